Source: an optimization exercise on an open RTL-to-GDS flow (aim: small area, a short achievable clock period and few clock cycles per item). Production flows keep margins and buffers that such runs may drop. At most, simulation tests tie the RTL to the original design; equivalence was not proved. Order is by start time. A run may have started before the one above it ended, and the first run may already hold edits. Not every run is shown, and edits may drop behaviour that the tests do not exercise. The RTL of runs 5 to 8 and 13 to 20 was laid out without a check of its function. Power is estimated from default activity; no workload was simulated.

## design/flow/design.v

```verilog
module gsc_preds (
    input  wire [63:0] w,
    output wire [6:0]  p
);
    assign p[0] = (w == 64'd0);
    assign p[1] = (w == {64{1'b1}});
    assign p[2] = (w == {8{w[7:0]}});
    assign p[3] = (w != 64'd0) && ((w & (w - 64'd1)) == 64'd0);
    assign p[4] = (w[63:7]  == {57{1'b0}}) || (w[63:7]  == {57{1'b1}});
    assign p[5] = (w[63:15] == {49{1'b0}}) || (w[63:15] == {49{1'b1}});
    assign p[6] = (w[63:31] == {33{1'b0}}) || (w[63:31] == {33{1'b1}});
endmodule
module gsc_classify (
    input  wire [63:0] w,
    input  wire [63:0] h0,      
    input  wire [63:0] h1,
    input  wire [63:0] h2,
    input  wire [63:0] h3,      
    output reg  [4:0]  id,
    output reg  [6:0]  cost
);
    wire [63:0] d [0:14];
    assign d[0]  = w;
    assign d[1]  = w ^ h0;
    assign d[2]  = w ^ h1;
    assign d[3]  = w ^ h2;
    assign d[4]  = w ^ h3;
    assign d[5]  = w ^ h0 ^ h1;
    assign d[6]  = w ^ h0 ^ h2;
    assign d[7]  = w ^ h0 ^ h3;
    assign d[8]  = w ^ h1 ^ h2;
    assign d[9]  = w ^ h1 ^ h3;
    assign d[10] = w ^ h2 ^ h3;
    assign d[11] = w ^ h0 ^ h1 ^ h2;
    assign d[12] = w ^ h0 ^ h1 ^ h3;
    assign d[13] = w ^ h0 ^ h2 ^ h3;
    assign d[14] = w ^ h1 ^ h2 ^ h3;
    wire [6:0] p [0:14];
    genvar g;
    generate
        for (g = 0; g < 15; g = g + 1) begin : g_pred
            gsc_preds u_preds (.w(d[g]), .p(p[g]));
        end
    endgenerate
    wire [6:0] lv0 = p[0];
    wire [6:0] lv1 = p[1] | p[2] | p[3] | p[4];
    wire [6:0] lv2 = p[5] | p[6] | p[7] | p[8] | p[9] | p[10];
    wire [6:0] lv3 = p[11] | p[12] | p[13] | p[14];
    wire [27:0] match;
    generate
        for (g = 0; g < 7; g = g + 1) begin : g_match
            assign match[4*g + 0] = lv0[g];
            assign match[4*g + 1] = lv1[g];
            assign match[4*g + 2] = lv2[g];
            assign match[4*g + 3] = lv3[g];
        end
    endgenerate
    localparam [139:0] CAT_IDS = {
        5'd27, 5'd26, 5'd25, 5'd24, 5'd23, 5'd22, 5'd21, 5'd20,
        5'd19, 5'd11, 5'd18, 5'd15, 5'd10, 5'd17, 5'd14, 5'd9,
        5'd13, 5'd16, 5'd8,  5'd7,  5'd12, 5'd3,  5'd6,  5'd2,
        5'd5,  5'd1,  5'd4,  5'd0 };
    localparam [48:0] DATA_SIZE = {
        7'd35, 7'd19, 7'd11, 7'd9, 7'd11, 7'd3, 7'd2 };
    integer c;
    reg [4:0] pid;
    always @(*) begin
        id   = 5'd31;
        cost = 7'd65;
        for (c = 27; c >= 0; c = c - 1) begin
            pid = CAT_IDS[5*c +: 5];
            if (match[pid]) begin
                id   = pid;
                cost = DATA_SIZE[7*pid[4:2] +: 7] + {4'd0, pid[1:0], 1'b0};
            end
        end
    end
endmodule
module gsc_compressor (
    input  wire        clk,
    input  wire        rst,         
    input  wire        in_valid,
    output wire        in_ready,
    input  wire [1:0]  in_sid,
    input  wire [63:0] in_word,
    output reg         out_valid,
    output reg  [4:0]  out_id,      
    output reg  [6:0]  out_cost,
    output reg         out_last,    
    output reg  [10:0] out_total    
);
    localparam [63:0] M64 = {64{1'b1}};
    reg [63:0] win0 [0:3];
    reg [63:0] win1 [0:3];
    reg [63:0] win2 [0:3];
    reg [63:0] win3 [0:3];
    reg [3:0]  word_cnt;    
    reg [10:0] acc;         
    wire accept = in_valid && in_ready;
    assign in_ready = 1'b1;
    reg [63:0] h0, h1, h2, h3;
    always @(*) begin
        case (in_sid)
            2'd0: begin h0 = win0[0]; h1 = win0[1]; h2 = win0[2]; h3 = win0[3]; end
            2'd1: begin h0 = win1[0]; h1 = win1[1]; h2 = win1[2]; h3 = win1[3]; end
            2'd2: begin h0 = win2[0]; h1 = win2[1]; h2 = win2[2]; h3 = win2[3]; end
            default: begin h0 = win3[0]; h1 = win3[1]; h2 = win3[2]; h3 = win3[3]; end
        endcase
    end
    wire [4:0] cls_id;
    wire [6:0] cls_cost;
    gsc_classify u_classify (
        .w   (in_word),
        .h0  (h0),
        .h1  (h1),
        .h2  (h2),
        .h3  (h3),
        .id  (cls_id),
        .cost(cls_cost)
    );
    wire [10:0] sum = acc + {4'd0, cls_cost};
    always @(posedge clk) begin
        if (rst) begin
            win0[0] <= M64; win0[1] <= 64'd0; win0[2] <= 64'd0; win0[3] <= 64'd0;
            win1[0] <= M64; win1[1] <= 64'd0; win1[2] <= 64'd0; win1[3] <= 64'd0;
            win2[0] <= M64; win2[1] <= 64'd0; win2[2] <= 64'd0; win2[3] <= 64'd0;
            win3[0] <= M64; win3[1] <= 64'd0; win3[2] <= 64'd0; win3[3] <= 64'd0;
            word_cnt  <= 4'd0;
            acc       <= 11'd0;
            out_valid <= 1'b0;
            out_id    <= 5'd0;
            out_cost  <= 7'd0;
            out_last  <= 1'b0;
            out_total <= 11'd0;
        end else begin
            out_valid <= accept;
            if (accept) begin
                case (in_sid)
                    2'd0: begin win0[0] <= win0[1]; win0[1] <= win0[2]; win0[2] <= win0[3]; win0[3] <= in_word; end
                    2'd1: begin win1[0] <= win1[1]; win1[1] <= win1[2]; win1[2] <= win1[3]; win1[3] <= in_word; end
                    2'd2: begin win2[0] <= win2[1]; win2[1] <= win2[2]; win2[2] <= win2[3]; win2[3] <= in_word; end
                    default: begin win3[0] <= win3[1]; win3[1] <= win3[2]; win3[2] <= win3[3]; win3[3] <= in_word; end
                endcase
                out_id    <= cls_id;
                out_cost  <= cls_cost;
                out_last  <= (word_cnt == 4'd15);
                out_total <= sum;
                word_cnt  <= word_cnt + 4'd1;
                acc       <= (word_cnt == 4'd15) ? 11'd0 : sum;
            end
        end
    end
endmodule
```

## design/flow/run.sh

```bash
#!/bin/bash
# synth_recipe.tcl (not shown) runs the flow's synth.tcl, then flattens the netlist and writes it again
# the make line also repeats each setting of config.mk as NAME=value (left out here)
make -C /OpenROAD-flow-scripts/flow DESIGN_CONFIG=/design/flow/config.mk WORK_HOME=/design/flow/orfs CLKGATE_MAP_FILE= SYNTH_SCRIPT=/design/flow/synth_recipe.tcl finish
```

## design/flow/config.mk

```make
export PLATFORM = sky130hd
export DESIGN_NAME = gsc_compressor
export DESIGN_NICKNAME = gsc_compressor
export VERILOG_FILES = /design/flow/design.v
export SDC_FILE = /design/flow/constraint.sdc
export NUM_CORES = 8
export LEC_CHECK = 0
export CAP_MARGIN = 20
export CORE_MARGIN = 2
export CORE_UTILIZATION = 40
export SETUP_SLACK_MARGIN = 1.0
export SLEW_MARGIN = 20
```

## design/flow/constraint.sdc

```tcl
create_clock -name core_clock -period 10.0 [get_ports {clk}]
set_input_delay 2.0000 -clock core_clock [delete_from_list [all_inputs] [get_ports {clk}]]
set_output_delay 2.0000 -clock core_clock [all_outputs]
set_load 0.01 [all_outputs]
```

==> results of run 1 <==
-- cell usage after synthesis, types with 31 or more instances --
library cell     n  share of area [%]
a211oi_1        32               0.28
and2_1          67               0.50
mux4_2         254                6.8
buf_2          127               0.75
o31ai_1         52               0.46
nand4b_1        32               0.33
nor2_1         440                2.0
mux2i_1         64               0.76
buf_4           31               0.28
a31oi_1        143                1.1
nor4b_1         35               0.36
a22oi_1         40               0.36
buf_6           36               0.48
or4_1          107               0.95
and3_1         101               0.75
o211ai_1        34               0.30
nor4_1         324                2.4
o21ai_0        176                1.0
nand3_1        334                2.0
nor3_1         305                1.8
nand2b_1        32               0.24
inv_1           48               0.21
or3_1           70               0.52
clkbuf_1       547                2.4
a2111oi_0       55               0.57
o22ai_1         75               0.56
xor2_1         251                2.6
and4_1          64               0.66
nand2_1       2476                 11
nand4_1        332                2.5
xnor2_1        986                 10
xnor3_1         69                1.8
o2111ai_1       57               0.59
a21oi_1       1000                5.9
o41ai_1         31               0.32
nand3b_1       272                2.4
xnor2_2         83                1.6
dfxtp_1       1064                 25
a41oi_1         45               0.47
-- kinds of logic after synthesis --
family	after synthesis
xor+xnor	1426
mux	349
buf+inv	820
flops	1064
compound gates	1998
simple gates	5140
other cells	1
fa+ha+maj	37
-- routing by layer --
metal / GRT usage (%) / part of all wire (%)
met5: 13.64 / 0.52
met4: 49.85 / 12
met3: 32.07 / 16
met2: 76.44 / 38
met1: 62.42 / 34
-- cell type report --
cell class              instances  area share, %
diodes                         64         0.1336
clock buffers                 156          2.670
clock inverters                43         0.5647
inverters                      48         0.1503
multi-input cells            8951          51.57
flip-flops and latches       1064          17.77
well taps                    2805          2.928
repair buffers               3354          24.22
-- critical path, delay by kind of cell --
kind,cells,cell delay [ns]
adder cells (fa/ha/maj),1,0.32
buffers and inverters,7,1.26
multiplexers,1,0.62
XOR/XNOR,1,0.57
AO/OA/AOI/OAI,9,1.31
AND/OR/NAND/NOR,13,3.80
-- final timing paths --
kind	cells after the start	to	slack, ns	start
hold / removal	2	win3[1][46]	0.42	win3[2][46]
hold reg to reg	2	win3[1][46]	0.42	win3[2][46]
setup reg to reg	29	acc[9]	2.01	win3[2][30]
setup / recovery	32	acc[9]	0.81	in_sid[1]
-- cells in the final DEF, fill, tap and decap left out, types with 75 or more instances in the layout --
| cell | count |
|---|---|
| a21oi_1 | 997 |
| buf_12 | 260 |
| xnor2_2 | 177 |
| nor3_1 | 294 |
| o22ai_1 | 75 |
| nand4_1 | 332 |
| or4_1 | 104 |
| a31oi_1 | 142 |
| nand2_1 | 2476 |
| nor2_1 | 438 |
| o21ai_0 | 173 |
| nand3b_1 | 272 |
| buf_4 | 2965 |
| dfxtp_1 | 1064 |
| nand3_1 | 331 |
| clkdlybuf4s50_1 | 87 |
| mux4_2 | 254 |
| clkbuf_16 | 114 |
| and3_1 | 99 |
| nor4_1 | 290 |
| xor2_1 | 220 |
| xnor2_1 | 852 |
-- where the power goes --
part           switching, µW  internal, µW
Clock                   1870          2500
Sequential              77.5          4340
Combinational           4230          2490
-- flip-flops by register name, summed over array words and instances, names as in the netlist --
| name | flops |
|---|---|
| out_id | 5 |
| out_cost | 7 |
| win3 | 256 |
| out_valid | 1 |
| out_total | 11 |
| win1 | 256 |
| word_cnt | 4 |
| acc | 11 |
| win0 | 256 |
| win2 | 256 |
| out_last | 1 |
-- stage by stage --
step                power, µW  cell area (µm²)  util [%]
finish                  15510           119900     57.14
floorplan                6787            84490         -
CTS                     14870           117800     56.14
global route            15550           119700     57.07
detailed placement      10520           112900     53.84
global placement        10530           112800     53.77
-- repair_timing --
| item | 4_1_cts | 5_1_grt |
|---|---|---|
| resized for setup | 110 | 212 |
| gates cloned | 1 | 8 |
| setup endpoints to repair | 16 | 13 |
| pin swaps | 14 | 44 |
| setup buffers | 9 | 39 |
==> impl_metrics.csv, run 1 <==
group,metric,value,unit
run_status,status,"timing/DRC/antenna clean",
drt,drt.antenna.violating_nets,0,
sta,fin_skew,0.1535,ns
sta,setup_violations,0,
pwr,peakVddDrop,169.0,µV
logic_synthesis,synthMuxAreaShare,7.977,%
pwr,powerDensity,129.4,nW/µm²
clock_tree,cts.sinks,1064,
logic_synthesis,syn_avg_cell_area,7.798,µm²
logic_synthesis,async_flop_share,0,%
logic_synthesis,synth-simple-area-share,29.89,%
finish,multi_input_area,61810,µm²
sta,max_freq,108.8,MHz
logic_synthesis,synth-xor-area-share,17.28,%
setup_path,critPathLaunchType,"input pin",
pwr,power.leakage,0.04571,µW
finish,syn2layout_area_growth,41.87,%
drt,dr.pass1.iters,12,
logic_synthesis,synth_seq_cells,1064,
die,core_area,209800,µm²
sta,slew_headroom,8.129,%
die,die-area,214900,µm²
global_routing,grt_pass1_vias,102800,
finish,layout-drive-gt1-share,30.98,%
global_routing,grt_antenna_before_repair,53,
placed_design,post-dp-hpwl,520300,µm
drt,routed_wl,643800,µm
setup_path,max_stage_delay,0.62,ns
sta,slew_viol_final,0,
drt,route.detailed.drc,0,
logic_synthesis,synth_compound_area_share,14.62,%
logic_synthesis,ys_seq_area_share,25.21,%
logic_synthesis,synth-edff-count,0,
setup_path,cp_max_fo,9,
logic_synthesis,ys.warnings.count,6,
clock_tree,hold_buffers,0,
drt,drt_iter0_drc,18690,
sta,post-route-period-util,91.87,%
die,pin_count,95,
logic_synthesis,synth_cells,10840,
drt,vias,111500,
finish,stdcell_count,16490,
drt,routedWlPerCell,39.05,µm
setup_path,crit_slowest_cell,"mux4_2",
placed_design,dpl_worst_slack,-0.7697,ns
setup_path,setup.worst_path.class,"in -> reg",
logic_synthesis,ys.flop_type,"dfxtp_1",
sta,min_period,9.187,ns
clock_tree,cts_max_path_buffers,3,
global_routing,gr-usage-all-layers,56.83,%
placed_design,placed_cells_incl_taps,16160,
sta,worst_slack,0.8129,ns
logic_synthesis,ys_types,118,
sta,worst_pin_slew,1.368,ns
logic_synthesis,synth_comb_area_leader,"simple AND/OR/NAND/NOR gates",
setup_path,crit_arrival,9.93,ns
clock_tree,cts_tree,"done",
clock_tree,htree_levels,3,
worst_hold_path,hold_path_class,"reg -> reg",
finish,finalNetCount,13600,
clock_tree,clk_latency,0.88,ns
global_routing,grt_pass1_wl,847900,µm
die,initial_core_util,40.28,%
setup_path,required,10.74,ns
setup_path,cp-end-kind,"register",
global_routing,grt_max_degree,255,
finish,regArea,21300,µm²
drt,via_per_inst,6.761,
setup_path,path_common_cell,"buf_4",
sta,finalSetupTns,0,ns
die,chipWidth,463.6,µm
finish,fill_cells,18660,
sta,grt_setup_unrepaired,"false",
die,std_cell_rows,168,
placed_design,globalplace.congestion,1.333,
global_routing,overflow,0,
logic_synthesis,netlist_area,84490,µm²
clock_tree,cts_made_buffers,106,
clock_tree,clkTransAtPathRegs,0.07,ns
clock_tree,root_buffer,"clkbuf_16",
run,cap_violations,0,
sta,hold_violations,0,
logic_synthesis,synthAdderAreaFrac,0.4739,%
placed_design,numPortBuffers,93,
sta,whs,0.4194,ns
die,die_h,463.6,µm
Testbench counts, summed over its fixed seeds: cycles 32,776, items 32,768.
==> inputs of run 2 (changes only) <==
==> design/flow/design.v (replaced) <==
module gsc_preds (
    input  wire [63:0] w,
    output wire [6:0]  p
);
    wire [7:0] rz, ro;    
    wire [7:0] cz, co;    
    genvar j;
    generate
        for (j = 0; j < 8; j = j + 1) begin : g_rc
            wire [7:0] col = {w[56+j], w[48+j], w[40+j], w[32+j],
                              w[24+j], w[16+j], w[8+j],  w[j]};
            assign rz[j] = ~|w[8*j +: 8];
            assign ro[j] =  &w[8*j +: 8];
            assign cz[j] = ~|col;
            assign co[j] =  &col;
        end
    endgenerate
    function automatic one8(input [7:0] v);
        reg [3:0] a2, m2;
        reg [1:0] a4, m4;
        integer k;
        begin
            for (k = 0; k < 4; k = k + 1) begin
                a2[k] = v[2*k] | v[2*k+1];
                m2[k] = v[2*k] & v[2*k+1];
            end
            for (k = 0; k < 2; k = k + 1) begin
                a4[k] = a2[2*k] | a2[2*k+1];
                m4[k] = m2[2*k] | m2[2*k+1] | (a2[2*k] & a2[2*k+1]);
            end
            one8 = (a4[0] ^ a4[1]) & ~m4[0] & ~m4[1];
        end
    endfunction
    assign p[0] = &cz;
    assign p[1] = &co;
    assign p[2] = &(cz | co);
    assign p[3] = one8(~rz) & one8(~cz);
    assign p[4] = (&rz[7:1] & ~w[7])  | (&ro[7:1] & w[7]);
    assign p[5] = (&rz[7:2] & ~w[15]) | (&ro[7:2] & w[15]);
    assign p[6] = (&rz[7:4] & ~w[31]) | (&ro[7:4] & w[31]);
endmodule
module gsc_classify (
    input  wire [63:0] w,
    input  wire [63:0] h0,
    input  wire [63:0] h1,
    input  wire [63:0] h2,
    input  wire [63:0] h3,
    output wire [27:0] match
);
    wire [63:0] d [0:14];
    assign d[0] = w;
    gsc_xor64 u_x1  (.a(w),    .b(h0), .y(d[1]));
    gsc_xor64 u_x2  (.a(w),    .b(h1), .y(d[2]));
    gsc_xor64 u_x3  (.a(w),    .b(h2), .y(d[3]));
    gsc_xor64 u_x4  (.a(w),    .b(h3), .y(d[4]));
    gsc_xor64 u_x5  (.a(d[1]), .b(h1), .y(d[5]));
    gsc_xor64 u_x6  (.a(d[1]), .b(h2), .y(d[6]));
    gsc_xor64 u_x7  (.a(d[1]), .b(h3), .y(d[7]));
    gsc_xor64 u_x8  (.a(d[2]), .b(h2), .y(d[8]));
    gsc_xor64 u_x9  (.a(d[2]), .b(h3), .y(d[9]));
    gsc_xor64 u_x10 (.a(d[3]), .b(h3), .y(d[10]));
    gsc_xor64 u_x11 (.a(d[5]), .b(h2), .y(d[11]));
    gsc_xor64 u_x12 (.a(d[5]), .b(h3), .y(d[12]));
    gsc_xor64 u_x13 (.a(d[6]), .b(h3), .y(d[13]));
    gsc_xor64 u_x14 (.a(d[8]), .b(h3), .y(d[14]));
    wire [6:0] p [0:14];
    genvar g;
    generate
        for (g = 0; g < 15; g = g + 1) begin : g_pred
            gsc_preds u_preds (.w(d[g]), .p(p[g]));
        end
    endgenerate
    wire [6:0] lv0 = p[0];
    wire [6:0] lv1 = p[1] | p[2] | p[3] | p[4];
    wire [6:0] lv2 = p[5] | p[6] | p[7] | p[8] | p[9] | p[10];
    wire [6:0] lv3 = p[11] | p[12] | p[13] | p[14];
    generate
        for (g = 0; g < 7; g = g + 1) begin : g_match
            assign match[4*g + 0] = lv0[g];
            assign match[4*g + 1] = lv1[g];
            assign match[4*g + 2] = lv2[g];
            assign match[4*g + 3] = lv3[g];
        end
    endgenerate
endmodule
module gsc_xor64 (
    input  wire [63:0] a,
    input  wire [63:0] b,
    output wire [63:0] y
);
    assign y = a ^ b;
endmodule
module gsc_rdmux (
    input  wire [3:0]  pick,
    input  wire        set,
    input  wire [63:0] e0,
    input  wire [63:0] e1,
    input  wire [63:0] e2,
    input  wire [63:0] e3,
    output wire [63:0] y
);
    assign y = ({64{pick[0]}} & e0) | ({64{pick[1]}} & e1) |
               ({64{pick[2]}} & e2) | ({64{pick[3]}} & e3) | {64{set}};
endmodule
module gsc_select (
    input  wire [27:0] match,
    output reg  [4:0]  id,
    output reg  [6:0]  cost
);
    localparam [139:0] CAT_IDS = {
        5'd27, 5'd26, 5'd25, 5'd24, 5'd23, 5'd22, 5'd21, 5'd20,
        5'd19, 5'd11, 5'd18, 5'd15, 5'd10, 5'd17, 5'd14, 5'd9,
        5'd13, 5'd16, 5'd8,  5'd7,  5'd12, 5'd3,  5'd6,  5'd2,
        5'd5,  5'd1,  5'd4,  5'd0 };
    localparam [48:0] DATA_SIZE = {
        7'd35, 7'd19, 7'd11, 7'd9, 7'd11, 7'd3, 7'd2 };
    integer c;
    reg [4:0] pid;
    always @(*) begin
        id   = 5'd31;
        cost = 7'd65;
        for (c = 27; c >= 0; c = c - 1) begin
            pid = CAT_IDS[5*c +: 5];
            if (match[pid]) begin
                id   = pid;
                cost = DATA_SIZE[7*pid[4:2] +: 7] + {4'd0, pid[1:0], 1'b0};
            end
        end
    end
endmodule
module gsc_compressor (
    input  wire        clk,
    input  wire        rst,         
    input  wire        in_valid,
    output wire        in_ready,
    input  wire [1:0]  in_sid,
    input  wire [63:0] in_word,
    output reg         out_valid,
    output reg  [4:0]  out_id,      
    output reg  [6:0]  out_cost,
    output reg         out_last,    
    output reg  [10:0] out_total    
);
    assign in_ready = 1'b1;
    reg [63:0] win [0:15];          
    reg [3:0]  vld [0:3];           
    reg [1:0]  ptr [0:3];           
    reg        v1;
    reg [63:0] w1;
    reg [15:0] we1;                 
    reg [15:0] use1;                
    reg        set1;                
    reg [3:0] vld_n [0:3];
    reg [1:0] ptr_n [0:3];
    integer s, k;
    always @(*) begin
        for (s = 0; s < 4; s = s + 1) begin
            vld_n[s] = vld[s];
            ptr_n[s] = ptr[s];
            for (k = 0; k < 4; k = k + 1)
                if (we1[4*s + k]) begin
                    vld_n[s][k] = 1'b1;
                    ptr_n[s]    = ptr[s] + 2'd1;
                end
        end
    end
    always @(posedge clk) begin
        for (s = 0; s < 4; s = s + 1) begin
            if (rst) begin
                vld[s] <= 4'd0;
                ptr[s] <= 2'd0;
            end else begin
                vld[s] <= vld_n[s];
                ptr[s] <= ptr_n[s];
            end
        end
    end
    always @(posedge clk) begin
        v1 <= in_valid && !rst;
        w1 <= in_word;
        for (s = 0; s < 4; s = s + 1)
            for (k = 0; k < 4; k = k + 1) begin
                we1[4*s + k]  <= in_valid && !rst && in_sid == s && ptr_n[s] == k;
                use1[4*k + s] <= in_sid == s && vld_n[s][k];
            end
        set1 <= !vld_n[in_sid][0];
    end
    genvar gs, gk;
    generate
        for (gs = 0; gs < 16; gs = gs + 1) begin : g_w
            always @(posedge clk)
                if (we1[gs])
                    win[gs] <= w1;
        end
    endgenerate
    wire [63:0] h [0:3];
    generate
        for (gk = 0; gk < 4; gk = gk + 1) begin : g_rd
            gsc_rdmux u_rd (
                .pick(use1[4*gk +: 4]), .set(gk == 0 ? set1 : 1'b0),
                .e0(win[gk]), .e1(win[4 + gk]), .e2(win[8 + gk]), .e3(win[12 + gk]),
                .y(h[gk])
            );
        end
    endgenerate
    wire [27:0] match1;
    gsc_classify u_classify (
        .w(w1), .h0(h[0]), .h1(h[1]), .h2(h[2]), .h3(h[3]), .match(match1)
    );
    reg        v2;
    reg [27:0] match2;
    always @(posedge clk) begin
        v2     <= v1 && !rst;
        match2 <= match1;
    end
    wire [4:0] sel_id;
    wire [6:0] sel_cost;
    gsc_select u_select (.match(match2), .id(sel_id), .cost(sel_cost));
    reg [3:0]  word_cnt;    
    reg [10:0] acc;         
    wire [10:0] sum = acc + {4'd0, sel_cost};
    always @(posedge clk) begin
        if (rst) begin
            out_valid <= 1'b0;
            word_cnt  <= 4'd0;
            acc       <= 11'd0;
        end else begin
            out_valid <= v2;
            if (v2) begin
                word_cnt <= word_cnt + 4'd1;
                acc      <= (word_cnt == 4'd15) ? 11'd0 : sum;
            end
        end
    end
    always @(posedge clk) begin
        if (v2) begin
            out_id    <= sel_id;
            out_cost  <= sel_cost;
            out_last  <= (word_cnt == 4'd15);
            out_total <= sum;
        end
    end
endmodule
==> design/flow/flow/run.sh (new file) <==
#!/bin/bash
set -euo pipefail
MARGIN=7
bash standard.sh SETUP_SLACK_MARGIN=$MARGIN finish > standard_finish.log 2>&1
==> design/flow/standard.sh (new file) <==
#!/bin/bash
# synth_recipe.tcl (not shown) runs the flow's synth.tcl, then flattens the netlist and writes it again
# the make line also repeats each setting of config.mk as NAME=value (left out here)
make -C /OpenROAD-flow-scripts/flow DESIGN_CONFIG=/design/flow/config.mk WORK_HOME=/design/flow/orfs CLKGATE_MAP_FILE= SYNTH_SCRIPT=/design/flow/synth_recipe.tcl "${@:-finish}"
==> design/flow/config.mk (replaced) <==
export PLATFORM = sky130hd
export DESIGN_NAME = gsc_compressor
export DESIGN_NICKNAME = gsc_compressor
export VERILOG_FILES = /design/flow/design.v
export SDC_FILE = /design/flow/constraint.sdc
export NUM_CORES = 8
export LEC_CHECK = 0
export CAP_MARGIN = 30
export CORE_MARGIN = 2
export CORE_UTILIZATION = 40
export SLEW_MARGIN = 30
export SYNTH_HIERARCHICAL = 1
removed: design/flow/run.sh
==> run 2 against run 1 <==
  * Synthesized cell count fell by 53%
  * Clock power rose by 9.4%
  * Clock skew down 0.080 ns
  * Sequential power rose by 26%
  * Final area decreased by 26%
  * Wire length is 44% lower
  * Cell count is 51% lower
  * Largest cell class unchanged
  * Register-to-register slack better by 3.4 ns
  * Critical path type is now reg -> reg
==> impl_metrics.csv, run 2 <==
group,metric,value,unit
clock_tree,clkTransAtPathRegs,0.06,ns
clock_tree,clk_latency,0.81,ns
clock_tree,cts_tree,"done",
sta,max_freq,219.6,MHz
placed_design,placed_cells_incl_taps,7314,
drt,vias,56290,
clock_tree,htree_levels,3,
global_routing,grt_max_degree,65,
logic_synthesis,synth_most_common_cell,"edfxtp_1",
die,die-area,159400,µm²
global_routing,grt_pass1_vias,52690,
setup_path,crit_arrival,5.28,ns
finish,stdcell_count,8095,
die,std_cell_rows,145,
pwr,peakVddDrop,196.0,µV
logic_synthesis,synth_top_area_cell,"edfxtp_1",
sta,post-route-period-util,45.54,%
setup_path,required,10.72,ns
clock_tree,cts_made_buffers,121,
sta,fin_skew,0.07389,ns
pwr,power.leakage,0.02799,µW
logic_synthesis,ys.flop_type,"edfxtp_1",
drt,via_per_inst,6.954,
drt,routedWlPerCell,44.65,µm
die,core_area,155700,µm²
placed_design,globalplace.congestion,1.162,
global_routing,grt_pass1_wl,472200,µm
worst_hold_path,hold_path_class,"reg -> reg",
global_routing,grt_antenna_before_repair,22,
pwr,power,14480,µW
global_routing,overflow,0,
placed_design,post_dp_cell_area,69410,µm²
logic_synthesis,synth_cells,5111,
sta,worst_pin_slew,0.9741,ns
die,die_h,399.3,µm
logic_synthesis,ys_seq_area_share,55.71,%
setup_path,max_stage_delay,0.50,ns
setup_path,cp-end-kind,"register",
sta,slew_viol_final,0,
sta,finalSetupTns,0,ns
logic_synthesis,ys.warnings.count,20,
drt,drt_iter0_drc,9570,
finish,layout_common_cells,"edfxtp_1 (1048), buf_4 (562), nand2_1 (397)",
logic_synthesis,synth_area_leaders,"edfxtp_1 (50%), xor2_1 (13%), dfxtp_1 (5.3%)",
logic_synthesis,async_flop_share,0,%
drt,routed_wl,361400,µm
finish,layout-drive-gt1-share,39.65,%
setup_path,setup.worst_path.class,"reg -> reg",
setup_path,worstPathCellList,"buf_12 > a222oi_1 > nand2_1 > xor2_4 > xor2_1 > nand4_1 > nor4_2 > nand3_1 > or4_4 > nor3_4 > nor4_2 > nand2_1",
logic_synthesis,netlist_area,62490,µm²
drt,drt.antenna.violating_nets,0,
finish,finalNetCount,6007,
drt,dr.pass1.iters,10,
clock_tree,root_buffer,"clkbuf_16",
logic_synthesis,synth_seq_cells,1215,
run,cap_violations,0,
sta,grt_setup_unrepaired,"true",
die,pin_count,95,
run_status,status,"timing/DRC/antenna clean",
pwr,powerDensity,162.1,nW/µm²
global_routing,gr-usage-all-layers,44.49,%
sta,min_period,4.554,ns
clock_tree,hold_buffers,0,
logic_synthesis,synth.top_cell.area_share,50.36,%
sta,hold_violations,0,
logic_synthesis,synth-edff-count,1048,
placed_design,post-dp-hpwl,261400,µm
clock_tree,cts_max_path_buffers,3,
logic_synthesis,ys_types,71,
logic_synthesis,syn_avg_cell_area,12.23,µm²
finish,syn2layout_area_growth,42.86,%
clock_tree,cts.sinks,1215,
die,initial_core_util,40.15,%
logic_synthesis,synth_top_cells_by_count,"edfxtp_1 (1048), xor2_1 (925), nand2_1 (552)",
drt,route.detailed.drc,0,
placed_design,numPortBuffers,93,
finish,final_area,89280,µm²
setup_path,critPathLaunchType,"register",
finish,largestRegisters,"win: 1024 flops, w1: 64 flops, match2: 28 flops",
finish,fill_cells,12320,
setup_path,cp_max_fo,37,
setup_path,crit_slowest_cell,"or4_4",
finish,layout_commonest_cell,"edfxtp_1",
sta,setup_violations,0,
die,chipWidth,399.3,µm
finish,largest_reg_flops,1024,
finish,regMostFlops,"win",
sta,slew_headroom,35.06,%
run 2: changes by cell type after synthesis, moves of 271 or more:
cell / change
clkbuf_1: -537
xnor2_1: -981
nand3b_1: -271
nor2_1: -323
nor3_1: -292
a21oi_1: -724
dfxtp_1: -897
edfxtp_1: +1048
xor2_1: +674
nand2_1: -1924
run 2: metal layers:
layer / track usage (%) / wire length [µm]
met4: 28.75 / 30270
met3: 14.60 / 46080
met2: 66.71 / 156900
met5: 0.3329 / 295
met1: 55.11 / 127900
run 2: per-module statistics from Yosys (local to each module, per instance):
module,cells inside,copies in the design
gsc_classify,35,1
gsc_compressor,1443,1
gsc_preds,116,15
gsc_rdmux,227,4
gsc_select,89,1
gsc_xor64,64,14
run 2: worst paths after layout:
kind                            slack [ns]  cells after the start  startpoint         to
worst max-delay path                  5.45                     12     use1[7]  match2[6]
worst min-delay path                  0.46                      2   vld[2][3]   use1[14]
worst max register to register        5.45                     12     use1[7]  match2[6]
worst min register to register        0.46                      2   vld[2][3]   use1[14]
run 2: final cells by class:
type | count | area [µm²] | share of cell area [%]
tap | 2058 | 2575 | 2.884
clock inverter | 65 | 872.1 | 0.9768
inverter | 11 | 41.29 | 0.04625
clock buffer | 166 | 3348 | 3.750
timing repair buffer | 832 | 8203 | 9.188
multi-input combinational | 3733 | 39270 | 43.99
antenna | 15 | 37.54 | 0.04204
sequential | 1215 | 34930 | 39.12
run 2: kinds of logic after synthesis:
kind of cell,Yosys count,share of synthesized area [%]
compound gates,819,9.350
xor+xnor,930,13.03
fa+ha+maj,24,0.4925
buf+inv,165,1.874
flops,1215,55.71
mux,16,0.2563
other cells,2,0.01202
simple gates,1940,19.28
run 2: stage by stage:
stage	hold WS [ns]	utilization [%]	setup WS (ns)
CTS	0.4514	54.44	5.732
detailed placement	0.4386	44.59	4.362
global route	0.4768	57.33	5.494
finish	0.4566	57.35	5.446
floorplan	0.4138	-	6.596
global placement	0.4268	44.45	4.099
run 2: what timing repair did:
| item | CTS | global route |
|---|---|---|
| endpoints found under the setup margin | 62 | 62 |
| cloned | 4 | 0 |
| endpoints found under the hold margin | 0 | 0 |
| setup buffers | 371 | 160 |
| resized for setup | 1121 | 423 |
| pin swaps | 254 | 186 |
run 2: where the power goes:
group | total, µW | switching [µW] | internal (µW) | leakage (µW)
Combinational | 4110 | 2900 | 1210 | 0.0151
Clock | 4780 | 2070 | 2710 | 0.00203
Sequential | 5580 | 36.5 | 5540 | 0.0108
Total | 14500 | 5010 | 9460 | 0.0280
run 2: worst max-delay path: cells and delay by family, from the launching register on:
| kind | cells | cell delay [ns] |
|---|---|---|
| DFF | 1 | 0.37 |
| AOI/OAI and AO/OA | 1 | 0.39 |
| buffers and inverters | 1 | 0.18 |
| and+or+nand+nor | 8 | 2.59 |
| xor gates and xnor gates | 2 | 0.85 |
Testbench counts for the RTL of run 2, summed over its fixed seeds: cycles 32,792, items 32,768.
==> inputs of run 3 (changes only) <==
==> design/flow/flow/run.sh (replaced) <==
#!/bin/bash
set -euo pipefail
MARGIN=6.5
CTS="-sink_clustering_enable -repair_clock_nets -dont_use_dummy_load"
bash standard.sh SETUP_SLACK_MARGIN=$MARGIN "CTS_ARGS=$CTS" finish > standard_finish.log 2>&1
--- a/design/flow/config.mk
+++ b/design/flow/config.mk
@@ -7,6 +7,7 @@
 export LEC_CHECK = 0
 export CAP_MARGIN = 30
 export CORE_MARGIN = 2
-export CORE_UTILIZATION = 40
+export CORE_UTILIZATION = 65
+export PLACE_DENSITY = 0.75
 export SLEW_MARGIN = 30
 export SYNTH_HIERARCHICAL = 1
==> run 3 against run 2 <==
  * The run now fails in global routing
  * Synthesized area unchanged
  * Synthesized cell count unchanged
==> impl_metrics.csv, run 3 <==
group,metric,value,unit
placed_design,placed_cells_incl_taps,6501,
logic_synthesis,async_flop_share,0,%
run_status,tool.error,"[ERROR GRT-0116] Global routing finished with congestion. Check the congestion regions in the DRC Viewer.",
clock_tree,cts_max_path_buffers,3,
clock_tree,root_buffer,"clkbuf_16",
logic_synthesis,synth_cells,5111,
run_status,haltStage,"global routing",
placed_design,numPortBuffers,93,
placed_design,post-dp-hpwl,208400,µm
global_routing,gr-usage-all-layers,74.93,%
logic_synthesis,synth_seq_cells,1215,
clock_tree,htree_levels,3,
placed_design,post_dp_cell_area,66460,µm²
logic_synthesis,ys_types,71,
global_routing,grt_max_degree,66,
clock_tree,hold_buffers,0,
logic_synthesis,synth_area_leaders,"edfxtp_1 (50%), xor2_1 (13%), dfxtp_1 (5.3%)",
logic_synthesis,synth_most_common_cell,"edfxtp_1",
die,chipWidth,314.1,µm
global_routing,grt_pass1_wl,514900,µm
logic_synthesis,synth-edff-count,1048,
logic_synthesis,synth_top_area_cell,"edfxtp_1",
logic_synthesis,synth.top_cell.area_share,50.36,%
run_status,status,"stopped before the end",
logic_synthesis,synth_top_cells_by_count,"edfxtp_1 (1048), xor2_1 (925), nand2_1 (552)",
die,initial_core_util,65.68,%
clock_tree,cts_made_buffers,111,
logic_synthesis,ys_seq_area_share,55.71,%
logic_synthesis,syn_avg_cell_area,12.23,µm²
placed_design,globalplace.congestion,1.293,
clock_tree,cts.sinks,1215,
logic_synthesis,ys.flop_type,"edfxtp_1",
die,die_h,314.1,µm
global_routing,overflow,138,
global_routing,grt_pass1_vias,65570,
die,std_cell_rows,113,
logic_synthesis,netlist_area,62490,µm²
die,pin_count,95,
logic_synthesis,ys.warnings.count,20,
## run 3: worst max path at each step
stage              from    endpoint
2_1_floorplan   use1[6]  match2[15]
3_3_place_gp    use1[9]  match2[15]
3_5_place_dp    use1[6]  match2[15]
4_1_cts        use1[10]  match2[15]
## run 3: kinds of logic after synthesis
group	Yosys count	synth area share, %
AO/OA/AOI/OAI	819	9.350
flip-flops	1215	55.71
adder cells (fa/ha/maj)	24	0.4925
buffers and inverters	165	1.874
XOR/XNOR	930	13.03
AND/OR/NAND/NOR	1940	19.28
other	2	0.01202
multiplexers	16	0.2563
## run 3: per-stage QoR
| stage | power, µW | hold WS (ns) | worst slack, ns |
|---|---|---|---|
| after floorplan | 7070 | 0.4138 | 6.504 |
| after global placement | 8104 | 0.4300 | 4.751 |
| after detailed placement | 8129 | 0.4547 | 4.564 |
| after CTS | 12210 | 0.4846 | 5.724 |
## run 3: Yosys stat by module, one instance, submodules excluded
module	cell area, µm²	times used	cells inside
gsc_classify	201.4	1	35
gsc_xor64	560.5	14	64
gsc_select	554.3	1	89
gsc_rdmux	1464	4	227
gsc_compressor	36170	1	1443
gsc_preds	790.8	15	116
## run 3: power groups by stage
stage / Clock (µW) / Combinational [µW] / Sequential, µW
detailed placement: 0 / 2450 / 5680
global placement: 0 / 2430 / 5680
CTS: 3660 / 2980 / 5580
floorplan: 0 / 1320 / 5750
## run 3: what timing repair did
| item | in CTS |
|---|---|
| cloned | 0 |
| setup endpoints to repair | 46 |
| pin swaps | 95 |
| setup buffers | 159 |
| resized for setup | 787 |
## run 3: layer usage
| layer | global-route usage, % | GRT overflow |
|---|---|---|
| met5 | 40.23 | 0 |
| met4 | 67.08 | 47 |
| met3 | 60.55 | 11 |
| met2 | 90.43 | 72 |
| met1 | 77.34 | 8 |
==> inputs of run 4 (changes only) <==
==> design/flow/run.sh (new file) <==
#!/bin/bash
# synth_recipe.tcl (not shown) runs the flow's synth.tcl, then flattens the netlist and writes it again
# the make line also repeats each setting of config.mk as NAME=value (left out here)
make -C /OpenROAD-flow-scripts/flow DESIGN_CONFIG=/design/flow/config.mk WORK_HOME=/design/flow/orfs CLKGATE_MAP_FILE= SYNTH_SCRIPT=/design/flow/synth_recipe.tcl finish
--- a/design/flow/config.mk
+++ b/design/flow/config.mk
@@ -7,7 +7,7 @@
 export LEC_CHECK = 0
 export CAP_MARGIN = 30
 export CORE_MARGIN = 2
-export CORE_UTILIZATION = 65
-export PLACE_DENSITY = 0.75
+export CORE_UTILIZATION = 40
+export SETUP_SLACK_MARGIN = 5
 export SLEW_MARGIN = 30
 export SYNTH_HIERARCHICAL = 1
removed: design/flow/flow/run.sh
removed: design/flow/standard.sh
==> run 4 against run 3 <==
  * Now clean on timing, DRC and antenna
  * Synthesized area unchanged
  * Synthesized cell count did not move
==> impl_metrics.csv, run 4 <==
group,metric,value,unit
drt,route.detailed.drc,0,
sta,grt_setup_unrepaired,"true",
finish,largest_reg_flops,1024,
logic_synthesis,synth_top_area_cell,"edfxtp_1",
clock_tree,cts_made_buffers,119,
clock_tree,clk_latency,0.82,ns
sta,post-route-period-util,51.90,%
logic_synthesis,synth_top_cells_by_count,"edfxtp_1 (1048), xor2_1 (925), nand2_1 (552)",
placed_design,numPortBuffers,93,
setup_path,r2r-end,"match2[6]",
pwr,peakVddDrop,168.9,µV
setup_path,path_common_cell,"nand2_1",
placed_design,post-dp-hpwl,251300,µm
logic_synthesis,synth_most_common_cell,"edfxtp_1",
logic_synthesis,ys_types,71,
clock_tree,hold_buffers,0,
worst_hold_path,hold_path_class,"reg -> reg",
die,core_area,155700,µm²
die,pin_count,95,
pwr,seq_power_share,42.8,%
finish,final_area,73640,µm²
logic_synthesis,synth-edff-count,1048,
setup_path,reg2reg_setup_slack,4.81,ns
global_routing,grt_pass1_wl,450200,µm
logic_synthesis,synth_cells,5111,
pwr,pwr-share-clk,34.7,%
drt,drt_iter0_drc,9465,
worst_hold_path,hold_end,"use1[11]",
global_routing,grt_pass1_vias,49810,
setup_path,critPathLaunchType,"register",
logic_synthesis,synth-xor-area-share,13.03,%
sta,setup_violations,0,
finish,layout-drive-gt1-share,18.94,%
drt,routedWlPerCell,44.58,µm
global_routing,gr-usage-all-layers,41.99,%
drt,routed_wl,342000,µm
drt,via_per_inst,6.971,
logic_synthesis,synth_area_leaders,"edfxtp_1 (50%), xor2_1 (13%), dfxtp_1 (5.3%)",
setup_path,setup.worst_path.class,"reg -> reg",
pwr,p_sw,4325,µW
global_routing,grt_max_degree,65,
finish,syn2layout_area_growth,17.83,%
drt,vias,53480,
sta,max_freq,192.7,MHz
finish,largestRegisters,"win: 1024 flops, w1: 64 flops, match2: 28 flops",
setup_path,rr_worst_depth,11,
clock_tree,clkTransAtPathRegs,0.06,ns
worst_hold_path,hold_start,"vld[3][2]",
setup_path,crit_arrival,5.84,ns
die,initial_core_util,40.15,%
placed_design,post_dp_cell_area,67610,µm²
die,chipWidth,399.3,µm
clock_tree,cts_max_path_buffers,3,
setup_path,cp_max_fo,27,
finish,finalNetCount,5592,
logic_synthesis,synthMuxAreaShare,0.2563,%
logic_synthesis,async_flop_share,0,%
setup_path,crit_slowest_cell,"nand2_1",
setup_path,worstPathCellList,"buf_4 > a222oi_1 > nand2_1 > xor2_1 > nand4_1 > nor4_2 > nand3_1 > or4_4 > nor3_4 > nor4_1 > nand2_1",
finish,regMostFlops,"win",
logic_synthesis,ys_seq_area_share,55.71,%
pwr,powerDensity,177.2,nW/µm²
sta,finalSetupTns,0,ns
logic_synthesis,synthAdderAreaFrac,0.4925,%
pwr,power,13050,µW
logic_synthesis,synth_comb_area_leader,"simple AND/OR/NAND/NOR gates",
logic_synthesis,synth.top_cell.area_share,50.36,%
pwr,power.leakage,0.02323,µW
logic_synthesis,ys.warnings.count,20,
setup_path,cp-end-kind,"register",
pwr,switching_share,33.14,%
setup_path,r2r-start,"use1[15]",
finish,final_core_util,47.31,%
drt,drt.antenna.violating_nets,0,
pwr,intPower,8726,µW
worst_hold_path,hold_depth,2,
finish,stdcell_count,7672,
die,die_h,399.3,µm
clock_tree,root_buffer,"clkbuf_16",
sta,fin_skew,0.1252,ns
logic_synthesis,ys.flop_type,"edfxtp_1",
global_routing,overflow,0,
sta,slew_viol_final,0,
logic_synthesis,synth_seq_cells,1215,
sta,hold_violations,0,
logic_synthesis,synth_compound_area_share,9.350,%
clock_tree,htree_levels,3,
setup_path,max_stage_delay,0.72,ns
setup_path,required,10.65,ns
logic_synthesis,netlist_area,62490,µm²
die,std_cell_rows,145,
placed_design,globalplace.congestion,1.158,
finish,layout_common_cells,"edfxtp_1 (1048), xor2_1 (769), nand2_1 (504)",
run,cap_violations,0,
sta,slew_headroom,24.23,%
pwr,combPwrFrac,22.5,%
sta,worst_pin_slew,1.126,ns
die,die-area,159400,µm²
clock_tree,cts.sinks,1215,
logic_synthesis,synth-simple-area-share,19.28,%
placed_design,placed_cells_incl_taps,7421,
clock_tree,cts_tree,"done",
drt,dr.pass1.iters,10,
global_routing,grt_antenna_before_repair,25,
logic_synthesis,syn_avg_cell_area,12.23,µm²
sta,min_period,5.190,ns
run_status,status,"timing/DRC/antenna clean",
finish,layout_commonest_cell,"edfxtp_1",
[run 4: cell counts after synthesis]
Identical to the previous run, type by type.
[run 4: logic make-up (layout without fill, tap and decap cells)]
| logic type | Yosys count | count (layout) |
|---|---|---|
| AND/OR/NAND/NOR | 1940 | 1940 |
| flip-flops | 1215 | 1215 |
| XOR/XNOR | 930 | 930 |
| AO/OA/AOI/OAI | 819 | 819 |
| buffers and inverters | 165 | 653 |
| adder cells (fa/ha/maj) | 24 | 24 |
| multiplexers | 16 | 16 |
| other | 2 | 17 |
[run 4: what timing repair did]
item,in CTS,in global routing
endpoints found under the setup margin,16,12
setup buffers,9,6
gates cloned,0,0
pin swaps,6,9
gates resized for setup,91,182
[run 4: per-layer routing]
| metal | global-route usage (%) | vias up | wire (µm) |
|---|---|---|---|
| li1 | - | 21300 | - |
| met1 | 56.20 | 27200 | 132300 |
| met2 | 60.34 | 4099 | 142600 |
| met3 | 12.75 | 871 | 42790 |
| met4 | 23.61 | 12 | 24170 |
| met5 | 0.1211 | - | 203 |
[run 4: per-module statistics from Yosys, one instance, submodules excluded]
module          area [µm²]  flops+latches  times used  cells
gsc_classify         201.4              0           1     35
gsc_xor64            560.5              0          14     64
gsc_rdmux             1464              0           4    227
gsc_preds            790.8              0          15    116
gsc_compressor       36170           1215           1   1443
gsc_select           554.3              0           1     89
[run 4: worst max-delay path by stage]
| stage | slack [ns] | start | cells past startpoint | to |
|---|---|---|---|---|
| after detailed placement | 4.21 | use1[2] | 13 | match2[15] |
| after global placement | 4.29 | use1[2] | 13 | match2[15] |
| after floorplan | 6.08 | use1[2] | 14 | match2[15] |
| final | 4.81 | use1[15] | 11 | match2[6] |
| after CTS | 4.99 | use1[10] | 12 | match2[15] |
| after global routing | 4.97 | use1[4] | 13 | match2[15] |
[run 4: final cells by class]
class	instances	area, µm²
sequential	1215	34910
multi-input combinational	3733	28620
clock inverter	64	740.7
timing repair buffer	419	3460
inverter	11	41.29
tap	2058	2575
antenna	13	32.53
fill	14100	82020
clock buffer	159	3258
[run 4: power by group through the flow]
stage                     clock network, µW  registers, µW  logic, µW
after floorplan                           0           5740       1280
after global placement                    0           5690       2650
after detailed placement                  0           5690       2630
after CTS                              4590           5580       2680
after global routing                   4780           5580       2930
final                                  4530           5580       2940
[run 4: through the flow]
stage	hold slack (ns)	setup slack [ns]
floorplan	0.4138	6.083
finish	0.4402	4.810
CTS	0.4441	4.990
detailed placement	0.4344	4.208
global placement	0.4299	4.286
global route	0.4620	4.967
[run 4: worst max-delay path: cells and delay by family (launching register included)]
| family | cells | cell delay [ns] |
|---|---|---|
| flops | 1 | 0.63 |
| xor+xnor | 1 | 0.38 |
| simple gates | 8 | 3.23 |
| buf+inv | 1 | 0.51 |
| compound gates | 1 | 0.18 |
==> inputs of run 5 (changes only) <==
--- a/design/flow/design.v
+++ b/design/flow/design.v
@@ -31,9 +31,10 @@
             one8 = (a4[0] ^ a4[1]) & ~m4[0] & ~m4[1];
         end
     endfunction
-    assign p[0] = &cz;
-    assign p[1] = &co;
-    assign p[2] = &(cz | co);
+    wire rep = &(cz | co);
+    assign p[0] = rep & rz[0];
+    assign p[1] = rep & ro[0];
+    assign p[2] = rep;
     assign p[3] = one8(~rz) & one8(~cz);
     assign p[4] = (&rz[7:1] & ~w[7])  | (&ro[7:1] & w[7]);
     assign p[5] = (&rz[7:2] & ~w[15]) | (&ro[7:2] & w[15]);
@@ -203,19 +204,30 @@
             );
         end
     endgenerate
-    wire [27:0] match1;
+    reg        v2;
+    reg [63:0] w2;
+    reg [63:0] h2 [0:3];
+    always @(posedge clk) begin
+        v2    <= v1 && !rst;
+        w2    <= w1;
+        h2[0] <= h[0];
+        h2[1] <= h[1];
+        h2[2] <= h[2];
+        h2[3] <= h[3];
+    end
+    wire [27:0] match2;
     gsc_classify u_classify (
-        .w(w1), .h0(h[0]), .h1(h[1]), .h2(h[2]), .h3(h[3]), .match(match1)
+        .w(w2), .h0(h2[0]), .h1(h2[1]), .h2(h2[2]), .h3(h2[3]), .match(match2)
     );
-    reg        v2;
-    reg [27:0] match2;
-    always @(posedge clk) begin
-        v2     <= v1 && !rst;
-        match2 <= match1;
+    reg        v3;
+    reg [27:0] match3;
+    always @(posedge clk) begin
+        v3     <= v2 && !rst;
+        match3 <= match2;
     end
     wire [4:0] sel_id;
     wire [6:0] sel_cost;
-    gsc_select u_select (.match(match2), .id(sel_id), .cost(sel_cost));
+    gsc_select u_select (.match(match3), .id(sel_id), .cost(sel_cost));
     reg [3:0]  word_cnt;    
     reg [10:0] acc;         
     wire [10:0] sum = acc + {4'd0, sel_cost};
@@ -225,15 +237,15 @@
             word_cnt  <= 4'd0;
             acc       <= 11'd0;
         end else begin
-            out_valid <= v2;
-            if (v2) begin
+            out_valid <= v3;
+            if (v3) begin
                 word_cnt <= word_cnt + 4'd1;
                 acc      <= (word_cnt == 4'd15) ? 11'd0 : sum;
             end
         end
     end
     always @(posedge clk) begin
-        if (v2) begin
+        if (v3) begin
             out_id    <= sel_id;
             out_cost  <= sel_cost;
             out_last  <= (word_cnt == 4'd15);
==> design/flow/flow/run.sh (new file) <==
#!/bin/bash
set -euo pipefail
MARGIN=6.5
CTS="-sink_clustering_enable -repair_clock_nets -dont_use_dummy_load"
bash standard.sh SETUP_SLACK_MARGIN=$MARGIN "CTS_ARGS=$CTS" finish > standard_finish.log 2>&1
==> design/flow/standard.sh (new file) <==
#!/bin/bash
# synth_recipe.tcl (not shown) runs the flow's synth.tcl, then flattens the netlist and writes it again
# the make line also repeats each setting of config.mk as NAME=value (left out here)
make -C /OpenROAD-flow-scripts/flow DESIGN_CONFIG=/design/flow/config.mk WORK_HOME=/design/flow/orfs CLKGATE_MAP_FILE= SYNTH_SCRIPT=/design/flow/synth_recipe.tcl "${@:-finish}"
--- a/design/flow/config.mk
+++ b/design/flow/config.mk
@@ -7,7 +7,7 @@
 export LEC_CHECK = 0
 export CAP_MARGIN = 30
 export CORE_MARGIN = 2
-export CORE_UTILIZATION = 40
-export SETUP_SLACK_MARGIN = 5
+export CORE_UTILIZATION = 50
+export PLACE_DENSITY = 0.65
 export SLEW_MARGIN = 30
 export SYNTH_HIERARCHICAL = 1
removed: design/flow/run.sh
==> run 5 against run 4 <==
  * Still clean on timing, DRC and antenna
  * Sequential cell count up 321
  * Non-clock buffer count shrank 37
  * Combinational power fell by 8.2%
  * Clock skew down 0.0019 ns
  * Wire length grew 9.0%
  * Power is 14% higher
  * Sequential share of layout area rose by 4.3 points
  * Highest routed layer unchanged
  * Final area increased by 9.2%
  * Sequential power rose by 31%
  * Die area is 13% lower
==> impl_metrics.csv, run 5 <==
group,metric,value,unit
run_status,status,"timing/DRC/antenna clean",
placed_design,numPortBuffers,93,
global_routing,gr-usage-all-layers,52.55,%
global_routing,overflow,0,
finish,stdcell_count,7647,
global_routing,grt_max_degree,65,
setup_path,max_stage_delay,0.83,ns
setup_path,setup.worst_path.class,"reg -> reg",
global_routing,grt_pass1_vias,56290,
clock_tree,cts_max_path_buffers,3,
drt,dr.pass1.iters,14,
setup_path,r2r-start,"h2[3][39]",
logic_synthesis,synth-simple-area-share,16.21,%
die,chipWidth,372.5,µm
drt,via_per_inst,7.824,
setup_path,rr_worst_depth,8,
run,cap_violations,0,
setup_path,crit_arrival,4.35,ns
finish,largest_reg_flops,1024,
drt,drt_iter0_drc,12570,
sta,fin_skew,0.1233,ns
sta,setup_violations,0,
logic_synthesis,netlist_area,67900,µm²
logic_synthesis,synth_compound_area_share,8.495,%
logic_synthesis,synth_cells,5493,
setup_path,cp-end-kind,"register",
drt,route.detailed.drc,0,
die,pin_count,95,
logic_synthesis,syn_avg_cell_area,12.36,µm²
finish,syn2layout_area_growth,18.44,%
sta,post-route-period-util,37.36,%
die,die-area,138800,µm²
finish,multi_input_area,29780,µm²
logic_synthesis,ys.flop_type,"edfxtp_1",
logic_synthesis,ys.warnings.count,22,
pwr,powerDensity,184.4,nW/µm²
sta,hold_violations,0,
logic_synthesis,synth_area_leaders,"edfxtp_1 (46%), dfxtp_1 (14%), xor2_1 (12%)",
clock_tree,cts_made_buffers,144,
finish,regArea,41570,µm²
logic_synthesis,async_flop_share,0,%
global_routing,grt_antenna_before_repair,20,
clock_tree,hold_buffers,0,
sta,grt_setup_unrepaired,"true",
die,std_cell_rows,135,
sta,worst_pin_slew,1.111,ns
clock_tree,htree_levels,4,
clock_tree,root_buffer,"clkbuf_16",
setup_path,crit_slowest_cell,"or4_1",
sta,slew_headroom,25.32,%
logic_synthesis,synth_most_common_cell,"edfxtp_1",
finish,fill_cells,9916,
die,core_area,135100,µm²
clock_tree,cts_tree,"done",
placed_design,globalplace.congestion,1.185,
drt,routed_wl,372700,µm
setup_path,required,10.61,ns
logic_synthesis,synth-xor-area-share,12.00,%
logic_synthesis,synthAdderAreaFrac,0.1769,%
placed_design,post-dp-hpwl,263900,µm
logic_synthesis,synth-edff-count,1048,
logic_synthesis,ys_seq_area_share,60.74,%
worst_hold_path,hold_path_class,"reg -> reg",
drt,vias,59830,
sta,min_period,3.736,ns
setup_path,cp_max_fo,7,
global_routing,grt_pass1_wl,488900,µm
finish,layout_commonest_cell,"edfxtp_1",
clock_tree,cts.sinks,1536,
finish,layout_common_cells,"edfxtp_1 (1048), xor2_1 (624), nand2_1 (521)",
logic_synthesis,ys_types,71,
logic_synthesis,synth_top_cells_by_count,"edfxtp_1 (1048), xor2_1 (910), nand2_1 (522)",
setup_path,r2r-end,"match3[13]",
clock_tree,clkTransAtPathRegs,0.06,ns
logic_synthesis,synth_seq_cells,1536,
setup_path,worstSetupStartpoint,"h2[3][39]",
logic_synthesis,synth.top_cell.area_share,46.35,%
logic_synthesis,synthMuxAreaShare,0.4847,%
die,initial_core_util,50.25,%
sta,max_freq,267.7,MHz
drt,drt.antenna.violating_nets,0,
die,die_h,372.5,µm
clock_tree,clk_latency,0.83,ns
sta,finalSetupTns,0,ns
setup_path,reg2reg_setup_slack,6.26,ns
logic_synthesis,synth_comb_area_leader,"simple AND/OR/NAND/NOR gates",
setup_path,critPathLaunchType,"register",
finish,layout-drive-gt1-share,19.55,%
drt,routedWlPerCell,48.74,µm
finish,largestRegisters,"win: 1024 flops, h2: 256 flops",
placed_design,placed_cells_incl_taps,7435,
pwr,peakVddDrop,241.3,µV
pwr,power.leakage,0.02550,µW
setup_path,worstPathCellList,"xor2_1 > or4_1 > nor2_2 > nand2_1 > a222oi_1 > nand4_1 > nor2_1 > or4_1",
logic_synthesis,synth_top_area_cell,"edfxtp_1",
finish,regMostFlops,"win",
finish,finalNetCount,5932,
setup_path,path_common_cell,"or4_1",
sta,slew_viol_final,0,
setup_path,worstSetupEndpoint,"match3[13]",
## run 5: cells by family (layout without fill, tap and decap cells)
group / Yosys count / after routing
xor+xnor: 930 / 930
simple gates: 2016 / 2016
mux: 31 / 31
flops: 1536 / 1536
buf+inv: 180 / 537
other cells: 2 / 18
compound gates: 789 / 789
fa+ha+maj: 9 / 9
## run 5: layout make-up
cell class	count	area share (%)
flip-flops and latches	1536	51.69
multi-input cells	3779	37.04
clock buffers	144	4.481
repair buffers	382	3.925
well taps	1781	2.771
inverters	11	0.05134
diodes	14	0.04356
## run 5: modules after synthesis, one instance, submodules excluded
module | flip-flops and latches | cells
gsc_rdmux | 0 | 227
gsc_xor64 | 0 | 64
gsc_select | 0 | 89
gsc_compressor | 1536 | 1765
gsc_preds | 0 | 120
gsc_classify | 0 | 35
## run 5: per-layer routing
layer | part of all wire [%] | GRT usage (%) | up-vias
met3 | 16 | 21.91 | 1872
met2 | 41 | 74.74 | 6732
met5 | 0.013 | 0 | -
met4 | 10 | 40.34 | 8
met1 | 33 | 63.18 | 29190
li1 | - | - | 22030
## run 5: how the worst min path moves through the flow
stage,from,end,cells after the start
5_1_grt,win[0][57],h2[0][57],2
3_3_place_gp,vld[3][2],use1[11],2
4_1_cts,win[0][57],h2[0][57],2
6_report,win[12][2],h2[0][2],2
2_1_floorplan,v1,v2,1
3_5_place_dp,win[1][62],h2[1][62],2
## run 5: what timing repair did
action                                  in CTS  in global routing
endpoints found under the setup margin      46                 21
pin swaps                                   18                 21
hold endpoints to repair                     0                  0
setup buffers                               23                 31
gates resized for setup                    443                265
## run 5: worst max-delay path, delay by kind of cell, from the launching register on
family           cells  cell delay, ns
AO/OA/AOI/OAI        1            0.34
XOR/XNOR             1            0.30
flip-flops           1            0.73
AND/OR/NAND/NOR      6            2.11
## run 5: power by group
part | leakage (µW) | switching (µW) | internal [µW]
combinational | 0.0102 | 2010 | 696
sequential | 0.0135 | 407 | 6910
clock | 0.00177 | 2290 | 2520
## run 5: metrics by stage
step	hold WS (ns)	setup slack, ns	area, µm²	util [%]	total power (µW)
6_report	0.4508	6.264	80420	59.51	14830
5_1_grt	0.4333	6.348	80390	59.49	14940
4_1_cts	0.4400	6.367	78320	57.96	14380
3_5_place_dp	0.4387	5.083	71990	53.27	9553
3_3_place_gp	0.4290	4.921	71840	53.16	9547
2_1_floorplan	0.4138	7.014	67900	-	8292
==> inputs of run 6 (changes only) <==
--- a/design/flow/design.v
+++ b/design/flow/design.v
@@ -46,24 +46,28 @@
     input  wire [63:0] h1,
     input  wire [63:0] h2,
     input  wire [63:0] h3,
-    output wire [27:0] match
+    output wire [55:0] pm
 );
     wire [63:0] d [0:14];
+    wire [63:0] p12, p13, p23;
     assign d[0] = w;
-    gsc_xor64 u_x1  (.a(w),    .b(h0), .y(d[1]));
-    gsc_xor64 u_x2  (.a(w),    .b(h1), .y(d[2]));
-    gsc_xor64 u_x3  (.a(w),    .b(h2), .y(d[3]));
-    gsc_xor64 u_x4  (.a(w),    .b(h3), .y(d[4]));
-    gsc_xor64 u_x5  (.a(d[1]), .b(h1), .y(d[5]));
-    gsc_xor64 u_x6  (.a(d[1]), .b(h2), .y(d[6]));
-    gsc_xor64 u_x7  (.a(d[1]), .b(h3), .y(d[7]));
-    gsc_xor64 u_x8  (.a(d[2]), .b(h2), .y(d[8]));
-    gsc_xor64 u_x9  (.a(d[2]), .b(h3), .y(d[9]));
-    gsc_xor64 u_x10 (.a(d[3]), .b(h3), .y(d[10]));
-    gsc_xor64 u_x11 (.a(d[5]), .b(h2), .y(d[11]));
-    gsc_xor64 u_x12 (.a(d[5]), .b(h3), .y(d[12]));
-    gsc_xor64 u_x13 (.a(d[6]), .b(h3), .y(d[13]));
-    gsc_xor64 u_x14 (.a(d[8]), .b(h3), .y(d[14]));
+    gsc_xor64 u_x1  (.a(w),    .b(h0),  .y(d[1]));
+    gsc_xor64 u_x2  (.a(w),    .b(h1),  .y(d[2]));
+    gsc_xor64 u_x3  (.a(w),    .b(h2),  .y(d[3]));
+    gsc_xor64 u_x4  (.a(w),    .b(h3),  .y(d[4]));
+    gsc_xor64 u_p12 (.a(h1),   .b(h2),  .y(p12));
+    gsc_xor64 u_p13 (.a(h1),   .b(h3),  .y(p13));
+    gsc_xor64 u_p23 (.a(h2),   .b(h3),  .y(p23));
+    gsc_xor64 u_x5  (.a(d[1]), .b(h1),  .y(d[5]));     
+    gsc_xor64 u_x6  (.a(d[1]), .b(h2),  .y(d[6]));     
+    gsc_xor64 u_x7  (.a(d[1]), .b(h3),  .y(d[7]));     
+    gsc_xor64 u_x8  (.a(d[2]), .b(h2),  .y(d[8]));     
+    gsc_xor64 u_x9  (.a(d[2]), .b(h3),  .y(d[9]));     
+    gsc_xor64 u_x10 (.a(d[3]), .b(h3),  .y(d[10]));    
+    gsc_xor64 u_x11 (.a(d[1]), .b(p12), .y(d[11]));    
+    gsc_xor64 u_x12 (.a(d[1]), .b(p13), .y(d[12]));    
+    gsc_xor64 u_x13 (.a(d[1]), .b(p23), .y(d[13]));    
+    gsc_xor64 u_x14 (.a(d[2]), .b(p23), .y(d[14]));    
     wire [6:0] p [0:14];
     genvar g;
     generate
@@ -71,18 +75,14 @@
             gsc_preds u_preds (.w(d[g]), .p(p[g]));
         end
     endgenerate
-    wire [6:0] lv0 = p[0];
-    wire [6:0] lv1 = p[1] | p[2] | p[3] | p[4];
-    wire [6:0] lv2 = p[5] | p[6] | p[7] | p[8] | p[9] | p[10];
-    wire [6:0] lv3 = p[11] | p[12] | p[13] | p[14];
-    generate
-        for (g = 0; g < 7; g = g + 1) begin : g_match
-            assign match[4*g + 0] = lv0[g];
-            assign match[4*g + 1] = lv1[g];
-            assign match[4*g + 2] = lv2[g];
-            assign match[4*g + 3] = lv3[g];
-        end
-    endgenerate
+    assign pm[ 6: 0] = p[0];
+    assign pm[13: 7] = p[1]  | p[2];
+    assign pm[20:14] = p[3]  | p[4];
+    assign pm[27:21] = p[5]  | p[6];
+    assign pm[34:28] = p[7]  | p[8];
+    assign pm[41:35] = p[9]  | p[10];
+    assign pm[48:42] = p[11] | p[12];
+    assign pm[55:49] = p[13] | p[14];
 endmodule
 module gsc_xor64 (
     input  wire [63:0] a,
@@ -104,10 +104,24 @@
                ({64{pick[2]}} & e2) | ({64{pick[3]}} & e3) | {64{set}};
 endmodule
 module gsc_select (
-    input  wire [27:0] match,
+    input  wire [55:0] pm,
     output reg  [4:0]  id,
     output reg  [6:0]  cost
 );
+    wire [6:0] lv0 = pm[6:0];
+    wire [6:0] lv1 = pm[13:7]  | pm[20:14];
+    wire [6:0] lv2 = pm[27:21] | pm[34:28] | pm[41:35];
+    wire [6:0] lv3 = pm[48:42] | pm[55:49];
+    wire [27:0] match;
+    genvar g;
+    generate
+        for (g = 0; g < 7; g = g + 1) begin : g_match
+            assign match[4*g + 0] = lv0[g];
+            assign match[4*g + 1] = lv1[g];
+            assign match[4*g + 2] = lv2[g];
+            assign match[4*g + 3] = lv3[g];
+        end
+    endgenerate
     localparam [139:0] CAT_IDS = {
         5'd27, 5'd26, 5'd25, 5'd24, 5'd23, 5'd22, 5'd21, 5'd20,
         5'd19, 5'd11, 5'd18, 5'd15, 5'd10, 5'd17, 5'd14, 5'd9,
@@ -215,19 +229,19 @@
         h2[2] <= h[2];
         h2[3] <= h[3];
     end
-    wire [27:0] match2;
+    wire [55:0] pm2;
     gsc_classify u_classify (
-        .w(w2), .h0(h2[0]), .h1(h2[1]), .h2(h2[2]), .h3(h2[3]), .match(match2)
+        .w(w2), .h0(h2[0]), .h1(h2[1]), .h2(h2[2]), .h3(h2[3]), .pm(pm2)
     );
     reg        v3;
-    reg [27:0] match3;
-    always @(posedge clk) begin
-        v3     <= v2 && !rst;
-        match3 <= match2;
+    reg [55:0] pm3;
+    always @(posedge clk) begin
+        v3  <= v2 && !rst;
+        pm3 <= pm2;
     end
     wire [4:0] sel_id;
     wire [6:0] sel_cost;
-    gsc_select u_select (.match(match3), .id(sel_id), .cost(sel_cost));
+    gsc_select u_select (.pm(pm3), .id(sel_id), .cost(sel_cost));
     reg [3:0]  word_cnt;    
     reg [10:0] acc;         
     wire [10:0] sum = acc + {4'd0, sel_cost};
==> run 6 against run 5 <==
  * Sequential share of layout area rose by 0.84 points
  * Synthesized cell count increased by 4.8%
  * Power is 0.76% higher
  * Global-route usage shrank 1.1 points
  * First-iteration DRC count rose by 3.2%
  * Count of clock-buffer cells in the layout grew 7
  * Register-to-register slack about the same
  * Core utilization down 2.3 points
  * Fmax rose by 0.30%
  * Critical path type unchanged
  * Highest routed layer unchanged
==> impl_metrics.csv, run 6 <==
group,metric,value,unit
logic_synthesis,synth_most_common_cell,"xor2_1",
pwr,power.leakage,0.02608,µW
setup_path,r2r-end,"pm3[38]",
clock_tree,root_buffer,"clkbuf_16",
drt,routed_wl,374800,µm
setup_path,max_stage_delay,0.68,ns
worst_hold_path,hold_path_class,"reg -> reg",
logic_synthesis,ys.warnings.count,22,
drt,routedWlPerCell,46.92,µm
setup_path,crit_slowest_cell,"dfxtp_2",
finish,largest_reg_flops,1024,
placed_design,numPortBuffers,93,
die,chipWidth,379.3,µm
die,core_area,139700,µm²
die,std_cell_rows,137,
sta,setup_violations,0,
placed_design,post-dp-hpwl,263900,µm
logic_synthesis,synth_cells,5755,
finish,final_area,79890,µm²
setup_path,reg2reg_setup_slack,6.28,ns
pwr,peakVddDrop,253.1,µV
finish,layout_common_cells,"edfxtp_1 (1048), xor2_1 (1033), nand2_1 (516)",
setup_path,setup.worst_path.class,"reg -> reg",
worst_hold_path,hold_depth,2,
die,pin_count,95,
worst_hold_path,hold_end,"h2[0][43]",
clock_tree,htree_levels,4,
setup_path,crit_family,"simple AND/OR/NAND/NOR gates",
clock_tree,clkTransAtPathRegs,0.06,ns
logic_synthesis,synth_top_area_cell,"edfxtp_1",
drt,vias,60210,
sta,finalSetupTns,0,ns
global_routing,gr-usage-all-layers,51.45,%
drt,dr.pass1.iters,13,
sta,min_period,3.725,ns
logic_synthesis,async_flop_share,0,%
logic_synthesis,synth_top_cells_by_count,"xor2_1 (1102), edfxtp_1 (1048), dfxtp_1 (516), nand2_1 (516), nand4_1 (394)",
logic_synthesis,ys_seq_area_share,59.35,%
clock_tree,cts_max_path_buffers,3,
logic_synthesis,synth-edff-count,1048,
clock_tree,hold_buffers,0,
placed_design,post_dp_cell_area,74730,µm²
setup_path,critPathLaunchType,"register",
sta,worst_pin_slew,1.039,ns
finish,stdcell_count,7988,
setup_path,cp-end-kind,"register",
setup_path,crit_arrival,4.39,ns
logic_synthesis,syn_avg_cell_area,12.24,µm²
sta,slew_headroom,30.12,%
logic_synthesis,synth.top_cell.area_share,44.69,%
die,initial_core_util,50.41,%
finish,regMostFlops,"win",
placed_design,placed_cells_incl_taps,7780,
drt,drt.antenna.violating_nets,0,
sta,post-route-period-util,37.25,%
global_routing,grt_pass1_vias,56280,
drt,route.detailed.drc,0,
finish,layout_commonest_cell,"edfxtp_1",
clock_tree,cts.sinks,1564,
sta,fin_skew,0.1231,ns
run_status,status,"timing/DRC/antenna clean",
logic_synthesis,ys_types,74,
run,cap_violations,0,
die,die-area,143900,µm²
setup_path,required,10.67,ns
die,die_h,379.3,µm
global_routing,grt_max_degree,65,
worst_hold_path,hold_start,"win[4][43]",
sta,max_freq,268.5,MHz
logic_synthesis,synth_seq_cells,1564,
sta,grt_setup_unrepaired,"true",
logic_synthesis,netlist_area,70430,µm²
setup_path,r2r-start,"h2[2][32]",
logic_synthesis,synth_area_leaders,"edfxtp_1 (45%), dfxtp_1 (15%), xor2_1 (14%)",
global_routing,grt_pass1_wl,494100,µm
sta,hold_violations,0,
setup_path,cp_max_fo,5,
finish,layout-drive-gt1-share,12.75,%
drt,via_per_inst,7.538,
placed_design,globalplace.congestion,1.211,
setup_path,cp_num_buf_inv,0,
finish,largestRegisters,"win: 1024 flops, h2: 256 flops",
setup_path,rr_worst_depth,9,
clock_tree,clk_latency,0.83,ns
finish,syn2layout_area_growth,13.44,%
sta,slew_viol_final,0,
setup_path,worstPathCellList,"xor2_1 > xor2_1 > nor4_1 > nand4_1 > nor2_1 > nand2_1 > mux2_2 > nor2_1 > or2_1",
global_routing,overflow,0,
drt,drt_iter0_drc,12980,
pwr,powerDensity,187.1,nW/µm²
global_routing,grt_antenna_before_repair,19,
logic_synthesis,ys.flop_type,"edfxtp_1",
clock_tree,cts_tree,"done",
clock_tree,cts_made_buffers,151,
finish,finalNetCount,6173,
run 6: area by class of cell:
type                    instances  area, µm²
diodes                         19      47.55
clock buffers                 151       3779
fillers                     10880      59810
inverters                       9      33.78
multi-input cells            4014      28790
flip-flops and latches       1564      41970
well taps                    1876       2347
repair buffers                355       2924
run 6: report_power, final:
group	switching [µW]	total, µW	leakage, µW	internal, µW
registers	357	7380	0.0137	7020
clock network	2330	4970	0.00186	2640
logic	1980	2600	0.0105	620
total	4670	14900	0.0261	10300
run 6: through the flow:
step | util (%) | setup slack [ns] | power (µW) | hold WS, ns
after floorplan | - | 7.150 | 8469 | 0.4138
after global placement | 53.35 | 5.760 | 9737 | 0.4261
after detailed placement | 53.49 | 6.001 | 9739 | 0.4396
after CTS | 56.59 | 6.400 | 14610 | 0.4044
after global routing | 57.15 | 6.371 | 15080 | 0.4224
final | 57.19 | 6.275 | 14940 | 0.4077
run 6: cells by family after synthesis:
kind of cell | synth area share, %
DFF | 59.35
buffers and inverters | 1.819
and+or+nand+nor | 15.99
AOI/OAI and AO/OA | 8.236
muxes | 0.4672
adders and majority gates | 0.1706
other | 0.01066
xor gates and xnor gates | 13.95
run 6: per-module statistics from Yosys (local to each module, per instance):
| module | cells | area [µm²] |
|---|---|---|
| gsc_compressor | 1793 | 43170 |
| gsc_rdmux | 227 | 1464 |
| gsc_select | 117 | 737.0 |
| gsc_preds | 120 | 721.9 |
| gsc_classify | 49 | 306.5 |
| gsc_xor64 | 64 | 560.5 |
run 6: how the worst max path moves through the flow:
stage | startpoint | endpoint | slack, ns | depth (start not counted)
6_report | h2[2][32] | pm3[38] | 6.28 | 9
5_1_grt | w2[44] | pm3[46] | 6.37 | 9
3_3_place_gp | w2[10] | pm3[45] | 5.76 | 9
2_1_floorplan | pm3[51] | acc[8] | 7.15 | 11
3_5_place_dp | w2[56] | pm3[32] | 6.00 | 9
4_1_cts | w2[48] | pm3[32] | 6.40 | 9
run 6: worst reg2reg max path, stage by stage, from the launching register on:
cell and delay [ns]:
dfxtp_2 0.68, xor2_1 0.55, xor2_1 0.24, nor4_1 0.61, nand4_1 0.30, nor2_1 0.25, nand2_1 0.13, mux2_2 0.27
nor2_1 0.41, or2_1 0.18
run 6: what timing repair did:
action,4_1_cts,5_1_grt
setup endpoints to repair,63,43
pin swaps,8,18
setup buffers,12,25
resized for setup,107,96
run 6: per-layer routing:
metal | vias to the layer above | share of wire (%) | global-route usage (%)
met3 | 1520 | 15 | 20.61
met5 | - | 0.10 | 0.8919
met2 | 6224 | 41 | 72.43
met4 | 12 | 10 | 38.97
met1 | 29550 | 34 | 63.08
li1 | 22910 | - | -
==> inputs of run 7 (changes only) <==
==> design/flow/flow/run.sh (replaced) <==
#!/bin/bash
set -euo pipefail
MARGIN=6.7
CTS="-sink_clustering_enable -repair_clock_nets -dont_use_dummy_load"
PORTS="-buffer_cell sky130_fd_sc_hd__buf_2"
bash standard.sh SETUP_SLACK_MARGIN=$MARGIN "CTS_ARGS=$CTS" "BUFFER_PORTS_ARGS=$PORTS" finish > standard_finish.log 2>&1
==> run 7 against run 6 <==
  * Synthesized cell count unchanged
  * Power decreased by 0.64%
  * Sequential power about the same
  * Core utilization increased by 0.25 points
  * Clock skew decreased by 0.018 ns
  * Clock power decreased by 2%
  * First-iteration DRC count decreased by 13%
  * Non-clock buffer count increased by 2
  * Cell count decreased by 0.13%
  * Critical path type unchanged
==> impl_metrics.csv, run 7 <==
group,metric,value,unit
clock_tree,htree_levels,4,
setup_path,reg2reg_setup_slack,6.52,ns
setup_path,cp-end-kind,"register",
finish,regMostFlops,"win",
worst_hold_path,hold_path_class,"reg -> reg",
logic_synthesis,synth_cells,5755,
logic_synthesis,synth.top_cell.area_share,44.69,%
placed_design,post-dp-hpwl,254800,µm
die,std_cell_rows,137,
die,pin_count,95,
logic_synthesis,synth_most_common_cell,"xor2_1",
logic_synthesis,ys_types,74,
setup_path,crit_arrival,4.15,ns
logic_synthesis,synth_seq_cells,1564,
clock_tree,root_buffer,"clkbuf_16",
logic_synthesis,synth_top_area_cell,"edfxtp_1",
sta,fin_skew,0.1051,ns
sta,post-route-period-util,34.75,%
run_status,status,"timing/DRC/antenna clean",
sta,slew_headroom,23.43,%
finish,regArea,42070,µm²
logic_synthesis,netlist_area,70430,µm²
sta,grt_setup_unrepaired,"true",
setup_path,setup.worst_path.class,"reg -> reg",
sta,hold_violations,0,
sta,setup_violations,0,
clock_tree,cts_max_path_buffers,3,
logic_synthesis,synth_area_leaders,"edfxtp_1 (45%), dfxtp_1 (15%), xor2_1 (14%)",
drt,route.detailed.drc,0,
placed_design,numPortBuffers,93,
sta,min_period,3.475,ns
die,die-area,143900,µm²
die,die_h,379.3,µm
clock_tree,hold_buffers,0,
finish,syn2layout_area_growth,13.92,%
finish,fill_cells,11250,
global_routing,grt_pass1_wl,458700,µm
drt,drt.antenna.violating_nets,0,
setup_path,r2r-start,"h2[3][57]",
sta,worst_slack,6.525,ns
finish,finalNetCount,6175,
logic_synthesis,ys_seq_area_share,59.35,%
setup_path,r2r-end,"pm3[46]",
finish,layout_commonest_cell,"edfxtp_1",
setup_path,cp_max_fo,6,
sta,worst_pin_slew,1.149,ns
sta,max_freq,287.7,MHz
finish,largest_reg_flops,1024,
die,core_area,139700,µm²
global_routing,overflow,0,
global_routing,grt_max_degree,65,
die,chipWidth,379.3,µm
sta,slew_viol_final,0,
pwr,powerDensity,185.1,nW/µm²
clock_tree,clkTransAtPathRegs,0.06,ns
setup_path,required,10.67,ns
die,initial_core_util,50.41,%
setup_path,critPathLaunchType,"register",
logic_synthesis,synth_top_cells_by_count,"xor2_1 (1102), edfxtp_1 (1048), dfxtp_1 (516), nand2_1 (516), nand4_1 (394)",
global_routing,grt_pass1_vias,53960,
clock_tree,cts_made_buffers,151,
drt,dr.pass1.iters,8,
global_routing,gr-usage-all-layers,47.57,%
setup_path,worstSetupEndpoint,"pm3[46]",
pwr,power,14850,µW
drt,routed_wl,346500,µm
drt,drt_iter0_drc,11310,
clock_tree,cts.sinks,1564,
logic_synthesis,async_flop_share,0,%
finish,layout-drive-gt1-share,16.78,%
setup_path,worstSetupStartpoint,"h2[3][57]",
drt,vias,58170,
setup_path,rr_worst_depth,8,
clock_tree,clk_latency,0.82,ns
finish,largestRegisters,"win: 1024 flops, h2: 256 flops",
logic_synthesis,syn_avg_cell_area,12.24,µm²
pwr,peakVddDrop,205.8,µV
clock_tree,cts_tree,"done",
drt,via_per_inst,7.292,
finish,multi_input_area,29500,µm²
logic_synthesis,ys.warnings.count,22,
run,cap_violations,0,
sta,finalSetupTns,0,ns
logic_synthesis,ys.flop_type,"edfxtp_1",
placed_design,dpl_worst_slack,5.892,ns
logic_synthesis,synth-edff-count,1048,
finish,layout_common_cells,"edfxtp_1 (1048), xor2_1 (970), nand2_1 (513)",
placed_design,globalplace.congestion,1.230,
drt,routedWlPerCell,43.44,µm
global_routing,grt_antenna_before_repair,20,
finish,final_core_util,57.43,%
pwr,power.leakage,0.02623,µW
==> run 7: metrics by stage <==
step,std cells,hold WS [ns],area (µm²)
2_1_floorplan,5757,0.4138,70430
3_3_place_gp,7770,0.4168,73830
3_5_place_dp,7770,0.4239,74000
4_1_cts,7941,0.3878,78650
5_1_grt,7971,0.4155,80210
6_report,7978,0.3910,80230
==> run 7: what timing repair did <==
action	CTS	global route
resized for setup	129	253
hold endpoints to repair	0	0
endpoints found under the setup margin	56	60
setup buffers	20	30
pin swaps	16	26
==> run 7: logic make-up after synthesis <==
group                      synth area share, %
AOI/OAI and AO/OA                        8.236
xor gates and xnor gates                 13.95
adders and majority gates               0.1706
buffers and inverters                    1.819
DFF                                      59.35
muxes                                   0.4672
other                                  0.01066
and+or+nand+nor                          15.99
==> run 7: routing by layer <==
layer,global-route usage [%],vias up,part of all wire [%]
met5,0.6175,-,0.097
met4,31.90,18,8.6
met3,16.81,1208,14
met2,67.46,5428,41
met1,61.09,28660,36
li1,-,22860,-
==> run 7: critical path, cell delays in order, from the launching register on <==
cell and delay [ns]:
dfxtp_2 0.60, xor2_1 0.21, xor2_1 0.47, nand4_1 0.63, nor4_2 0.52, nand3_1 0.18, or4_1 0.46, o31ai_1 0.10
or2_1 0.14
==> run 7: Yosys stat by module (local to each module, per instance) <==
| module | times used | cells | cell area, µm² |
|---|---|---|---|
| gsc_compressor | 1 | 1793 | 43170 |
| gsc_preds | 15 | 120 | 721.9 |
| gsc_select | 1 | 117 | 737.0 |
| gsc_classify | 1 | 49 | 306.5 |
| gsc_rdmux | 4 | 227 | 1464 |
| gsc_xor64 | 17 | 64 | 560.5 |
==> run 7: worst min-delay path by stage <==
| stage | from | to | cells past startpoint |
|---|---|---|---|
| 4_1_cts | win[5][57] | h2[1][57] | 2 |
| 3_3_place_gp | v2 | v3 | 1 |
| 6_report | win[5][57] | h2[1][57] | 2 |
| 3_5_place_dp | v1 | v2 | 1 |
| 5_1_grt | win[5][57] | h2[1][57] | 2 |
| 2_1_floorplan | v1 | v2 | 1 |
==> run 7: area by class of cell <==
type | count | share of cell area [%]
Timing Repair Buffer | 357 | 3.097
Clock buffer | 151 | 4.710
Multi-Input combinational cell | 4014 | 36.77
Sequential cell | 1564 | 52.43
Inverter | 9 | 0.04211
Tap cell | 1876 | 2.926
Antenna cell | 7 | 0.02183
==> run 7: report_power, final <==
group	internal, µW	switching [µW]	leakage, µW
Sequential	7020	375	0.0137
Clock	2640	2210	0.00186
Combinational	631	1970	0.0106
Total	10300	4560	0.0262
==> inputs of run 8 (changes only) <==
--- a/design/flow/design.v
+++ b/design/flow/design.v
@@ -41,12 +41,12 @@
     assign p[6] = (&rz[7:4] & ~w[31]) | (&ro[7:4] & w[31]);
 endmodule
 module gsc_classify (
-    input  wire [63:0] w,
-    input  wire [63:0] h0,
-    input  wire [63:0] h1,
-    input  wire [63:0] h2,
-    input  wire [63:0] h3,
-    output wire [55:0] pm
+    input  wire [63:0]  w,
+    input  wire [63:0]  h0,
+    input  wire [63:0]  h1,
+    input  wire [63:0]  h2,
+    input  wire [63:0]  h3,
+    output wire [104:0] pp
 );
     wire [63:0] d [0:14];
     wire [63:0] p12, p13, p23;
@@ -68,21 +68,12 @@
     gsc_xor64 u_x12 (.a(d[1]), .b(p13), .y(d[12]));    
     gsc_xor64 u_x13 (.a(d[1]), .b(p23), .y(d[13]));    
     gsc_xor64 u_x14 (.a(d[2]), .b(p23), .y(d[14]));    
-    wire [6:0] p [0:14];
     genvar g;
     generate
         for (g = 0; g < 15; g = g + 1) begin : g_pred
-            gsc_preds u_preds (.w(d[g]), .p(p[g]));
-        end
-    endgenerate
-    assign pm[ 6: 0] = p[0];
-    assign pm[13: 7] = p[1]  | p[2];
-    assign pm[20:14] = p[3]  | p[4];
-    assign pm[27:21] = p[5]  | p[6];
-    assign pm[34:28] = p[7]  | p[8];
-    assign pm[41:35] = p[9]  | p[10];
-    assign pm[48:42] = p[11] | p[12];
-    assign pm[55:49] = p[13] | p[14];
+            gsc_preds u_preds (.w(d[g]), .p(pp[7*g +: 7]));
+        end
+    endgenerate
 endmodule
 module gsc_xor64 (
     input  wire [63:0] a,
@@ -104,14 +95,15 @@
                ({64{pick[2]}} & e2) | ({64{pick[3]}} & e3) | {64{set}};
 endmodule
 module gsc_select (
-    input  wire [55:0] pm,
-    output reg  [4:0]  id,
-    output reg  [6:0]  cost
-);
-    wire [6:0] lv0 = pm[6:0];
-    wire [6:0] lv1 = pm[13:7]  | pm[20:14];
-    wire [6:0] lv2 = pm[27:21] | pm[34:28] | pm[41:35];
-    wire [6:0] lv3 = pm[48:42] | pm[55:49];
+    input  wire [104:0] pp,
+    output reg  [4:0]   id,
+    output reg  [6:0]   cost
+);
+    wire [6:0] lv0 = pp[6:0];
+    wire [6:0] lv1 = pp[13:7]  | pp[20:14] | pp[27:21] | pp[34:28];
+    wire [6:0] lv2 = pp[41:35] | pp[48:42] | pp[55:49] | pp[62:56] |
+                     pp[69:63] | pp[76:70];
+    wire [6:0] lv3 = pp[83:77] | pp[90:84] | pp[97:91] | pp[104:98];
     wire [27:0] match;
     genvar g;
     generate
@@ -158,61 +150,49 @@
 );
     assign in_ready = 1'b1;
     reg [63:0] win [0:15];          
-    reg [3:0]  vld [0:3];           
     reg [1:0]  ptr [0:3];           
+    reg [3:0]  full;                
     reg        v1;
     reg [63:0] w1;
-    reg [15:0] we1;                 
-    reg [15:0] use1;                
-    reg        set1;                
-    reg [3:0] vld_n [0:3];
-    reg [1:0] ptr_n [0:3];
-    integer s, k;
-    always @(*) begin
-        for (s = 0; s < 4; s = s + 1) begin
-            vld_n[s] = vld[s];
-            ptr_n[s] = ptr[s];
-            for (k = 0; k < 4; k = k + 1)
-                if (we1[4*s + k]) begin
-                    vld_n[s][k] = 1'b1;
-                    ptr_n[s]    = ptr[s] + 2'd1;
+    reg [3:0]  sel1;                
+    always @(posedge clk) begin
+        v1   <= in_valid && !rst;
+        w1   <= in_word;
+        sel1 <= 4'b0001 << in_sid;
+    end
+    wire [3:0] vld [0:3];
+    wire [15:0] we;                 
+    genvar gs, gk;
+    generate
+        for (gs = 0; gs < 4; gs = gs + 1) begin : g_st
+            assign vld[gs] = {4{full[gs]}} |
+                             {1'b0, &ptr[gs], ptr[gs][1], |ptr[gs]};
+            for (gk = 0; gk < 4; gk = gk + 1) begin : g_we
+                assign we[4*gs + gk] = v1 && sel1[gs] && ptr[gs] == gk;
+            end
+            always @(posedge clk) begin
+                if (rst) begin
+                    ptr[gs]  <= 2'd0;
+                    full[gs] <= 1'b0;
+                end else if (v1 && sel1[gs]) begin
+                    ptr[gs] <= ptr[gs] + 2'd1;
+                    if (&ptr[gs])
+                        full[gs] <= 1'b1;
                 end
-        end
-    end
-    always @(posedge clk) begin
-        for (s = 0; s < 4; s = s + 1) begin
-            if (rst) begin
-                vld[s] <= 4'd0;
-                ptr[s] <= 2'd0;
-            end else begin
-                vld[s] <= vld_n[s];
-                ptr[s] <= ptr_n[s];
-            end
-        end
-    end
-    always @(posedge clk) begin
-        v1 <= in_valid && !rst;
-        w1 <= in_word;
-        for (s = 0; s < 4; s = s + 1)
-            for (k = 0; k < 4; k = k + 1) begin
-                we1[4*s + k]  <= in_valid && !rst && in_sid == s && ptr_n[s] == k;
-                use1[4*k + s] <= in_sid == s && vld_n[s][k];
-            end
-        set1 <= !vld_n[in_sid][0];
-    end
-    genvar gs, gk;
-    generate
+            end
+        end
         for (gs = 0; gs < 16; gs = gs + 1) begin : g_w
             always @(posedge clk)
-                if (we1[gs])
+                if (we[gs])
                     win[gs] <= w1;
         end
     endgenerate
     wire [63:0] h [0:3];
     generate
         for (gk = 0; gk < 4; gk = gk + 1) begin : g_rd
+            wire [3:0] pick = sel1 & {vld[3][gk], vld[2][gk], vld[1][gk], vld[0][gk]};
             gsc_rdmux u_rd (
-                .pick(use1[4*gk +: 4]), .set(gk == 0 ? set1 : 1'b0),
+                .pick(pick), .set(gk == 0 ? ~|pick : 1'b0),
                 .e0(win[gk]), .e1(win[4 + gk]), .e2(win[8 + gk]), .e3(win[12 + gk]),
                 .y(h[gk])
             );
@@ -229,41 +209,36 @@
         h2[2] <= h[2];
         h2[3] <= h[3];
     end
-    wire [55:0] pm2;
+    wire [104:0] pp2;
     gsc_classify u_classify (
-        .w(w2), .h0(h2[0]), .h1(h2[1]), .h2(h2[2]), .h3(h2[3]), .pm(pm2)
+        .w(w2), .h0(h2[0]), .h1(h2[1]), .h2(h2[2]), .h3(h2[3]), .pp(pp2)
     );
     reg        v3;
-    reg [55:0] pm3;
+    reg [104:0] pp3;
     always @(posedge clk) begin
         v3  <= v2 && !rst;
-        pm3 <= pm2;
+        pp3 <= pp2;
     end
     wire [4:0] sel_id;
     wire [6:0] sel_cost;
-    gsc_select u_select (.pm(pm3), .id(sel_id), .cost(sel_cost));
-    reg [3:0]  word_cnt;    
-    reg [10:0] acc;         
-    wire [10:0] sum = acc + {4'd0, sel_cost};
+    gsc_select u_select (.pp(pp3), .id(sel_id), .cost(sel_cost));
+    reg  [3:0]  word_cnt;
+    wire [10:0] sum = (word_cnt == 4'd0 ? 11'd0 : out_total) + {4'd0, sel_cost};
     always @(posedge clk) begin
         if (rst) begin
             out_valid <= 1'b0;
             word_cnt  <= 4'd0;
-            acc       <= 11'd0;
         end else begin
             out_valid <= v3;
-            if (v3) begin
+            if (v3)
                 word_cnt <= word_cnt + 4'd1;
-                acc      <= (word_cnt == 4'd15) ? 11'd0 : sum;
-            end
-        end
-    end
-    always @(posedge clk) begin
-        if (v3) begin
-            out_id    <= sel_id;
-            out_cost  <= sel_cost;
-            out_last  <= (word_cnt == 4'd15);
+        end
+    end
+    always @(posedge clk) begin
+        out_id   <= sel_id;
+        out_cost <= sel_cost;
+        out_last <= (word_cnt == 4'd15);
+        if (v3)
             out_total <= sum;
-        end
-    end
-endmodule
+    end
+endmodule
==> design/flow/flow/run.sh (replaced) <==
#!/bin/bash
set -euo pipefail
MARGIN=6.7
CTS="-sink_clustering_enable -repair_clock_nets -dont_use_dummy_load -sink_clustering_size 20 -sink_clustering_max_diameter 100"
PORTS="-buffer_cell sky130_fd_sc_hd__buf_2"
bash standard.sh SETUP_SLACK_MARGIN=$MARGIN "CTS_ARGS=$CTS" "BUFFER_PORTS_ARGS=$PORTS" finish > standard_finish.log 2>&1
==> run 8 against run 7 <==
  * Synthesized cell count down 1.3%
  * Core utilization down 0.89 points
  * Power down 10%
  * Clock skew up 0.0076 ns
  * Global-route usage up 0.054 points
  * Combinational power down 11%
  * Count of clock-buffer cells in the layout down 57
  * Worst hold slack better by 0.030 ns
  * Die area down 0.75%
  * Critical endpoint is now out_total[9]
==> impl_metrics.csv, run 8 <==
group,metric,value,unit
clock_tree,cts_tree,"done",
pwr,combPwrFrac,17.4,%
sta,setup_violations,0,
placed_design,post_dp_cell_area,74220,µm²
global_routing,grt_max_degree,65,
pwr,seq_power_share,55.0,%
worst_hold_path,hold_start,"win[1][54]",
sta,grt_setup_unrepaired,"true",
placed_design,post-dp-hpwl,249400,µm
logic_synthesis,synthAdderAreaFrac,0.4762,%
finish,final_area,78700,µm²
setup_path,r2r-end,"out_total[9]",
setup_path,cp-end-kind,"register",
setup_path,crit_slowest_cell,"or4_4",
run_status,status,"timing/DRC/antenna clean",
finish,layout_commonest_cell,"edfxtp_1",
drt,via_per_inst,7.268,
logic_synthesis,synth_seq_cells,1561,
worst_hold_path,hold_path_class,"reg -> reg",
finish,fill_cells,11480,
finish,regArea,41770,µm²
pwr,intPower,9211,µW
drt,vias,57300,
logic_synthesis,synth_compound_area_share,8.144,%
sta,worst_pin_slew,1.054,ns
setup_path,setup.worst_path.class,"reg -> reg",
worst_hold_path,hold_end,"h2[1][54]",
placed_design,placed_cells_incl_taps,7711,
logic_synthesis,synthMuxAreaShare,0.4708,%
logic_synthesis,synth.top_cell.area_share,44.47,%
sta,slew_headroom,27.74,%
setup_path,cp_max_fo,3,
logic_synthesis,synth_top_area_cell,"edfxtp_1",
finish,layout-drive-gt1-share,15.82,%
logic_synthesis,synth_cells,5678,
sta,min_period,3.651,ns
setup_path,reg2reg_setup_slack,6.35,ns
clock_tree,cts_max_path_buffers,3,
logic_synthesis,synth_most_common_cell,"xor2_1",
finish,largest_reg_flops,1024,
drt,drt.antenna.violating_nets,0,
setup_path,max_stage_delay,0.53,ns
logic_synthesis,synth_top_cells_by_count,"xor2_1 (1093), edfxtp_1 (1035), nand2_1 (530)",
pwr,powerDensity,169.5,nW/µm²
logic_synthesis,synth-simple-area-share,15.48,%
die,die_h,377.9,µm
setup_path,rr_worst_depth,12,
sta,fin_skew,0.1127,ns
placed_design,dpl_worst_slack,6.047,ns
setup_path,crit_arrival,4.12,ns
sta,worst_slack,6.349,ns
pwr,p_sw,4132,µW
die,initial_core_util,50.21,%
pwr,pwr-share-clk,27.6,%
clock_tree,clkTransAtPathRegs,0.08,ns
global_routing,grt_pass1_wl,455000,µm
pwr,switching_share,30.96,%
finish,regMostFlops,"win",
logic_synthesis,async_flop_share,0,%
clock_tree,clk_latency,0.78,ns
logic_synthesis,synth_area_leaders,"edfxtp_1 (44%), dfxtp_1 (15%), xor2_1 (14%)",
setup_path,required,10.47,ns
global_routing,gr-usage-all-layers,47.63,%
run,cap_violations,0,
die,core_area,139200,µm²
logic_synthesis,ys.flop_type,"edfxtp_1",
logic_synthesis,ys.warnings.count,16,
logic_synthesis,ys_types,66,
drt,route.detailed.drc,0,
clock_tree,htree_levels,3,
global_routing,grt_antenna_before_repair,18,
sta,max_freq,273.9,MHz
finish,multi_input_area,29300,µm²
pwr,peakVddDrop,185.0,µV
finish,layout_common_cells,"edfxtp_1 (1035), xor2_1 (978), nand2_1 (530)",
die,chipWidth,377.9,µm
drt,routed_wl,346200,µm
sta,hold_violations,0,
drt,dr.pass1.iters,11,
clock_tree,root_buffer,"clkbuf_16",
finish,syn2layout_area_growth,12.60,%
sta,slew_viol_final,0,
die,std_cell_rows,137,
die,pin_count,95,
global_routing,grt_pass1_vias,52640,
sta,finalSetupTns,0,ns
die,die-area,142800,µm²
sta,post-route-period-util,36.51,%
worst_hold_path,hold_depth,2,
finish,largestRegisters,"win: 1024 flops, h2: 256 flops, pp3: 105 flops",
logic_synthesis,ys_seq_area_share,59.53,%
placed_design,globalplace.congestion,1.151,
placed_design,numPortBuffers,93,
drt,drt_iter0_drc,11460,
logic_synthesis,synth-edff-count,1035,
logic_synthesis,syn_avg_cell_area,12.31,µm²
finish,stdcell_count,7883,
pwr,power,13340,µW
finish,finalNetCount,6094,
global_routing,overflow,0,
clock_tree,hold_buffers,0,
logic_synthesis,synth-xor-area-share,14.01,%
setup_path,worstPathCellList,"or4_4 > or4b_4 > or3_4 > nor3_4 > nand4_2 > nor4_4 > ha_1 > a21oi_2 > o211ai_1 > nand4_1 > xor2_1 > nor2_1",
drt,routedWlPerCell,43.92,µm
logic_synthesis,netlist_area,69890,µm²
pwr,power.leakage,0.02554,µW
setup_path,r2r-start,"pp3[66]",
clock_tree,cts_made_buffers,94,
clock_tree,cts.sinks,1561,
setup_path,critPathLaunchType,"register",
logic_synthesis,synth_comb_area_leader,"simple AND/OR/NAND/NOR gates",
[run 8: changes by cell type in the layout (fill, tap and decap cells not counted), sizes merged, moves of 17 or more]
cell / previous run / this run
clkbuf: 151 / 95
ha: 8 / 25
nor2: 343 / 296
buf: 357 / 387
or2: 52 / 0
nor3: 44 / 24
[run 8: how the worst max path moves through the flow]
stage	depth (start not counted)	slack, ns	startpoint	end
2_1_floorplan	12	6.70	pp3[52]	out_total[10]
3_3_place_gp	8	5.92	w2[44]	pp3[94]
3_5_place_dp	13	6.05	pp3[89]	out_total[8]
4_1_cts	12	6.32	pp3[66]	out_total[9]
5_1_grt	12	6.25	pp3[66]	out_total[9]
6_report	12	6.35	pp3[66]	out_total[9]
[run 8: modules after synthesis (local to each module, per instance), a selection]
module,copies in the design,flip-flops and latches,cells inside
gsc_compressor,1,1561,1748
gsc_select,1,0,134
gsc_xor64,17,0,64
gsc_rdmux,4,0,227
gsc_preds,15,0,120
[run 8: critical path: cells and delay by family (launching register included)]
family | cells | cell delay, ns
flip-flops | 1 | 0.37
AND/OR/NAND/NOR | 8 | 2.15
adder cells (fa/ha/maj) | 1 | 0.33
XOR/XNOR | 1 | 0.16
AO/OA/AOI/OAI | 2 | 0.35
[run 8: metal layers]
layer	global-route usage [%]	routed length, µm	vias to the layer above
met3	20.18	52730	1118
met2	65.26	138500	5122
met5	0.6518	296	-
met1	61.29	126600	28490
met4	30.97	28090	23
li1	-	-	22550
[run 8: timing repair]
| action | 4_1_cts | 5_1_grt |
|---|---|---|
| pin swaps | 31 | 24 |
| gates resized for setup | 159 | 116 |
| cloned | 0 | 1 |
| setup buffers | 33 | 34 |
| setup endpoints to repair | 83 | 68 |
[run 8: power groups by stage]
stage               sequential (µW)  clock (µW)  combinational (µW)
floorplan                      7270           0                1050
global placement               7430           0                2020
detailed placement             7440           0                2010
CTS                            7300        3690                2060
global route                   7330        3890                2300
finish                         7340        3680                2320
[run 8: through the flow]
step	util, %	hold WS, ns
final	56.54	0.4208
after global routing	56.52	0.4308
after CTS	55.87	0.4214
after detailed placement	53.33	0.4313
after global placement	53.19	0.4218
after floorplan	-	0.4138
[run 8: layout make-up]
| class | count | area share (%) |
|---|---|---|
| antenna | 10 | 0.03180 |
| clock buffer | 94 | 2.989 |
| inverter | 27 | 0.1367 |
| multi-input combinational | 3927 | 37.23 |
| sequential | 1561 | 53.07 |
| tap | 1876 | 2.983 |
| timing repair buffer | 388 | 3.555 |
[run 8: cell families after synthesis]
logic type / after synthesis
compound gates: 783
flops: 1561
mux: 31
simple gates: 1964
xor+xnor: 1118
other cells: 2
buf+inv: 193
fa+ha+maj: 26
==> inputs of run 9 (changes only) <==
--- a/design/flow/design.v
+++ b/design/flow/design.v
@@ -41,12 +41,12 @@
     assign p[6] = (&rz[7:4] & ~w[31]) | (&ro[7:4] & w[31]);
 endmodule
 module gsc_classify (
-    input  wire [63:0]  w,
-    input  wire [63:0]  h0,
-    input  wire [63:0]  h1,
-    input  wire [63:0]  h2,
-    input  wire [63:0]  h3,
-    output wire [104:0] pp
+    input  wire [63:0] w,
+    input  wire [63:0] h0,
+    input  wire [63:0] h1,
+    input  wire [63:0] h2,
+    input  wire [63:0] h3,
+    output wire [55:0] pm
 );
     wire [63:0] d [0:14];
     wire [63:0] p12, p13, p23;
@@ -68,12 +68,21 @@
     gsc_xor64 u_x12 (.a(d[1]), .b(p13), .y(d[12]));    
     gsc_xor64 u_x13 (.a(d[1]), .b(p23), .y(d[13]));    
     gsc_xor64 u_x14 (.a(d[2]), .b(p23), .y(d[14]));    
+    wire [6:0] p [0:14];
     genvar g;
     generate
         for (g = 0; g < 15; g = g + 1) begin : g_pred
-            gsc_preds u_preds (.w(d[g]), .p(pp[7*g +: 7]));
-        end
-    endgenerate
+            gsc_preds u_preds (.w(d[g]), .p(p[g]));
+        end
+    endgenerate
+    assign pm[ 6: 0] = p[0];
+    assign pm[13: 7] = p[1]  | p[2];
+    assign pm[20:14] = p[3]  | p[4];
+    assign pm[27:21] = p[5]  | p[6];
+    assign pm[34:28] = p[7]  | p[8];
+    assign pm[41:35] = p[9]  | p[10];
+    assign pm[48:42] = p[11] | p[12];
+    assign pm[55:49] = p[13] | p[14];
 endmodule
 module gsc_xor64 (
     input  wire [63:0] a,
@@ -95,15 +104,14 @@
                ({64{pick[2]}} & e2) | ({64{pick[3]}} & e3) | {64{set}};
 endmodule
 module gsc_select (
-    input  wire [104:0] pp,
-    output reg  [4:0]   id,
-    output reg  [6:0]   cost
-);
-    wire [6:0] lv0 = pp[6:0];
-    wire [6:0] lv1 = pp[13:7]  | pp[20:14] | pp[27:21] | pp[34:28];
-    wire [6:0] lv2 = pp[41:35] | pp[48:42] | pp[55:49] | pp[62:56] |
-                     pp[69:63] | pp[76:70];
-    wire [6:0] lv3 = pp[83:77] | pp[90:84] | pp[97:91] | pp[104:98];
+    input  wire [55:0] pm,
+    output reg  [4:0]  id,
+    output reg  [6:0]  cost
+);
+    wire [6:0] lv0 = pm[6:0];
+    wire [6:0] lv1 = pm[13:7]  | pm[20:14];
+    wire [6:0] lv2 = pm[27:21] | pm[34:28] | pm[41:35];
+    wire [6:0] lv3 = pm[48:42] | pm[55:49];
     wire [27:0] match;
     genvar g;
     generate
@@ -209,19 +217,19 @@
         h2[2] <= h[2];
         h2[3] <= h[3];
     end
-    wire [104:0] pp2;
+    wire [55:0] pm2;
     gsc_classify u_classify (
-        .w(w2), .h0(h2[0]), .h1(h2[1]), .h2(h2[2]), .h3(h2[3]), .pp(pp2)
+        .w(w2), .h0(h2[0]), .h1(h2[1]), .h2(h2[2]), .h3(h2[3]), .pm(pm2)
     );
     reg        v3;
-    reg [104:0] pp3;
+    reg [55:0] pm3;
     always @(posedge clk) begin
         v3  <= v2 && !rst;
-        pp3 <= pp2;
+        pm3 <= pm2;
     end
     wire [4:0] sel_id;
     wire [6:0] sel_cost;
-    gsc_select u_select (.pp(pp3), .id(sel_id), .cost(sel_cost));
+    gsc_select u_select (.pm(pm3), .id(sel_id), .cost(sel_cost));
     reg  [3:0]  word_cnt;
     wire [10:0] sum = (word_cnt == 4'd0 ? 11'd0 : out_total) + {4'd0, sel_cost};
     always @(posedge clk) begin
==> design/flow/flow/run.sh (replaced) <==
#!/bin/bash
set -euo pipefail
MARGIN=6.7
CTS="-sink_clustering_enable -repair_clock_nets -dont_use_dummy_load"
PORTS="-buffer_cell sky130_fd_sc_hd__buf_2"
bash standard.sh SETUP_SLACK_MARGIN=$MARGIN "CTS_ARGS=$CTS" "BUFFER_PORTS_ARGS=$PORTS" finish > standard_finish.log 2>&1
==> run 9 against run 8 <==
  * Still clean on timing, DRC and antenna
  * Worst hold slack better by 0.0096 ns
  * Clock skew is 0.018 ns higher
  * Cell count down 0.34%
  * Count of clock-buffer cells in the layout is 55 higher
  * Sequential cell count down 49
  * Setup slack improved by 0.24 ns
  * Via count is 1.8% higher
  * Fmax rose by 6.9%
  * Critical path type unchanged
  * Critical endpoint is now pm3[39]
  * Largest power group unchanged
  * Highest routed layer unchanged
==> impl_metrics.csv, run 9 <==
group,metric,value,unit
run_status,status,"timing/DRC/antenna clean",
logic_synthesis,syn_avg_cell_area,12.21,µm²
drt,dr.pass1.iters,10,
clock_tree,cts_made_buffers,149,
clock_tree,clkTransAtPathRegs,0.06,ns
pwr,pwr-share-clk,33.6,%
pwr,p_sw,4374,µW
finish,multi_input_area,29440,µm²
finish,regMostFlops,"win",
global_routing,overflow,0,
die,die_h,375.8,µm
setup_path,worstPathCellList,"buf_4 > xor2_1 > xor2_1 > nor4_1 > nand4_1 > nor2_1 > nand2_1 > o31ai_1 > or2_1",
finish,layout_commonest_cell,"edfxtp_1",
setup_path,crit_family,"simple AND/OR/NAND/NOR gates",
pwr,switching_share,30.46,%
global_routing,grt_antenna_before_repair,21,
placed_design,post-dp-hpwl,261000,µm
die,core_area,137300,µm²
setup_path,max_stage_delay,0.61,ns
drt,routed_wl,354700,µm
sta,max_freq,292.9,MHz
logic_synthesis,synth.top_cell.area_share,44.96,%
sta,slew_headroom,28.25,%
placed_design,globalplace.congestion,1.168,
sta,worst_pin_slew,1.067,ns
sta,setup_violations,0,
clock_tree,cts_max_path_buffers,3,
die,initial_core_util,50.34,%
run,cap_violations,0,
pwr,seq_power_share,49.2,%
clock_tree,htree_levels,4,
logic_synthesis,synth_cells,5661,
sta,post-route-period-util,34.14,%
drt,drt_iter0_drc,11810,
global_routing,gr-usage-all-layers,49.40,%
global_routing,grt_pass1_vias,55320,
clock_tree,hold_buffers,0,
finish,syn2layout_area_growth,14.62,%
finish,fill_cells,10690,
logic_synthesis,ys.warnings.count,16,
pwr,intPower,9987,µW
finish,layout_common_cells,"edfxtp_1 (1035), xor2_1 (950), nand2_1 (514)",
setup_path,crit_slowest_cell,"o31ai_1",
pwr,combPwrFrac,17.2,%
logic_synthesis,synth_top_area_cell,"edfxtp_1",
logic_synthesis,synth_most_common_cell,"xor2_1",
pwr,power.leakage,0.02599,µW
finish,regArea,40800,µm²
sta,hold_violations,0,
sta,finalSetupTns,0,ns
finish,largestRegisters,"win: 1024 flops, h2: 256 flops",
sta,whs,0.4304,ns
clock_tree,cts.sinks,1512,
setup_path,cp_max_fo,5,
pwr,peakVddDrop,225.3,µV
die,die-area,141200,µm²
worst_hold_path,hold_start,"win[2][54]",
setup_path,critPathLaunchType,"register",
global_routing,grt_pass1_wl,471800,µm
sta,min_period,3.414,ns
setup_path,cp_num_buf_inv,1,
setup_path,worstSetupStartpoint,"h2[2][41]",
drt,vias,58300,
finish,layout-drive-gt1-share,17.15,%
finish,finalNetCount,6154,
logic_synthesis,netlist_area,69130,µm²
clock_tree,clk_latency,0.82,ns
sta,slew_viol_final,0,
logic_synthesis,synth_top_cells_by_count,"xor2_1 (1093), edfxtp_1 (1035), nand2_1 (515)",
logic_synthesis,ys.flop_type,"edfxtp_1",
sta,fin_skew,0.1310,ns
logic_synthesis,async_flop_share,0,%
worst_hold_path,hold_path_class,"reg -> reg",
finish,largest_reg_flops,1024,
setup_path,path_common_cell,"xor2_1",
global_routing,grt_max_degree,65,
setup_path,required,10.67,ns
logic_synthesis,ys_types,67,
clock_tree,cts_tree,"done",
drt,routedWlPerCell,45.15,µm
setup_path,crit_arrival,4.09,ns
die,pin_count,95,
die,chipWidth,375.8,µm
drt,drt.antenna.violating_nets,0,
logic_synthesis,synth-edff-count,1035,
sta,grt_setup_unrepaired,"true",
die,std_cell_rows,136,
drt,via_per_inst,7.421,
setup_path,r2r-start,"h2[2][41]",
clock_tree,root_buffer,"clkbuf_16",
pwr,powerDensity,181.3,nW/µm²
setup_path,cp-end-kind,"register",
placed_design,numPortBuffers,93,
logic_synthesis,synth_seq_cells,1512,
logic_synthesis,ys_seq_area_share,58.78,%
setup_path,setup.worst_path.class,"reg -> reg",
drt,route.detailed.drc,0,
logic_synthesis,synth_area_leaders,"edfxtp_1 (45%), xor2_1 (14%), dfxtp_1 (14%)",
-- run 9: layer usage --
| layer | global-route usage [%] | part of all wire (%) |
|---|---|---|
| met2 | 71.82 | 42 |
| met1 | 61.31 | 34 |
| met5 | 0 | 0.036 |
| met3 | 17.19 | 15 |
| met4 | 35.20 | 9.1 |
-- run 9: final cells by class --
cell class | instances | area share [%]
flip-flops and latches | 1512 | 51.50
multi-input cells | 3961 | 37.16
clock buffers | 149 | 4.706
repair buffers | 411 | 3.672
well taps | 1794 | 2.833
inverters | 24 | 0.1200
diodes | 5 | 0.01579
-- run 9: stage by stage --
step	std cells	setup WS, ns	total power (µW)	util [%]	instance area (µm²)
after floorplan	5663	7.216	8115	-	69130
after global placement	7650	5.746	9310	53.12	72950
after detailed placement	7650	6.026	9300	53.19	73050
after CTS	7832	6.628	14060	56.68	77840
after global routing	7852	6.588	14540	57.69	79220
final	7856	6.586	14360	57.70	79230
-- run 9: logic make-up after synthesis --
logic type                 synth area share (%)
AOI/OAI and AO/OA                         8.330
xor gates and xnor gates                  14.17
adders and majority gates                0.4815
buffers and inverters                     1.882
DFF                                       58.78
muxes                                    0.4760
other                                   0.01086
and+or+nand+nor                           15.88
-- run 9: power groups by stage --
stage / registers [µW] / clock network [µW] / logic [µW]
after CTS: 7050 / 4820 / 2200
after detailed placement: 7170 / 0 / 2130
final: 7070 / 4820 / 2470
after global routing: 7070 / 5020 / 2450
after floorplan: 7070 / 0 / 1050
after global placement: 7160 / 0 / 2150
-- run 9: final timing paths --
path	endpoint	slack, ns	cells after the start
worst max-delay path	pm3[39]	6.59	9
worst min-delay path	h2[2][54]	0.43	2
worst max register to register	pm3[39]	6.59	9
worst min register to register	h2[2][54]	0.43	2
-- run 9: timing repair --
item / CTS / global route
pin swaps: 22 / 23
hold endpoints to repair: 0 / 0
setup buffers: 33 / 19
gates resized for setup: 162 / 216
setup endpoints to repair: 51 / 48
-- run 9: worst min-delay path, cell delays in order (launching register included) --
cell	delay, ns
edfxtp_1	0.32
a21oi_1	0.06
nand2_1	0.06
-- run 9: per-module statistics from Yosys (local to each module, per instance) --
| module | cells inside | times used |
|---|---|---|
| gsc_classify | 49 | 1 |
| gsc_compressor | 1699 | 1 |
| gsc_preds | 120 | 15 |
| gsc_rdmux | 227 | 4 |
| gsc_select | 117 | 1 |
| gsc_xor64 | 64 | 17 |
Testbench counts for the RTL of run 9, summed over its fixed seeds: cycles 32,800, items 32,768.
==> inputs of run 10 (changes only) <==
==> design/flow/flow/run.sh (replaced) <==
#!/bin/bash
set -euo pipefail
MARGIN=6.7
CTS="-sink_clustering_enable -repair_clock_nets -dont_use_dummy_load -sink_clustering_size 20 -sink_clustering_max_diameter 100"
PORTS="-buffer_cell sky130_fd_sc_hd__buf_2"
bash standard.sh SETUP_SLACK_MARGIN=$MARGIN "CTS_ARGS=$CTS" "BUFFER_PORTS_ARGS=$PORTS" finish > standard_finish.log 2>&1
--- a/design/flow/config.mk
+++ b/design/flow/config.mk
@@ -7,7 +7,7 @@
 export LEC_CHECK = 0
 export CAP_MARGIN = 30
 export CORE_MARGIN = 2
-export CORE_UTILIZATION = 50
-export PLACE_DENSITY = 0.65
+export CORE_UTILIZATION = 55
+export PLACE_DENSITY = 0.68
 export SLEW_MARGIN = 30
 export SYNTH_HIERARCHICAL = 1
==> run 10 against run 9 <==
  * First-iteration DRC count is 21% higher
  * Critical path depth unchanged
  * Count of clock-buffer cells in the layout decreased by 60
  * Synthesized area did not move
  * Sequential cell count unchanged
  * Via count increased by 3.3%
  * Global-route usage up 4.7 points
  * Final area down 2.5%
  * Cell count fell by 3.2%
  * Combinational power decreased by 4%
  * Sequential power increased by 1%
==> impl_metrics.csv, run 10 <==
group,metric,value,unit
run_status,status,"timing/DRC/antenna clean",
finish,finalNetCount,6041,
die,pin_count,95,
clock_tree,cts_made_buffers,89,
logic_synthesis,synth_most_common_cell,"xor2_1",
logic_synthesis,ys.flop_type,"edfxtp_1",
pwr,peakVddDrop,213.1,µV
sta,worst_pin_slew,1.174,ns
setup_path,crit_arrival,4.20,ns
worst_hold_path,hold_end,"h2[1][6]",
finish,final_area,77280,µm²
pwr,power.leakage,0.02501,µW
drt,dr.pass1.iters,10,
sta,hold_violations,0,
finish,layout_commonest_cell,"edfxtp_1",
drt,drt.antenna.violating_nets,0,
sta,min_period,3.531,ns
drt,via_per_inst,7.925,
drt,routed_wl,357000,µm
setup_path,setup.worst_path.class,"reg -> reg",
worst_hold_path,hold_start,"win[1][6]",
finish,largestRegisters,"win: 1024 flops, h2: 256 flops",
drt,vias,60240,
finish,layout_common_cells,"edfxtp_1 (1035), xor2_1 (972), nand2_1 (513)",
pwr,p_sw,4180,µW
pwr,intPower,8938,µW
placed_design,post_dp_cell_area,72470,µm²
global_routing,grt_pass1_wl,469100,µm
die,die_h,358.5,µm
finish,layout-drive-gt1-share,16.00,%
logic_synthesis,synth_area_leaders,"edfxtp_1 (45%), xor2_1 (14%), dfxtp_1 (14%)",
placed_design,numPortBuffers,93,
logic_synthesis,synth-edff-count,1035,
sta,setup_violations,0,
sta,slew_viol_final,0,
logic_synthesis,async_flop_share,0,%
logic_synthesis,synth_top_cells_by_count,"xor2_1 (1093), edfxtp_1 (1035), nand2_1 (515)",
setup_path,critPathLaunchType,"register",
finish,largest_reg_flops,1024,
pwr,switching_share,31.86,%
logic_synthesis,ys_types,67,
setup_path,cp_max_fo,7,
worst_hold_path,hold_path_class,"reg -> reg",
die,core_area,125200,µm²
global_routing,gr-usage-all-layers,54.14,%
sta,fin_skew,0.1057,ns
global_routing,grt_pass1_vias,55810,
setup_path,r2r-start,"w2[34]",
global_routing,grt_max_degree,65,
logic_synthesis,netlist_area,69130,µm²
placed_design,globalplace.congestion,1.171,
global_routing,overflow,0,
drt,routedWlPerCell,46.96,µm
sta,slew_headroom,21.46,%
clock_tree,cts.sinks,1512,
drt,drt_iter0_drc,14230,
pwr,combPwrFrac,18.0,%
logic_synthesis,synth.top_cell.area_share,44.96,%
clock_tree,cts_max_path_buffers,3,
logic_synthesis,synth_seq_cells,1512,
worst_hold_path,hold_depth,2,
clock_tree,clk_latency,0.79,ns
logic_synthesis,syn_avg_cell_area,12.21,µm²
pwr,pwr-share-clk,27.5,%
placed_design,post-dp-hpwl,250900,µm
sta,grt_setup_unrepaired,"true",
die,initial_core_util,55.19,%
setup_path,reg2reg_setup_slack,6.47,ns
clock_tree,cts_tree,"done",
logic_synthesis,ys.warnings.count,16,
setup_path,rr_worst_depth,9,
clock_tree,htree_levels,3,
setup_path,cp-end-kind,"register",
sta,finalSetupTns,0,ns
pwr,powerDensity,169.7,nW/µm²
setup_path,required,10.67,ns
sta,post-route-period-util,35.31,%
clock_tree,root_buffer,"clkbuf_16",
logic_synthesis,synth_top_area_cell,"edfxtp_1",
global_routing,grt_antenna_before_repair,21,
die,die-area,128500,µm²
finish,syn2layout_area_growth,11.80,%
die,std_cell_rows,130,
die,chipWidth,358.5,µm
clock_tree,clkTransAtPathRegs,0.09,ns
pwr,seq_power_share,54.4,%
sta,max_freq,283.2,MHz
run,cap_violations,0,
finish,regMostFlops,"win",
drt,route.detailed.drc,0,
logic_synthesis,synth_cells,5661,
logic_synthesis,ys_seq_area_share,58.78,%
setup_path,r2r-end,"pm3[52]",
==> run 10: metrics by stage <==
step / utilization [%] / setup WS, ns / power, µW / hold WS, ns / cells
finish: 61.70 / 6.469 / 13120 / 0.4516 / 7602
global route: 61.69 / 6.582 / 13220 / 0.4680 / 7594
global placement: 57.76 / 5.507 / 9185 / 0.4320 / 7446
detailed placement: 57.86 / 6.064 / 9193 / 0.4402 / 7447
CTS: 60.52 / 6.607 / 12680 / 0.4266 / 7555
floorplan: - / 7.216 / 8115 / 0.4138 / 5663
==> run 10: what timing repair did <==
item,CTS,global route
endpoints found under the setup margin,48,46
pin swaps,12,27
hold buffers,0,0
setup buffers,19,37
gates resized for setup,194,198
==> run 10: worst max-delay path by stage <==
stage,startpoint,to,slack [ns]
finish,w2[34],pm3[52],6.47
global route,w2[36],pm3[46],6.58
CTS,w2[36],pm3[52],6.61
detailed placement,w2[37],pm3[52],6.06
global placement,w2[56],pm3[49],5.51
floorplan,pm3[51],out_total[8],7.22
==> run 10: modules after synthesis (local to each module, per instance) <==
module / cell area (µm²) / cells
gsc_select: 737.0 / 117
gsc_preds: 721.9 / 120
gsc_classify: 306.5 / 49
gsc_xor64: 560.5 / 64
gsc_rdmux: 1464 / 227
gsc_compressor: 41870 / 1699
==> run 10: cells by family (layout without fill, tap and decap cells) <==
kind of cell	after synthesis	in the layout	synth area share [%]
other	2	12	0.01086
xor gates and xnor gates	1118	1118	14.17
adders and majority gates	26	26	0.4815
buffers and inverters	190	471	1.882
muxes	31	31	0.4760
AOI/OAI and AO/OA	792	792	8.330
DFF	1512	1512	58.78
and+or+nand+nor	1990	1990	15.88
==> run 10: final cells by class <==
cell class / count / area, µm²
Fill cell: 9229 / 47970
Sequential cell: 1512 / 40830
Multi-Input combinational cell: 3961 / 29480
Timing Repair Buffer: 358 / 2559
Clock buffer: 89 / 2227
Tap cell: 1650 / 2064
Inverter: 24 / 95.09
Antenna cell: 8 / 20.02
==> run 10: worst max-delay path: stages (launching register included) <==
cell and delay (ns):
dfxtp_1 0.64, xor2_2 0.59, xor2_1 0.28, nor4_1 0.49, nand4_1 0.32, nor2_1 0.27, nand2_1 0.12, mux2_2 0.27
nor2_1 0.29, or2_1 0.17
==> run 10: metal layers <==
metal / global-route usage [%] / share of wire, % / vias to the layer above
li1: - / - / 22410
met1: 64.89 / 32 / 28990
met2: 75.82 / 41 / 7026
met3: 25.19 / 17 / 1803
met4: 39.87 / 9.7 / 23
met5: 3.148 / 0.19 / -
==> run 10: power groups by stage <==
stage          combinational [µW]  clock (µW)  sequential [µW]
2_1_floorplan                1050           0             7070
3_3_place_gp                 1980           0             7210
3_5_place_dp                 1970           0             7220
4_1_cts                      2050        3540             7090
5_1_grt                      2330        3760             7130
6_report                     2360        3610             7140
==> inputs of run 11 (changes only) <==
==> design/flow/flow/run.sh (replaced) <==
#!/bin/bash
set -euo pipefail
MARGIN=7.0
CTS="-sink_clustering_enable -repair_clock_nets -dont_use_dummy_load -sink_clustering_size 20 -sink_clustering_max_diameter 100"
PORTS="-buffer_cell sky130_fd_sc_hd__buf_2"
bash standard.sh SETUP_SLACK_MARGIN=$MARGIN "CTS_ARGS=$CTS" "BUFFER_PORTS_ARGS=$PORTS" finish > standard_finish.log 2>&1
--- a/design/flow/config.mk
+++ b/design/flow/config.mk
@@ -7,7 +7,7 @@
 export LEC_CHECK = 0
 export CAP_MARGIN = 30
 export CORE_MARGIN = 2
-export CORE_UTILIZATION = 55
-export PLACE_DENSITY = 0.68
+export CORE_UTILIZATION = 50
+export PLACE_DENSITY = 0.65
 export SLEW_MARGIN = 30
 export SYNTH_HIERARCHICAL = 1
==> run 11 against run 10 <==
  * Wire length fell by 0.30%
  * Largest cell class unchanged
  * Worst hold slack got worse by 0.011 ns
  * Critical path depth fell by 8
  * Still clean
  * Largest power group unchanged
  * Count of clock-buffer cells in the layout rose by 2
  * Combinational power rose by 18%
  * Cell count rose by 4.3%
  * Critical path type is now reg -> out
==> impl_metrics.csv, run 11 <==
group,metric,value,unit
finish,layout-drive-gt1-share,24.91,%
logic_synthesis,ys_seq_area_share,58.78,%
finish,regArea,40990,µm²
run,cap_violations,0,
placed_design,numPortBuffers,93,
sta,min_period,3.269,ns
finish,largestRegisters,"win: 1024 flops, h2: 256 flops",
global_routing,grt_antenna_before_repair,10,
logic_synthesis,synth_most_common_cell,"xor2_1",
die,pin_count,95,
logic_synthesis,ys_types,67,
logic_synthesis,async_flop_share,0,%
pwr,powerDensity,162.6,nW/µm²
clock_tree,clkTransAtPathRegs,0.08,ns
setup_path,crit_arrival,1.27,ns
setup_path,r2r-start,"h2[3][37]",
sta,slew_headroom,21.27,%
logic_synthesis,synth-edff-count,1035,
sta,fin_skew,0.1013,ns
global_routing,grt_pass1_vias,55000,
sta,post-route-period-util,32.69,%
setup_path,setup.worst_path.class,"reg -> out",
sta,whs,0.4404,ns
finish,layout_commonest_cell,"edfxtp_1",
setup_path,cp_max_fo,1,
logic_synthesis,netlist_area,69130,µm²
drt,drt.antenna.violating_nets,0,
drt,dr.pass1.iters,10,
global_routing,grt_max_degree,65,
drt,via_per_inst,7.417,
worst_hold_path,hold_start,"v2",
clock_tree,cts_max_path_buffers,3,
die,die-area,141200,µm²
setup_path,cp-end-kind,"output pin",
setup_path,worstPathCellList,"buf_6",
setup_path,critPathLaunchType,"register",
clock_tree,cts_tree,"done",
drt,wl_met3,54390,µm
die,chipWidth,375.8,µm
finish,finalNetCount,6231,
finish,multi_input_area,32780,µm²
logic_synthesis,synth_cells,5661,
placed_design,globalplace.congestion,1.168,
setup_path,required,8.00,ns
drt,route.detailed.drc,0,
finish,layout_common_cells,"edfxtp_1 (1035), xor2_1 (741), nand2_1 (508)",
global_routing,grt_pass1_wl,468000,µm
drt,highest_layer,"met5",
setup_path,r2r-end,"pm3[53]",
pwr,p_sw,4318,µW
die,core_area,137300,µm²
drt,drt_iter0_drc,12260,
sta,slew_viol_final,0,
pwr,combPwrFrac,20.7,%
logic_synthesis,synth_top_area_cell,"edfxtp_1",
setup_path,cp_num_buf_inv,1,
pwr,peakVddDrop,269.9,µV
logic_synthesis,synth.top_cell.area_share,44.96,%
setup_path,rr_worst_depth,9,
clock_tree,root_buffer,"clkbuf_16",
placed_design,post-dp-hpwl,261000,µm
pwr,intPower,9149,µW
pwr,switching_share,32.06,%
worst_hold_path,hold_path_class,"reg -> reg",
logic_synthesis,synth_seq_cells,1512,
finish,largest_reg_flops,1024,
sta,worst_pin_slew,1.181,ns
sta,hold_violations,0,
logic_synthesis,synth_area_leaders,"edfxtp_1 (45%), xor2_1 (14%), dfxtp_1 (14%)",
placed_design,placed_cells_incl_taps,7650,
global_routing,overflow,0,
sta,setup_violations,0,
setup_path,crit_slowest_cell,"dfxtp_4",
drt,met2_length,148900,µm
drt,routed_wl,355900,µm
clock_tree,clk_latency,0.77,ns
drt,wl_met1,119900,µm
finish,final_core_util,60.31,%
worst_hold_path,hold_depth,1,
global_routing,gr-usage-all-layers,48.99,%
finish,regMostFlops,"win",
finish,syn2layout_area_growth,19.81,%
setup_path,reg2reg_setup_slack,6.74,ns
die,die_h,375.8,µm
sta,max_freq,305.9,MHz
pwr,power.leakage,0.02675,µW
clock_tree,cts.sinks,1512,
drt,vias,58830,
pwr,pwr-share-clk,26.8,%
setup_path,max_stage_delay,0.42,ns
die,initial_core_util,50.34,%
logic_synthesis,ys.warnings.count,16,
clock_tree,htree_levels,3,
drt,routedWlPerCell,44.87,µm
finish,stdcell_count,7932,
setup_path,crit_family,"flip-flops",
logic_synthesis,synth_top_cells_by_count,"xor2_1 (1093), edfxtp_1 (1035), nand2_1 (515)",
logic_synthesis,ys.flop_type,"edfxtp_1",
finish,fill_cells,10430,
worst_hold_path,hold_end,"v3",
pwr,seq_power_share,52.5,%
clock_tree,cts_made_buffers,91,
die,std_cell_rows,136,
sta,grt_setup_unrepaired,"true",
run_status,status,"timing/DRC/antenna clean",
logic_synthesis,syn_avg_cell_area,12.21,µm²
sta,finalSetupTns,0,ns
## run 11: cell counts after synthesis
No cell type changed its count.
## run 11: cells by family (layout without fill, tap and decap cells)
kind of cell	after synthesis	count (layout)	share of synthesized area, %
buffers and inverters	190	661	1.882
multiplexers	31	31	0.4760
other	2	8	0.01086
AO/OA/AOI/OAI	792	792	8.330
XOR/XNOR	1118	1118	14.17
flip-flops	1512	1512	58.78
adder cells (fa/ha/maj)	26	26	0.4815
AND/OR/NAND/NOR	1990	1990	15.88
## run 11: power by group through the flow
stage                     Clock (µW)  Sequential [µW]  Combinational, µW
after floorplan                    0             7070               1050
after global placement             0             7160               2150
after detailed placement           0             7170               2130
after CTS                       3580             7040               2300
after global routing            3770             7070               2770
final                           3610             7070               2790
## run 11: stage by stage
stage	instance area [µm²]	worst slack (ns)	total power [µW]
3_3_place_gp	72950	5.746	9310
5_1_grt	82810	6.709	13610
6_report	82820	6.731	13470
2_1_floorplan	69130	7.216	8115
3_5_place_dp	73050	6.026	9300
4_1_cts	78260	6.720	12920
## run 11: worst max path at each step
| stage | start | to | slack, ns | cells past startpoint |
|---|---|---|---|---|
| floorplan | pm3[51] | out_total[8] | 7.22 | 11 |
| global placement | w2[19] | pm3[52] | 5.75 | 9 |
| detailed placement | w2[11] | pm3[52] | 6.03 | 9 |
| CTS | out_total[0] | out_total[0] | 6.72 | 1 |
| global route | out_total[1] | out_total[1] | 6.71 | 1 |
| finish | out_valid | out_valid | 6.73 | 1 |
## run 11: cell type report
class / count / area share, %
diodes: 4 / 0.01209
clock buffers: 91 / 2.750
inverters: 24 / 0.1148
multi-input cells: 3961 / 39.58
flip-flops and latches: 1512 / 49.49
well taps: 1794 / 2.710
repair buffers: 546 / 5.341
## run 11: per-layer routing
layer,vias to the layer above,global-route usage [%]
met4,8,34.28
li1,22560,-
met3,1291,17.56
met2,5948,71.14
met5,-,0
met1,29030,60.83
## run 11: modules after synthesis, one instance, submodules excluded
module / cells inside / flip-flops and latches / times used / cell area [µm²]
gsc_compressor: 1699 / 1512 / 1 / 41870
gsc_rdmux: 227 / 0 / 4 / 1464
gsc_select: 117 / 0 / 1 / 737.0
gsc_xor64: 64 / 0 / 17 / 560.5
gsc_preds: 120 / 0 / 15 / 721.9
gsc_classify: 49 / 0 / 1 / 306.5
## run 11: what timing repair did
action                     CTS  global route
setup endpoints to repair   86           186
setup buffers               66           119
pin swaps                   52            83
gates resized for setup    465           571
gates cloned                 0             2
hold buffers                 0             0
==> inputs of run 12 (changes only) <==
==> design/flow/flow/run.sh (replaced) <==
#!/bin/bash
set -euo pipefail
MARGIN=6.7
CTS="-sink_clustering_enable -repair_clock_nets -dont_use_dummy_load -sink_clustering_size 20 -sink_clustering_max_diameter 100"
PORTS="-buffer_cell sky130_fd_sc_hd__buf_2"
bash standard.sh SETUP_SLACK_MARGIN=$MARGIN "CTS_ARGS=$CTS" "BUFFER_PORTS_ARGS=$PORTS" finish > standard_finish.log 2>&1
==> run 12 against run 11 <==
  * Non-clock buffer count is 126 lower
  * Critical path type is now reg -> reg
  * Still clean
  * Worst hold slack lost 0.0056 ns
  * Core utilization shrank 3.6 points
  * Synthesized cell count is the same
  * Power fell by 2.6%
  * Fmax fell by 4.4%
  * Sequential cell count did not move
  * Highest routed layer unchanged
  * Count of clock-buffer cells in the layout is the same
==> impl_metrics.csv, run 12 <==
group,metric,value,unit
run_status,status,"timing/DRC/antenna clean",
global_routing,grt_pass1_vias,54560,
setup_path,cp_max_fo,5,
clock_tree,cts_max_path_buffers,3,
setup_path,path_common_cell,"xor2_1",
setup_path,required,10.66,ns
finish,largestRegisters,"win: 1024 flops, h2: 256 flops",
global_routing,grt_antenna_before_repair,20,
pwr,switching_share,31.48,%
global_routing,grt_pass1_wl,465400,µm
clock_tree,hold_buffers,0,
logic_synthesis,ys.flop_type,"edfxtp_1",
setup_path,r2r-end,"pm3[46]",
sta,finalSetupTns,0,ns
finish,syn2layout_area_growth,12.57,%
setup_path,setup.worst_path.class,"reg -> reg",
placed_design,globalplace.congestion,1.168,
setup_path,cp_num_buf_inv,0,
drt,vias,58110,
clock_tree,cts_tree,"done",
pwr,peakVddDrop,269.1,µV
sta,grt_setup_unrepaired,"true",
setup_path,critPathLaunchType,"register",
drt,routed_wl,350900,µm
setup_path,worstSetupEndpoint,"pm3[46]",
pwr,pwr-share-clk,27.4,%
finish,largest_reg_flops,1024,
drt,via_per_inst,7.442,
die,pin_count,95,
setup_path,r2r-start,"h2[2][52]",
sta,worst_pin_slew,1.102,ns
logic_synthesis,netlist_area,69130,µm²
sta,post-route-period-util,34.19,%
run,cap_violations,0,
pwr,seq_power_share,53.8,%
worst_hold_path,hold_path_class,"reg -> reg",
global_routing,grt_max_degree,65,
setup_path,crit_family,"simple AND/OR/NAND/NOR gates",
worst_hold_path,hold_depth,1,
pwr,combPwrFrac,18.8,%
sta,hold_violations,0,
placed_design,numPortBuffers,93,
finish,layout_commonest_cell,"edfxtp_1",
logic_synthesis,synth.top_cell.area_share,44.96,%
pwr,powerDensity,168.5,nW/µm²
logic_synthesis,ys_seq_area_share,58.78,%
die,core_area,137300,µm²
finish,finalNetCount,6105,
logic_synthesis,synth_top_area_cell,"edfxtp_1",
drt,drt_iter0_drc,12150,
clock_tree,clk_latency,0.77,ns
logic_synthesis,synth_most_common_cell,"xor2_1",
logic_synthesis,ys.warnings.count,16,
clock_tree,htree_levels,3,
clock_tree,cts_made_buffers,91,
pwr,p_sw,4129,µW
finish,layout_common_cells,"edfxtp_1 (1035), xor2_1 (956), nand2_1 (514)",
finish,fill_cells,10900,
setup_path,rr_worst_depth,8,
setup_path,crit_arrival,4.08,ns
pwr,intPower,8987,µW
sta,max_freq,292.5,MHz
logic_synthesis,syn_avg_cell_area,12.21,µm²
logic_synthesis,synth-edff-count,1035,
setup_path,worstPathCellList,"xor2_1 > xor2_1 > nor4_2 > nand4_1 > nor2_1 > nand2_1 > o31ai_1 > or2_1",
finish,layout-drive-gt1-share,16.49,%
die,std_cell_rows,136,
global_routing,gr-usage-all-layers,48.73,%
worst_hold_path,hold_start,"v2",
logic_synthesis,synth_area_leaders,"edfxtp_1 (45%), xor2_1 (14%), dfxtp_1 (14%)",
logic_synthesis,async_flop_share,0,%
setup_path,cp-end-kind,"register",
clock_tree,clkTransAtPathRegs,0.09,ns
pwr,power.leakage,0.02531,µW
global_routing,overflow,0,
drt,route.detailed.drc,0,
drt,dr.pass1.iters,12,
logic_synthesis,ys_types,67,
clock_tree,cts.sinks,1512,
setup_path,worstSetupStartpoint,"h2[2][52]",
setup_path,path_depth,8,
die,chipWidth,375.8,µm
die,die_h,375.8,µm
drt,routedWlPerCell,44.94,µm
sta,setup_violations,0,
sta,slew_viol_final,0,
placed_design,post-dp-hpwl,261000,µm
drt,drt.antenna.violating_nets,0,
sta,slew_headroom,26.31,%
die,initial_core_util,50.34,%
logic_synthesis,synth_seq_cells,1512,
finish,regMostFlops,"win",
logic_synthesis,synth_cells,5661,
setup_path,max_stage_delay,0.59,ns
sta,min_period,3.419,ns
setup_path,crit_slowest_cell,"dfxtp_1",
logic_synthesis,synth_top_cells_by_count,"xor2_1 (1093), edfxtp_1 (1035), nand2_1 (515)",
sta,whs,0.4348,ns
setup_path,reg2reg_setup_slack,6.58,ns
die,die-area,141200,µm²
clock_tree,root_buffer,"clkbuf_16",
sta,fin_skew,0.1004,ns
## run 12: kinds of logic after synthesis
| kind of cell | count (synthesis) | synth area share (%) |
|---|---|---|
| DFF | 1512 | 58.78 |
| other | 2 | 0.01086 |
| muxes | 31 | 0.4760 |
| buffers and inverters | 190 | 1.882 |
| adders and majority gates | 26 | 0.4815 |
| and+or+nand+nor | 1990 | 15.88 |
| AOI/OAI and AO/OA | 792 | 8.330 |
| xor gates and xnor gates | 1118 | 14.17 |
## run 12: how the worst min path moves through the flow
stage,end
6_report,v3
5_1_grt,v3
4_1_cts,v3
3_5_place_dp,v3
3_3_place_gp,v3
2_1_floorplan,v3
## run 12: layout make-up
type	count	area, µm²	area share (%)
Timing Repair Buffer	420	3014	3.873
Clock buffer	91	2277	2.926
Multi-Input combinational cell	3961	29350	37.72
Tap cell	1794	2245	2.885
Inverter	24	95.09	0.1222
Antenna cell	6	15.01	0.01929
Sequential cell	1512	40820	52.46
## run 12: stage by stage
step / cell area, µm² / instances / util (%) / setup WS [ns] / power [µW]
2_1_floorplan: 69130 / 5663 / - / 7.216 / 8115
3_3_place_gp: 72950 / 7650 / 53.12 / 5.746 / 9310
3_5_place_dp: 73050 / 7650 / 53.19 / 6.026 / 9300
4_1_cts: 76500 / 7774 / 55.71 / 6.628 / 12820
5_1_grt: 77800 / 7802 / 56.66 / 6.563 / 13270
6_report: 77820 / 7808 / 56.67 / 6.581 / 13120
## run 12: repair_timing
| item | 4_1_cts | 5_1_grt |
|---|---|---|
| endpoints found under the hold margin | 0 | 0 |
| pin swaps | 25 | 22 |
| setup buffers | 33 | 28 |
| endpoints found under the setup margin | 48 | 44 |
| gates resized for setup | 176 | 213 |
## run 12: modules after synthesis, one instance, submodules excluded
module | area [µm²] | flops+latches | cells inside
gsc_classify | 306.5 | 0 | 49
gsc_compressor | 41870 | 1512 | 1699
gsc_preds | 721.9 | 0 | 120
gsc_rdmux | 1464 | 0 | 227
gsc_select | 737.0 | 0 | 117
gsc_xor64 | 560.5 | 0 | 64
## run 12: power groups by stage
stage	clock [µW]	combinational, µW	sequential [µW]
2_1_floorplan	0	1050	7070
3_3_place_gp	0	2150	7160
3_5_place_dp	0	2130	7170
4_1_cts	3580	2210	7030
5_1_grt	3760	2450	7060
6_report	3590	2470	7060
## run 12: layer usage
layer / up-vias / GRT usage [%] / part of all wire, %
li1: 22490 / - / -
met1: 28730 / 61.21 / 35
met2: 5680 / 70.54 / 42
met3: 1191 / 16.41 / 14
met4: 20 / 34.49 / 9.0
met5: - / 0 / 0.043
==> inputs of run 13 (changes only) <==
--- a/design/flow/design.v
+++ b/design/flow/design.v
@@ -49,23 +49,22 @@
     output wire [55:0] pm
 );
     wire [63:0] d [0:14];
-    wire [63:0] p12, p13, p23;
+    wire [63:0] p01, p23;
     assign d[0] = w;
-    gsc_xor64 u_x1  (.a(w),    .b(h0),  .y(d[1]));
-    gsc_xor64 u_x2  (.a(w),    .b(h1),  .y(d[2]));
-    gsc_xor64 u_x3  (.a(w),    .b(h2),  .y(d[3]));
-    gsc_xor64 u_x4  (.a(w),    .b(h3),  .y(d[4]));
-    gsc_xor64 u_p12 (.a(h1),   .b(h2),  .y(p12));
-    gsc_xor64 u_p13 (.a(h1),   .b(h3),  .y(p13));
+    gsc_xor64 u_x1  (.a(w),    .b(h0),  .y(d[1]));     
+    gsc_xor64 u_x2  (.a(w),    .b(h1),  .y(d[2]));     
+    gsc_xor64 u_x3  (.a(w),    .b(h2),  .y(d[3]));     
+    gsc_xor64 u_x4  (.a(w),    .b(h3),  .y(d[4]));     
+    gsc_xor64 u_p01 (.a(h0),   .b(h1),  .y(p01));
     gsc_xor64 u_p23 (.a(h2),   .b(h3),  .y(p23));
     gsc_xor64 u_x5  (.a(d[1]), .b(h1),  .y(d[5]));     
     gsc_xor64 u_x6  (.a(d[1]), .b(h2),  .y(d[6]));     
-    gsc_xor64 u_x7  (.a(d[1]), .b(h3),  .y(d[7]));     
-    gsc_xor64 u_x8  (.a(d[2]), .b(h2),  .y(d[8]));     
+    gsc_xor64 u_x7  (.a(d[4]), .b(h0),  .y(d[7]));     
+    gsc_xor64 u_x8  (.a(d[3]), .b(h1),  .y(d[8]));     
     gsc_xor64 u_x9  (.a(d[2]), .b(h3),  .y(d[9]));     
     gsc_xor64 u_x10 (.a(d[3]), .b(h3),  .y(d[10]));    
-    gsc_xor64 u_x11 (.a(d[1]), .b(p12), .y(d[11]));    
-    gsc_xor64 u_x12 (.a(d[1]), .b(p13), .y(d[12]));    
+    gsc_xor64 u_x11 (.a(d[3]), .b(p01), .y(d[11]));    
+    gsc_xor64 u_x12 (.a(d[4]), .b(p01), .y(d[12]));    
     gsc_xor64 u_x13 (.a(d[1]), .b(p23), .y(d[13]));    
     gsc_xor64 u_x14 (.a(d[2]), .b(p23), .y(d[14]));    
     wire [6:0] p [0:14];
==> run 13 against run 12 <==
  * Sequential power is 2% higher
  * Final area up 0.70%
  * Highest routed layer unchanged
  * Wire length shrank 4.3%
  * Sequential cell count stayed put
  * Still clean on timing, DRC and antenna
  * Clock power about the same
==> impl_metrics.csv, run 13 <==
group,metric,value,unit
drt,vias,56740,
worst_hold_path,hold_depth,2,
pwr,p_sw,4167,µW
clock_tree,root_buffer,"clkbuf_16",
die,std_cell_rows,135,
die,die-area,140100,µm²
die,core_area,135800,µm²
global_routing,gr-usage-all-layers,46.60,%
run_status,status,"timing/DRC/antenna clean",
sta,min_period,3.550,ns
run,cap_violations,0,
sta,worst_slack,6.450,ns
die,initial_core_util,50.49,%
pwr,peakVddDrop,193.3,µV
finish,largestRegisters,"win: 1024 flops, h2: 256 flops",
drt,dr.pass1.iters,11,
finish,syn2layout_area_growth,14.29,%
logic_synthesis,synth_comb_area_leader,"simple AND/OR/NAND/NOR gates",
sta,slew_headroom,21.69,%
die,chipWidth,374.3,µm
finish,largest_reg_flops,1024,
sta,slew_viol_final,0,
global_routing,grt_pass1_vias,51390,
global_routing,grt_pass1_wl,442400,µm
placed_design,placed_cells_incl_taps,7427,
pwr,combPwrFrac,17.8,%
global_routing,overflow,0,
worst_hold_path,hold_path_class,"reg -> reg",
sta,fin_skew,0.1113,ns
logic_synthesis,ys_seq_area_share,59.26,%
logic_synthesis,synth_seq_cells,1512,
finish,layout_commonest_cell,"edfxtp_1",
logic_synthesis,syn_avg_cell_area,12.25,µm²
pwr,powerDensity,168.0,nW/µm²
logic_synthesis,synth_compound_area_share,8.398,%
setup_path,cp-end-kind,"register",
clock_tree,hold_buffers,0,
sta,setup_violations,0,
setup_path,cp_max_fo,5,
clock_tree,clk_latency,0.79,ns
finish,final_core_util,57.70,%
setup_path,r2r-start,"h2[3][37]",
setup_path,critPathLaunchType,"register",
setup_path,reg2reg_setup_slack,6.45,ns
pwr,seq_power_share,54.8,%
clock_tree,clkTransAtPathRegs,0.09,ns
setup_path,r2r-end,"pm3[18]",
drt,route.detailed.drc,0,
sta,finalSetupTns,0,ns
sta,grt_setup_unrepaired,"true",
drt,routedWlPerCell,44.34,µm
drt,drt_iter0_drc,11800,
die,die_h,374.3,µm
global_routing,grt_antenna_before_repair,21,
worst_hold_path,hold_start,"win[0][52]",
clock_tree,cts_made_buffers,94,
global_routing,grt_max_degree,65,
placed_design,numPortBuffers,93,
logic_synthesis,synthMuxAreaShare,0.4799,%
drt,drt.antenna.violating_nets,0,
logic_synthesis,synth-simple-area-share,16.01,%
drt,routed_wl,335700,µm
sta,max_freq,281.7,MHz
logic_synthesis,ys.flop_type,"edfxtp_1",
logic_synthesis,synth_most_common_cell,"edfxtp_1",
logic_synthesis,synth_cells,5597,
clock_tree,cts_max_path_buffers,3,
pwr,power.leakage,0.02441,µW
placed_design,dpl_worst_slack,5.689,ns
logic_synthesis,async_flop_share,0,%
logic_synthesis,synth-xor-area-share,13.46,%
setup_path,crit_arrival,4.21,ns
clock_tree,cts.sinks,1512,
die,pin_count,95,
sta,worst_pin_slew,1.165,ns
logic_synthesis,synth-edff-count,1035,
logic_synthesis,ys.warnings.count,16,
worst_hold_path,hold_end,"h2[0][52]",
logic_synthesis,synthAdderAreaFrac,0.4854,%
logic_synthesis,synth.top_cell.area_share,45.33,%
sta,post-route-period-util,35.50,%
drt,via_per_inst,7.494,
logic_synthesis,netlist_area,68560,µm²
placed_design,post_dp_cell_area,71380,µm²
logic_synthesis,ys_types,67,
placed_design,globalplace.congestion,1.316,
finish,finalNetCount,5873,
logic_synthesis,synth_top_cells_by_count,"edfxtp_1 (1035), xor2_1 (1029), nand2_1 (515)",
finish,regMostFlops,"win",
pwr,intPower,8997,µW
placed_design,post-dp-hpwl,256800,µm
finish,final_area,78360,µm²
setup_path,rr_worst_depth,7,
pwr,pwr-share-clk,27.4,%
clock_tree,cts_tree,"done",
pwr,switching_share,31.65,%
finish,stdcell_count,7571,
sta,hold_violations,0,
finish,layout-drive-gt1-share,18.07,%
setup_path,setup.worst_path.class,"reg -> reg",
finish,layout_common_cells,"edfxtp_1 (1035), xor2_1 (709), nand2_1 (514)",
logic_synthesis,synth_top_area_cell,"edfxtp_1",
clock_tree,htree_levels,3,
setup_path,required,10.66,ns
logic_synthesis,synth_area_leaders,"edfxtp_1 (45%), dfxtp_1 (14%), xor2_1 (13%)",
[run 13: cell count changes after synthesis, sizes merged]
| cell | change |
|---|---|
| xor2 | -64 |
[run 13: timing repair]
action | in CTS | in global routing
endpoints found under the setup margin | 88 | 60
pin swaps | 6 | 25
gates cloned | 1 | 0
resized for setup | 261 | 409
endpoints found under the hold margin | 0 | 0
setup buffers | 8 | 27
[run 13: layout make-up]
type                            instances  area, µm²
Sequential cell                      1512      40860
Timing Repair Buffer                  248       1647
Antenna cell                           14      35.03
Inverter                               24      95.09
Fill cell                           10930      57440
Clock buffer                           94       2352
Tap cell                             1781       2228
Multi-Input combinational cell       3898      31150
[run 13: worst max-delay path by stage]
stage | slack, ns | start | to
finish | 6.45 | h2[3][37] | pm3[18]
global route | 6.59 | h2[3][37] | pm3[18]
CTS | 6.57 | w2[62] | pm3[25]
detailed placement | 5.69 | w2[8] | pm3[42]
global placement | 5.66 | w2[8] | pm3[42]
floorplan | 7.22 | pm3[51] | out_total[8]
[run 13: power by group through the flow]
stage               logic [µW]  registers, µW  clock network (µW)
global placement          1950           7240                   0
global route              2280           7210                3830
floorplan                 1040           7060                   0
detailed placement        1940           7250                   0
finish                    2340           7220                3610
CTS                       2000           7140                3640
[run 13: critical path, stage by stage (launching register included)]
cell and delay [ns]:
dfxtp_1 0.58, xor2_2 0.43, nand4_1 0.58, nor4_1 0.70, nand3_1 0.26, or4_1 0.45, o31ai_1 0.20, or2_1 0.24
[run 13: logic make-up after synthesis]
| kind of cell | Yosys count |
|---|---|
| flops | 1512 |
| simple gates | 1990 |
| fa+ha+maj | 26 |
| compound gates | 792 |
| buf+inv | 190 |
| xor+xnor | 1054 |
| mux | 31 |
| other cells | 2 |
[run 13: modules after synthesis, one instance, submodules excluded]
module,cell area (µm²),times used,flip-flops and latches
gsc_xor64,560.5,16,0
gsc_select,737.0,1,0
gsc_rdmux,1464,4,0
gsc_preds,721.9,15,0
gsc_compressor,41870,1,1512
gsc_classify,306.5,1,0
[run 13: stage by stage]
stage | hold slack [ns] | total power (µW)
finish | 0.4125 | 13160
global route | 0.4386 | 13320
CTS | 0.4067 | 12780
detailed placement | 0.4417 | 9191
global placement | 0.4298 | 9195
floorplan | 0.4138 | 8097
[run 13: routing by layer]
layer	global-route usage [%]	vias up	wire, µm
met5	2.504	-	1122
met4	27.04	34	26190
met3	20.61	1208	55480
met2	62.63	5344	131200
met1	61.74	28260	121700
li1	-	21890	-
==> inputs of run 14 (changes only) <==
--- a/design/flow/config.mk
+++ b/design/flow/config.mk
@@ -5,9 +5,9 @@
 export SDC_FILE = /design/flow/constraint.sdc
 export NUM_CORES = 8
 export LEC_CHECK = 0
-export CAP_MARGIN = 30
+export CAP_MARGIN = 20
 export CORE_MARGIN = 2
 export CORE_UTILIZATION = 50
 export PLACE_DENSITY = 0.65
-export SLEW_MARGIN = 30
+export SLEW_MARGIN = 20
 export SYNTH_HIERARCHICAL = 1
==> run 14 against run 13 <==
  * Largest power group unchanged
  * Via count increased by 0.12%
  * Fmax up 1.1%
  * Setup slack improved by 0.040 ns
  * Cell count about the same
  * Power about the same
  * Still clean
  * Clock power about the same
  * Worst hold slack lost 0.021 ns
==> impl_metrics.csv, run 14 <==
group,metric,value,unit
pwr,powerDensity,168.1,nW/µm²
logic_synthesis,synthMuxAreaShare,0.4799,%
finish,layout_commonest_cell,"edfxtp_1",
logic_synthesis,syn_avg_cell_area,12.25,µm²
logic_synthesis,synth_top_cells_by_count,"edfxtp_1 (1035), xor2_1 (1029), nand2_1 (515)",
placed_design,post-dp-hpwl,256900,µm
setup_path,critPathLaunchType,"register",
logic_synthesis,ys_types,67,
die,chipWidth,374.3,µm
logic_synthesis,synth_seq_cells,1512,
finish,largest_reg_flops,1024,
finish,multi_input_area,31070,µm²
logic_synthesis,ys_seq_area_share,59.26,%
setup_path,r2r-start,"h2[3][53]",
finish,largestRegisters,"win: 1024 flops, h2: 256 flops",
setup_path,worstPathCellList,"xor2_2 > xor2_1 > nor4_4 > nand4_1 > nor2_1 > nand2_1 > mux2_2 > nor2_1 > or2_1",
logic_synthesis,synth_comb_area_leader,"simple AND/OR/NAND/NOR gates",
clock_tree,cts.sinks,1512,
finish,layout-drive-gt1-share,18.06,%
worst_hold_path,hold_start,"win[2][35]",
logic_synthesis,synth-xor-area-share,13.46,%
drt,routed_wl,336600,µm
run_status,status,"timing/DRC/antenna clean",
logic_synthesis,synth.top_cell.area_share,45.33,%
worst_hold_path,hold_depth,2,
logic_synthesis,ys.flop_type,"edfxtp_1",
sta,hold_violations,0,
pwr,power.leakage,0.02445,µW
finish,final_core_util,57.67,%
finish,syn2layout_area_growth,14.22,%
sta,worst_pin_slew,1.174,ns
setup_path,r2r-end,"pm3[31]",
logic_synthesis,ys.warnings.count,16,
die,pin_count,95,
setup_path,rr_worst_depth,9,
global_routing,overflow,0,
setup_path,setup.worst_path.class,"reg -> reg",
die,std_cell_rows,135,
drt,via_per_inst,7.504,
clock_tree,clkTransAtPathRegs,0.09,ns
clock_tree,htree_levels,3,
logic_synthesis,synth_compound_area_share,8.398,%
sta,slew_viol_final,0,
logic_synthesis,synthAdderAreaFrac,0.4854,%
finish,fill_cells,10930,
sta,finalSetupTns,0,ns
setup_path,path_common_cell,"nor2_1",
logic_synthesis,netlist_area,68560,µm²
logic_synthesis,synth_area_leaders,"edfxtp_1 (45%), dfxtp_1 (14%), xor2_1 (13%)",
finish,stdcell_count,7570,
die,die-area,140100,µm²
setup_path,cp_max_fo,5,
drt,route.detailed.drc,0,
pwr,peakVddDrop,196.4,µV
sta,fin_skew,0.09984,ns
worst_hold_path,hold_path_class,"reg -> reg",
drt,drt.antenna.violating_nets,0,
clock_tree,clk_latency,0.78,ns
sta,max_freq,284.9,MHz
sta,setup_violations,0,
setup_path,max_stage_delay,0.63,ns
sta,slew_headroom,21.26,%
drt,routedWlPerCell,44.46,µm
sta,min_period,3.510,ns
sta,post-route-period-util,35.10,%
die,die_h,374.3,µm
global_routing,grt_pass1_wl,445200,µm
setup_path,reg2reg_setup_slack,6.49,ns
clock_tree,cts_max_path_buffers,3,
global_routing,gr-usage-all-layers,46.94,%
die,core_area,135800,µm²
logic_synthesis,synth_cells,5597,
setup_path,crit_arrival,4.15,ns
finish,regArea,40870,µm²
placed_design,globalplace.congestion,1.316,
placed_design,numPortBuffers,93,
global_routing,grt_pass1_vias,51990,
clock_tree,cts_tree,"done",
logic_synthesis,synth_top_area_cell,"edfxtp_1",
die,initial_core_util,50.49,%
global_routing,grt_antenna_before_repair,21,
placed_design,placed_cells_incl_taps,7427,
global_routing,grt_max_degree,65,
drt,drt_iter0_drc,11850,
drt,dr.pass1.iters,17,
worst_hold_path,hold_end,"h2[2][35]",
logic_synthesis,async_flop_share,0,%
finish,regMostFlops,"win",
setup_path,crit_slowest_cell,"nor4_4",
drt,vias,56800,
logic_synthesis,synth-simple-area-share,16.01,%
finish,layout_common_cells,"edfxtp_1 (1035), xor2_1 (720), nand2_1 (515)",
setup_path,required,10.64,ns
run,cap_violations,0,
clock_tree,root_buffer,"clkbuf_16",
logic_synthesis,synth_most_common_cell,"edfxtp_1",
setup_path,cp-end-kind,"register",
finish,finalNetCount,5878,
sta,whs,0.3916,ns
sta,grt_setup_unrepaired,"true",
logic_synthesis,synth-edff-count,1035,
clock_tree,cts_made_buffers,93,
setup_path,cp_num_buf_inv,0,
setup_path,crit_family,"simple AND/OR/NAND/NOR gates",
run 14: cell counts after synthesis:
Identical to the previous run, type by type.
run 14: metal layers:
layer  global-route usage, %  up-vias  wire length, µm
li1                        -    21910                -
met1                   61.90    28190           121700
met2                   63.32     5431           132600
met3                   21.19     1241            55800
met4                   26.45       38            25310
met5                   3.877        -             1235
run 14: timing repair:
item	CTS	global route
setup buffers	20	20
endpoints found under the setup margin	84	51
cloned	1	0
pin swaps	14	24
hold buffers	0	0
resized for setup	399	289
run 14: cell type report:
cell class,count,share of cell area (%)
multi-input cells,3898,39.67
inverters,24,0.1214
diodes,8,0.02556
flip-flops and latches,1512,52.18
well taps,1781,2.845
clock buffers,93,2.972
repair buffers,254,2.187
run 14: worst max-delay path by stage:
stage / start / endpoint / depth (start not counted)
global route: w2[44] / pm3[32] / 8
global placement: w2[8] / pm3[42] / 8
detailed placement: w2[8] / pm3[42] / 8
finish: h2[3][53] / pm3[31] / 9
floorplan: pm3[51] / out_total[8] / 11
CTS: w2[44] / pm3[39] / 8
run 14: metrics by stage:
| stage | total power (µW) | setup WS, ns | instance area (µm²) |
|---|---|---|---|
| after global placement | 9195 | 5.664 | 71180 |
| after detailed placement | 9185 | 5.749 | 71230 |
| after global routing | 13320 | 6.598 | 78300 |
| after CTS | 12810 | 6.636 | 76320 |
| after floorplan | 8097 | 7.216 | 68570 |
| final | 13160 | 6.490 | 78320 |
run 14: power breakdown:
group	internal, µW	switching [µW]
combinational	557	1790
clock	1640	1960
sequential	6790	427
run 14: logic make-up after synthesis:
family | after synthesis
AO/OA/AOI/OAI | 792
XOR/XNOR | 1054
adder cells (fa/ha/maj) | 26
buffers and inverters | 190
flip-flops | 1512
multiplexers | 31
other | 2
AND/OR/NAND/NOR | 1990
run 14: modules after synthesis, one instance, submodules excluded:
| module | times used | flops+latches |
|---|---|---|
| gsc_compressor | 1 | 1512 |
| gsc_rdmux | 4 | 0 |
| gsc_select | 1 | 0 |
| gsc_preds | 15 | 0 |
| gsc_xor64 | 16 | 0 |
| gsc_classify | 1 | 0 |
run 14: worst register-to-register path, stage by stage, from the launching register on:
cell     delay (ns)
dfxtp_1        0.54
xor2_2         0.43
xor2_1         0.35
nor4_4         0.63
nand4_1        0.42
nor2_1         0.32
nand2_1        0.15
mux2_2         0.29
nor2_1         0.15
or2_1          0.12
==> inputs of run 15 (changes only) <==
==> design/flow/flow/run.sh (replaced) <==
#!/bin/bash
set -euo pipefail
MARGIN=7.0
CTS="-sink_clustering_enable -repair_clock_nets -dont_use_dummy_load -sink_clustering_size 20 -sink_clustering_max_diameter 100"
PORTS="-buffer_cell sky130_fd_sc_hd__buf_2"
bash standard.sh SETUP_SLACK_MARGIN=$MARGIN "CTS_ARGS=$CTS" "BUFFER_PORTS_ARGS=$PORTS" finish > standard_finish.log 2>&1
--- a/design/flow/config.mk
+++ b/design/flow/config.mk
@@ -5,9 +5,10 @@
 export SDC_FILE = /design/flow/constraint.sdc
 export NUM_CORES = 8
 export LEC_CHECK = 0
-export CAP_MARGIN = 20
+export CAP_MARGIN = 30
 export CORE_MARGIN = 2
 export CORE_UTILIZATION = 50
 export PLACE_DENSITY = 0.65
-export SLEW_MARGIN = 20
+export SLEW_MARGIN = 30
 export SYNTH_HIERARCHICAL = 1
+export TNS_END_PERCENT = 25
==> run 15 against run 14 <==
  * Worst hold slack improved by 0.018 ns
  * Non-clock buffer count increased by 130
  * Final area increased by 5.7%
==> impl_metrics.csv, run 15 <==
group,metric,value,unit
run_status,status,"timing/DRC/antenna clean",
die,die-area,140100,µm²
sta,worst_pin_slew,1.115,ns
die,initial_core_util,50.49,%
drt,wl_met3,55950,µm
pwr,peakVddDrop,193.7,µV
die,std_cell_rows,135,
drt,via_per_inst,7.425,
pwr,power.leakage,0.02570,µW
sta,fin_skew,0.1072,ns
finish,regArea,41310,µm²
sta,max_freq,296.5,MHz
logic_synthesis,synth_top_cells_by_count,"edfxtp_1 (1035), xor2_1 (1029), nand2_1 (515)",
finish,largest_reg_flops,1024,
setup_path,path_common_cell,"nor2_1",
sta,worst_slack,6.627,ns
sta,whs,0.4100,ns
global_routing,grt_antenna_before_repair,13,
drt,drt_iter0_drc,12150,
setup_path,cp_max_fo,5,
logic_synthesis,synth-edff-count,1035,
logic_synthesis,ys_seq_area_share,59.26,%
global_routing,overflow,0,
logic_synthesis,async_flop_share,0,%
setup_path,crit_slowest_cell,"nor4_2",
finish,layout_common_cells,"edfxtp_1 (1035), xor2_1 (588), nand2_1 (512)",
global_routing,gr-usage-all-layers,46.94,%
logic_synthesis,synth_top_area_cell,"edfxtp_1",
finish,regMostFlops,"win",
die,core_area,135800,µm²
global_routing,grt_max_degree,65,
logic_synthesis,ys_types,67,
die,die_h,374.3,µm
clock_tree,htree_levels,3,
pwr,pwr-share-clk,26.9,%
setup_path,setup.worst_path.class,"reg -> reg",
sta,finalSetupTns,0,ns
pwr,powerDensity,161.8,nW/µm²
pwr,combPwrFrac,19.1,%
setup_path,crit_arrival,4.03,ns
logic_synthesis,synth.top_cell.area_share,45.33,%
clock_tree,cts_made_buffers,94,
pwr,p_sw,4281,µW
logic_synthesis,ys.warnings.count,16,
setup_path,worstPathCellList,"xor2_2 > nor4_2 > nand4_1 > nor2_1 > nand2_1 > mux2_2 > nor2_1 > or2_1",
drt,routed_wl,338200,µm
logic_synthesis,ys.flop_type,"edfxtp_1",
placed_design,post-dp-hpwl,256800,µm
clock_tree,cts.sinks,1512,
setup_path,required,10.66,ns
drt,met2_length,132800,µm
clock_tree,cts_tree,"done",
finish,largestRegisters,"win: 1024 flops, h2: 256 flops",
clock_tree,root_buffer,"clkbuf_16",
global_routing,grt_pass1_vias,51870,
finish,fill_cells,10470,
drt,dr.pass1.iters,22,
die,chipWidth,374.3,µm
logic_synthesis,synth_seq_cells,1512,
sta,hold_violations,0,
setup_path,critPathLaunchType,"register",
clock_tree,clk_latency,0.78,ns
die,pin_count,95,
finish,multi_input_area,33930,µm²
drt,wl_met1,120500,µm
sta,min_period,3.373,ns
worst_hold_path,hold_path_class,"reg -> reg",
sta,post-route-period-util,33.73,%
drt,route.detailed.drc,0,
logic_synthesis,syn_avg_cell_area,12.25,µm²
logic_synthesis,netlist_area,68560,µm²
sta,setup_violations,0,
setup_path,cp-end-kind,"register",
global_routing,grt_pass1_wl,445300,µm
drt,routedWlPerCell,43.93,µm
clock_tree,clkTransAtPathRegs,0.09,ns
logic_synthesis,synth_most_common_cell,"edfxtp_1",
setup_path,max_stage_delay,0.72,ns
pwr,switching_share,31.94,%
run,cap_violations,0,
placed_design,numPortBuffers,93,
logic_synthesis,synth_cells,5597,
sta,grt_setup_unrepaired,"true",
finish,syn2layout_area_growth,20.76,%
drt,vias,57170,
clock_tree,hold_buffers,0,
drt,drt.antenna.violating_nets,0,
finish,layout_commonest_cell,"edfxtp_1",
finish,layout-drive-gt1-share,25.63,%
finish,finalNetCount,6009,
pwr,seq_power_share,54.0,%
pwr,intPower,9120,µW
placed_design,globalplace.congestion,1.316,
clock_tree,cts_max_path_buffers,3,
logic_synthesis,synth_area_leaders,"edfxtp_1 (45%), dfxtp_1 (14%), xor2_1 (13%)",
drt,highest_layer,"met5",
placed_design,dpl_worst_slack,5.689,ns
sta,slew_headroom,25.04,%
sta,slew_viol_final,0,
==> run 15: changes by cell type in the layout (fill, tap and decap cells not counted), sizes merged <==
cell	before	now
buf	253	384
diode	8	6
==> run 15: logic make-up (layout without fill, tap and decap cells) <==
| group | Yosys count | after routing | synth area share (%) |
|---|---|---|---|
| xor gates and xnor gates | 1054 | 1054 | 13.46 |
| adders and majority gates | 26 | 26 | 0.4854 |
| and+or+nand+nor | 1990 | 1990 | 16.01 |
| DFF | 1512 | 1512 | 59.26 |
| AOI/OAI and AO/OA | 792 | 793 | 8.398 |
| other | 2 | 10 | 0.01095 |
| muxes | 31 | 31 | 0.4799 |
| buffers and inverters | 190 | 502 | 1.898 |
==> run 15: Yosys stat by module, one instance, submodules excluded <==
module / cells inside / copies in the design / flip-flops and latches / area, µm²
gsc_compressor: 1699 / 1 / 1512 / 41870
gsc_rdmux: 227 / 4 / 0 / 1464
gsc_select: 117 / 1 / 0 / 737.0
gsc_preds: 120 / 15 / 0 / 721.9
gsc_xor64: 64 / 16 / 0 / 560.5
gsc_classify: 49 / 1 / 0 / 306.5
==> run 15: worst paths after layout <==
kind                                  from   endpoint  slack, ns  cells past startpoint
worst max-delay path             h2[3][44]    pm3[17]       6.63                      8
worst min-delay path            win[0][52]  h2[0][52]       0.41                      2
worst max register to register   h2[3][44]    pm3[17]       6.63                      8
worst min register to register  win[0][52]  h2[0][52]       0.41                      2
==> run 15: layout make-up <==
| class | count | area share, % |
|---|---|---|
| inverter | 24 | 0.1148 |
| clock buffer | 94 | 2.841 |
| antenna | 6 | 0.01813 |
| tap | 1781 | 2.691 |
| sequential | 1512 | 49.89 |
| timing repair buffer | 384 | 3.462 |
| multi-input combinational | 3898 | 40.98 |
==> run 15: per-stage QoR <==
| step | std cells | area [µm²] | utilization [%] | total power, µW |
|---|---|---|---|---|
| after global placement | 7426 | 71180 | 52.42 | 9195 |
| after detailed placement | 7427 | 71380 | 52.56 | 9191 |
| after CTS | 7565 | 78860 | 58.07 | 12950 |
| after global routing | 7698 | 82790 | 60.97 | 13560 |
| final | 7699 | 82800 | 60.97 | 13400 |
| after floorplan | 5599 | 68570 | - | 8097 |
==> run 15: power groups by stage <==
stage               sequential, µW  combinational [µW]  clock (µW)
CTS                           7190                2130        3640
global placement              7240                1950           0
global route                  7230                2500        3830
floorplan                     7060                1040           0
finish                        7240                2550        3610
detailed placement            7250                1940           0
==> run 15: per-layer routing <==
metal | vias up | track usage [%]
met5 | - | 4.254
met4 | 32 | 27.77
met3 | 1241 | 21.36
met2 | 5357 | 62.85
met1 | 28410 | 61.68
li1 | 22130 | -
==> run 15: critical path: cells and delay by family, from the launching register on <==
family        cells  cell delay [ns]
xor+xnor          1             0.26
flops             1             0.56
simple gates      6             2.21
mux               1             0.30
==> run 15: repair_timing <==
action / in CTS / in global routing
endpoints found under the setup margin: 142 / 167
cloned: 1 / 0
setup buffers: 43 / 128
resized for setup: 734 / 526
pin swaps: 32 / 70
==> inputs of run 16 (changes only) <==
==> design/flow/flow/run.sh (replaced) <==
#!/bin/bash
set -euo pipefail
MARGIN=6.6
GRT_MARGIN=7.0
CTS="-sink_clustering_enable -repair_clock_nets -dont_use_dummy_load -sink_clustering_size 20 -sink_clustering_max_diameter 100"
PORTS="-buffer_cell sky130_fd_sc_hd__buf_2"
bash standard.sh SETUP_SLACK_MARGIN=$MARGIN "CTS_ARGS=$CTS" "BUFFER_PORTS_ARGS=$PORTS" cts > standard_cts.log 2>&1
bash standard.sh SETUP_SLACK_MARGIN=$GRT_MARGIN "CTS_ARGS=$CTS" "BUFFER_PORTS_ARGS=$PORTS" finish > standard_finish.log 2>&1
--- a/design/flow/config.mk
+++ b/design/flow/config.mk
@@ -11,4 +11,3 @@
 export PLACE_DENSITY = 0.65
 export SLEW_MARGIN = 30
 export SYNTH_HIERARCHICAL = 1
-export TNS_END_PERCENT = 25
==> run 16 against run 15 <==
  * Largest power group unchanged
  * Critical endpoint is now pm3[45]
  * Register-to-register slack lost 0.097 ns
  * Worst hold slack got worse by 0.0028 ns
  * Sequential power is essentially flat
  * Sequential share of layout area increased by 0.92 points
  * Still clean on timing, DRC and antenna
  * Critical path depth rose by 1
==> impl_metrics.csv, run 16 <==
group,metric,value,unit
logic_synthesis,synth-xor-area-share,13.46,%
placed_design,numPortBuffers,93,
logic_synthesis,synthMuxAreaShare,0.4799,%
sta,grt_setup_unrepaired,"true",
clock_tree,cts_made_buffers,94,
logic_synthesis,ys_seq_area_share,59.26,%
die,pin_count,95,
global_routing,grt_max_degree,65,
logic_synthesis,ys.flop_type,"edfxtp_1",
global_routing,grt_use_met3,21.34,%
finish,largestRegisters,"win: 1024 flops, h2: 256 flops",
finish,layout_common_cells,"edfxtp_1 (1035), xor2_1 (650), nand2_1 (514)",
logic_synthesis,synth.top_cell.area_share,45.33,%
logic_synthesis,synth_cells,5597,
finish,final_area,80850,µm²
logic_synthesis,syn_avg_cell_area,12.25,µm²
drt,vias,57060,
sta,min_period,3.470,ns
clock_tree,cts_tree,"done",
finish,largest_reg_flops,1024,
pwr,peakVddDrop,193.5,µV
die,die_h,374.3,µm
die,chipWidth,374.3,µm
logic_synthesis,netlist_area,68560,µm²
logic_synthesis,synth_most_common_cell,"edfxtp_1",
sta,slew_viol_final,0,
run_status,status,"timing/DRC/antenna clean",
sta,worst_slack,6.530,ns
sta,worst_pin_slew,1.194,ns
logic_synthesis,synth_compound_area_share,8.398,%
global_routing,overflow,0,
pwr,power.leakage,0.02510,µW
placed_design,dpl_worst_slack,5.689,ns
finish,finalNetCount,5937,
drt,dr.pass1.iters,14,
drt,routedWlPerCell,44.20,µm
sta,setup_violations,0,
worst_hold_path,hold_path_class,"reg -> reg",
sta,finalSetupTns,0,ns
logic_synthesis,synth-simple-area-share,16.01,%
placed_design,post_dp_cell_area,71380,µm²
clock_tree,clk_latency,0.76,ns
clock_tree,root_buffer,"clkbuf_16",
setup_path,critPathLaunchType,"register",
drt,drt_iter0_drc,12140,
global_routing,grt_pass1_wl,443000,µm
run,cap_violations,0,
placed_design,post-dp-hpwl,256800,µm
clock_tree,hold_buffers,0,
finish,layout_commonest_cell,"edfxtp_1",
die,die-area,140100,µm²
clock_tree,cts.sinks,1512,
global_routing,grt_use_met2,62.55,%
drt,routed_wl,337300,µm
sta,post-route-period-util,34.70,%
die,core_area,135800,µm²
clock_tree,htree_levels,3,
global_routing,grt_antenna_before_repair,16,
sta,hold_violations,0,
drt,drt.antenna.violating_nets,0,
logic_synthesis,synth-edff-count,1035,
logic_synthesis,synth_seq_cells,1512,
setup_path,cp_max_fo,4,
sta,max_freq,288.2,MHz
finish,layout-drive-gt1-share,22.64,%
logic_synthesis,async_flop_share,0,%
sta,slew_headroom,19.71,%
finish,regMostFlops,"win",
logic_synthesis,synthAdderAreaFrac,0.4854,%
global_routing,grt_use_met1,61.76,%
logic_synthesis,synth_top_cells_by_count,"edfxtp_1 (1035), xor2_1 (1029), nand2_1 (515)",
pwr,powerDensity,164.4,nW/µm²
setup_path,cp-end-kind,"register",
setup_path,worstSetupStartpoint,"h2[1][59]",
worst_hold_path,hold_start,"win[0][52]",
clock_tree,cts_max_path_buffers,3,
sta,fin_skew,0.1086,ns
setup_path,setup.worst_path.class,"reg -> reg",
logic_synthesis,synth_top_area_cell,"edfxtp_1",
die,std_cell_rows,135,
global_routing,busiest_layer,"met2",
drt,via_per_inst,7.478,
logic_synthesis,ys.warnings.count,16,
global_routing,gr-usage-all-layers,46.71,%
logic_synthesis,ys_types,67,
setup_path,required,10.66,ns
clock_tree,clkTransAtPathRegs,0.08,ns
finish,syn2layout_area_growth,17.91,%
drt,route.detailed.drc,0,
placed_design,globalplace.congestion,1.316,
setup_path,crit_arrival,4.13,ns
setup_path,r2r-start,"h2[1][59]",
logic_synthesis,synth_comb_area_leader,"simple AND/OR/NAND/NOR gates",
sta,whs,0.4072,ns
finish,stdcell_count,7631,
logic_synthesis,synth_area_leaders,"edfxtp_1 (45%), dfxtp_1 (14%), xor2_1 (13%)",
die,initial_core_util,50.49,%
global_routing,grt_pass1_vias,51360,
placed_design,placed_cells_incl_taps,7427,
run 16: cell counts after synthesis:
No cell type changed its count.
run 16: final cells by class:
class,instances,area [µm²]
antenna,10,25.02
clock buffer,94,2352
fill,10640,54960
inverter,24,95.09
multi-input combinational,3898,32850
sequential,1512,41080
tap,1781,2228
timing repair buffer,312,2212
run 16: Yosys stat by module, one instance, submodules excluded:
module | flops+latches | area [µm²] | copies in the design | cells inside
gsc_classify | 0 | 306.5 | 1 | 49
gsc_compressor | 1512 | 41870 | 1 | 1699
gsc_preds | 0 | 721.9 | 15 | 120
gsc_rdmux | 0 | 1464 | 4 | 227
gsc_select | 0 | 737.0 | 1 | 117
gsc_xor64 | 0 | 560.5 | 16 | 64
run 16: per-stage QoR:
| step | total power (µW) | util (%) |
|---|---|---|
| global placement | 9195 | 52.42 |
| CTS | 12770 | 55.54 |
| finish | 13290 | 59.53 |
| global route | 13450 | 59.52 |
| floorplan | 8097 | - |
| detailed placement | 9191 | 52.56 |
run 16: path summary, 6_finish.rpt:
| check | slack (ns) | endpoint | cells after the start |
|---|---|---|---|
| setup reg to reg | 6.53 | pm3[45] | 9 |
| hold / removal | 0.41 | h2[0][52] | 2 |
| setup / recovery | 6.53 | pm3[45] | 9 |
| hold reg to reg | 0.41 | h2[0][52] | 2 |
run 16: cells by family after synthesis:
logic type	after synthesis
and+or+nand+nor	1990
muxes	31
adders and majority gates	26
DFF	1512
AOI/OAI and AO/OA	792
buffers and inverters	190
xor gates and xnor gates	1054
other	2
run 16: what timing repair did:
item                       in CTS  in global routing
setup buffers                   4                 95
setup endpoints to repair      43                233
pin swaps                       6                 51
gates resized for setup       249                771
cloned                          1                  0
run 16: per-layer routing:
layer / vias up / wire [µm]
li1: 22010 / -
met1: 28430 / 121000
met2: 5375 / 132600
met3: 1211 / 56600
met4: 35 / 26190
met5: - / 877
run 16: worst max-delay path: stages (launching register included):
cell	delay [ns]
dfxtp_1	0.55
xor2_1	0.64
xor2_1	0.31
nor4_1	0.41
nand4_1	0.40
nor2_1	0.31
nand2_1	0.14
mux2_2	0.29
nor2_1	0.17
or2_1	0.13
run 16: where the power goes:
group          total, µW  leakage, µW  switching [µW]  internal, µW
clock               3610      0.00116            1950          1660
combinational       2450       0.0106            1840           616
sequential          7230       0.0133             449          6780
total              13300       0.0251            4230          9060
==> inputs of run 17 (changes only) <==
==> design/flow/flow/run.sh (replaced) <==
#!/bin/bash
set -euo pipefail
MARGIN=6.7
CTS="-sink_clustering_enable -repair_clock_nets -dont_use_dummy_load -sink_clustering_size 20 -sink_clustering_max_diameter 100"
PORTS="-buffer_cell sky130_fd_sc_hd__buf_2"
bash standard.sh SETUP_SLACK_MARGIN=$MARGIN "CTS_ARGS=$CTS" "BUFFER_PORTS_ARGS=$PORTS" finish > standard_finish.log 2>&1
--- a/design/flow/config.mk
+++ b/design/flow/config.mk
@@ -7,7 +7,7 @@
 export LEC_CHECK = 0
 export CAP_MARGIN = 30
 export CORE_MARGIN = 2
-export CORE_UTILIZATION = 50
-export PLACE_DENSITY = 0.65
+export CORE_UTILIZATION = 45
+export PLACE_DENSITY = 0.6
 export SLEW_MARGIN = 30
 export SYNTH_HIERARCHICAL = 1
==> run 17 against run 16 <==
  * Via count decreased by 3.2%
  * Final area decreased by 2.4%
  * Clock power increased by 1%
  * Sequential cell count unchanged
  * Critical path depth decreased by 1
  * Wire length increased by 4.5%
  * Setup slack got worse by 0.046 ns
  * Die area increased by 11%
  * Clock skew increased by 0.0011 ns
==> impl_metrics.csv, run 17 <==
group,metric,value,unit
run_status,status,"timing/DRC/antenna clean",
finish,final_core_util,52.09,%
logic_synthesis,synth-edff-count,1035,
logic_synthesis,synth_top_cells_by_count,"edfxtp_1 (1035), xor2_1 (1029), nand2_1 (515)",
setup_path,required,10.65,ns
finish,regMostFlops,"win",
die,pin_count,95,
finish,fill_cells,13040,
pwr,powerDensity,168.3,nW/µm²
clock_tree,clkTransAtPathRegs,0.08,ns
sta,hold_violations,0,
finish,regArea,40870,µm²
sta,post-route-period-util,35.16,%
pwr,intPower,9017,µW
die,core_area,151500,µm²
clock_tree,cts_tree,"done",
pwr,peakVddDrop,178.9,µV
drt,dr.pass1.iters,10,
finish,finalNetCount,5891,
logic_synthesis,synth_seq_cells,1512,
logic_synthesis,synthMuxAreaShare,0.4799,%
logic_synthesis,async_flop_share,0,%
sta,setup_violations,0,
sta,max_freq,284.4,MHz
logic_synthesis,synth-simple-area-share,16.01,%
global_routing,overflow,0,
global_routing,grt_max_degree,65,
drt,routed_wl,352600,µm
finish,layout_common_cells,"edfxtp_1 (1035), xor2_1 (712), nand2_1 (514)",
clock_tree,cts_made_buffers,94,
logic_synthesis,syn_avg_cell_area,12.25,µm²
logic_synthesis,synth_cells,5597,
pwr,switching_share,32.13,%
worst_hold_path,hold_path_class,"reg -> reg",
finish,largestRegisters,"win: 1024 flops, h2: 256 flops",
logic_synthesis,ys_types,67,
finish,syn2layout_area_growth,15.13,%
sta,min_period,3.516,ns
finish,multi_input_area,31240,µm²
logic_synthesis,synth_top_area_cell,"edfxtp_1",
setup_path,crit_arrival,4.16,ns
setup_path,critPathLaunchType,"register",
pwr,combPwrFrac,18.3,%
drt,routedWlPerCell,45.02,µm
placed_design,globalplace.congestion,1.247,
sta,slew_headroom,21.27,%
clock_tree,htree_levels,3,
global_routing,grt_antenna_before_repair,15,
clock_tree,root_buffer,"clkbuf_16",
pwr,seq_power_share,54.2,%
setup_path,cp-end-kind,"register",
logic_synthesis,synth.top_cell.area_share,45.33,%
clock_tree,clk_latency,0.78,ns
placed_design,post_dp_cell_area,71990,µm²
sta,worst_pin_slew,1.177,ns
logic_synthesis,synthAdderAreaFrac,0.4854,%
sta,slew_viol_final,0,
global_routing,gr-usage-all-layers,44.15,%
die,chipWidth,394.3,µm
drt,drt.antenna.violating_nets,0,
pwr,power.leakage,0.02457,µW
run,cap_violations,0,
logic_synthesis,synth_comb_area_leader,"simple AND/OR/NAND/NOR gates",
logic_synthesis,synth-xor-area-share,13.46,%
finish,layout_commonest_cell,"edfxtp_1",
setup_path,setup.worst_path.class,"reg -> reg",
placed_design,numPortBuffers,93,
die,die-area,155500,µm²
finish,final_area,78940,µm²
logic_synthesis,synth_compound_area_share,8.398,%
clock_tree,hold_buffers,0,
sta,finalSetupTns,0,ns
die,die_h,394.3,µm
global_routing,grt_pass1_vias,51320,
finish,largest_reg_flops,1024,
drt,route.detailed.drc,0,
die,initial_core_util,45.24,%
logic_synthesis,netlist_area,68560,µm²
logic_synthesis,ys_seq_area_share,59.26,%
pwr,power,13290,µW
die,std_cell_rows,143,
sta,fin_skew,0.1097,ns
placed_design,post-dp-hpwl,274400,µm
finish,layout-drive-gt1-share,18.71,%
logic_synthesis,ys.flop_type,"edfxtp_1",
logic_synthesis,synth_area_leaders,"edfxtp_1 (45%), dfxtp_1 (14%), xor2_1 (13%)",
drt,via_per_inst,7.056,
clock_tree,cts_max_path_buffers,3,
sta,grt_setup_unrepaired,"true",
pwr,pwr-share-clk,27.5,%
drt,vias,55260,
drt,drt_iter0_drc,10740,
clock_tree,cts.sinks,1512,
setup_path,cp_max_fo,6,
pwr,p_sw,4270,µW
logic_synthesis,synth_most_common_cell,"edfxtp_1",
global_routing,grt_pass1_wl,462100,µm
logic_synthesis,ys.warnings.count,16,
[run 17: cell count changes in the layout (fill, tap and decap cells not counted), sizes merged]
cell,previous run,this run
diode,10,7
a21boi,5,4
buf,312,267
[run 17: path summary, 6_finish.rpt]
kind,startpoint,endpoint,slack (ns),depth (start not counted)
worst min register to register,win[9][50],h2[1][50],0.43,2
worst max register to register,h2[1][22],pm3[49],6.48,8
worst max-delay path,h2[1][22],pm3[49],6.48,8
worst min-delay path,win[9][50],h2[1][50],0.43,2
[run 17: cell type report]
class	count	area share, %
multi-input combinational	3897	39.58
antenna	7	0.02219
sequential	1512	51.77
inverter	24	0.1205
tap	2030	3.218
timing repair buffer	267	2.314
clock buffer	94	2.980
[run 17: power groups by stage]
| stage | sequential, µW | combinational (µW) | clock [µW] |
|---|---|---|---|
| global placement | 7250 | 2060 | 0 |
| global route | 7200 | 2400 | 3870 |
| finish | 7210 | 2430 | 3650 |
| CTS | 7150 | 2160 | 3680 |
| floorplan | 7060 | 1040 | 0 |
| detailed placement | 7260 | 2040 | 0 |
[run 17: modules after synthesis, one instance, submodules excluded]
module	copies in the design	cells inside	cell area (µm²)	flip-flops and latches
gsc_xor64	16	64	560.5	0
gsc_classify	1	49	306.5	0
gsc_preds	15	120	721.9	0
gsc_compressor	1	1699	41870	1512
gsc_rdmux	4	227	1464	0
gsc_select	1	117	737.0	0
[run 17: logic make-up (layout without fill, tap and decap cells)]
group                      after synthesis  count (layout)
buffers and inverters                  190             385
DFF                                   1512            1512
AOI/OAI and AO/OA                      792             792
xor gates and xnor gates              1054            1054
adders and majority gates               26              26
and+or+nand+nor                       1990            1990
other                                    2              11
muxes                                   31              31
[run 17: critical path, stage by stage, from the launching register on]
cell	delay (ns)
dfxtp_2	0.62
xor2_2	0.61
xor2_1	0.30
or4_4	0.61
nor2_4	0.15
o21ai_1	0.11
nor4_2	0.58
and3_1	0.24
or2_1	0.16
[run 17: stage by stage]
step	setup slack (ns)	hold WS, ns	cells
floorplan	7.216	0.4138	5599
finish	6.484	0.4306	7831
global placement	5.353	0.4288	7675
detailed placement	5.576	0.4402	7677
global route	6.553	0.4598	7824
CTS	6.497	0.4186	7807
[run 17: timing repair]
item | in CTS | in global routing
hold endpoints to repair | 0 | 0
setup buffers | 36 | 17
gates resized for setup | 374 | 280
pin swaps | 21 | 17
endpoints found under the setup margin | 61 | 53
[run 17: routing by layer]
layer | global-route usage, % | share of wire [%]
met5 | 0.5542 | 0.13
met4 | 24.06 | 6.8
met3 | 16.48 | 15
met2 | 61.09 | 40
met1 | 59.64 | 38
==> inputs of run 18 (changes only) <==
--- a/design/flow/design.v
+++ b/design/flow/design.v
@@ -156,48 +156,38 @@
     output reg  [10:0] out_total    
 );
     assign in_ready = 1'b1;
+    wire accept = in_valid && !rst;
     reg [63:0] win [0:15];          
     reg [1:0]  ptr [0:3];           
     reg [3:0]  full;                
-    reg        v1;
-    reg [63:0] w1;
-    reg [3:0]  sel1;                
-    always @(posedge clk) begin
-        v1   <= in_valid && !rst;
-        w1   <= in_word;
-        sel1 <= 4'b0001 << in_sid;
-    end
+    wire [3:0] sel = 4'b0001 << in_sid;    
     wire [3:0] vld [0:3];
-    wire [15:0] we;                 
     genvar gs, gk;
     generate
         for (gs = 0; gs < 4; gs = gs + 1) begin : g_st
             assign vld[gs] = {4{full[gs]}} |
                              {1'b0, &ptr[gs], ptr[gs][1], |ptr[gs]};
-            for (gk = 0; gk < 4; gk = gk + 1) begin : g_we
-                assign we[4*gs + gk] = v1 && sel1[gs] && ptr[gs] == gk;
-            end
             always @(posedge clk) begin
                 if (rst) begin
                     ptr[gs]  <= 2'd0;
                     full[gs] <= 1'b0;
-                end else if (v1 && sel1[gs]) begin
+                end else if (in_valid && sel[gs]) begin
                     ptr[gs] <= ptr[gs] + 2'd1;
                     if (&ptr[gs])
                         full[gs] <= 1'b1;
                 end
             end
-        end
-        for (gs = 0; gs < 16; gs = gs + 1) begin : g_w
-            always @(posedge clk)
-                if (we[gs])
-                    win[gs] <= w1;
+            for (gk = 0; gk < 4; gk = gk + 1) begin : g_w
+                always @(posedge clk)
+                    if (accept && sel[gs] && ptr[gs] == gk)
+                        win[4*gs + gk] <= in_word;
+            end
         end
     endgenerate
     wire [63:0] h [0:3];
     generate
         for (gk = 0; gk < 4; gk = gk + 1) begin : g_rd
-            wire [3:0] pick = sel1 & {vld[3][gk], vld[2][gk], vld[1][gk], vld[0][gk]};
+            wire [3:0] pick = sel & {vld[3][gk], vld[2][gk], vld[1][gk], vld[0][gk]};
             gsc_rdmux u_rd (
                 .pick(pick), .set(gk == 0 ? ~|pick : 1'b0),
                 .e0(win[gk]), .e1(win[4 + gk]), .e2(win[8 + gk]), .e3(win[12 + gk]),
@@ -205,30 +195,30 @@
             );
         end
     endgenerate
+    reg        v1;
+    reg [63:0] w1;
+    reg [63:0] h1 [0:3];
+    always @(posedge clk) begin
+        v1    <= accept;
+        w1    <= in_word;
+        h1[0] <= h[0];
+        h1[1] <= h[1];
+        h1[2] <= h[2];
+        h1[3] <= h[3];
+    end
+    wire [55:0] pm1;
+    gsc_classify u_classify (
+        .w(w1), .h0(h1[0]), .h1(h1[1]), .h2(h1[2]), .h3(h1[3]), .pm(pm1)
+    );
     reg        v2;
-    reg [63:0] w2;
-    reg [63:0] h2 [0:3];
-    always @(posedge clk) begin
-        v2    <= v1 && !rst;
-        w2    <= w1;
-        h2[0] <= h[0];
-        h2[1] <= h[1];
-        h2[2] <= h[2];
-        h2[3] <= h[3];
-    end
-    wire [55:0] pm2;
-    gsc_classify u_classify (
-        .w(w2), .h0(h2[0]), .h1(h2[1]), .h2(h2[2]), .h3(h2[3]), .pm(pm2)
-    );
-    reg        v3;
-    reg [55:0] pm3;
-    always @(posedge clk) begin
-        v3  <= v2 && !rst;
-        pm3 <= pm2;
+    reg [55:0] pm2;
+    always @(posedge clk) begin
+        v2  <= v1 && !rst;
+        pm2 <= pm1;
     end
     wire [4:0] sel_id;
     wire [6:0] sel_cost;
-    gsc_select u_select (.pm(pm3), .id(sel_id), .cost(sel_cost));
+    gsc_select u_select (.pm(pm2), .id(sel_id), .cost(sel_cost));
     reg  [3:0]  word_cnt;
     wire [10:0] sum = (word_cnt == 4'd0 ? 11'd0 : out_total) + {4'd0, sel_cost};
     always @(posedge clk) begin
@@ -236,8 +226,8 @@
             out_valid <= 1'b0;
             word_cnt  <= 4'd0;
         end else begin
-            out_valid <= v3;
-            if (v3)
+            out_valid <= v2;
+            if (v2)
                 word_cnt <= word_cnt + 4'd1;
         end
     end
@@ -245,7 +235,7 @@
         out_id   <= sel_id;
         out_cost <= sel_cost;
         out_last <= (word_cnt == 4'd15);
-        if (v3)
+        if (v2)
             out_total <= sum;
     end
 endmodule
--- a/design/flow/config.mk
+++ b/design/flow/config.mk
@@ -7,7 +7,7 @@
 export LEC_CHECK = 0
 export CAP_MARGIN = 30
 export CORE_MARGIN = 2
-export CORE_UTILIZATION = 45
-export PLACE_DENSITY = 0.6
+export CORE_UTILIZATION = 50
+export PLACE_DENSITY = 0.65
 export SLEW_MARGIN = 30
 export SYNTH_HIERARCHICAL = 1
==> run 18 against run 17 <==
  * Still clean on timing, DRC and antenna
  * Combinational power up 5%
  * Via count grew 1.2%
  * Setup slack lost 0.14 ns
  * Cell count down 3.9%
  * Fmax decreased by 3.7%
  * Critical endpoint is now pm2[46]
  * Highest routed layer unchanged
==> impl_metrics.csv, run 18 <==
group,metric,value,unit
run_status,status,"timing/DRC/antenna clean",
logic_synthesis,synth_most_common_cell,"edfxtp_1",
setup_path,rr_worst_depth,8,
sta,min_period,3.652,ns
setup_path,cp-end-kind,"register",
finish,fill_cells,10890,
die,chipWidth,370.7,µm
drt,route.detailed.drc,0,
logic_synthesis,ys_types,73,
sta,slew_headroom,23.86,%
pwr,seq_power_share,53.9,%
worst_hold_path,hold_depth,2,
finish,syn2layout_area_growth,14.00,%
sta,grt_setup_unrepaired,"true",
setup_path,r2r-start,"w1[36]",
setup_path,required,10.63,ns
placed_design,numPortBuffers,93,
die,die_h,370.7,µm
setup_path,r2r-end,"pm2[46]",
pwr,combPwrFrac,19.8,%
finish,layout_commonest_cell,"edfxtp_1",
worst_hold_path,hold_end,"h1[0][24]",
pwr,pwr-share-clk,26.3,%
placed_design,globalplace.congestion,1.276,
logic_synthesis,synth.top_cell.area_share,46.24,%
finish,layout-drive-gt1-share,18.33,%
drt,via_per_inst,7.434,
pwr,peakVddDrop,173.1,µV
sta,worst_pin_slew,1.132,ns
drt,highest_layer,"met5",
pwr,p_sw,4211,µW
pwr,intPower,8676,µW
drt,routedWlPerCell,42.52,µm
setup_path,cp_num_buf_inv,0,
logic_synthesis,synth-edff-count,1035,
pwr,power.leakage,0.02402,µW
drt,drt_iter0_drc,11570,
drt,wl_met1,114500,µm
sta,setup_violations,0,
drt,dr.pass1.iters,13,
clock_tree,hold_buffers,0,
run,cap_violations,0,
logic_synthesis,synth_seq_cells,1443,
setup_path,crit_arrival,4.28,ns
sta,post-route-period-util,36.52,%
drt,vias,55930,
sta,slew_viol_final,0,
worst_hold_path,hold_start,"win[0][24]",
global_routing,grt_pass1_vias,50930,
finish,layout_common_cells,"edfxtp_1 (1035), xor2_1 (828), nand2_1 (516)",
sta,finalSetupTns,0,ns
setup_path,max_stage_delay,0.55,ns
worst_hold_path,hold_path_class,"reg -> reg",
pwr,switching_share,32.68,%
clock_tree,clk_latency,0.77,ns
drt,drt.antenna.violating_nets,0,
logic_synthesis,ys.flop_type,"edfxtp_1",
clock_tree,htree_levels,3,
setup_path,worstPathCellList,"xor2_2 > xor2_1 > nand4_1 > nor4_1 > nand3_1 > or4_1 > o31ai_1 > or2_1",
global_routing,grt_antenna_before_repair,19,
setup_path,worstSetupStartpoint,"w1[36]",
logic_synthesis,synth_top_cells_by_count,"edfxtp_1 (1035), xor2_1 (1027), nand2_1 (516)",
clock_tree,root_buffer,"clkbuf_16",
finish,finalNetCount,5846,
clock_tree,cts.sinks,1443,
logic_synthesis,syn_avg_cell_area,12.17,µm²
drt,wl_met3,55340,µm
global_routing,overflow,0,
clock_tree,cts_made_buffers,86,
die,die-area,137400,µm²
logic_synthesis,netlist_area,67220,µm²
setup_path,setup.worst_path.class,"reg -> reg",
sta,hold_violations,0,
sta,fin_skew,0.09317,ns
setup_path,cp_max_fo,7,
die,core_area,133500,µm²
pwr,powerDensity,168.2,nW/µm²
die,std_cell_rows,134,
drt,routed_wl,319900,µm
die,pin_count,95,
drt,met2_length,124800,µm
logic_synthesis,synth_area_leaders,"edfxtp_1 (46%), xor2_1 (13%), dfxtp_1 (12%)",
setup_path,crit_slowest_cell,"dfxtp_2",
setup_path,crit_family,"simple AND/OR/NAND/NOR gates",
die,initial_core_util,50.36,%
logic_synthesis,async_flop_share,0,%
logic_synthesis,ys.warnings.count,16,
global_routing,grt_pass1_wl,426300,µm
clock_tree,cts_tree,"done",
finish,regMostFlops,"win",
clock_tree,cts_max_path_buffers,3,
global_routing,grt_max_degree,66,
logic_synthesis,synth_top_area_cell,"edfxtp_1",
sta,whs,0.4325,ns
placed_design,post-dp-hpwl,230700,µm
finish,largestRegisters,"win: 1024 flops, h1: 256 flops, w1: 64 flops",
global_routing,gr-usage-all-layers,45.64,%
logic_synthesis,ys_seq_area_share,58.39,%
setup_path,reg2reg_setup_slack,6.35,ns
sta,max_freq,273.8,MHz
logic_synthesis,synth_cells,5522,
setup_path,critPathLaunchType,"register",
finish,largest_reg_flops,1024,
clock_tree,clkTransAtPathRegs,0.08,ns
## run 18: repair_timing
action | 4_1_cts | 5_1_grt
hold endpoints to repair | 0 | 0
cloned | 12 | 1
endpoints found under the setup margin | 914 | 549
resized for setup | 357 | 341
pin swaps | 17 | 16
setup buffers | 15 | 28
## run 18: cells by family after synthesis
logic type	after synthesis	share of synthesized area (%)
adders and majority gates	26	0.4952
and+or+nand+nor	1992	16.36
xor gates and xnor gates	1052	13.71
AOI/OAI and AO/OA	793	8.609
DFF	1443	58.39
muxes	33	0.5231
buffers and inverters	181	1.904
other	2	0.01117
## run 18: through the flow
| step | setup slack [ns] | util, % | total power [µW] | area, µm² | cells |
|---|---|---|---|---|---|
| 2_1_floorplan | 6.505 | - | 7957 | 67320 | 5524 |
| 3_3_place_gp | 5.425 | 52.50 | 9097 | 70060 | 7371 |
| 3_5_place_dp | 5.349 | 52.57 | 9103 | 70150 | 7371 |
| 4_1_cts | 6.501 | 55.79 | 12500 | 74450 | 7484 |
| 5_1_grt | 6.470 | 57.41 | 13060 | 76610 | 7517 |
| 6_report | 6.348 | 57.42 | 12890 | 76630 | 7523 |
## run 18: Yosys stat by module (local to each module, per instance)
module          cells  flops+latches  times used
gsc_preds         120              0          15
gsc_compressor   1624           1443           1
gsc_xor64          64              0          16
gsc_rdmux         227              0           4
gsc_select        117              0           1
gsc_classify       49              0           1
## run 18: how the worst max path moves through the flow
stage	end	slack, ns	depth (start not counted)
5_1_grt	pm2[46]	6.47	9
4_1_cts	pm2[24]	6.50	9
6_report	pm2[46]	6.35	8
3_3_place_gp	win[3][53]	5.42	4
3_5_place_dp	win[11][53]	5.35	4
2_1_floorplan	win[0][0]	6.51	4
## run 18: worst reg2reg max path, delay by kind of cell (launching register included)
kind | cells | cell delay [ns]
xor+xnor | 2 | 1.04
simple gates | 5 | 1.87
compound gates | 1 | 0.07
flops | 1 | 0.55
## run 18: per-layer routing
metal  vias up  global-route usage (%)
met5         -                  0.6294
met4        22                   25.53
met3      1262                   23.35
met2      5193                   61.19
met1     27600                   59.04
li1      21850                       -
## run 18: area by class of cell
cell class / instances / area (µm²) / share of cell area (%)
sequential: 1443 / 39570 / 51.63
inverter: 17 / 63.81 / 0.08327
timing repair buffer: 290 / 2240 / 2.923
clock buffer: 86 / 2152 / 2.808
antenna: 6 / 15.01 / 0.01959
tap: 1768 / 2212 / 2.887
multi-input combinational: 3913 / 30380 / 39.65
## run 18: power by group through the flow
stage | Combinational [µW] | Sequential [µW] | Clock, µW
2_1_floorplan | 1200 | 6760 | 0
3_3_place_gp | 2130 | 6970 | 0
3_5_place_dp | 2130 | 6970 | 0
4_1_cts | 2230 | 6860 | 3400
5_1_grt | 2540 | 6920 | 3600
6_report | 2550 | 6950 | 3390
==> inputs of run 19 (changes only) <==
--- a/design/flow/config.mk
+++ b/design/flow/config.mk
@@ -8,6 +8,6 @@
 export CAP_MARGIN = 30
 export CORE_MARGIN = 2
 export CORE_UTILIZATION = 50
-export PLACE_DENSITY = 0.65
+export PLACE_DENSITY = 0.72
 export SLEW_MARGIN = 30
 export SYNTH_HIERARCHICAL = 1
==> run 19 against run 18 <==
  * Still clean
  * Synthesized area stayed put
  * Fmax is 2.2% higher
  * Register-to-register slack better by 0.08 ns
  * Clock power is 3% higher
  * Power is 3.1% higher
  * Critical path depth stayed put
  * Non-clock buffer count is 90 higher
  * Synthesized cell count stayed put
  * First-iteration DRC count is 23% higher
  * Final area is 2.2% higher
  * Critical endpoint is now pm2[32]
  * Largest power group unchanged
==> impl_metrics.csv, run 19 <==
group,metric,value,unit
finish,regMostFlops,"win",
finish,largest_reg_flops,1024,
finish,syn2layout_area_growth,16.54,%
clock_tree,hold_buffers,0,
finish,largestRegisters,"win: 1024 flops, h1: 256 flops, w1: 64 flops",
drt,dr.pass1.iters,13,
drt,via_per_inst,7.775,
logic_synthesis,synth-edff-count,1035,
clock_tree,cts_max_path_buffers,3,
drt,route.detailed.drc,0,
placed_design,post_dp_cell_area,70760,µm²
sta,worst_pin_slew,1.171,ns
setup_path,required,10.63,ns
placed_design,dpl_worst_slack,5.224,ns
setup_path,crit_arrival,4.21,ns
pwr,power.leakage,0.02467,µW
drt,routedWlPerCell,49.35,µm
die,chipWidth,370.7,µm
die,std_cell_rows,134,
logic_synthesis,ys_seq_area_share,58.39,%
logic_synthesis,synth_cells,5522,
sta,finalSetupTns,0,ns
logic_synthesis,netlist_area,67220,µm²
drt,drt.antenna.violating_nets,0,
drt,vias,59320,
finish,layout_commonest_cell,"edfxtp_1",
finish,layout_common_cells,"edfxtp_1 (1035), xor2_1 (800), nand2_1 (512)",
run_status,status,"timing/DRC/antenna clean",
worst_hold_path,hold_path_class,"reg -> reg",
global_routing,gr-usage-all-layers,53.27,%
setup_path,worstSetupEndpoint,"pm2[32]",
sta,slew_headroom,21.25,%
clock_tree,htree_levels,3,
clock_tree,cts_made_buffers,88,
logic_synthesis,ys.flop_type,"edfxtp_1",
clock_tree,root_buffer,"clkbuf_16",
die,core_area,133500,µm²
clock_tree,clk_latency,0.76,ns
finish,stdcell_count,7629,
logic_synthesis,synth_top_cells_by_count,"edfxtp_1 (1035), xor2_1 (1027), nand2_1 (516)",
global_routing,grt_antenna_before_repair,24,
setup_path,r2r-end,"pm2[32]",
setup_path,reg2reg_setup_slack,6.43,ns
sta,post-route-period-util,35.75,%
drt,routed_wl,376500,µm
setup_path,cp-end-kind,"register",
setup_path,rr_worst_depth,8,
logic_synthesis,synth_most_common_cell,"edfxtp_1",
global_routing,overflow,0,
logic_synthesis,syn_avg_cell_area,12.17,µm²
logic_synthesis,ys_types,73,
finish,fill_cells,10320,
setup_path,cp_max_fo,6,
logic_synthesis,async_flop_share,0,%
placed_design,globalplace.congestion,1.189,
setup_path,worstSetupStartpoint,"h1[3][30]",
setup_path,r2r-start,"h1[3][30]",
drt,drt_iter0_drc,14270,
finish,final_area,78330,µm²
sta,slew_viol_final,0,
setup_path,crit_slowest_cell,"dfxtp_2",
die,pin_count,95,
sta,min_period,3.575,ns
global_routing,grt_pass1_wl,487100,µm
logic_synthesis,synth_seq_cells,1443,
clock_tree,clkTransAtPathRegs,0.09,ns
pwr,powerDensity,169.6,nW/µm²
logic_synthesis,synth_top_area_cell,"edfxtp_1",
run,cap_violations,0,
placed_design,numPortBuffers,93,
sta,max_freq,279.7,MHz
clock_tree,cts_tree,"done",
placed_design,placed_cells_incl_taps,7390,
setup_path,worstPathCellList,"xor2_4 > xor2_1 > nand4_1 > nor4_1 > nand3_1 > or4_1 > o31ai_2 > or2_1",
sta,worst_slack,6.425,ns
finish,regArea,39690,µm²
sta,hold_violations,0,
finish,multi_input_area,30980,µm²
die,initial_core_util,50.36,%
die,die-area,137400,µm²
finish,finalNetCount,5941,
logic_synthesis,synth.top_cell.area_share,46.24,%
die,die_h,370.7,µm
logic_synthesis,ys.warnings.count,16,
sta,setup_violations,0,
logic_synthesis,synth_area_leaders,"edfxtp_1 (46%), xor2_1 (13%), dfxtp_1 (12%)",
sta,fin_skew,0.09025,ns
setup_path,setup.worst_path.class,"reg -> reg",
clock_tree,cts.sinks,1443,
placed_design,post-dp-hpwl,263400,µm
finish,final_core_util,58.70,%
global_routing,grt_max_degree,66,
global_routing,grt_pass1_vias,54410,
finish,layout-drive-gt1-share,21.53,%
sta,grt_setup_unrepaired,"true",
setup_path,critPathLaunchType,"register",
setup_path,max_stage_delay,0.79,ns
pwr,peakVddDrop,193.6,µV
## run 19: cell counts after synthesis
Identical to the previous run, type by type.
## run 19: power breakdown
part           internal [µW]  total (µW)  leakage [µW]  switching [µW]
logic                    702        2820        0.0109            2110
registers               6510        6970        0.0127             455
clock network           1560        3500       0.00108            1950
## run 19: cell families after synthesis
group / Yosys count / synth area share, %
simple gates: 1992 / 16.36
flops: 1443 / 58.39
xor+xnor: 1052 / 13.71
compound gates: 793 / 8.609
buf+inv: 181 / 1.904
mux: 33 / 0.5231
fa+ha+maj: 26 / 0.4952
other cells: 2 / 0.01117
## run 19: layout make-up
class	count	share of cell area, %
diodes	17	0.05431
clock buffers	88	2.811
inverters	17	0.08146
multi-input cells	3916	39.55
flip-flops and latches	1443	50.67
well taps	1768	2.824
repair buffers	380	4.006
## run 19: worst min path at each step
stage	cells past startpoint	endpoint	from
floorplan	1	v2	v1
global placement	1	v2	v1
detailed placement	1	v2	v1
CTS	2	h1[0][34]	win[0][34]
global route	2	h1[0][34]	win[0][34]
finish	2	h1[0][34]	win[0][34]
## run 19: metrics by stage
step | hold WS, ns | total power, µW
2_1_floorplan | 0.4138 | 7957
3_3_place_gp | 0.4251 | 9294
3_5_place_dp | 0.4365 | 9300
4_1_cts | 0.4066 | 12810
5_1_grt | 0.4370 | 13360
6_report | 0.4302 | 13290
## run 19: per-module statistics from Yosys, one instance, submodules excluded
module | flip-flops and latches | times used
gsc_compressor | 1443 | 1
gsc_xor64 | 0 | 16
gsc_classify | 0 | 1
gsc_select | 0 | 1
gsc_preds | 0 | 15
gsc_rdmux | 0 | 4
## run 19: repair_timing
action | 4_1_cts | 5_1_grt
cloned | 13 | 5
pin swaps | 46 | 36
setup buffers | 53 | 54
endpoints found under the setup margin | 962 | 659
resized for setup | 568 | 251
## run 19: per-layer routing
| metal | wire (µm) | up-vias | track usage [%] |
|---|---|---|---|
| met5 | 463 | - | 0.6993 |
| met4 | 36880 | 20 | 36.88 |
| met3 | 64390 | 1711 | 25.80 |
| met1 | 123300 | 28740 | 63.85 |
| met2 | 151400 | 6793 | 75.04 |
| li1 | - | 22060 | - |
## run 19: critical path, delay by kind of cell, from the launching register on
| kind | cells | cell delay, ns |
|---|---|---|
| AND/OR/NAND/NOR | 5 | 1.67 |
| flip-flops | 1 | 0.79 |
| XOR/XNOR | 2 | 0.79 |
| AO/OA/AOI/OAI | 1 | 0.21 |
==> inputs of run 20 (changes only) <==
==> design/flow/flow/run.sh (replaced) <==
#!/bin/bash
set -euo pipefail
MARGIN=6.85
CTS="-sink_clustering_enable -repair_clock_nets -dont_use_dummy_load -sink_clustering_size 20 -sink_clustering_max_diameter 100"
PORTS="-buffer_cell sky130_fd_sc_hd__buf_2"
bash standard.sh SETUP_SLACK_MARGIN=$MARGIN "CTS_ARGS=$CTS" "BUFFER_PORTS_ARGS=$PORTS" finish > standard_finish.log 2>&1
--- a/design/flow/config.mk
+++ b/design/flow/config.mk
@@ -8,6 +8,6 @@
 export CAP_MARGIN = 30
 export CORE_MARGIN = 2
 export CORE_UTILIZATION = 50
-export PLACE_DENSITY = 0.72
+export PLACE_DENSITY = 0.65
 export SLEW_MARGIN = 30
 export SYNTH_HIERARCHICAL = 1
==> run 20 against run 19 <==
  * Cell count up 1.7%
  * Power is 4.0% higher
  * Final area rose by 4.3%
  * Fmax rose by 0.35%
  * Die area stayed put
  * Sequential share of layout area is 1.9 points lower
  * Critical endpoint is now h1[0][8]
  * Core utilization increased by 2.5 points
  * Register-to-register slack better by 0.10 ns
  * Non-clock buffer count rose by 126
  * Clock skew increased by 0.046 ns
==> impl_metrics.csv, run 20 <==
group,metric,value,unit
die,chipWidth,370.7,µm
pwr,powerDensity,169.0,nW/µm²
worst_hold_path,hold_path_class,"reg -> reg",
die,initial_core_util,50.36,%
logic_synthesis,synth_cells,5522,
drt,drt.antenna.violating_nets,0,
global_routing,grt_pass1_wl,513900,µm
global_routing,grt_pass1_vias,56440,
finish,largest_reg_flops,1024,
pwr,power.leakage,0.02589,µW
setup_path,cp-end-kind,"register",
finish,stdcell_count,7758,
logic_synthesis,syn_avg_cell_area,12.17,µm²
logic_synthesis,synth_area_leaders,"edfxtp_1 (46%), xor2_1 (13%), dfxtp_1 (12%)",
die,die_h,370.7,µm
logic_synthesis,synth.top_cell.area_share,46.24,%
sta,grt_setup_unrepaired,"true",
logic_synthesis,ys.warnings.count,16,
clock_tree,root_buffer,"clkbuf_16",
placed_design,globalplace.congestion,1.182,
sta,hold_violations,0,
logic_synthesis,ys_types,73,
clock_tree,htree_levels,3,
clock_tree,clkTransAtPathRegs,0.09,ns
sta,post-route-period-util,35.62,%
finish,layout-drive-gt1-share,25.77,%
drt,routedWlPerCell,53.24,µm
sta,worst_pin_slew,1.293,ns
finish,fill_cells,9718,
logic_synthesis,async_flop_share,0,%
sta,slew_viol_final,0,
setup_path,setup.worst_path.class,"in -> reg",
finish,layout_common_cells,"edfxtp_1 (1035), xor2_1 (679), nand2_1 (505)",
sta,setup_violations,0,
drt,route.detailed.drc,0,
setup_path,required,10.59,ns
logic_synthesis,synth-edff-count,1035,
logic_synthesis,synth_most_common_cell,"edfxtp_1",
sta,worst_slack,6.438,ns
run_status,status,"timing/DRC/antenna clean",
clock_tree,cts_made_buffers,87,
drt,via_per_inst,8.178,
finish,largestRegisters,"win: 1024 flops, h1: 256 flops, w1: 64 flops",
global_routing,overflow,0,
pwr,peakVddDrop,267.2,µV
sta,slew_headroom,13.81,%
clock_tree,cts_tree,"done",
sta,finalSetupTns,0,ns
die,std_cell_rows,134,
placed_design,post-dp-hpwl,277000,µm
logic_synthesis,synth_top_cells_by_count,"edfxtp_1 (1035), xor2_1 (1027), nand2_1 (516)",
setup_path,critPathLaunchType,"input pin",
logic_synthesis,netlist_area,67220,µm²
global_routing,grt_max_degree,65,
logic_synthesis,ys.flop_type,"edfxtp_1",
drt,drt_iter0_drc,16830,
setup_path,cp_max_fo,6,
placed_design,dpl_worst_slack,5.139,ns
logic_synthesis,synth_top_area_cell,"edfxtp_1",
die,core_area,133500,µm²
finish,finalNetCount,6066,
die,die-area,137400,µm²
drt,routed_wl,413000,µm
finish,regMostFlops,"win",
global_routing,grt_antenna_before_repair,31,
placed_design,placed_cells_incl_taps,7403,
die,pin_count,95,
clock_tree,hold_buffers,0,
sta,max_freq,280.7,MHz
placed_design,numPortBuffers,93,
logic_synthesis,synth_seq_cells,1443,
logic_synthesis,ys_seq_area_share,58.39,%
run,cap_violations,0,
global_routing,gr-usage-all-layers,56.19,%
setup_path,crit_arrival,4.15,ns
drt,dr.pass1.iters,17,
finish,syn2layout_area_growth,21.60,%
sta,fin_skew,0.1367,ns
clock_tree,clk_latency,0.78,ns
finish,layout_commonest_cell,"edfxtp_1",
clock_tree,cts.sinks,1443,
sta,min_period,3.562,ns
clock_tree,cts_max_path_buffers,3,
drt,vias,63450,
## run 20: changes by cell type in the layout (fill, tap and decap cells not counted), sizes merged
cell,delta
diode,+4
buf,+111
clkbuf,+6
a21boi,-1
nor2,-2
and3,-1
bufbuf,+8
o21a,+4
## run 20: worst max-delay path, stage by stage
cell	delay, ns
clkbuf_4	0.18
nor2b_4	0.18
a21boi_4	0.18
buf_12	0.18
buf_4	0.15
a222oi_1	1.08
nand2_1	0.18
## run 20: path summary, 6_finish.rpt
kind / startpoint / end / slack, ns / depth (start not counted)
worst max-delay path: in_sid[1] / h1[0][8] / 6.44 / 7
worst min-delay path: win[3][63] / h1[3][63] / 0.43 / 2
worst max register to register: w1[62] / pm2[3] / 6.53 / 6
worst min register to register: win[3][63] / h1[3][63] / 0.43 / 2
## run 20: layer usage
layer	routed length [µm]	global-route usage, %	up-vias
li1	-	-	22270
met5	592	0	-
met3	73470	27.96	2636
met2	160000	77.79	8348
met1	127700	65.90	30160
met4	51180	44.39	28
## run 20: layout make-up
class	count	area [µm²]	area share, %
diodes	21	52.55	0.06429
clock buffers	87	2177	2.664
inverters	17	63.81	0.07807
multi-input cells	3916	32720	40.03
flip-flops and latches	1443	39880	48.79
well taps	1768	2212	2.707
repair buffers	506	4634	5.670
## run 20: repair_timing
item / in CTS / in global routing
gates resized for setup: 725 / 407
pin swaps: 71 / 72
gates cloned: 20 / 11
setup buffers: 112 / 103
endpoints found under the setup margin: 1073 / 410
## run 20: logic make-up after synthesis
group	share of synthesized area, %
other	0.01117
xor gates and xnor gates	13.71
adders and majority gates	0.4952
muxes	0.5231
and+or+nand+nor	16.36
DFF	58.39
buffers and inverters	1.904
AOI/OAI and AO/OA	8.609
## run 20: metrics by stage
step,hold WS (ns),total power (µW),utilization (%),instance area (µm²)
floorplan,0.4138,7961,-,67370
global placement,0.4171,9405,52.85,70530
detailed placement,0.4372,9412,53.17,70950
CTS,0.4393,13030,58.71,78360
global route,0.4582,13760,61.21,81680
finish,0.4305,13810,61.24,81730
## run 20: modules after synthesis (local to each module, per instance)
| module | cell area, µm² | cells inside |
|---|---|---|
| gsc_compressor | 40520 | 1624 |
| gsc_rdmux | 1464 | 227 |
| gsc_xor64 | 560.5 | 64 |
| gsc_preds | 721.9 | 120 |
| gsc_classify | 306.5 | 49 |
| gsc_select | 737.0 | 117 |
## run 20: where the power goes
| part | internal (µW) | switching, µW | leakage, µW | total (µW) |
|---|---|---|---|---|
| sequential | 6510 | 474 | 0.0127 | 6980 |
| combinational | 817 | 2340 | 0.0121 | 3160 |
| clock | 1550 | 2120 | 0.00107 | 3670 |

## static timing again, ports no longer ideal
How much do the figures lean on ideal ports? The routed layouts below were timed once more, with nothing changed but the port constraints. Step 1 sets driving cells, clkbuf_16 on the clock port and buf_2 on the other inputs (assumed; they add their load-dependent delay and slew). Step 2 adds t to the input delays and takes it off the output delays; t is the mean of the earliest and latest rising clock arrival at the registers after step 1. Input paths then give back, and output paths get back, about the clock's delay inside the block. a / b / c = ideal ports / drivers / drivers and shift; a / b = the first two.
| run | shift t [ns] | setup WS [ns] | clock arrival spread, ns |
|---|---|---|---|
| run 1 | 0.908 | 0.813 / 0.632 / -0.276 | 0.156 / 0.157 |
| run 2 | 0.867 | 5.446 / 5.446 / 5.446 | 0.081 / 0.081 |
| run 4 | 0.852 | 4.810 / 4.810 / 4.810 | 0.125 / 0.126 |
| run 5 | 0.856 | 6.264 / 6.264 / 6.216 | 0.136 / 0.136 |
| run 6 | 0.855 | 6.275 / 6.275 / 6.275 | 0.127 / 0.126 |
| run 7 | 0.856 | 6.525 / 6.525 / 6.525 | 0.106 / 0.106 |
| run 8 | 0.811 | 6.349 / 6.349 / 6.349 | 0.113 / 0.113 |
| run 9 | 0.842 | 6.586 / 6.586 / 6.586 | 0.135 / 0.134 |
| run 10 | 0.828 | 6.469 / 6.469 / 6.469 | 0.106 / 0.106 |
| run 11 | 0.810 | 6.731 / 6.644 / 6.738 | 0.108 / 0.107 |
| run 12 | 0.815 | 6.581 / 6.581 / 6.581 | 0.103 / 0.103 |
| run 13 | 0.796 | 6.450 / 6.450 / 6.450 | 0.138 / 0.138 |
| run 14 | 0.804 | 6.490 / 6.490 / 6.490 | 0.120 / 0.120 |
| run 15 | 0.794 | 6.627 / 6.625 / 6.627 | 0.136 / 0.135 |
| run 16 | 0.794 | 6.530 / 6.530 / 6.530 | 0.136 / 0.136 |
| run 17 | 0.805 | 6.484 / 6.484 / 6.484 | 0.120 / 0.121 |
| run 18 | 0.804 | 6.348 / 6.348 / 5.893 | 0.094 / 0.093 |
| run 19 | 0.789 | 6.425 / 6.425 / 5.828 | 0.111 / 0.111 |
| run 20 | 0.805 | 6.438 / 6.491 / 5.686 | 0.137 / 0.137 |
With both steps, setup timing fails in run 1, where it was met with ideal ports. The setup slack of run 1, which loses most, moves by -0.181 ns with the drivers and by -1.089 ns with both steps.
